This design comes from an exercise in tuning for small area on the open sky130 flow, not from production work. At most, simulation tests tie the RTL to the original design; equivalence was not proved. The runs stand in the order in which they began. Some may have run side by side, so a run need not build on the results above it, and the first need not be the original design. Some runs may be left out. An edit can pass the tests and still lose a function that they never use. No functional check of the RTL was part of runs 1 and 4 to 6. The clock cells of runs 9 to 18 come from the design's own scripts or RTL, not from TritonCTS. The flow treats the clock pin as an ideal source. Dropping or thinning the clock tree relies on that and would not hold on a real chip. Power is estimated from default activity; no workload was simulated.

==> flow/design.v <==
module swqd_sync (
    input  wire clk,
    input  wire rst,
    input  wire d,
    output wire q
);
    reg s1, s2;
    always @(posedge clk) begin
        if (rst) begin
            s1 <= 1'b0;
            s2 <= 1'b0;
        end else begin
            s1 <= d;
            s2 <= s1;
        end
    end
    assign q = s2;
endmodule
module swqd_tpd #(
    parameter T_START_LOW   = 3000,
    parameter T_RELEASE     = 30,
    parameter ACK_BUDGET    = 100,
    parameter BIT_BUDGET    = 100,
    parameter SAMPLE_OFFSET = 40
) (
    input  wire        clk,
    input  wire        rst,
    input  wire        us_tick,
    input  wire        start,          
    input  wire        line,           
    output wire        busy,
    output wire        drive_low,
    output reg  [5:0]  bitcnt,
    output reg         done,
    output reg  [2:0]  result,
    output reg  [2:0]  stage,
    output reg  [15:0] frame_hum,
    output reg  [15:0] frame_temp,
    output reg  [7:0]  frame_rx_csum,
    output reg  [7:0]  frame_calc_csum,
    output reg  [15:0] temp_signed
);
    localparam [3:0] IDLE      = 4'd0,
                     START_LOW = 4'd1,
                     RELEASE   = 4'd2,
                     ACK1      = 4'd3,
                     ACK2      = 4'd4,
                     ACK3      = 4'd5,
                     BIT_RISE  = 4'd6,
                     BIT_DELAY = 4'd7,
                     BIT_FALL  = 4'd8;
    localparam [2:0] RES_NONE     = 3'd0,
                     RES_OK       = 3'd1,
                     RES_ACK_TO   = 3'd2,
                     RES_BIT_TO   = 3'd3,
                     RES_CSUM_BAD = 3'd4;
    localparam [2:0] STG_NONE     = 3'd0,
                     STG_ACK1     = 3'd1,
                     STG_ACK2     = 3'd2,
                     STG_ACK3     = 3'd3,
                     STG_BIT_RISE = 3'd4,
                     STG_BIT_FALL = 3'd5;
    reg [3:0]  state;
    reg [15:0] cnt;
    reg [39:0] shreg;
    assign busy      = (state != IDLE);
    assign drive_low = (state == START_LOW);
    wire [7:0]  b0 = shreg[39:32];
    wire [7:0]  b1 = shreg[31:24];
    wire [7:0]  b2 = shreg[23:16];
    wire [7:0]  b3 = shreg[15:8];
    wire [7:0]  b4 = shreg[7:0];
    wire [9:0]  sum   = b0 + b1 + b2 + b3;
    wire [7:0]  calc  = sum[7:0];
    wire        valid = (calc == b4);
    wire [15:0] magnitude   = {1'b0, b2[6:0], b3};
    wire [15:0] temp_tenths = b2[7] ? (16'd0 - magnitude) : magnitude;
    always @(posedge clk) begin
        if (rst) begin
            state           <= IDLE;
            cnt             <= 16'd0;
            shreg           <= 40'd0;
            bitcnt          <= 6'd0;
            done            <= 1'b0;
            result          <= RES_NONE;
            stage           <= STG_NONE;
            frame_hum       <= 16'd0;
            frame_temp      <= 16'd0;
            frame_rx_csum   <= 8'd0;
            frame_calc_csum <= 8'd0;
            temp_signed     <= 16'd0;
        end else if (start && state == IDLE) begin
            state           <= START_LOW;
            cnt             <= 16'd0;
            shreg           <= 40'd0;
            bitcnt          <= 6'd0;
            done            <= 1'b0;
            result          <= RES_NONE;
            stage           <= STG_NONE;
            frame_hum       <= 16'd0;
            frame_temp      <= 16'd0;
            frame_rx_csum   <= 8'd0;
            frame_calc_csum <= 8'd0;
            temp_signed     <= 16'd0;
        end else if (us_tick) begin
            case (state)
                START_LOW: begin
                    if (cnt == T_START_LOW - 1) begin
                        state <= RELEASE;
                        cnt   <= 16'd0;
                    end else begin
                        cnt <= cnt + 16'd1;
                    end
                end
                RELEASE: begin
                    if (cnt == T_RELEASE - 1) begin
                        state <= ACK1;
                        cnt   <= 16'd0;
                    end else begin
                        cnt <= cnt + 16'd1;
                    end
                end
                ACK1: begin
                    if (!line) begin
                        state <= ACK2;
                        cnt   <= 16'd0;
                    end else if (cnt == ACK_BUDGET) begin
                        state  <= IDLE;
                        cnt    <= 16'd0;
                        done   <= 1'b1;
                        result <= RES_ACK_TO;
                        stage  <= STG_ACK1;
                    end else begin
                        cnt <= cnt + 16'd1;
                    end
                end
                ACK2: begin
                    if (line) begin
                        state <= ACK3;
                        cnt   <= 16'd0;
                    end else if (cnt == ACK_BUDGET) begin
                        state  <= IDLE;
                        cnt    <= 16'd0;
                        done   <= 1'b1;
                        result <= RES_ACK_TO;
                        stage  <= STG_ACK2;
                    end else begin
                        cnt <= cnt + 16'd1;
                    end
                end
                ACK3: begin
                    if (!line) begin
                        state <= BIT_RISE;
                        cnt   <= 16'd0;
                    end else if (cnt == ACK_BUDGET) begin
                        state  <= IDLE;
                        cnt    <= 16'd0;
                        done   <= 1'b1;
                        result <= RES_ACK_TO;
                        stage  <= STG_ACK3;
                    end else begin
                        cnt <= cnt + 16'd1;
                    end
                end
                BIT_RISE: begin
                    if (line) begin
                        state <= BIT_DELAY;
                        cnt   <= 16'd0;
                    end else if (cnt == BIT_BUDGET) begin
                        state  <= IDLE;
                        cnt    <= 16'd0;
                        done   <= 1'b1;
                        result <= RES_BIT_TO;
                        stage  <= STG_BIT_RISE;
                    end else begin
                        cnt <= cnt + 16'd1;
                    end
                end
                BIT_DELAY: begin
                    if (cnt == SAMPLE_OFFSET - 1) begin
                        shreg  <= {shreg[38:0], line};
                        bitcnt <= bitcnt + 6'd1;
                        state  <= BIT_FALL;
                        cnt    <= 16'd0;
                    end else begin
                        cnt <= cnt + 16'd1;
                    end
                end
                BIT_FALL: begin
                    if (!line) begin
                        cnt <= 16'd0;
                        if (bitcnt == 6'd40) begin
                            state           <= IDLE;
                            done            <= 1'b1;
                            stage           <= STG_NONE;
                            frame_hum       <= {b0, b1};
                            frame_temp      <= {b2, b3};
                            frame_rx_csum   <= b4;
                            frame_calc_csum <= calc;
                            if (valid) begin
                                temp_signed <= temp_tenths;
                                result      <= RES_OK;
                            end else begin
                                result      <= RES_CSUM_BAD;
                            end
                        end else begin
                            state <= BIT_RISE;
                        end
                    end else if (cnt == BIT_BUDGET) begin
                        state  <= IDLE;
                        cnt    <= 16'd0;
                        done   <= 1'b1;
                        result <= RES_BIT_TO;
                        stage  <= STG_BIT_FALL;
                    end else begin
                        cnt <= cnt + 16'd1;
                    end
                end
                default: ;  
            endcase
        end
    end
endmodule
module swqd_qd #(
    parameter [7:0] MAX = 8'd2
) (
    input  wire       clk,
    input  wire       rst,
    input  wire       qd_tick,
    input  wire [3:0] pins,           
    input  wire       consume,        
    output reg  [3:0] snap,
    output reg        primed,
    output reg  [1:0] last_rot,
    output reg        last_edge,
    output reg  [7:0] menu_index,
    output reg        menu_pending
);
    wire a_rise  = primed && !snap[0] && pins[0];
    wire rot_pos = a_rise &&  pins[1];
    wire rot_neg = a_rise && !pins[1];
    wire btn_edge = primed && !snap[2] && pins[2];
    always @(posedge clk) begin
        if (rst) begin
            snap         <= 4'd0;
            primed       <= 1'b0;
            last_rot     <= 2'b00;
            last_edge    <= 1'b0;
            menu_index   <= 8'd0;
            menu_pending <= 1'b0;
        end else begin
            if (qd_tick) begin
                snap      <= pins;
                primed    <= 1'b1;
                last_rot  <= rot_pos ? 2'b01 : (rot_neg ? 2'b11 : 2'b00);
                last_edge <= btn_edge;
                if (rot_pos && menu_index < MAX)
                    menu_index <= menu_index + 8'd1;
                else if (rot_neg && menu_index > 8'd0)
                    menu_index <= menu_index - 8'd1;
            end
            if (qd_tick && btn_edge)
                menu_pending <= 1'b1;
            else if (consume)
                menu_pending <= 1'b0;
        end
    end
endmodule
module swqd (
    input  wire        clk,
    input  wire        rst,
    input  wire        us_tick,
    input  wire        qd_tick,
    input  wire        dq_in,
    output wire        dq_drive_low,
    input  wire        enc_a,
    input  wire        enc_b,
    input  wire        enc_btn,
    input  wire        enc_sw,
    input  wire        bus_sel,
    input  wire        bus_we,
    input  wire [3:0]  bus_addr,
    input  wire [15:0] bus_wdata,
    output reg  [15:0] bus_rdata
);
    localparam [3:0] A_CTRL         = 4'h0,
                     A_TPD_STATUS   = 4'h1,
                     A_FRAME_HUM    = 4'h2,
                     A_FRAME_TEMP   = 4'h3,
                     A_FRAME_CSUM   = 4'h4,
                     A_TEMP_SIGNED  = 4'h5,
                     A_QD_STATUS    = 4'h6,
                     A_MENU_STATE   = 4'h7,
                     A_MENU_CONSUME = 4'h8;
    wire       line;
    wire [3:0] pins;
    swqd_sync u_sync_dq  (.clk(clk), .rst(rst), .d(dq_in),   .q(line));
    swqd_sync u_sync_a   (.clk(clk), .rst(rst), .d(enc_a),   .q(pins[0]));
    swqd_sync u_sync_b   (.clk(clk), .rst(rst), .d(enc_b),   .q(pins[1]));
    swqd_sync u_sync_btn (.clk(clk), .rst(rst), .d(enc_btn), .q(pins[2]));
    swqd_sync u_sync_sw  (.clk(clk), .rst(rst), .d(enc_sw),  .q(pins[3]));
    wire host_rd = bus_sel && !bus_we;
    wire host_wr = bus_sel &&  bus_we;
    wire start   = host_wr && (bus_addr == A_CTRL) && bus_wdata[0];
    wire consume = host_rd && (bus_addr == A_MENU_CONSUME);
    wire        tpd_busy;
    wire [5:0]  tpd_bitcnt;
    wire        tpd_done;
    wire [2:0]  tpd_result;
    wire [2:0]  tpd_stage;
    wire [15:0] frame_hum;
    wire [15:0] frame_temp;
    wire [7:0]  frame_rx_csum;
    wire [7:0]  frame_calc_csum;
    wire [15:0] temp_signed;
    swqd_tpd u_tpd (
        .clk             (clk),
        .rst             (rst),
        .us_tick         (us_tick),
        .start           (start),
        .line            (line),
        .busy            (tpd_busy),
        .drive_low       (dq_drive_low),
        .bitcnt          (tpd_bitcnt),
        .done            (tpd_done),
        .result          (tpd_result),
        .stage           (tpd_stage),
        .frame_hum       (frame_hum),
        .frame_temp      (frame_temp),
        .frame_rx_csum   (frame_rx_csum),
        .frame_calc_csum (frame_calc_csum),
        .temp_signed     (temp_signed)
    );
    wire [3:0] qd_snap;
    wire       qd_primed;
    wire [1:0] qd_last_rot;
    wire       qd_last_edge;
    wire [7:0] menu_index;
    wire       menu_pending;
    swqd_qd u_qd (
        .clk          (clk),
        .rst          (rst),
        .qd_tick      (qd_tick),
        .pins         (pins),
        .consume      (consume),
        .snap         (qd_snap),
        .primed       (qd_primed),
        .last_rot     (qd_last_rot),
        .last_edge    (qd_last_edge),
        .menu_index   (menu_index),
        .menu_pending (menu_pending)
    );
    always @(*) begin
        bus_rdata = 16'h0000;
        if (host_rd && !rst) begin
            case (bus_addr)
                A_TPD_STATUS:   bus_rdata = {2'b00, tpd_bitcnt, tpd_stage, tpd_result, tpd_done, tpd_busy};
                A_FRAME_HUM:    bus_rdata = frame_hum;
                A_FRAME_TEMP:   bus_rdata = frame_temp;
                A_FRAME_CSUM:   bus_rdata = {frame_calc_csum, frame_rx_csum};
                A_TEMP_SIGNED:  bus_rdata = temp_signed;
                A_QD_STATUS:    bus_rdata = {8'h00, qd_last_edge, qd_last_rot, qd_primed, qd_snap};
                A_MENU_STATE,
                A_MENU_CONSUME: bus_rdata = {7'b0, menu_pending, menu_index};
                default:        bus_rdata = 16'h0000;
            endcase
        end
    end
endmodule
==> flow/run.sh <==
#!/bin/bash
# synth_recipe.tcl (not shown) runs the flow's synth.tcl, then flattens the netlist and writes it again
# the make line also repeats each setting of config.mk as NAME=value (left out here)
make -C /OpenROAD-flow-scripts/flow DESIGN_CONFIG=/design/flow/config.mk WORK_HOME=/design/flow/orfs CLKGATE_MAP_FILE= SYNTH_SCRIPT=/design/flow/synth_recipe.tcl finish
==> flow/config.mk <==
export PLATFORM = sky130hd
export DESIGN_NAME = swqd
export DESIGN_NICKNAME = swqd
export VERILOG_FILES = /design/flow/design.v
export SDC_FILE = /design/flow/constraint.sdc
export NUM_CORES = 4
export LEC_CHECK = 0
export CAP_MARGIN = 20
export CORE_MARGIN = 2
export CORE_UTILIZATION = 40
export PLACE_DENSITY = 0.6
export SLEW_MARGIN = 20
==> flow/constraint.sdc <==
create_clock -name core_clock -period 10.0 [get_ports {clk}]
set_input_delay 2.0000 -clock core_clock [delete_from_list [all_inputs] [get_ports {clk}]]
set_output_delay 2.0000 -clock core_clock [all_outputs]
set_load 0.01 [all_outputs]
==> insert_results.sql, run 1 <==
INSERT INTO impl_metrics (metric_group, metric, value, unit) VALUES
('status', 'status', 'timing/DRC/antenna clean', ''),
('grt', 'number_of_antenna_violations_at_the_first_check_in_global_routing', '0', ''),
('floorplan', 'die_x', '151', 'um'),
('sta', 'max_clock_freq', '140', 'MHz'),
('grt', 'global_route.usage.total', '0.207', ''),
('logic_synthesis', 'synth_area_leaders', 'sky130_fd_sc_hd__dfxtp_1 38%, sky130_fd_sc_hd__nand2_1 11%, sky130_fd_sc_hd__a21oi_1 7.0%', ''),
('power_and_ir_drop', 'ir_drop', '80.6', 'uV'),
('cells_and_area', 'diodes', '0', ''),
('worst_setup_path', 'ff2ff_path_depth', '10', ''),
('logic_synthesis', 'syn-cell-area', '0.00861', 'mm^2'),
('grt', 'gr-usage-met3', '0.0324', ''),
('floorplan', 'core.rowCount', '53', ''),
('worst_setup_path', 'worst_ep_required_time', '8.00', 'ns'),
('drt', 'vias_per_cell', '5.50', ''),
('floorplan', 'core_area', '0.0211', 'mm^2'),
('drt', 'drt-initial-drc-count', '586', ''),
('sta', 'totalNegativeSetupSlack', '0', 'ns'),
('logic_synthesis', 'mappedNetlistNets', '1109', ''),
('logic_synthesis', 'postSynth.asyncResetShare', '0', ''),
('logic_synthesis', 'synth_register_bits', '164', ''),
('logic_synthesis', 'netlist.top_cell.by_area', 'sky130_fd_sc_hd__dfxtp_1', ''),
('hold_path', 'min_to', 'u_sync_dq.s2', ''),
('worst_setup_path', 'worst-path-max-fanout', '16', ''),
('logic_synthesis', 'syn-instance-count', '1044', ''),
('floorplan', 'floorplan.die_area', '0.0227', 'mm^2'),
('grt', 'grt_overflow_total', '0', ''),
('clock_tree', 'cts_hold_repair.buffers', '0', ''),
('logic_synthesis', 'primary_ff_master_synth', 'sky130_fd_sc_hd__dfxtp_1', ''),
('logic_synthesis', 'synth.avg_cell_area', '8.25', 'um^2'),
('sta', 'rsz_0062_raised_after_global_routing', 'false', ''),
('grt', 'global_route.usage.met1', '0.288', ''),
('drt', 'drt_drc_violations_left', '0', ''),
('grt', 'grt_start_max_net_pins', '100', ''),
('floorplan', 'die_h', '151', 'um'),
('cells_and_area', 'layout.nets', '1099', ''),
('drt', 'routed_wl', '22800', 'um'),
('logic_synthesis', 'synthTopCellsByCount', '255 x sky130_fd_sc_hd__nand2_1, 164 x sky130_fd_sc_hd__dfxtp_1, 120 x sky130_fd_sc_hd__a21oi_1', ''),
('sta', 'final.min_clock_period', '7.15', 'ns'),
('logic_synthesis', 'synth_warnings', '4', ''),
('job', 'maxCapViolations', '0', ''),
('worst_setup_path', 'worstSetupPathType', 'primary input to output pin', ''),
('place', 'post-place-ws', '2.85', 'ns'),
('worst_setup_path', 'crit_arrival', '5.15', 'ns'),
('clock_tree', 'numCtsBuffers', '17', ''),
('sta', 'slew_margin_rel', '0.288', ''),
('hold_path', 'hold_depth', '1', ''),
('sta', 'fin_hold_ws', '0.434', 'ns'),
('sta', 'worst_slack', '2.85', 'ns'),
('worst_setup_path', 'timing.critical_path.from_type', 'primary input', ''),
('sta', 'setup_viol_count_final', '0', ''),
('clock_tree', 'ctsRootBufferMaster', 'sky130_fd_sc_hd__clkbuf_16', ''),
('sta', 'maxSlewViolCount', '0', ''),
('place', 'hpwl', '15200', 'um'),
('clock_tree', 'clk_path_buf_depth', '2', ''),
('sta', 'finClkSkew', '0.0116', 'ns'),
('drt', 'routed_wire_length_per_instance', '17.2', 'um'),
('worst_setup_path', 'regToRegEndpoint', 'u_tpd.temp_signed[0]', ''),
('grt', 'use_met2', '0.335', ''),
('clock_tree', 'cts_resized', '0', ''),
('sta', 'worst_pin_slew', '1.07', 'ns'),
('clock_tree', 'cts_setup_buffers', '0', ''),
('drt', 'via_count', '7269', ''),
('grt', 'grt-busiest-layer', 'met2', ''),
('floorplan', 'pin_count', '48', ''),
('drt', 'drt.antenna.violating_nets', '0', ''),
('hold_path', 'hold_path_class', 'flop to flop', ''),
('logic_synthesis', 'synth.top_cell.area_share', '0.381', ''),
('power_and_ir_drop', 'total_leakage_power', '3.38', 'nW'),
('place', 'numPortBuffers', '32', ''),
('logic_synthesis', 'post-synth-top-count-cell', 'sky130_fd_sc_hd__nand2_1', ''),
('logic_synthesis', 'seq_area_frac_synth', '0.381', '');
critical path, cell delays in order:
cell and delay (ns):
sky130_fd_sc_hd__clkdlybuf4s50_1 0.55, sky130_fd_sc_hd__nor3_1 0.63, sky130_fd_sc_hd__xor2_1 0.13, sky130_fd_sc_hd__or4b_2 0.92
sky130_fd_sc_hd__a31oi_1 0.31, sky130_fd_sc_hd__clkdlybuf4s50_1 0.60
final cells by class:
cell class,instances,area [um^2],share of cell area
clock buffers,19,453,0.0467
clock inverters,13,170,0.0176
multi-input cells,789,4960,0.511
repair buffers,40,400,0.0413
inverters,22,82.6,0.00852
well taps,275,344,0.0355
flip-flops and latches,164,3280,0.339
sequential cells by signal (all words and copies together) (netlist names), 4 cells and up:
signal	cells
u_tpd.state	4
u_qd.menu_index	8
u_tpd.cnt	16
u_tpd.frame_hum	16
u_tpd.bitcnt	6
u_tpd.frame_rx_csum	8
u_tpd.frame_temp	16
u_qd.snap	4
u_tpd.frame_calc_csum	8
u_tpd.shreg	40
u_tpd.temp_signed	16
cells in the final DEF (no fill, tap or decap), types with 8 or more instances in the layout:
| cell | netlist | routed |
|---|---|---|
| sky130_fd_sc_hd__a22o_1 | 9 | 9 |
| sky130_fd_sc_hd__a221oi_1 | 8 | 8 |
| sky130_fd_sc_hd__nor2b_1 | 12 | 12 |
| sky130_fd_sc_hd__a31oi_1 | 19 | 18 |
| sky130_fd_sc_hd__o31ai_1 | 8 | 8 |
| sky130_fd_sc_hd__xor2_1 | 14 | 14 |
| sky130_fd_sc_hd__nand2_1 | 255 | 255 |
| sky130_fd_sc_hd__ha_1 | 19 | 19 |
| sky130_fd_sc_hd__nand3_1 | 15 | 14 |
| sky130_fd_sc_hd__inv_1 | 22 | 22 |
| sky130_fd_sc_hd__a22oi_1 | 24 | 24 |
| sky130_fd_sc_hd__nand2b_1 | 9 | 8 |
| sky130_fd_sc_hd__clkbuf_16 | 0 | 17 |
| sky130_fd_sc_hd__nand4_1 | 15 | 15 |
| sky130_fd_sc_hd__clkdlybuf4s50_1 | 0 | 32 |
| sky130_fd_sc_hd__nor3_1 | 18 | 14 |
| sky130_fd_sc_hd__a21oi_1 | 120 | 120 |
| sky130_fd_sc_hd__mux2i_1 | 26 | 26 |
| sky130_fd_sc_hd__o21ai_0 | 18 | 18 |
| sky130_fd_sc_hd__fa_1 | 15 | 15 |
| sky130_fd_sc_hd__xnor2_1 | 36 | 36 |
| sky130_fd_sc_hd__dfxtp_1 | 164 | 164 |
| sky130_fd_sc_hd__nor2_1 | 54 | 52 |
stage by stage:
stage	total power [mW]	util	cells	area [um^2]
after floorplan	0.697	-	1044	8610
after global placement	0.713	0.429	1289	9040
after detailed placement	0.713	0.430	1290	9070
after CTS	1.40	0.459	1322	9690
after global routing	1.43	0.459	1322	9690
final	1.39	0.459	1322	9690
worst max path at each step:
stage	slack [ns]	end	depth (start not counted)	startpoint
floorplan	4.29	bus_rdata[10]	6	bus_addr[0]
global route	2.69	bus_rdata[1]	6	bus_addr[2]
CTS	2.83	bus_rdata[1]	6	bus_addr[2]
global placement	2.86	bus_rdata[14]	6	bus_addr[2]
finish	2.85	bus_rdata[1]	6	bus_addr[2]
detailed placement	2.85	bus_rdata[1]	6	bus_addr[2]
power by group:
group	leakage, nW	internal, mW	switching (mW)
registers	1.32	0.656	0.00329
logic	1.76	0.0126	0.0263
clock network	0.297	0.410	0.284
cell families after synthesis:
group | share of synthesized area
and+or+nand+nor | 0.236
AOI/OAI and AO/OA | 0.177
DFF | 0.381
buffers and inverters | 0.0514
xor gates and xnor gates | 0.0615
adders and majority gates | 0.0625
muxes | 0.0302
layer usage:
layer  wire [um]  vias up
met2       10800      144
met5           0        -
met1       10800     3484
met4         348        0
li1            -     3610
met3         886       31
==> run 2: changes to the inputs <==
==> flow/design.v (replaced) <==
module swqd_sync #(
    parameter RST = 1
) (
    input  wire clk,
    input  wire rst,
    input  wire d,
    output wire q
);
    reg s1, s2;
    always @(posedge clk) begin
        if (RST && rst) begin
            s1 <= 1'b0;
            s2 <= 1'b0;
        end else begin
            s1 <= d;
            s2 <= s1;
        end
    end
    assign q = s2;
endmodule
module swqd_tpd (
    input  wire        clk,
    input  wire        rst,
    input  wire        us_tick,
    input  wire        start,          
    input  wire        line,           
    output wire        busy,
    output wire        drive_low,
    output reg  [5:0]  bitcnt,
    output wire        done,
    output wire [2:0]  result,
    output wire [2:0]  stage,
    output wire        fin,            
    output wire        ok,             
    output wire [39:0] frame,
    output wire [7:0]  calc
);
    localparam [3:0] IDLE      = 4'd0,
                     ACK1      = 4'd1,
                     ACK2      = 4'd2,
                     ACK3      = 4'd3,
                     BIT_RISE  = 4'd4,
                     BIT_FALL  = 4'd5,
                     BIT_DELAY = 4'd6,
                     RELEASE   = 4'd7,
                     START_LOW = 4'd8;
    localparam [2:0] OC_NONE = 3'd0,
                     OC_OK   = 3'd6,
                     OC_BAD  = 3'd7;
    reg [3:0]  state;
    reg [6:0]  cnt;
    reg [2:0]  oc;
    reg [39:0] shreg;
    assign busy      = (state != IDLE);
    assign drive_low = state[3];
    assign done   = (oc != OC_NONE);
    assign fin    = oc[2] & oc[1];
    assign ok     = fin & !oc[0];
    assign stage  = fin ? 3'd0 : oc;
    assign result = fin ? (oc[0] ? 3'd4 : 3'd1)
                        : (oc == 3'd0 ? 3'd0 : (oc[2] ? 3'd3 : 3'd2));
    assign frame = shreg;
    wire [7:0] b0 = shreg[39:32];
    wire [7:0] b1 = shreg[31:24];
    wire [7:0] b2 = shreg[23:16];
    wire [7:0] b3 = shreg[15:8];
    wire [7:0] b4 = shreg[7:0];
    assign calc = b0 + b1 + b2 + b3;
    wire [4:0] lfsr    = shreg[4:0];
    wire       lfsr_in = ~(lfsr[4] ^ lfsr[2]);
    localparam [4:0] LFSR_END = 5'd26;   
    wire tick     = us_tick;
    wire target   = ~state[0];         
    wire is_wait  = (state >= ACK1) && (state <= BIT_FALL);
    wire hit      = (line == target);
    wire budget   = (cnt == 7'd100);
    reg  [3:0] state_n;
    reg  [2:0] oc_n;
    reg        clr;                     
    reg        shift;
    reg        shin;
    reg        bitinc;
    always @(*) begin
        state_n = state;
        oc_n    = oc;
        clr     = 1'b0;
        shift   = 1'b0;
        shin    = line;
        bitinc  = 1'b0;
        case (state)
            START_LOW: begin
                if (cnt == 7'd127) begin
                    shift = 1'b1;
                    shin  = lfsr_in;
                end
                if (cnt == 7'd55 && lfsr == LFSR_END) begin
                    state_n = RELEASE;
                    clr     = 1'b1;
                end
            end
            RELEASE: begin
                if (cnt == 7'd29) begin
                    state_n = ACK1;
                    clr     = 1'b1;
                end
            end
            BIT_DELAY: begin
                if (cnt == 7'd39) begin
                    shift   = 1'b1;
                    bitinc  = 1'b1;
                    state_n = BIT_FALL;
                    clr     = 1'b1;
                end
            end
            IDLE: ;
            default: begin  
                if (hit) begin
                    clr = 1'b1;
                    if (state == BIT_FALL) begin
                        if (bitcnt == 6'd40) begin
                            state_n = IDLE;
                            oc_n    = (calc == b4) ? OC_OK : OC_BAD;
                        end else
                            state_n = BIT_RISE;
                    end else if (state == BIT_RISE)
                        state_n = BIT_DELAY;
                    else
                        state_n = state + 4'd1;
                end else if (budget) begin
                    clr     = 1'b1;
                    state_n = IDLE;
                    oc_n    = state[2:0];
                end
            end
        endcase
    end
    wire start_acc = start && (state == IDLE);
    always @(posedge clk) begin
        if (rst) begin
            state  <= IDLE;
            oc     <= OC_NONE;
            bitcnt <= 6'd0;
        end else if (start_acc) begin
            state  <= START_LOW;
            oc     <= OC_NONE;
            bitcnt <= 6'd0;
        end else if (tick) begin
            state  <= state_n;
            oc     <= oc_n;
            if (bitinc)
                bitcnt <= bitcnt + 6'd1;
        end
    end
    always @(posedge clk) begin
        if (state == IDLE || (tick && clr))
            cnt <= 7'd0;
        else if (tick)
            cnt <= cnt + 7'd1;
    end
    always @(posedge clk) begin
        if (start_acc && !rst)
            shreg[4:0] <= 5'd0;
        else if (tick && shift)
            shreg <= {shreg[38:0], shin};
    end
endmodule
module swqd_qd (
    input  wire       clk,
    input  wire       rst,
    input  wire       qd_tick,
    input  wire [3:0] pins,           
    input  wire       consume,        
    output reg  [3:0] snap,
    output reg        primed,
    output reg  [1:0] last_rot,
    output reg        last_edge,
    output reg  [1:0] menu_index,
    output reg        menu_pending
);
    wire a_rise   = primed && !snap[0] && pins[0];
    wire rot_pos  = a_rise &&  pins[1];
    wire rot_neg  = a_rise && !pins[1];
    wire btn_edge = primed && !snap[2] && pins[2];
    always @(posedge clk) begin
        if (rst) begin
            snap         <= 4'd0;
            primed       <= 1'b0;
            last_rot     <= 2'b00;
            last_edge    <= 1'b0;
            menu_index   <= 2'd0;
            menu_pending <= 1'b0;
        end else begin
            if (qd_tick) begin
                snap      <= pins;
                primed    <= 1'b1;
                last_rot  <= {rot_neg, a_rise};
                last_edge <= btn_edge;
                if (rot_pos && !menu_index[1])
                    menu_index <= {menu_index[0], !menu_index[0]};
                else if (rot_neg && (menu_index != 2'd0))
                    menu_index <= {1'b0, menu_index[1]};
            end
            if (qd_tick && btn_edge)
                menu_pending <= 1'b1;
            else if (consume)
                menu_pending <= 1'b0;
        end
    end
endmodule
module swqd (
    input  wire        clk,
    input  wire        rst,
    input  wire        us_tick,
    input  wire        qd_tick,
    input  wire        dq_in,
    output wire        dq_drive_low,
    input  wire        enc_a,
    input  wire        enc_b,
    input  wire        enc_btn,
    input  wire        enc_sw,
    input  wire        bus_sel,
    input  wire        bus_we,
    input  wire [3:0]  bus_addr,
    input  wire [15:0] bus_wdata,
    output reg  [15:0] bus_rdata
);
    localparam [3:0] A_CTRL         = 4'h0,
                     A_TPD_STATUS   = 4'h1,
                     A_FRAME_HUM    = 4'h2,
                     A_FRAME_TEMP   = 4'h3,
                     A_FRAME_CSUM   = 4'h4,
                     A_TEMP_SIGNED  = 4'h5,
                     A_QD_STATUS    = 4'h6,
                     A_MENU_STATE   = 4'h7,
                     A_MENU_CONSUME = 4'h8;
    wire       line;
    wire [3:0] pins;
    swqd_sync #(.RST(0)) u_sync_dq  (.clk(clk), .rst(rst), .d(dq_in),   .q(line));
    swqd_sync #(.RST(1)) u_sync_a   (.clk(clk), .rst(rst), .d(enc_a),   .q(pins[0]));
    swqd_sync #(.RST(1)) u_sync_b   (.clk(clk), .rst(rst), .d(enc_b),   .q(pins[1]));
    swqd_sync #(.RST(1)) u_sync_btn (.clk(clk), .rst(rst), .d(enc_btn), .q(pins[2]));
    swqd_sync #(.RST(1)) u_sync_sw  (.clk(clk), .rst(rst), .d(enc_sw),  .q(pins[3]));
    wire host_rd = bus_sel && !bus_we;
    wire host_wr = bus_sel &&  bus_we;
    wire start   = host_wr && (bus_addr == A_CTRL) && bus_wdata[0];
    wire consume = host_rd && (bus_addr == A_MENU_CONSUME);
    wire        tpd_busy;
    wire [5:0]  tpd_bitcnt;
    wire        tpd_done;
    wire [2:0]  tpd_result;
    wire [2:0]  tpd_stage;
    wire        tpd_fin;
    wire        tpd_ok;
    wire [39:0] frame;
    wire [7:0]  calc;
    swqd_tpd u_tpd (
        .clk       (clk),
        .rst       (rst),
        .us_tick   (us_tick),
        .start     (start),
        .line      (line),
        .busy      (tpd_busy),
        .drive_low (dq_drive_low),
        .bitcnt    (tpd_bitcnt),
        .done      (tpd_done),
        .result    (tpd_result),
        .stage     (tpd_stage),
        .fin       (tpd_fin),
        .ok        (tpd_ok),
        .frame     (frame),
        .calc      (calc)
    );
    wire [14:0] mag = frame[22:8];
    wire        neg = frame[23];
    wire [15:0] temp_signed = neg ? (16'd0 - {1'b0, mag}) : {1'b0, mag};
    wire [3:0] qd_snap;
    wire       qd_primed;
    wire [1:0] qd_last_rot;
    wire       qd_last_edge;
    wire [1:0] menu_index;
    wire       menu_pending;
    swqd_qd u_qd (
        .clk          (clk),
        .rst          (rst),
        .qd_tick      (qd_tick),
        .pins         (pins),
        .consume      (consume),
        .snap         (qd_snap),
        .primed       (qd_primed),
        .last_rot     (qd_last_rot),
        .last_edge    (qd_last_edge),
        .menu_index   (menu_index),
        .menu_pending (menu_pending)
    );
    always @(*) begin
        bus_rdata = 16'h0000;
        if (host_rd && !rst) begin
            case (bus_addr)
                A_TPD_STATUS:   bus_rdata = {2'b00, tpd_bitcnt, tpd_stage, tpd_result, tpd_done, tpd_busy};
                A_FRAME_HUM:    bus_rdata = tpd_fin ? frame[39:24] : 16'h0000;
                A_FRAME_TEMP:   bus_rdata = tpd_fin ? frame[23:8] : 16'h0000;
                A_FRAME_CSUM:   bus_rdata = tpd_fin ? {calc, frame[7:0]} : 16'h0000;
                A_TEMP_SIGNED:  bus_rdata = tpd_ok ? temp_signed : 16'h0000;
                A_QD_STATUS:    bus_rdata = {8'h00, qd_last_edge, qd_last_rot, qd_primed, qd_snap};
                A_MENU_STATE,
                A_MENU_CONSUME: bus_rdata = {7'b0, menu_pending, 6'b0, menu_index};
                default:        bus_rdata = 16'h0000;
            endcase
        end
    end
endmodule
==> insert_results.sql, run 2 <==
INSERT INTO impl_metrics (metric_group, metric, value, unit) VALUES
('job', 'maxCapViolations', '0', ''),
('power_and_ir_drop', 'p_int', '0.564', 'mW'),
('power_and_ir_drop', 'cellPowerDensity', '125', 'mW/mm^2'),
('floorplan', 'core_area', '0.0121', 'mm^2'),
('cells_and_area', 'diodes', '0', ''),
('place', 'numPortBuffers', '32', ''),
('clock_tree', 'ctsRootBufferMaster', 'sky130_fd_sc_hd__clkbuf_16', ''),
('floorplan', 'pin_count', '48', ''),
('logic_synthesis', 'synth_warnings', '5', ''),
('logic_synthesis', 'synth_area_leaders', 'sky130_fd_sc_hd__edfxtp_1 21%, sky130_fd_sc_hd__dfxtp_1 19%, sky130_fd_sc_hd__fa_1 5.7%', ''),
('cells_and_area', 'layout.nets', '586', ''),
('clock_tree', 'clock_latency', '0.34', 'ns'),
('clock_tree', 'cts_setup_buffers', '0', ''),
('worst_setup_path', 'cp-end-kind', 'output pin', ''),
('worst_setup_path', 'cp.buffers_inverters', '2', ''),
('clock_tree', 'clk_path_buf_depth', '2', ''),
('worst_setup_path', 'timing.critical_path.from_type', 'primary input', ''),
('logic_synthesis', 'mappedNetlistNets', '559', ''),
('power_and_ir_drop', 'power.share.switching', '0.216', ''),
('worst_setup_path', 'critPathMaxStageDelay', '0.82', 'ns'),
('logic_synthesis', 'synth_enable_flop_cells', '35', ''),
('sta', 'fin_hold_ws', '0.331', 'ns'),
('power_and_ir_drop', 'clock_power_share', '0.472', ''),
('cells_and_area', 'layout_common_cells', '51 x sky130_fd_sc_hd__nor2_1, 46 x sky130_fd_sc_hd__dfxtp_1, 35 x sky130_fd_sc_hd__edfxtp_1', ''),
('logic_synthesis', 'synth_register_bits', '81', ''),
('drt', 'drt.antenna.violating_nets', '0', ''),
('sta', 'post-route-period-util', '0.696', ''),
('cells_and_area', 'final_common_cell', 'sky130_fd_sc_hd__nor2_1', ''),
('logic_synthesis', 'syn-cell-area', '0.00496', 'mm^2'),
('floorplan', 'die_h', '115', 'um'),
('power_and_ir_drop', 'ir_drop', '68.6', 'uV'),
('logic_synthesis', 'synth.avg_cell_area', '9.97', 'um^2'),
('drt', 'routed_wl', '12400', 'um'),
('power_and_ir_drop', 'net-switching-power', '0.155', 'mW'),
('clock_tree', 'numCtsBuffers', '9', ''),
('logic_synthesis', 'number_of_different_library_cells_in_the_post_synthesis_netlist', '74', ''),
('grt', 'first_global_vias', '3828', ''),
('logic_synthesis', 'netlist.top_cell.by_area', 'sky130_fd_sc_hd__edfxtp_1', ''),
('drt', 'routed_wire_length_per_instance', '17.8', 'um'),
('logic_synthesis', 'synthTopCellsByCount', '51 x sky130_fd_sc_hd__nor2_1, 46 x sky130_fd_sc_hd__dfxtp_1, 35 x sky130_fd_sc_hd__edfxtp_1', ''),
('clock_tree', 'cts.reportedPaths.clkPinSlew', '0.06', 'ns'),
('logic_synthesis', 'post-synth-top-count-cell', 'sky130_fd_sc_hd__nor2_1', ''),
('worst_setup_path', 'cp_cell_sequence', 'clkdlybuf4s50_1 > nor3_1 > xor2_1 > or4b_1 > a41oi_1 > clkdlybuf4s50_1', ''),
('status', 'status', 'timing/DRC/antenna clean', ''),
('logic_synthesis', 'seq_area_frac_synth', '0.398', ''),
('place', 'final_estimated_routing_congestion_in_global_placement', '0.883', ''),
('clock_tree', 'clock_tree.htree_level_count', '3', ''),
('worst_setup_path', 'worst_ep_required_time', '8.00', 'ns'),
('grt', 'grt_overflow_total', '0', ''),
('worst_setup_path', 'crit_arrival', '4.96', 'ns'),
('sta', 'setup_viol_count_final', '0', ''),
('cells_and_area', 'fillerInstances', '1121', ''),
('worst_setup_path', 'cp_top_family', 'simple AND/OR/NAND/NOR gates', ''),
('sta', 'maxSlewViolCount', '0', ''),
('sta', 'slew_margin_rel', '0.361', ''),
('cells_and_area', 'regMostFlops', 'u_tpd.shreg', ''),
('grt', 'first_pass_grt_wire_length', '20200', 'um'),
('clock_tree', 'cts_tree', 'built', ''),
('drt', 'drt-pass1-iter-count', '5', ''),
('grt', 'global_route.usage.total', '0.197', ''),
('cells_and_area', 'largest_register_ffs', '40', ''),
('sta', 'finClkSkew', '0.00874', 'ns'),
('drt', 'drt_drc_violations_left', '0', ''),
('cells_and_area', 'area_delta_synth_final', '16.1', '%'),
('floorplan', 'floorplan.die_area', '0.0133', 'mm^2'),
('logic_synthesis', 'postSynth.asyncResetShare', '0', ''),
('sta', 'worst_slack', '3.04', 'ns'),
('floorplan', 'die_x', '115', 'um'),
('drt', 'vias_per_cell', '5.71', ''),
('power_and_ir_drop', 'share_seq_of_total_power', '0.484', ''),
('sta', 'max_clock_freq', '144', 'MHz'),
('worst_setup_path', 'critPathSlowestCell', 'sky130_fd_sc_hd__or4b_1', ''),
('cells_and_area', 'fraction_of_final_layout_cells_sized_beyond_drive_strength_1', '0.0813', ''),
('place', 'post-place-ws', '3.00', 'ns'),
('hold_path', 'hold_path_class', 'flop to flop', ''),
('clock_tree', 'cts_sinks', '81', ''),
('grt', 'number_of_antenna_violations_at_the_first_check_in_global_routing', '0', ''),
('clock_tree', 'cts_resized', '0', ''),
('drt', 'via_count', '3978', ''),
('grt', 'grt_start_max_net_pins', '36', ''),
('logic_synthesis', 'syn-instance-count', '497', ''),
('power_and_ir_drop', 'total_leakage_power', '2.14', 'nW'),
('floorplan', 'core.rowCount', '40', ''),
('sta', 'final.min_clock_period', '6.96', 'ns'),
('place', 'hpwl', '8950', 'um'),
('floorplan', 'start_util', '0.411', ''),
('logic_synthesis', 'primary_ff_master_synth', 'sky130_fd_sc_hd__dfxtp_1', ''),
('drt', 'drt-initial-drc-count', '412', ''),
('sta', 'rsz_0062_raised_after_global_routing', 'false', ''),
('cells_and_area', 'largest_registers', 'u_tpd.shreg (40), u_tpd.cnt (7), u_tpd.bitcnt (6)', ''),
('worst_setup_path', 'worst-path-max-fanout', '16', ''),
('sta', 'totalNegativeSetupSlack', '0', 'ns'),
('sta', 'hold_viol', '0', ''),
('worst_setup_path', 'critical-path-top-cell-by-count', 'sky130_fd_sc_hd__clkdlybuf4s50_1', ''),
('worst_setup_path', 'worstSetupPathType', 'primary input to output pin', ''),
('sta', 'worst_pin_slew', '0.956', 'ns'),
('logic_synthesis', 'synth.top_cell.area_share', '0.212', ''),
('clock_tree', 'cts_hold_repair.buffers', '0', ''),
('power_and_ir_drop', 'share_of_power_burned_in_combinational_logic', '0.044', '');
-- run 2: cell count changes after synthesis, moves of 10 or more --
cell and delta:
sky130_fd_sc_hd__edfxtp_1 +35, sky130_fd_sc_hd__a21oi_1 -93, sky130_fd_sc_hd__dfxtp_1 -118, sky130_fd_sc_hd__a22oi_1 -19, sky130_fd_sc_hd__nand2_1 -223, sky130_fd_sc_hd__xnor2_1 -16, sky130_fd_sc_hd__buf_2 -10, sky130_fd_sc_hd__clkbuf_1 -26
sky130_fd_sc_hd__a31oi_1 -16, sky130_fd_sc_hd__mux2i_1 -16
-- run 2: through the flow --
stage	instances	power, mW	cell area [um^2]	util
finish	697	0.719	5750	0.477
floorplan	497	0.374	4960	-
CTS	697	0.727	5750	0.477
detailed placement	681	0.387	5440	0.451
global placement	681	0.386	5430	0.450
global route	697	0.744	5750	0.477
-- run 2: kinds of logic after synthesis --
group / count (synthesis) / share of synthesized area
flip-flops: 81 / 0.398
adder cells (fa/ha/maj): 31 / 0.0995
buffers and inverters: 49 / 0.0389
XOR/XNOR: 41 / 0.0798
AO/OA/AOI/OAI: 114 / 0.172
AND/OR/NAND/NOR: 170 / 0.190
multiplexers: 11 / 0.0225
-- run 2: metal layers --
metal / vias up / wire, um / track usage
met5: - / 0 / 0
met4: 0 / 235 / 0.0851
met3: 16 / 826 / 0.0353
met2: 160 / 5640 / 0.292
met1: 1920 / 5720 / 0.281
li1: 1882 / - / -
-- run 2: power by group through the flow --
stage          Sequential, mW  Clock, mW  Combinational, mW
2_1_floorplan           0.354          0             0.0195
3_3_place_gp            0.355          0             0.0310
3_5_place_dp            0.355          0             0.0319
4_1_cts                 0.348      0.347             0.0321
5_1_grt                 0.348      0.360             0.0350
6_report                0.348      0.339             0.0320
-- run 2: layout make-up --
| cell class | count | area, um^2 | area share |
|---|---|---|---|
| Sequential cell | 81 | 1970 | 0.343 |
| Tap cell | 168 | 210 | 0.0365 |
| Clock inverter | 3 | 20.0 | 0.00348 |
| Clock buffer | 13 | 293 | 0.0509 |
| Multi-Input combinational cell | 367 | 2800 | 0.486 |
| Inverter | 29 | 109 | 0.0189 |
| Timing Repair Buffer | 36 | 350 | 0.0609 |
-- run 2: worst paths after layout --
path,slack [ns],to,cells after the start,from
worst min-delay path,0.33,u_sync_dq.s2,0,u_sync_dq.s1
worst min register to register,0.33,u_sync_dq.s2,0,u_sync_dq.s1
worst max register to register,6.33,u_tpd.oc[0],13,u_tpd.shreg[17]
worst max-delay path,3.04,bus_rdata[1],6,bus_addr[0]
==> run 3: changes to the inputs <==
--- a/flow/config.mk
+++ b/flow/config.mk
@@ -7,2 +7,3 @@
 export LEC_CHECK = 0
+export ABC_AREA = 1
 export CAP_MARGIN = 20
==> insert_results.sql, run 3 <==
INSERT INTO impl_metrics (metric_group, metric, value, unit) VALUES
('worst_setup_path', 'cp-end-kind', 'output pin', ''),
('logic_synthesis', 'seq_area_frac_synth', '0.379', ''),
('place', 'numPortBuffers', '32', ''),
('logic_synthesis', 'syn-cell-area', '0.00520', 'mm^2'),
('power_and_ir_drop', 'clock_power_share', '0.451', ''),
('power_and_ir_drop', 'share_seq_of_total_power', '0.491', ''),
('worst_setup_path', 'worst-path-max-fanout', '13', ''),
('logic_synthesis', 'main_combinational_cell_family_by_area_after_synthesis', 'simple AND/OR/NAND/NOR gates', ''),
('logic_synthesis', 'synth_register_bits', '81', ''),
('grt', 'global_route.usage.total', '0.217', ''),
('clock_tree', 'cts.reportedPaths.clkPinSlew', '0.07', 'ns'),
('logic_synthesis', 'synth.mux.area_fraction', '0', ''),
('clock_tree', 'cts_tree', 'built', ''),
('place', 'final_estimated_routing_congestion_in_global_placement', '0.950', ''),
('power_and_ir_drop', 'cellPowerDensity', '121', 'mW/mm^2'),
('drt', 'routed_wire_length_per_instance', '16.1', 'um'),
('floorplan', 'die_h', '118', 'um'),
('worst_setup_path', 'startpoint', 'bus_sel', ''),
('power_and_ir_drop', 'ir_drop', '115', 'uV'),
('floorplan', 'die_x', '118', 'um'),
('cells_and_area', 'finalInstanceArea', '0.00598', 'mm^2'),
('clock_tree', 'cts_sinks', '81', ''),
('clock_tree', 'clk_path_buf_depth', '2', ''),
('floorplan', 'pin_count', '48', ''),
('power_and_ir_drop', 'total_leakage_power', '2.50', 'nW'),
('sta', 'slew_margin_rel', '0.480', ''),
('logic_synthesis', 'postSynth.asyncResetShare', '0', ''),
('cells_and_area', 'regMostFlops', 'u_tpd.shreg', ''),
('logic_synthesis', 'synth-adder-area-share', '0.0948', ''),
('grt', 'grt_overflow_total', '0', ''),
('status', 'status', 'timing/DRC/antenna clean', ''),
('logic_synthesis', 'primary_ff_master_synth', 'sky130_fd_sc_hd__dfxtp_1', ''),
('sta', 'maxSlewViolCount', '0', ''),
('drt', 'vias_per_cell', '5.33', ''),
('grt', 'first_global_vias', '4509', ''),
('power_and_ir_drop', 'power.share.switching', '0.240', ''),
('cells_and_area', 'fraction_of_final_layout_cells_sized_beyond_drive_strength_1', '0.0606', ''),
('worst_setup_path', 'worstSetupPathType', 'primary input to output pin', ''),
('logic_synthesis', 'simple_gate_share_of_the_synthesized_area', '0.261', ''),
('cells_and_area', 'largest_registers', 'u_tpd.shreg (40), u_tpd.cnt (7), u_tpd.bitcnt (6)', ''),
('cells_and_area', 'final_core_util', '0.472', ''),
('logic_synthesis', 'synth.avg_cell_area', '7.56', 'um^2'),
('place', 'post-place-ws', '3.24', 'ns'),
('sta', 'final.min_clock_period', '6.82', 'ns'),
('grt', 'number_of_antenna_violations_at_the_first_check_in_global_routing', '0', ''),
('place', 'hpwl', '11200', 'um'),
('sta', 'setup_viol_count_final', '0', ''),
('drt', 'drt-pass1-iter-count', '5', ''),
('drt', 'drt.antenna.violating_nets', '0', ''),
('drt', 'routed_wl', '14400', 'um'),
('sta', 'rsz_0062_raised_after_global_routing', 'false', ''),
('power_and_ir_drop', 'net-switching-power', '0.173', 'mW'),
('logic_synthesis', 'netlist.top_cell.by_area', 'sky130_fd_sc_hd__edfxtp_1', ''),
('logic_synthesis', 'compound_cell_area_share_of_the_yosys_netlist', '0.141', ''),
('sta', 'hold_viol', '0', ''),
('clock_tree', 'clock_tree.htree_level_count', '3', ''),
('floorplan', 'core_area', '0.0127', 'mm^2'),
('logic_synthesis', 'synth_area_leaders', 'sky130_fd_sc_hd__edfxtp_1 20%, sky130_fd_sc_hd__dfxtp_1 18%, sky130_fd_sc_hd__nand2_1 10%', ''),
('sta', 'finClkSkew', '0.0100', 'ns'),
('hold_path', 'hold_path_class', 'flop to flop', ''),
('logic_synthesis', 'syn-instance-count', '688', ''),
('cells_and_area', 'final_common_cell', 'sky130_fd_sc_hd__nand2_1', ''),
('worst_setup_path', 'regToRegStartpoint', 'u_tpd.shreg[17]', ''),
('worst_setup_path', 'timing.critical_path.from_type', 'primary input', ''),
('power_and_ir_drop', 'p_int', '0.548', 'mW'),
('cells_and_area', 'diodes', '0', ''),
('cells_and_area', 'instances_no_fill', '898', ''),
('clock_tree', 'numCtsBuffers', '9', ''),
('logic_synthesis', 'synthTopCellsByCount', '144 x sky130_fd_sc_hd__nand2_1, 111 x sky130_fd_sc_hd__inv_1, 60 x sky130_fd_sc_hd__nor2_1', ''),
('place', 'dpl.cell_count', '882', ''),
('place', 'dpl-instance-area', '0.00569', 'mm^2'),
('drt', 'via_count', '4785', ''),
('grt', 'grt_start_max_net_pins', '43', ''),
('cells_and_area', 'area_delta_synth_final', '14.9', '%'),
('logic_synthesis', 'post-synth-top-count-cell', 'sky130_fd_sc_hd__nand2_1', ''),
('floorplan', 'core.rowCount', '41', ''),
('worst_setup_path', 'worst_ep_required_time', '8.00', 'ns'),
('cells_and_area', 'layout_common_cells', '144 x sky130_fd_sc_hd__nand2_1, 111 x sky130_fd_sc_hd__inv_1, 60 x sky130_fd_sc_hd__nor2_1', ''),
('clock_tree', 'cts_hold_repair.buffers', '0', ''),
('grt', 'first_pass_grt_wire_length', '23600', 'um'),
('clock_tree', 'cts_resized', '0', ''),
('logic_synthesis', 'synth_enable_flop_cells', '35', ''),
('sta', 'totalNegativeSetupSlack', '0', 'ns'),
('sta', 'worst_pin_slew', '0.773', 'ns'),
('job', 'maxCapViolations', '0', ''),
('logic_synthesis', 'synth_xor_xnor_area_share', '0.0269', ''),
('floorplan', 'floorplan.die_area', '0.0139', 'mm^2'),
('clock_tree', 'clock_latency', '0.35', 'ns'),
('drt', 'drt-initial-drc-count', '582', ''),
('sta', 'worst_slack', '3.18', 'ns'),
('cells_and_area', 'largest_register_ffs', '40', ''),
('worst_setup_path', 'crit_arrival', '4.82', 'ns'),
('drt', 'drt_drc_violations_left', '0', ''),
('logic_synthesis', 'synth.top_cell.area_share', '0.202', ''),
('floorplan', 'start_util', '0.410', ''),
('clock_tree', 'cts_setup_buffers', '0', ''),
('cells_and_area', 'layout.nets', '783', ''),
('logic_synthesis', 'synth_warnings', '5', ''),
('clock_tree', 'ctsRootBufferMaster', 'sky130_fd_sc_hd__clkbuf_16', ''),
('sta', 'fin_hold_ws', '0.329', 'ns'),
('sta', 'max_clock_freq', '147', 'MHz'),
('logic_synthesis', 'mappedNetlistNets', '750', ''),
('hold_path', 'hold_start', 'u_sync_dq.s1', ''),
('power_and_ir_drop', 'share_of_power_burned_in_combinational_logic', '0.057', ''),
('power_and_ir_drop', 'totalPowerFinal', '0.721', 'mW'),
('sta', 'post-route-period-util', '0.682', ''),
('logic_synthesis', 'number_of_different_library_cells_in_the_post_synthesis_netlist', '42', '');
## run 3: layout make-up
| class | instances | area (um^2) |
|---|---|---|
| clock buffers | 11 | 253 |
| clock inverters | 5 | 36.3 |
| fillers | 1290 | 6690 |
| inverters | 119 | 447 |
| multi-input cells | 476 | 2720 |
| flip-flops and latches | 81 | 1970 |
| well taps | 172 | 215 |
| repair buffers | 34 | 335 |
## run 3: worst paths after layout
check / cells after the start / to / slack (ns)
min reg2reg: 0 / u_sync_dq.s2 / 0.33
max: 8 / bus_rdata[15] / 3.18
max reg2reg: 17 / u_tpd.oc[0] / 6.63
min: 0 / u_sync_dq.s2 / 0.33
## run 3: logic make-up (layout without fill, tap and decap cells)
group / count (synthesis) / in the layout
buffers and inverters: 131 / 169
and+or+nand+nor: 306 / 306
adders and majority gates: 31 / 31
xor gates and xnor gates: 16 / 16
DFF: 81 / 81
AOI/OAI and AO/OA: 123 / 123
## run 3: worst max-delay path: stages
cell                              delay [ns]
sky130_fd_sc_hd__clkdlybuf4s50_1        0.45
sky130_fd_sc_hd__inv_1                  0.06
sky130_fd_sc_hd__nor3_1                 0.60
sky130_fd_sc_hd__inv_1                  0.48
sky130_fd_sc_hd__a21oi_1                0.41
sky130_fd_sc_hd__o2111ai_1              0.17
sky130_fd_sc_hd__nand2_1                0.11
sky130_fd_sc_hd__clkdlybuf4s50_1        0.53
## run 3: per-layer routing
metal | wire [um] | global-route usage
met1 | 6620 | 0.300
met5 | 0 | 0
met4 | 249 | 0.0580
met2 | 6560 | 0.337
met3 | 993 | 0.0543
## run 3: power groups by stage
stage / Clock, mW / Combinational (mW) / Sequential (mW)
after floorplan: 0 / 0.0267 / 0.360
after global placement: 0 / 0.0401 / 0.361
after detailed placement: 0 / 0.0408 / 0.361
after CTS: 0.331 / 0.0410 / 0.354
after global routing: 0.346 / 0.0465 / 0.355
final: 0.325 / 0.0413 / 0.354
==> run 4: changes to the inputs <==
--- a/flow/design.v
+++ b/flow/design.v
@@ -35,3 +35,3 @@
     output wire [39:0] frame,
-    output wire [7:0]  calc
+    output reg  [7:0]  calc
 );
@@ -49,2 +49,8 @@
                      OC_BAD  = 3'd7;
+    localparam [6:0] C_29  = 7'd97,
+                     C_39  = 7'd105,
+                     C_78  = 7'd73,
+                     C_100 = 7'd22,
+                     C_126 = 7'd64;    
+    localparam [4:0] L_23  = 5'd26;
     reg [3:0]  state;
@@ -62,16 +68,9 @@
     assign frame = shreg;
-    wire [7:0] b0 = shreg[39:32];
-    wire [7:0] b1 = shreg[31:24];
-    wire [7:0] b2 = shreg[23:16];
-    wire [7:0] b3 = shreg[15:8];
-    wire [7:0] b4 = shreg[7:0];
-    assign calc = b0 + b1 + b2 + b3;
     wire [4:0] lfsr    = shreg[4:0];
     wire       lfsr_in = ~(lfsr[4] ^ lfsr[2]);
-    localparam [4:0] LFSR_END = 5'd26;   
+    wire [6:0] cnt_inc = {cnt[5:0], ~(cnt[6] ^ cnt[5])};
     wire tick     = us_tick;
     wire target   = ~state[0];         
-    wire is_wait  = (state >= ACK1) && (state <= BIT_FALL);
     wire hit      = (line == target);
-    wire budget   = (cnt == 7'd100);
+    wire budget   = (cnt == C_100);
     reg  [3:0] state_n;
@@ -81,3 +80,3 @@
     reg        shin;
-    reg        bitinc;
+    reg        sample;
     always @(*) begin
@@ -88,6 +87,6 @@
         shin    = line;
-        bitinc  = 1'b0;
+        sample  = 1'b0;
         case (state)
             START_LOW: begin
-                if (cnt == 7'd127) begin
+                if (cnt == C_126) begin
                     shift = 1'b1;
@@ -95,3 +94,3 @@
                 end
-                if (cnt == 7'd55 && lfsr == LFSR_END) begin
+                if (cnt == C_78 && lfsr == L_23) begin
                     state_n = RELEASE;
@@ -101,3 +100,3 @@
             RELEASE: begin
-                if (cnt == 7'd29) begin
+                if (cnt == C_29) begin
                     state_n = ACK1;
@@ -107,5 +106,5 @@
             BIT_DELAY: begin
-                if (cnt == 7'd39) begin
+                if (cnt == C_39) begin
                     shift   = 1'b1;
-                    bitinc  = 1'b1;
+                    sample  = 1'b1;
                     state_n = BIT_FALL;
@@ -121,3 +120,3 @@
                             state_n = IDLE;
-                            oc_n    = (calc == b4) ? OC_OK : OC_BAD;
+                            oc_n    = (calc == shreg[7:0]) ? OC_OK : OC_BAD;
                         end else
@@ -137,2 +136,3 @@
     wire start_acc = start && (state == IDLE);
+    wire add_byte  = sample && (bitcnt[2:0] == 3'd0) && (bitcnt[5:3] != 3'd0);
     always @(posedge clk) begin
@@ -149,3 +149,3 @@
             oc     <= oc_n;
-            if (bitinc)
+            if (sample)
                 bitcnt <= bitcnt + 6'd1;
@@ -157,6 +157,6 @@
         else if (tick)
-            cnt <= cnt + 7'd1;
+            cnt <= cnt_inc;
     end
     always @(posedge clk) begin
-        if (start_acc && !rst)
+        if (start_acc)
             shreg[4:0] <= 5'd0;
@@ -165,2 +165,8 @@
     end
+    always @(posedge clk) begin
+        if (start_acc)
+            calc <= 8'd0;
+        else if (tick && add_byte)
+            calc <= calc + shreg[7:0];
+    end
 endmodule
@@ -274,3 +280,11 @@
     wire        neg = frame[23];
-    wire [15:0] temp_signed = neg ? (16'd0 - {1'b0, mag}) : {1'b0, mag};
+    wire [14:0] below;                  
+    assign below[0] = 1'b0;
+    genvar gi;
+    generate
+        for (gi = 1; gi < 15; gi = gi + 1) begin : g_below
+            assign below[gi] = below[gi-1] | mag[gi-1];
+        end
+    endgenerate
+    wire [15:0] temp_signed = {neg & (below[14] | mag[14]), mag ^ ({15{neg}} & below)};
     wire [3:0] qd_snap;
--- a/flow/config.mk
+++ b/flow/config.mk
@@ -7,3 +7,2 @@
 export LEC_CHECK = 0
-export ABC_AREA = 1
 export CAP_MARGIN = 20
@@ -11,2 +10,5 @@
 export CORE_UTILIZATION = 40
+export CTS_BUF_LIST = sky130_fd_sc_hd__clkbuf_8
+export CTS_CLUSTER_DIAMETER = 60
+export CTS_CLUSTER_SIZE = 20
 export PLACE_DENSITY = 0.6
==> insert_results.sql, run 4 <==
INSERT INTO impl_metrics (metric_group, metric, value, unit) VALUES
('clock_tree', 'cts_tree', 'built', ''),
('sta', 'maxSlewViolCount', '0', ''),
('floorplan', 'core_area', '0.0115', 'mm^2'),
('cells_and_area', 'area_delta_synth_final', '12.6', '%'),
('clock_tree', 'cts_hold_repair.buffers', '0', ''),
('drt', 'drt.antenna.violating_nets', '0', ''),
('grt', 'global_route.usage.total', '0.194', ''),
('cells_and_area', 'largest_register_ffs', '40', ''),
('logic_synthesis', 'synth_warnings', '5', ''),
('clock_tree', 'clock_latency', '0.37', 'ns'),
('floorplan', 'pin_count', '48', ''),
('worst_setup_path', 'worst-path-max-fanout', '10', ''),
('power_and_ir_drop', 'share_seq_of_total_power', '0.606', ''),
('sta', 'final.min_clock_period', '6.99', 'ns'),
('worst_setup_path', 'timing.critical_path.from_type', 'primary input', ''),
('sta', 'worst_pin_slew', '1.01', 'ns'),
('drt', 'drt_drc_violations_left', '0', ''),
('drt', 'vias_per_cell', '5.83', ''),
('cells_and_area', 'fraction_of_final_layout_cells_sized_beyond_drive_strength_1', '0.0497', ''),
('sta', 'setup_viol_count_final', '0', ''),
('power_and_ir_drop', 'power.share.switching', '0.232', ''),
('power_and_ir_drop', 'p_int', '0.483', 'mW'),
('logic_synthesis', 'synth.top_cell.area_share', '0.229', ''),
('clock_tree', 'cts.reportedPaths.clkPinSlew', '0.08', 'ns'),
('sta', 'max_clock_freq', '143', 'MHz'),
('grt', 'first_global_vias', '3696', ''),
('clock_tree', 'clock_tree.htree_level_count', '3', ''),
('power_and_ir_drop', 'cellPowerDensity', '118', 'mW/mm^2'),
('sta', 'hold_viol', '0', ''),
('power_and_ir_drop', 'share_of_power_burned_in_combinational_logic', '0.050', ''),
('power_and_ir_drop', 'net-switching-power', '0.146', 'mW'),
('sta', 'finClkSkew', '0.0123', 'ns'),
('clock_tree', 'ctsRootBufferMaster', 'sky130_fd_sc_hd__clkbuf_8', ''),
('place', 'final_estimated_routing_congestion_in_global_placement', '0.884', ''),
('grt', 'number_of_antenna_violations_at_the_first_check_in_global_routing', '0', ''),
('cells_and_area', 'final_common_cell', 'sky130_fd_sc_hd__nor2_1', ''),
('cells_and_area', 'diodes', '0', ''),
('grt', 'grt_start_max_net_pins', '43', ''),
('hold_path', 'hold_path_class', 'flop to flop', ''),
('drt', 'drt-initial-drc-count', '392', ''),
('logic_synthesis', 'postSynth.asyncResetShare', '0', ''),
('clock_tree', 'clk_path_buf_depth', '2', ''),
('logic_synthesis', 'syn-instance-count', '497', ''),
('logic_synthesis', 'synthTopCellsByCount', '63 x sky130_fd_sc_hd__nor2_1, 54 x sky130_fd_sc_hd__dfxtp_1, 36 x sky130_fd_sc_hd__nand2_1', ''),
('logic_synthesis', 'post-synth-top-count-cell', 'sky130_fd_sc_hd__nor2_1', ''),
('clock_tree', 'numCtsBuffers', '9', ''),
('cells_and_area', 'largest_registers', 'u_tpd.shreg (40), u_tpd.calc (8), u_tpd.cnt (7)', ''),
('floorplan', 'start_util', '0.411', ''),
('drt', 'routed_wire_length_per_instance', '17.8', 'um'),
('grt', 'first_pass_grt_wire_length', '19500', 'um'),
('worst_setup_path', 'crit_arrival', '4.99', 'ns'),
('worst_setup_path', 'worst_ep_required_time', '8.00', 'ns'),
('cells_and_area', 'layout_common_cells', '63 x sky130_fd_sc_hd__nor2_1, 54 x sky130_fd_sc_hd__dfxtp_1, 36 x sky130_fd_sc_hd__nand2_1', ''),
('place', 'numPortBuffers', '32', ''),
('grt', 'grt_overflow_total', '0', ''),
('logic_synthesis', 'netlist.top_cell.by_area', 'sky130_fd_sc_hd__dfxtp_1', ''),
('place', 'hpwl', '8520', 'um'),
('logic_synthesis', 'synth_enable_flop_cells', '35', ''),
('floorplan', 'die_x', '113', 'um'),
('job', 'maxCapViolations', '0', ''),
('worst_setup_path', 'worstSetupPathType', 'primary input to output pin', ''),
('clock_tree', 'cts_resized', '0', ''),
('clock_tree', 'cts_setup_buffers', '0', ''),
('floorplan', 'die_h', '113', 'um'),
('logic_synthesis', 'mappedNetlistNets', '542', ''),
('clock_tree', 'cts_sinks', '89', ''),
('logic_synthesis', 'seq_area_frac_synth', '0.452', ''),
('sta', 'post-route-period-util', '0.699', ''),
('drt', 'drt-pass1-iter-count', '7', ''),
('drt', 'via_count', '3884', ''),
('power_and_ir_drop', 'total_leakage_power', '1.84', 'nW'),
('power_and_ir_drop', 'ir_drop', '84.9', 'uV'),
('floorplan', 'core.rowCount', '39', ''),
('logic_synthesis', 'synth_register_bits', '89', ''),
('sta', 'totalNegativeSetupSlack', '0', 'ns'),
('floorplan', 'floorplan.die_area', '0.0127', 'mm^2'),
('logic_synthesis', 'primary_ff_master_synth', 'sky130_fd_sc_hd__dfxtp_1', ''),
('worst_setup_path', 'cp-end-kind', 'output pin', ''),
('logic_synthesis', 'synth_area_leaders', 'sky130_fd_sc_hd__dfxtp_1 23%, sky130_fd_sc_hd__edfxtp_1 22%, sky130_fd_sc_hd__nor2_1 5.0%', ''),
('cells_and_area', 'regMostFlops', 'u_tpd.shreg', ''),
('power_and_ir_drop', 'clock_power_share', '0.344', ''),
('status', 'status', 'timing/DRC/antenna clean', ''),
('drt', 'routed_wl', '11900', 'um'),
('cells_and_area', 'layout.nets', '564', ''),
('cells_and_area', 'final_core_util', '0.463', ''),
('sta', 'slew_margin_rel', '0.324', ''),
('logic_synthesis', 'number_of_different_library_cells_in_the_post_synthesis_netlist', '59', ''),
('logic_synthesis', 'synth.avg_cell_area', '9.49', 'um^2'),
('logic_synthesis', 'syn-cell-area', '0.00471', 'mm^2'),
('sta', 'rsz_0062_raised_after_global_routing', 'false', '');
[run 4: cell count changes after synthesis, sizes merged, moves of 11 or more]
cell,previous run,this run
a21oi,47,26
clkbuf,8,23
nor2b,0,13
inv,119,14
mux2i,0,19
nand3,60,11
fa,14,1
o21ai,33,18
xnor2,4,15
nand2,148,36
[run 4: critical path, stage by stage]
cell and delay [ns]:
sky130_fd_sc_hd__clkdlybuf4s50_1 0.62, sky130_fd_sc_hd__nand2b_1 0.34, sky130_fd_sc_hd__or3_1 0.39, sky130_fd_sc_hd__nor2_1 0.60
sky130_fd_sc_hd__a22oi_1 0.20, sky130_fd_sc_hd__a21oi_1 0.23, sky130_fd_sc_hd__clkdlybuf4s50_1 0.60
[run 4: path summary, 6_finish.rpt]
check | start | end | slack, ns | cells past startpoint
min reg2reg | u_sync_dq.s1 | u_sync_dq.s2 | 0.33 | 0
max reg2reg | u_tpd.state[0] | u_tpd.shreg[3] | 7.08 | 7
min | u_sync_dq.s1 | u_sync_dq.s2 | 0.33 | 0
max | bus_addr[3] | bus_rdata[4] | 3.01 | 7
[run 4: routing by layer]
layer  vias up  GRT usage  routed length [um]
met4         0     0.0431                 151
met5         -          0                   0
met3        13     0.0459                 573
li1       1889          -                   -
met1      1871      0.269                5610
met2       111      0.311                5520
[run 4: layout make-up]
cell class | count | area, um^2
clock buffers | 10 | 138
clock inverters | 5 | 20.0
fillers | 1106 | 6160
inverters | 14 | 52.6
multi-input cells | 370 | 2440
flip-flops and latches | 89 | 2130
well taps | 143 | 179
repair buffers | 35 | 343
[run 4: logic make-up after synthesis]
kind of cell	count (synthesis)	synth area share
and+or+nand+nor	197	0.220
AOI/OAI and AO/OA	113	0.167
DFF	89	0.452
buffers and inverters	38	0.0305
xor gates and xnor gates	25	0.0464
muxes	20	0.0427
adders and majority gates	15	0.0409
[run 4: per-stage QoR]
step | power, mW | hold slack, ns | cells | worst slack (ns) | instance area [um^2]
2_1_floorplan | 0.408 | 0.310 | 497 | 4.47 | 4710
3_3_place_gp | 0.420 | 0.313 | 651 | 3.00 | 5150
3_5_place_dp | 0.421 | 0.316 | 651 | 3.03 | 5150
4_1_cts | 0.634 | 0.335 | 666 | 3.02 | 5310
5_1_grt | 0.654 | 0.340 | 666 | 2.83 | 5310
6_report | 0.629 | 0.331 | 666 | 3.01 | 5310
[run 4: power by group through the flow]
stage               clock network (mW)  logic (mW)  registers, mW
CTS                              0.222      0.0315          0.381
floorplan                            0      0.0202          0.388
detailed placement                   0      0.0314          0.390
global route                     0.237      0.0352          0.382
global placement                     0      0.0310          0.389
finish                           0.216      0.0315          0.381
==> run 5: changes to the inputs <==
--- a/flow/config.mk
+++ b/flow/config.mk
@@ -10,5 +10,5 @@
 export CORE_UTILIZATION = 40
-export CTS_BUF_LIST = sky130_fd_sc_hd__clkbuf_8
-export CTS_CLUSTER_DIAMETER = 60
-export CTS_CLUSTER_SIZE = 20
+export CTS_BUF_LIST = sky130_fd_sc_hd__clkbuf_16
+export CTS_CLUSTER_DIAMETER = 500
+export CTS_CLUSTER_SIZE = 100
 export PLACE_DENSITY = 0.6
==> insert_results.sql, run 5 <==
INSERT INTO impl_metrics (metric_group, metric, value, unit) VALUES
('clock_tree', 'ctsRootBufferMaster', 'sky130_fd_sc_hd__clkbuf_16', ''),
('grt', 'grt_overflow_total', '0', ''),
('cells_and_area', 'final_common_cell', 'sky130_fd_sc_hd__nor2_1', ''),
('place', 'dpl-instance-area', '0.00515', 'mm^2'),
('place', 'final_estimated_routing_congestion_in_global_placement', '0.884', ''),
('power_and_ir_drop', 'p_int', '0.554', 'mW'),
('power_and_ir_drop', 'share_seq_of_total_power', '0.539', ''),
('clock_tree', 'clock_latency', '0.34', 'ns'),
('clock_tree', 'cts_tree', 'built', ''),
('floorplan', 'pin_count', '48', ''),
('logic_synthesis', 'number_of_different_library_cells_in_the_post_synthesis_netlist', '59', ''),
('clock_tree', 'numCtsBuffers', '9', ''),
('cells_and_area', 'area_delta_synth_final', '14.5', '%'),
('drt', 'vias_per_cell', '5.82', ''),
('logic_synthesis', 'main_combinational_cell_family_by_area_after_synthesis', 'simple AND/OR/NAND/NOR gates', ''),
('logic_synthesis', 'synth_warnings', '5', ''),
('logic_synthesis', 'compound_cell_area_share_of_the_yosys_netlist', '0.167', ''),
('drt', 'drt-initial-drc-count', '425', ''),
('sta', 'max_clock_freq', '142', 'MHz'),
('floorplan', 'floorplan.die_area', '0.0127', 'mm^2'),
('place', 'numPortBuffers', '32', ''),
('hold_path', 'hold_path_class', 'flop to flop', ''),
('sta', 'rsz_0062_raised_after_global_routing', 'false', ''),
('logic_synthesis', 'simple_gate_share_of_the_synthesized_area', '0.220', ''),
('logic_synthesis', 'synth.top_cell.area_share', '0.229', ''),
('worst_setup_path', 'cp-end-kind', 'output pin', ''),
('worst_setup_path', 'timing.critical_path.from_type', 'primary input', ''),
('sta', 'maxSlewViolCount', '0', ''),
('logic_synthesis', 'synth.mux.area_fraction', '0.0427', ''),
('clock_tree', 'cts_sinks', '89', ''),
('floorplan', 'start_util', '0.411', ''),
('power_and_ir_drop', 'cellPowerDensity', '131', 'mW/mm^2'),
('logic_synthesis', 'synthTopCellsByCount', '63 x sky130_fd_sc_hd__nor2_1, 54 x sky130_fd_sc_hd__dfxtp_1, 36 x sky130_fd_sc_hd__nand2_1', ''),
('power_and_ir_drop', 'ir_drop', '79.1', 'uV'),
('cells_and_area', 'fillerInstances', '1102', ''),
('logic_synthesis', 'seq_area_frac_synth', '0.452', ''),
('cells_and_area', 'finalInstanceArea', '0.00540', 'mm^2'),
('logic_synthesis', 'synth.avg_cell_area', '9.49', 'um^2'),
('clock_tree', 'cts_setup_buffers', '0', ''),
('worst_setup_path', 'worst_ep_required_time', '8.00', 'ns'),
('sta', 'totalNegativeSetupSlack', '0', 'ns'),
('drt', 'routed_wl', '11800', 'um'),
('cells_and_area', 'largest_registers', 'u_tpd.shreg (40), u_tpd.calc (8), u_tpd.cnt (7)', ''),
('drt', 'drt_drc_violations_left', '0', ''),
('logic_synthesis', 'syn-instance-count', '497', ''),
('cells_and_area', 'layout.nets', '564', ''),
('logic_synthesis', 'synth_area_leaders', 'sky130_fd_sc_hd__dfxtp_1 23%, sky130_fd_sc_hd__edfxtp_1 22%, sky130_fd_sc_hd__nor2_1 5.0%', ''),
('sta', 'final.min_clock_period', '7.05', 'ns'),
('sta', 'worst_slack', '2.95', 'ns'),
('grt', 'global_route.usage.total', '0.195', ''),
('cells_and_area', 'layout_common_cells', '63 x sky130_fd_sc_hd__nor2_1, 54 x sky130_fd_sc_hd__dfxtp_1, 36 x sky130_fd_sc_hd__nand2_1', ''),
('worst_setup_path', 'worstSetupPathType', 'primary input to output pin', ''),
('sta', 'slew_margin_rel', '0.326', ''),
('floorplan', 'core_area', '0.0115', 'mm^2'),
('power_and_ir_drop', 'share_of_power_burned_in_combinational_logic', '0.044', ''),
('logic_synthesis', 'synth_xor_xnor_area_share', '0.0464', ''),
('logic_synthesis', 'primary_ff_master_synth', 'sky130_fd_sc_hd__dfxtp_1', ''),
('sta', 'setup_viol_count_final', '0', ''),
('logic_synthesis', 'synth-adder-area-share', '0.0409', ''),
('sta', 'worst_pin_slew', '1.00', 'ns'),
('drt', 'via_count', '3874', ''),
('sta', 'hold_viol', '0', ''),
('power_and_ir_drop', 'total_leakage_power', '1.88', 'nW'),
('sta', 'post-route-period-util', '0.705', ''),
('logic_synthesis', 'synth_enable_flop_cells', '35', ''),
('place', 'hpwl', '8520', 'um'),
('job', 'maxCapViolations', '0', ''),
('floorplan', 'die_h', '113', 'um'),
('logic_synthesis', 'syn-cell-area', '0.00471', 'mm^2'),
('power_and_ir_drop', 'net-switching-power', '0.154', 'mW'),
('grt', 'first_pass_grt_wire_length', '19500', 'um'),
('drt', 'drt.antenna.violating_nets', '0', ''),
('clock_tree', 'clock_tree.htree_level_count', '3', ''),
('worst_setup_path', 'worst-path-max-fanout', '10', ''),
('worst_setup_path', 'crit_arrival', '5.05', 'ns'),
('sta', 'finClkSkew', '0.00741', 'ns'),
('logic_synthesis', 'mappedNetlistNets', '542', ''),
('cells_and_area', 'largest_register_ffs', '40', ''),
('cells_and_area', 'regMostFlops', 'u_tpd.shreg', ''),
('grt', 'grt_start_max_net_pins', '43', ''),
('power_and_ir_drop', 'clock_power_share', '0.417', ''),
('status', 'status', 'timing/DRC/antenna clean', ''),
('logic_synthesis', 'postSynth.asyncResetShare', '0', ''),
('logic_synthesis', 'netlist.top_cell.by_area', 'sky130_fd_sc_hd__dfxtp_1', ''),
('floorplan', 'core.rowCount', '39', ''),
('logic_synthesis', 'post-synth-top-count-cell', 'sky130_fd_sc_hd__nor2_1', ''),
('clock_tree', 'cts_resized', '0', ''),
('cells_and_area', 'diodes', '0', ''),
('grt', 'number_of_antenna_violations_at_the_first_check_in_global_routing', '0', ''),
('place', 'post-place-ws', '3.03', 'ns'),
('drt', 'drt-pass1-iter-count', '5', ''),
('clock_tree', 'clk_path_buf_depth', '2', ''),
('cells_and_area', 'fraction_of_final_layout_cells_sized_beyond_drive_strength_1', '0.0478', ''),
('power_and_ir_drop', 'power.share.switching', '0.218', ''),
('grt', 'first_global_vias', '3683', ''),
('clock_tree', 'cts.reportedPaths.clkPinSlew', '0.06', 'ns'),
('floorplan', 'die_x', '113', 'um'),
('clock_tree', 'cts_hold_repair.buffers', '0', ''),
('drt', 'routed_wire_length_per_instance', '17.8', 'um'),
('logic_synthesis', 'synth_register_bits', '89', '');
run 5: changes by cell type in the layout (fill, tap and decap cells not counted):
cell / previous run / this run
sky130_fd_sc_hd__clkbuf_16: 0 / 9
sky130_fd_sc_hd__clkbuf_8: 10 / 0
sky130_fd_sc_hd__clkinv_1: 0 / 1
run 5: path summary, 6_finish.rpt:
| path | start | to | slack [ns] | depth (start not counted) |
|---|---|---|---|---|
| max reg2reg | u_tpd.state[0] | u_tpd.shreg[4] | 7.08 | 7 |
| min reg2reg | u_sync_dq.s1 | u_sync_dq.s2 | 0.33 | 0 |
| max | bus_addr[3] | bus_rdata[4] | 2.95 | 7 |
| min | u_sync_dq.s1 | u_sync_dq.s2 | 0.33 | 0 |
run 5: kinds of logic after synthesis:
kind of cell / count (synthesis)
and+or+nand+nor: 197
buffers and inverters: 38
DFF: 89
xor gates and xnor gates: 25
AOI/OAI and AO/OA: 113
adders and majority gates: 15
muxes: 20
run 5: cell type report:
type	count	area, um^2	area share
multi-input cells	370	2440	0.453
flip-flops and latches	89	2130	0.395
well taps	143	179	0.0331
repair buffers	35	343	0.0635
inverters	14	52.6	0.00973
clock inverters	6	23.8	0.00440
clock buffers	9	225	0.0417
run 5: routing by layer:
layer | share of wire | GRT usage
met1 | 0.47 | 0.270
met2 | 0.46 | 0.311
met3 | 0.048 | 0.0356
met4 | 0.014 | 0.0626
met5 | 0 | 0
run 5: through the flow:
stage	std cells	hold WS, ns	power (mW)	util
finish	666	0.326	0.708	0.471
global route	666	0.334	0.734	0.471
CTS	666	0.330	0.715	0.471
detailed placement	651	0.316	0.421	0.449
global placement	651	0.313	0.420	0.449
floorplan	497	0.310	0.408	-
run 5: worst max-delay path, cell delays in order:
cell and delay [ns]:
sky130_fd_sc_hd__clkdlybuf4s50_1 0.63, sky130_fd_sc_hd__nand2b_1 0.34, sky130_fd_sc_hd__or3_1 0.39, sky130_fd_sc_hd__nor2_1 0.64, sky130_fd_sc_hd__a22oi_1 0.21, sky130_fd_sc_hd__a21oi_1 0.24, sky130_fd_sc_hd__clkdlybuf4s50_1 0.60
run 5: power by group through the flow:
stage	registers [mW]	logic, mW	clock network [mW]
finish	0.381	0.0315	0.295
global route	0.382	0.0352	0.317
CTS	0.381	0.0315	0.303
detailed placement	0.390	0.0314	0
global placement	0.389	0.0310	0
floorplan	0.388	0.0202	0
==> run 6: changes to the inputs <==
==> flow/flow/run.sh (new file) <==
#!/bin/bash
# The standard layout (standard.sh) with three changes:
#  - synthesis maps the logic with an area-oriented ABC script
#    (flow/abc_area.script, used in place of ORFS's abc_speed.script);
#  - every port is still buffered, but with buf_1 cells;
#  - CTS builds the tree from clkbuf_8 cells, without dummy loads.
# Each step's full output goes to a log file in this folder; ORFS's own
# per-step logs are under orfs/logs/.
set -euo pipefail
W=$(pwd)

# Synthesis: a copy of ORFS's scripts with the area ABC script swapped in.
rm -rf "$W/scripts_area"
mkdir -p "$W/scripts_area"
cp -r "$FLOW_HOME/scripts/." "$W/scripts_area/"
cp "$W/flow/abc_area.script" "$W/scripts_area/abc_speed.script"
SCRIPTS_DIR="$W/scripts_area" bash "$W/standard.sh" synth > "$W/run_synth.log" 2>&1

# Floorplan to the final layout with ORFS's own scripts.
export BUFFER_PORTS_ARGS="-buffer_cell sky130_fd_sc_hd__buf_1"
export CTS_ARGS="-sink_clustering_enable -repair_clock_nets -buf_list sky130_fd_sc_hd__clkbuf_8 -dont_use_dummy_load"
bash "$W/standard.sh" > "$W/run_layout.log" 2>&1
==> flow/flow/abc_area.script (new file) <==
&get -n
&st
&deepsyn -T 60
&dch
&nf -a
&put
==> flow/standard.sh (new file) <==
#!/bin/bash
# synth_recipe.tcl (not shown) runs the flow's synth.tcl, then flattens the netlist and writes it again
# the make line also repeats each setting of config.mk as NAME=value (left out here)
make -C /OpenROAD-flow-scripts/flow DESIGN_CONFIG=/design/flow/config.mk WORK_HOME=/design/flow/orfs CLKGATE_MAP_FILE= SYNTH_SCRIPT=/design/flow/synth_recipe.tcl "${@:-finish}"
--- a/flow/config.mk
+++ b/flow/config.mk
@@ -10,5 +10,2 @@
 export CORE_UTILIZATION = 40
-export CTS_BUF_LIST = sky130_fd_sc_hd__clkbuf_16
-export CTS_CLUSTER_DIAMETER = 500
-export CTS_CLUSTER_SIZE = 100
 export PLACE_DENSITY = 0.6
removed: flow/run.sh
==> insert_results.sql, run 6 <==
INSERT INTO impl_metrics (metric_group, metric, value, unit) VALUES
('worst_setup_path', 'timing.critical_path.from_type', 'primary input', ''),
('worst_setup_path', 'cp-end-kind', 'output pin', ''),
('logic_synthesis', 'synth-adder-area-share', '0.0446', ''),
('worst_setup_path', 'setup.reg_to_reg.worst_slack', '7.18', 'ns'),
('grt', 'number_of_antenna_violations_at_the_first_check_in_global_routing', '0', ''),
('clock_tree', 'clk_path_buf_depth', '2', ''),
('floorplan', 'start_util', '0.416', ''),
('cells_and_area', 'largest_registers', 'u_tpd.shreg (40), u_tpd.calc (8), u_tpd.cnt (7)', ''),
('clock_tree', 'clock_tree.htree_level_count', '3', ''),
('logic_synthesis', 'synthTopCellsByCount', '54 x sky130_fd_sc_hd__dfxtp_1, 40 x sky130_fd_sc_hd__nand2_1, 35 x sky130_fd_sc_hd__edfxtp_1', ''),
('grt', 'grt_overflow_total', '0', ''),
('floorplan', 'core.rowCount', '36', ''),
('job', 'maxCapViolations', '0', ''),
('cells_and_area', 'largest_register_ffs', '40', ''),
('clock_tree', 'cts_sinks', '89', ''),
('clock_tree', 'cts_tree', 'built', ''),
('logic_synthesis', 'synth_enable_flop_cells', '35', ''),
('logic_synthesis', 'post-synth-top-count-cell', 'sky130_fd_sc_hd__dfxtp_1', ''),
('sta', 'post-route-period-util', '0.622', ''),
('logic_synthesis', 'primary_ff_master_synth', 'sky130_fd_sc_hd__dfxtp_1', ''),
('cells_and_area', 'diodes', '0', ''),
('floorplan', 'die_h', '105', 'um'),
('clock_tree', 'cts.reportedPaths.clkPinSlew', '0.08', 'ns'),
('clock_tree', 'cts_hold_repair.buffers', '0', ''),
('logic_synthesis', 'simple_gate_share_of_the_synthesized_area', '0.190', ''),
('cells_and_area', 'layout.nets', '489', ''),
('logic_synthesis', 'postSynth.asyncResetShare', '0', ''),
('cells_and_area', 'area_delta_synth_final', '10.8', '%'),
('place', 'dpl.cell_count', '566', ''),
('place', 'final_estimated_routing_congestion_in_global_placement', '0.852', ''),
('cells_and_area', 'final_common_cell', 'sky130_fd_sc_hd__dfxtp_1', ''),
('worst_setup_path', 'worstSetupPathType', 'primary input to output pin', ''),
('worst_setup_path', 'crit_arrival', '4.22', 'ns'),
('power_and_ir_drop', 'ir_drop', '67.7', 'uV'),
('logic_synthesis', 'mappedNetlistNets', '443', ''),
('cells_and_area', 'final_core_util', '0.460', ''),
('grt', 'grt_start_max_net_pins', '42', ''),
('cells_and_area', 'layout_common_cells', '54 x sky130_fd_sc_hd__dfxtp_1, 40 x sky130_fd_sc_hd__nand2_1, 35 x sky130_fd_sc_hd__edfxtp_1', ''),
('logic_synthesis', 'synth_xor_xnor_area_share', '0.0406', ''),
('drt', 'routed_wl', '9580', 'um'),
('logic_synthesis', 'compound_cell_area_share_of_the_yosys_netlist', '0.190', ''),
('sta', 'maxSlewViolCount', '0', ''),
('grt', 'global_route.usage.total', '0.177', ''),
('drt', 'routed_wire_length_per_instance', '16.7', 'um'),
('logic_synthesis', 'synth_register_bits', '89', ''),
('sta', 'final.min_clock_period', '6.22', 'ns'),
('sta', 'max_clock_freq', '161', 'MHz'),
('logic_synthesis', 'number_of_different_library_cells_in_the_post_synthesis_netlist', '49', ''),
('logic_synthesis', 'synth.mux.area_fraction', '0.00275', ''),
('logic_synthesis', 'main_combinational_cell_family_by_area_after_synthesis', 'compound AO/OA/AOI/OAI gates', ''),
('worst_setup_path', 'worst_ep_required_time', '8.00', 'ns'),
('place', 'hpwl', '6980', 'um'),
('logic_synthesis', 'seq_area_frac_synth', '0.520', ''),
('worst_setup_path', 'ff2ff_path_depth', '9', ''),
('drt', 'drt.antenna.violating_nets', '0', ''),
('drt', 'drt-pass1-iter-count', '6', ''),
('power_and_ir_drop', 'cellPowerDensity', '128', 'mW/mm^2'),
('drt', 'drt_drc_violations_left', '0', ''),
('grt', 'first_pass_grt_wire_length', '15500', 'um'),
('sta', 'setup_viol_count_final', '0', ''),
('floorplan', 'floorplan.die_area', '0.0111', 'mm^2'),
('logic_synthesis', 'netlist.top_cell.by_area', 'sky130_fd_sc_hd__dfxtp_1', ''),
('sta', 'slew_margin_rel', '0.311', ''),
('worst_setup_path', 'critPathSlowestCell', 'sky130_fd_sc_hd__nor3b_1', ''),
('power_and_ir_drop', 'total_leakage_power', '1.73', 'nW'),
('sta', 'hold_viol', '0', ''),
('clock_tree', 'ctsRootBufferMaster', 'sky130_fd_sc_hd__clkbuf_8', ''),
('hold_path', 'hold_start', 'u_sync_dq.s1', ''),
('place', 'numPortBuffers', '32', ''),
('logic_synthesis', 'syn-instance-count', '398', ''),
('sta', 'finClkSkew', '0.0338', 'ns'),
('worst_setup_path', 'cp_cell_sequence', 'buf_1 > nor3b_1 > nor3b_1 > nand2_1 > o21ai_0 > a221oi_1 > o21ai_0 > buf_1', ''),
('status', 'status', 'timing/DRC/antenna clean', ''),
('power_and_ir_drop', 'totalPowerFinal', '0.583', 'mW'),
('clock_tree', 'cts_setup_buffers', '0', ''),
('sta', 'worst_pin_slew', '1.03', 'ns'),
('clock_tree', 'cts_resized', '0', ''),
('floorplan', 'pin_count', '48', ''),
('clock_tree', 'numCtsBuffers', '9', ''),
('logic_synthesis', 'synth.avg_cell_area', '10.3', 'um^2'),
('sta', 'totalNegativeSetupSlack', '0', 'ns'),
('floorplan', 'core_area', '0.00986', 'mm^2'),
('cells_and_area', 'fraction_of_final_layout_cells_sized_beyond_drive_strength_1', '0.0317', ''),
('drt', 'via_count', '3276', ''),
('logic_synthesis', 'synth_warnings', '5', ''),
('floorplan', 'die_x', '105', 'um'),
('logic_synthesis', 'synth_area_leaders', 'sky130_fd_sc_hd__dfxtp_1 26%, sky130_fd_sc_hd__edfxtp_1 26%, sky130_fd_sc_hd__ha_1 4.0%', ''),
('worst_setup_path', 'worst-path-max-fanout', '15', ''),
('cells_and_area', 'regMostFlops', 'u_tpd.shreg', ''),
('clock_tree', 'clock_latency', '0.36', 'ns'),
('worst_setup_path', 'regToRegStartpoint', 'u_tpd.state[0]', ''),
('sta', 'rsz_0062_raised_after_global_routing', 'false', ''),
('grt', 'first_global_vias', '3016', ''),
('cells_and_area', 'instances_no_fill', '575', ''),
('hold_path', 'hold_depth', '0', ''),
('hold_path', 'hold_path_class', 'flop to flop', ''),
('logic_synthesis', 'synth.top_cell.area_share', '0.264', ''),
('drt', 'vias_per_cell', '5.70', ''),
('worst_setup_path', 'critPathMaxStageDelay', '0.87', 'ns'),
('logic_synthesis', 'syn-cell-area', '0.00410', 'mm^2'),
('hold_path', 'min_to', 'u_sync_dq.s2', ''),
('drt', 'drt-initial-drc-count', '214', ''),
('worst_setup_path', 'regToRegEndpoint', 'u_tpd.bitcnt[3]', '');
run 6: cell count changes after synthesis, moves of 8 or more:
cell,change
sky130_fd_sc_hd__clkinv_1,+13
sky130_fd_sc_hd__nor2_1,-29
sky130_fd_sc_hd__a22o_1,+13
sky130_fd_sc_hd__inv_1,-14
sky130_fd_sc_hd__mux2i_1,-19
sky130_fd_sc_hd__o21ai_0,+8
sky130_fd_sc_hd__clkbuf_1,-23
run 6: worst max-delay path by stage:
stage           start      endpoint  slack [ns]  cells past startpoint
6_report          rst  bus_rdata[6]        3.78                      8
5_1_grt           rst  bus_rdata[2]        3.52                     10
4_1_cts           rst  bus_rdata[8]        3.43                      8
3_5_place_dp      rst  bus_rdata[8]        3.47                      8
3_3_place_gp      rst  bus_rdata[8]        3.48                      8
2_1_floorplan  bus_we  bus_rdata[6]        4.27                      7
run 6: layer usage:
metal  track usage  vias up  routed length [um]
met5             0        -                   0
met4        0.0448        0                  79
met3        0.0445       11                 452
met2         0.252       89                4240
met1         0.266     1565                4810
li1              -     1611                   -
run 6: final cells by class:
cell class | count | area, um^2
multi-input combinational | 296 | 1930
clock buffer | 9 | 124
sequential | 89 | 2130
fill | 921 | 5320
timing repair buffer | 35 | 143
inverter | 13 | 48.8
tap | 133 | 166
run 6: kinds of logic (layout without fill, tap and decap cells):
family / count (synthesis) / count (layout)
AND/OR/NAND/NOR: 152 / 152
AO/OA/AOI/OAI: 110 / 110
flip-flops: 89 / 89
XOR/XNOR: 19 / 19
adder cells (fa/ha/maj): 14 / 14
buffers and inverters: 13 / 57
multiplexers: 1 / 1
run 6: worst max-delay path: cells and delay by family:
| kind | cells | cell delay (ns) |
|---|---|---|
| simple gates | 3 | 1.37 |
| buf+inv | 2 | 0.43 |
| compound gates | 3 | 0.41 |
run 6: per-stage QoR:
| stage | hold slack [ns] | setup slack, ns | instance area (um^2) |
|---|---|---|---|
| finish | 0.336 | 3.78 | 4540 |
| global route | 0.349 | 3.52 | 4540 |
| CTS | 0.343 | 3.43 | 4530 |
| detailed placement | 0.323 | 3.47 | 4410 |
| global placement | 0.314 | 3.48 | 4410 |
| floorplan | 0.310 | 4.27 | 4100 |
run 6: power breakdown:
group	total [mW]	switching, mW	leakage (nW)	internal (mW)
Clock	0.193	0.112	0.0647	0.0807
Combinational	0.0125	0.00776	0.823	0.00469
Sequential	0.378	0.00176	0.845	0.377
Total	0.583	0.121	1.73	0.462
==> run 7: changes to the inputs <==
--- a/flow/design.v
+++ b/flow/design.v
@@ -37,14 +37,13 @@
 );
-    localparam [3:0] IDLE      = 4'd0,
-                     ACK1      = 4'd1,
-                     ACK2      = 4'd2,
-                     ACK3      = 4'd3,
-                     BIT_RISE  = 4'd4,
-                     BIT_FALL  = 4'd5,
-                     BIT_DELAY = 4'd6,
-                     RELEASE   = 4'd7,
-                     START_LOW = 4'd8;
-    localparam [2:0] OC_NONE = 3'd0,
-                     OC_OK   = 3'd6,
-                     OC_BAD  = 3'd7;
+    localparam [3:0] START_LOW = 4'b1000,
+                     ACK1      = 4'b1001,
+                     ACK2      = 4'b1010,
+                     ACK3      = 4'b1011,
+                     BIT_RISE  = 4'b1100,
+                     BIT_FALL  = 4'b1101,
+                     RELEASE   = 4'b1110,
+                     BIT_DELAY = 4'b1111;
+    localparam [3:0] IDLE_NONE = 4'b0000,
+                     IDLE_OK   = 4'b0110,
+                     IDLE_BAD  = 4'b0111;
     localparam [6:0] C_29  = 7'd97,
@@ -55,14 +54,15 @@
     localparam [4:0] L_23  = 5'd26;
-    reg [3:0]  state;
+    reg [3:0]  s;
     reg [6:0]  cnt;
-    reg [2:0]  oc;
     reg [39:0] shreg;
-    assign busy      = (state != IDLE);
-    assign drive_low = state[3];
-    assign done   = (oc != OC_NONE);
-    assign fin    = oc[2] & oc[1];
-    assign ok     = fin & !oc[0];
-    assign stage  = fin ? 3'd0 : oc;
-    assign result = fin ? (oc[0] ? 3'd4 : 3'd1)
-                        : (oc == 3'd0 ? 3'd0 : (oc[2] ? 3'd3 : 3'd2));
+    assign busy      = s[3];
+    assign drive_low = (s == START_LOW);
+    assign done   = !s[3] && (s[2:0] != 3'd0);
+    assign fin    = !s[3] && s[2] && s[1];
+    assign ok     = fin && !s[0];
+    assign stage  = (s[3] || fin) ? 3'd0 : s[2:0];
+    assign result = s[3]          ? 3'd0 :
+                    fin           ? (s[0] ? 3'd4 : 3'd1) :
+                    (s[2:0] == 3'd0) ? 3'd0 :
+                    s[2]          ? 3'd3 : 3'd2;
     assign frame = shreg;
@@ -72,7 +72,6 @@
     wire tick     = us_tick;
-    wire target   = ~state[0];         
+    wire target   = ~s[0];             
     wire hit      = (line == target);
     wire budget   = (cnt == C_100);
-    reg  [3:0] state_n;
-    reg  [2:0] oc_n;
+    reg  [3:0] s_n;
     reg        clr;                     
@@ -82,9 +81,8 @@
     always @(*) begin
-        state_n = state;
-        oc_n    = oc;
-        clr     = 1'b0;
-        shift   = 1'b0;
-        shin    = line;
-        sample  = 1'b0;
-        case (state)
+        s_n    = s;
+        clr    = 1'b0;
+        shift  = 1'b0;
+        shin   = line;
+        sample = 1'b0;
+        case (s)
             START_LOW: begin
@@ -95,4 +93,4 @@
                 if (cnt == C_78 && lfsr == L_23) begin
-                    state_n = RELEASE;
-                    clr     = 1'b1;
+                    s_n = RELEASE;
+                    clr = 1'b1;
                 end
@@ -101,4 +99,4 @@
                 if (cnt == C_29) begin
-                    state_n = ACK1;
-                    clr     = 1'b1;
+                    s_n = ACK1;
+                    clr = 1'b1;
                 end
@@ -107,31 +105,29 @@
                 if (cnt == C_39) begin
-                    shift   = 1'b1;
-                    sample  = 1'b1;
-                    state_n = BIT_FALL;
-                    clr     = 1'b1;
+                    shift  = 1'b1;
+                    sample = 1'b1;
+                    s_n    = BIT_FALL;
+                    clr    = 1'b1;
                 end
             end
-            IDLE: ;
-            default: begin  
+            ACK1, ACK2, ACK3, BIT_RISE, BIT_FALL: begin
                 if (hit) begin
                     clr = 1'b1;
-                    if (state == BIT_FALL) begin
-                        if (bitcnt == 6'd40) begin
-                            state_n = IDLE;
-                            oc_n    = (calc == shreg[7:0]) ? OC_OK : OC_BAD;
-                        end else
-                            state_n = BIT_RISE;
-                    end else if (state == BIT_RISE)
-                        state_n = BIT_DELAY;
+                    if (s == BIT_FALL) begin
+                        if (bitcnt == 6'd40)
+                            s_n = (calc == shreg[7:0]) ? IDLE_OK : IDLE_BAD;
+                        else
+                            s_n = BIT_RISE;
+                    end else if (s == BIT_RISE)
+                        s_n = BIT_DELAY;
                     else
-                        state_n = state + 4'd1;
+                        s_n = s + 4'd1;
                 end else if (budget) begin
-                    clr     = 1'b1;
-                    state_n = IDLE;
-                    oc_n    = state[2:0];
+                    clr = 1'b1;
+                    s_n = {1'b0, s[2:0]};    
                 end
             end
+            default: ;   
         endcase
     end
-    wire start_acc = start && (state == IDLE);
+    wire start_acc = start && !s[3];
     wire add_byte  = sample && (bitcnt[2:0] == 3'd0) && (bitcnt[5:3] != 3'd0);
@@ -139,12 +135,9 @@
         if (rst) begin
-            state  <= IDLE;
-            oc     <= OC_NONE;
+            s      <= IDLE_NONE;
             bitcnt <= 6'd0;
         end else if (start_acc) begin
-            state  <= START_LOW;
-            oc     <= OC_NONE;
+            s      <= START_LOW;
             bitcnt <= 6'd0;
         end else if (tick) begin
-            state  <= state_n;
-            oc     <= oc_n;
+            s <= s_n;
             if (sample)
@@ -154,3 +147,3 @@
     always @(posedge clk) begin
-        if (state == IDLE || (tick && clr))
+        if (!s[3] || (tick && clr))
             cnt <= 7'd0;
@@ -160,3 +153,3 @@
     always @(posedge clk) begin
-        if (start_acc)
+        if (start_acc && !rst)
             shreg[4:0] <= 5'd0;
==> flow/flow/abc_area.script (replaced) <==
&get -n
&st
&deepsyn -T 60
&dch -f
&nf -a -R 1000
&put
==> insert_results.sql, run 7 <==
INSERT INTO impl_metrics (metric_group, metric, value, unit) VALUES
('cells_and_area', 'fraction_of_final_layout_cells_sized_beyond_drive_strength_1', '0.0294', ''),
('logic_synthesis', 'synth_warnings', '5', ''),
('grt', 'first_pass_grt_wire_length', '16000', 'um'),
('place', 'final_estimated_routing_congestion_in_global_placement', '0.857', ''),
('clock_tree', 'cts_sinks', '86', ''),
('logic_synthesis', 'netlist.top_cell.by_area', 'sky130_fd_sc_hd__edfxtp_1', ''),
('grt', 'global_route.usage.total', '0.184', ''),
('worst_setup_path', 'timing.critical_path.from_type', 'primary input', ''),
('clock_tree', 'clock_latency', '0.36', 'ns'),
('logic_synthesis', 'synth_enable_flop_cells', '35', ''),
('logic_synthesis', 'synth.avg_cell_area', '10.1', 'um^2'),
('place', 'numPortBuffers', '32', ''),
('worst_setup_path', 'worst_ep_required_time', '8.00', 'ns'),
('drt', 'vias_per_cell', '5.81', ''),
('power_and_ir_drop', 'total_leakage_power', '1.54', 'nW'),
('power_and_ir_drop', 'share_seq_of_total_power', '0.642', ''),
('power_and_ir_drop', 'ir_drop', '79.2', 'uV'),
('floorplan', 'pin_count', '48', ''),
('power_and_ir_drop', 'power.share.switching', '0.212', ''),
('cells_and_area', 'largest_registers', 'u_tpd.shreg (40), u_tpd.calc (8), u_tpd.cnt (7)', ''),
('sta', 'fin_hold_ws', '0.327', 'ns'),
('floorplan', 'core.rowCount', '36', ''),
('worst_setup_path', 'crit_arrival', '4.89', 'ns'),
('logic_synthesis', 'synth.top_cell.area_share', '0.261', ''),
('sta', 'rsz_0062_raised_after_global_routing', 'false', ''),
('cells_and_area', 'fillerInstances', '977', ''),
('drt', 'routed_wire_length_per_instance', '17.2', 'um'),
('logic_synthesis', 'primary_ff_master_synth', 'sky130_fd_sc_hd__dfxtp_1', ''),
('logic_synthesis', 'seq_area_frac_synth', '0.515', ''),
('hold_path', 'hold_path_class', 'flop to flop', ''),
('job', 'maxCapViolations', '0', ''),
('cells_and_area', 'layout_common_cells', '51 x sky130_fd_sc_hd__dfxtp_1, 36 x sky130_fd_sc_hd__nand2_1, 35 x sky130_fd_sc_hd__edfxtp_1', ''),
('logic_synthesis', 'syn-instance-count', '399', ''),
('clock_tree', 'cts_hold_repair.buffers', '0', ''),
('power_and_ir_drop', 'cellPowerDensity', '128', 'mW/mm^2'),
('sta', 'worst_pin_slew', '0.928', 'ns'),
('cells_and_area', 'area_delta_synth_final', '10.7', '%'),
('status', 'status', 'timing/DRC/antenna clean', ''),
('grt', 'number_of_antenna_violations_at_the_first_check_in_global_routing', '0', ''),
('place', 'hpwl', '7250', 'um'),
('drt', 'routed_wl', '9890', 'um'),
('clock_tree', 'clock_tree.htree_level_count', '3', ''),
('sta', 'finClkSkew', '0.0261', 'ns'),
('sta', 'slew_margin_rel', '0.376', ''),
('cells_and_area', 'largest_register_ffs', '40', ''),
('worst_setup_path', 'cp_cell_sequence', 'buf_1 > nand2b_1 > or3_1 > nor3_1 > or2_0 > nand2_1 > mux2_1 > a31oi_1 > buf_1', ''),
('clock_tree', 'cts_setup_buffers', '0', ''),
('power_and_ir_drop', 'p_int', '0.450', 'mW'),
('sta', 'post-route-period-util', '0.689', ''),
('cells_and_area', 'final_common_cell', 'sky130_fd_sc_hd__dfxtp_1', ''),
('logic_synthesis', 'number_of_different_library_cells_in_the_post_synthesis_netlist', '47', ''),
('clock_tree', 'clk_path_buf_depth', '2', ''),
('logic_synthesis', 'post-synth-top-count-cell', 'sky130_fd_sc_hd__dfxtp_1', ''),
('clock_tree', 'numCtsBuffers', '9', ''),
('worst_setup_path', 'critPathSlowestCell', 'sky130_fd_sc_hd__or2_0', ''),
('sta', 'totalNegativeSetupSlack', '0', 'ns'),
('floorplan', 'die_x', '104', 'um'),
('grt', 'grt_overflow_total', '0', ''),
('floorplan', 'floorplan.die_area', '0.0109', 'mm^2'),
('drt', 'drt.antenna.violating_nets', '0', ''),
('sta', 'setup_viol_count_final', '0', ''),
('floorplan', 'core_area', '0.00977', 'mm^2'),
('grt', 'grt_start_max_net_pins', '42', ''),
('worst_setup_path', 'critPathMaxStageDelay', '0.78', 'ns'),
('logic_synthesis', 'postSynth.asyncResetShare', '0', ''),
('clock_tree', 'cts_resized', '0', ''),
('drt', 'via_count', '3343', ''),
('cells_and_area', 'regMostFlops', 'u_tpd.shreg', ''),
('worst_setup_path', 'worst-path-max-fanout', '15', ''),
('drt', 'drt-pass1-iter-count', '7', ''),
('logic_synthesis', 'synth_area_leaders', 'sky130_fd_sc_hd__edfxtp_1 26%, sky130_fd_sc_hd__dfxtp_1 25%, sky130_fd_sc_hd__ha_1 4.0%', ''),
('logic_synthesis', 'synthTopCellsByCount', '51 x sky130_fd_sc_hd__dfxtp_1, 36 x sky130_fd_sc_hd__nand2_1, 35 x sky130_fd_sc_hd__edfxtp_1', ''),
('floorplan', 'start_util', '0.412', ''),
('logic_synthesis', 'synth_register_bits', '86', ''),
('cells_and_area', 'seq_area', '0.00207', 'mm^2'),
('sta', 'maxSlewViolCount', '0', ''),
('power_and_ir_drop', 'net-switching-power', '0.121', 'mW'),
('power_and_ir_drop', 'clock_power_share', '0.334', ''),
('grt', 'first_global_vias', '3151', ''),
('sta', 'final.min_clock_period', '6.89', 'ns'),
('cells_and_area', 'multiInputGateArea', '0.00189', 'mm^2'),
('worst_setup_path', 'critical-path-top-cell-by-count', 'sky130_fd_sc_hd__buf_1', ''),
('worst_setup_path', 'worstSetupPathType', 'primary input to output pin', ''),
('clock_tree', 'ctsRootBufferMaster', 'sky130_fd_sc_hd__clkbuf_8', ''),
('sta', 'max_clock_freq', '145', 'MHz'),
('power_and_ir_drop', 'share_of_power_burned_in_combinational_logic', '0.025', ''),
('clock_tree', 'cts_tree', 'built', ''),
('worst_setup_path', 'cp-end-kind', 'output pin', ''),
('sta', 'hold_viol', '0', ''),
('floorplan', 'die_h', '104', 'um'),
('place', 'dpl-instance-area', '0.00433', 'mm^2'),
('cells_and_area', 'diodes', '0', ''),
('logic_synthesis', 'mappedNetlistNets', '444', ''),
('logic_synthesis', 'syn-cell-area', '0.00403', 'mm^2'),
('clock_tree', 'cts.reportedPaths.clkPinSlew', '0.06', 'ns'),
('drt', 'drt-initial-drc-count', '213', ''),
('drt', 'drt_drc_violations_left', '0', ''),
('cells_and_area', 'finalInstanceArea', '0.00446', 'mm^2'),
('cells_and_area', 'layout.nets', '489', '');
==> run 7: routing by layer <==
layer | up-vias | routed length (um) | GRT usage
met2 | 98 | 4480 | 0.298
met3 | 15 | 466 | 0.0294
met1 | 1600 | 4760 | 0.249
met4 | 0 | 188 | 0.0685
met5 | - | 0 | 0
li1 | 1630 | - | -
==> run 7: final cells by class <==
type                    count  area share
clock buffers               9      0.0278
inverters                  18      0.0152
multi-input cells         295       0.424
flip-flops and latches     86       0.465
well taps                 133      0.0373
repair buffers             34      0.0303
==> run 7: through the flow <==
step | utilization | total power [mW] | instances | worst slack [ns]
2_1_floorplan | - | 0.381 | 399 | 4.09
3_3_place_gp | 0.443 | 0.388 | 566 | 3.22
3_5_place_dp | 0.443 | 0.388 | 566 | 3.15
4_1_cts | 0.455 | 0.578 | 575 | 3.16
5_1_grt | 0.456 | 0.594 | 575 | 2.92
6_report | 0.456 | 0.571 | 575 | 3.11
==> run 7: worst max-delay path: cells and delay by family <==
kind	cells	cell delay [ns]
AND/OR/NAND/NOR	5	1.89
AO/OA/AOI/OAI	1	0.25
multiplexers	1	0.33
buffers and inverters	2	0.43
==> run 7: final timing paths <==
check | from | end | cells after the start | slack (ns)
min | u_sync_dq.s1 | u_sync_dq.s2 | 0 | 0.33
max reg2reg | u_tpd.s[2] | u_tpd.shreg[0] | 8 | 6.98
max | bus_addr[0] | bus_rdata[9] | 9 | 3.11
min reg2reg | u_sync_dq.s1 | u_sync_dq.s2 | 0 | 0.33
==> run 7: logic make-up (layout without fill, tap and decap cells) <==
| family | after synthesis | count (layout) | synth area share |
|---|---|---|---|
| muxes | 3 | 3 | 0.00808 |
| and+or+nand+nor | 149 | 149 | 0.184 |
| DFF | 86 | 86 | 0.515 |
| xor gates and xnor gates | 10 | 10 | 0.0218 |
| buffers and inverters | 18 | 61 | 0.0168 |
| AOI/OAI and AO/OA | 119 | 119 | 0.209 |
| adders and majority gates | 14 | 14 | 0.0454 |
==> run 7: power groups by stage <==
stage | Combinational, mW | Clock [mW] | Sequential (mW)
after floorplan | 0.00730 | 0 | 0.374
after global placement | 0.0135 | 0 | 0.374
after detailed placement | 0.0139 | 0 | 0.374
after CTS | 0.0139 | 0.198 | 0.366
after global routing | 0.0156 | 0.212 | 0.367
final | 0.0141 | 0.190 | 0.366
==> run 8: changes to the inputs <==
==> flow/flow/run.sh (replaced) <==
#!/bin/bash
# The standard layout (standard.sh) with these changes:
#  - synthesis maps the logic with an area-oriented ABC script
#    (flow/abc_area.script, used in place of ORFS's abc_speed.script);
#  - every port is still buffered, but with buf_1 cells;
#  - the clock tree is one clkbuf_16 driving every flip-flop (the CTS step
#    runs flow/clock_buffers.tcl in place of clock_tree_synthesis, then
#    ORFS's usual legalisation and timing repair).
# Each step's full output goes to a log file in this folder; ORFS's own
# per-step logs are under orfs/logs/.
set -euo pipefail
W=$(pwd)

# A copy of ORFS's scripts with the two changes above.
S="$W/scripts_mod"
rm -rf "$S"
mkdir -p "$S"
cp -r "$FLOW_HOME/scripts/." "$S/"
cp "$W/flow/abc_area.script" "$S/abc_speed.script"
cp "$W/flow/clock_buffers.tcl" "$S/clock_buffers.tcl"
python3 - "$S/cts.tcl" <<'PY'
import sys
p = sys.argv[1]
s = open(p).read()
old = "log_cmd clock_tree_synthesis {*}$cts_args"
assert s.count(old) == 1
s = s.replace(old, "source $::env(SCRIPTS_DIR)/clock_buffers.tcl\nbuild_clock_buffers")
open(p, "w").write(s)
PY

export SCRIPTS_DIR="$S"
export BUFFER_PORTS_ARGS="-buffer_cell sky130_fd_sc_hd__buf_1"
export CLOCK_BUFFERS=1
export CLOCK_BUFFER_CELL=sky130_fd_sc_hd__clkbuf_16
bash "$W/standard.sh" synth > "$W/run_synth.log" 2>&1
bash "$W/standard.sh" > "$W/run_layout.log" 2>&1
==> flow/flow/clock_buffers.tcl (new file) <==
# Clock distribution used in place of clock_tree_synthesis: the clock port
# drives CLOCK_BUFFERS buffers (CLOCK_BUFFER_CELL), each placed at the centre
# of the flip-flops it drives; the flip-flops are split into equal groups by
# x position. All flip-flops see the same buffer depth (one).
proc build_clock_buffers { } {
  set nbuf $::env(CLOCK_BUFFERS)
  set cell $::env(CLOCK_BUFFER_CELL)
  set block [ord::get_db_block]
  foreach clk_port [get_ports [get_property [lindex [all_clocks] 0] sources]] {
    set net [$block findNet [get_property $clk_port name]]
    set sinks {}
    foreach it [$net getITerms] {
      set inst [$it getInst]
      set loc [$inst getLocation]
      lappend sinks [list [lindex $loc 0] [lindex $loc 1] \
        "[$inst getName]/[[$it getMTerm] getName]"]
    }
    set sinks [lsort -integer -index 0 $sinks]
    set n [llength $sinks]
    puts "Clock net [$net getName]: $n sinks, $nbuf buffer(s) of $cell"
    for {set b 0} {$b < $nbuf} {incr b} {
      set lo [expr {$b * $n / $nbuf}]
      set hi [expr {($b + 1) * $n / $nbuf - 1}]
      set pins {}
      set sx 0
      set sy 0
      foreach s [lrange $sinks $lo $hi] {
        lappend pins [lindex $s 2]
        incr sx [lindex $s 0]
        incr sy [lindex $s 1]
      }
      set k [llength $pins]
      set x [expr {$sx / $k * [$block getDbUnitsPerMicron] ** -1.0}]
      set y [expr {$sy / $k * [$block getDbUnitsPerMicron] ** -1.0}]
      insert_buffer -buffer_cell $cell -net [$net getName] \
        -load_pins [get_pins $pins] -location [list $x $y] \
        -buffer_name clkbuf_leaf_$b -net_name clknet_leaf_$b
    }
  }
  set_propagated_clock [all_clocks]
}
==> insert_results.sql, run 8 <==
INSERT INTO impl_metrics (metric_group, metric, value, unit) VALUES
('status', 'status', 'aborted with a tool error', ''),
('status', 'stop_stage', '4_1_cts', ''),
('status', 'error_line', '[ERROR STA-0333] object ''_62db71c0c17f0000_p_Pin'' is not a port.', ''),
('logic_synthesis', 'post-synth-top-count-cell', 'sky130_fd_sc_hd__dfxtp_1', ''),
('place', 'final_estimated_routing_congestion_in_global_placement', '0.857', ''),
('floorplan', 'start_util', '0.412', ''),
('logic_synthesis', 'synth_enable_flop_cells', '35', ''),
('logic_synthesis', 'synth.top_cell.area_share', '0.261', ''),
('place', 'post-place-ws', '3.15', 'ns'),
('logic_synthesis', 'mappedNetlistNets', '444', ''),
('logic_synthesis', 'syn-instance-count', '399', ''),
('logic_synthesis', 'synth_register_bits', '86', ''),
('floorplan', 'die_h', '104', 'um'),
('floorplan', 'die_x', '104', 'um'),
('place', 'hpwl', '7250', 'um'),
('floorplan', 'pin_count', '48', ''),
('floorplan', 'core.rowCount', '36', ''),
('logic_synthesis', 'seq_area_frac_synth', '0.515', ''),
('logic_synthesis', 'synth.avg_cell_area', '10.1', 'um^2'),
('place', 'dpl.cell_count', '566', ''),
('place', 'numPortBuffers', '32', ''),
('logic_synthesis', 'syn-cell-area', '0.00403', 'mm^2'),
('logic_synthesis', 'postSynth.asyncResetShare', '0', ''),
('logic_synthesis', 'synth_warnings', '5', ''),
('logic_synthesis', 'number_of_different_library_cells_in_the_post_synthesis_netlist', '47', ''),
('logic_synthesis', 'synth_area_leaders', 'sky130_fd_sc_hd__edfxtp_1 26%, sky130_fd_sc_hd__dfxtp_1 25%, sky130_fd_sc_hd__ha_1 4.0%', ''),
('logic_synthesis', 'netlist.top_cell.by_area', 'sky130_fd_sc_hd__edfxtp_1', ''),
('logic_synthesis', 'primary_ff_master_synth', 'sky130_fd_sc_hd__dfxtp_1', ''),
('logic_synthesis', 'synthTopCellsByCount', '51 x sky130_fd_sc_hd__dfxtp_1, 36 x sky130_fd_sc_hd__nand2_1, 35 x sky130_fd_sc_hd__edfxtp_1', '');
## run 8: kinds of logic after synthesis
group,after synthesis,share of synthesized area
AO/OA/AOI/OAI,119,0.209
flip-flops,86,0.515
multiplexers,3,0.00808
adder cells (fa/ha/maj),14,0.0454
buffers and inverters,18,0.0168
XOR/XNOR,10,0.0218
AND/OR/NAND/NOR,149,0.184
## run 8: metrics by stage
stage                     utilization  area [um^2]
after floorplan                     -         4030
after global placement          0.443         4330
after detailed placement        0.443         4330
## run 8: worst min-delay path by stage
stage	depth (start not counted)	to	slack [ns]	from
2_1_floorplan	0	u_sync_dq.s2	0.31	u_sync_dq.s1
3_3_place_gp	0	u_sync_dq.s2	0.31	u_sync_dq.s1
3_5_place_dp	0	u_sync_dq.s2	0.31	u_sync_dq.s1
## run 8: power by group through the flow
stage	combinational (mW)	sequential (mW)	clock, mW
after floorplan	0.00730	0.374	0
after global placement	0.0135	0.374	0
after detailed placement	0.0139	0.374	0
==> run 9: changes to the inputs <==
--- a/flow/design.v
+++ b/flow/design.v
@@ -54,2 +54,5 @@
     localparam [4:0] L_23  = 5'd26;
+    localparam [6:0] M_29  = 7'b0110010,
+                     M_39  = 7'b0011110;
+    localparam [11:0] M_END = 12'b1110_1011_1110;   
     reg [3:0]  s;
@@ -92,3 +95,3 @@
                 end
-                if (cnt == C_78 && lfsr == L_23) begin
+                if ((({lfsr, cnt} ^ {L_23, C_78}) & M_END) == 12'd0) begin
                     s_n = RELEASE;
@@ -98,3 +101,3 @@
             RELEASE: begin
-                if (cnt == C_29) begin
+                if (((cnt ^ C_29) & M_29) == 7'd0) begin
                     s_n = ACK1;
@@ -104,3 +107,3 @@
             BIT_DELAY: begin
-                if (cnt == C_39) begin
+                if (((cnt ^ C_39) & M_39) == 7'd0) begin
                     shift  = 1'b1;
@@ -115,3 +118,3 @@
                     if (s == BIT_FALL) begin
-                        if (bitcnt == 6'd40)
+                        if (bitcnt[5] && bitcnt[3])      
                             s_n = (calc == shreg[7:0]) ? IDLE_OK : IDLE_BAD;
@@ -281,3 +284,2 @@
     endgenerate
-    wire [15:0] temp_signed = {neg & (below[14] | mag[14]), mag ^ ({15{neg}} & below)};
     wire [3:0] qd_snap;
@@ -301,17 +303,20 @@
     );
+    wire rd       = host_rd && !rst;
+    wire sel_stat = rd && (bus_addr == A_TPD_STATUS);
+    wire sel_hum  = rd && (bus_addr == A_FRAME_HUM) && tpd_fin;
+    wire sel_raw  = rd && (bus_addr == A_FRAME_TEMP) && tpd_fin;
+    wire sel_sgn  = rd && (bus_addr == A_TEMP_SIGNED) && tpd_ok;
+    wire sel_csum = rd && (bus_addr == A_FRAME_CSUM) && tpd_fin;
+    wire sel_qd   = rd && (bus_addr == A_QD_STATUS);
+    wire sel_menu = rd && (bus_addr == A_MENU_STATE || bus_addr == A_MENU_CONSUME);
+    wire flip     = (bus_addr == A_TEMP_SIGNED) && neg;
+    wire [15:0] temp_word = {neg & ((bus_addr == A_FRAME_TEMP) | below[14] | mag[14]),
+                             mag ^ ({15{flip}} & below)};
     always @(*) begin
-        bus_rdata = 16'h0000;
-        if (host_rd && !rst) begin
-            case (bus_addr)
-                A_TPD_STATUS:   bus_rdata = {2'b00, tpd_bitcnt, tpd_stage, tpd_result, tpd_done, tpd_busy};
-                A_FRAME_HUM:    bus_rdata = tpd_fin ? frame[39:24] : 16'h0000;
-                A_FRAME_TEMP:   bus_rdata = tpd_fin ? frame[23:8] : 16'h0000;
-                A_FRAME_CSUM:   bus_rdata = tpd_fin ? {calc, frame[7:0]} : 16'h0000;
-                A_TEMP_SIGNED:  bus_rdata = tpd_ok ? temp_signed : 16'h0000;
-                A_QD_STATUS:    bus_rdata = {8'h00, qd_last_edge, qd_last_rot, qd_primed, qd_snap};
-                A_MENU_STATE,
-                A_MENU_CONSUME: bus_rdata = {7'b0, menu_pending, 6'b0, menu_index};
-                default:        bus_rdata = 16'h0000;
-            endcase
-        end
+        bus_rdata = ({16{sel_stat}} & {2'b00, tpd_bitcnt, tpd_stage, tpd_result, tpd_done, tpd_busy})
+                  | ({16{sel_hum}}  & frame[39:24])
+                  | ({16{sel_raw | sel_sgn}} & temp_word)
+                  | ({16{sel_csum}} & {calc, frame[7:0]})
+                  | ({16{sel_qd}}   & {8'h00, qd_last_edge, qd_last_rot, qd_primed, qd_snap})
+                  | ({16{sel_menu}} & {7'b0, menu_pending, 6'b0, menu_index});
     end
--- a/flow/flow/run.sh
+++ b/flow/flow/run.sh
@@ -5,3 +5,3 @@
 #  - every port is still buffered, but with buf_1 cells;
-#  - the clock tree is one clkbuf_16 driving every flip-flop (the CTS step
+#  - the clock port drives four clkbuf_16, each driving a group of flip-flops (the CTS step
 #    runs flow/clock_buffers.tcl in place of clock_tree_synthesis, then
@@ -32,3 +32,3 @@
 export BUFFER_PORTS_ARGS="-buffer_cell sky130_fd_sc_hd__buf_1"
-export CLOCK_BUFFERS=1
+export CLOCK_BUFFERS=4
 export CLOCK_BUFFER_CELL=sky130_fd_sc_hd__clkbuf_16
==> flow/flow/clock_buffers.tcl (replaced) <==
# Clock distribution used in place of clock_tree_synthesis: the clock port
# drives CLOCK_BUFFERS buffers (CLOCK_BUFFER_CELL), each placed at the centre
# of the group of flip-flops it drives; the groups come from k-means on the
# flip-flops' placed positions. Every flip-flop sees the same buffer depth
# (one).
proc build_clock_buffers { } {
  set nbuf $::env(CLOCK_BUFFERS)
  set cell $::env(CLOCK_BUFFER_CELL)
  set block [ord::get_db_block]
  set dbu [$block getDbUnitsPerMicron]
  foreach src [get_property [lindex [all_clocks] 0] sources] {
    set net_name [get_full_name $src]
    set xs {}
    set ys {}
    set pins {}
    foreach pin [get_pins -of_objects [get_nets $net_name]] {
      set loc [[[sta::sta_to_db_pin $pin] getInst] getLocation]
      lappend xs [expr {double([lindex $loc 0]) / $dbu}]
      lappend ys [expr {double([lindex $loc 1]) / $dbu}]
      lappend pins $pin
    }
    set n [llength $pins]
    puts "Clock net $net_name: $n sinks, $nbuf buffer(s) of $cell"
    # k-means, seeded with sinks spread along x
    set order [lsort -real -indices $xs]
    set cx {}
    set cy {}
    for {set b 0} {$b < $nbuf} {incr b} {
      set i [lindex $order [expr {(2 * $b + 1) * $n / (2 * $nbuf)}]]
      lappend cx [lindex $xs $i]
      lappend cy [lindex $ys $i]
    }
    for {set iter 0} {$iter < 50} {incr iter} {
      set grp {}
      for {set i 0} {$i < $n} {incr i} {
        set best 0
        set bd 1e30
        for {set b 0} {$b < $nbuf} {incr b} {
          set d [expr {abs([lindex $xs $i] - [lindex $cx $b]) + abs([lindex $ys $i] - [lindex $cy $b])}]
          if { $d < $bd } {
            set bd $d
            set best $b
          }
        }
        lappend grp $best
      }
      set ncx {}
      set ncy {}
      for {set b 0} {$b < $nbuf} {incr b} {
        set sx 0.0
        set sy 0.0
        set k 0
        for {set i 0} {$i < $n} {incr i} {
          if { [lindex $grp $i] == $b } {
            set sx [expr {$sx + [lindex $xs $i]}]
            set sy [expr {$sy + [lindex $ys $i]}]
            incr k
          }
        }
        if { $k > 0 } {
          lappend ncx [expr {$sx / $k}]
          lappend ncy [expr {$sy / $k}]
        } else {
          lappend ncx [lindex $cx $b]
          lappend ncy [lindex $cy $b]
        }
      }
      set cx $ncx
      set cy $ncy
    }
    for {set b 0} {$b < $nbuf} {incr b} {
      set load {}
      for {set i 0} {$i < $n} {incr i} {
        if { [lindex $grp $i] == $b } {
          lappend load [lindex $pins $i]
        }
      }
      if { [llength $load] == 0 } {
        continue
      }
      puts "  buffer $b: [llength $load] sinks at ([lindex $cx $b], [lindex $cy $b])"
      insert_buffer -buffer_cell $cell -net $net_name \
        -load_pins $load -location [list [lindex $cx $b] [lindex $cy $b]] \
        -buffer_name clkbuf_leaf_$b -net_name clknet_leaf_$b
    }
    set left [llength [get_pins -of_objects [get_nets $net_name]]]
    if { $left > $nbuf } {
      error "clock net $net_name still drives $left cell pins"
    }
  }
  set_propagated_clock [all_clocks]
}
==> insert_results.sql, run 9 <==
INSERT INTO impl_metrics (metric_group, metric, value, unit) VALUES
('sta', 'max_clock_freq', '155', 'MHz'),
('logic_synthesis', 'seq_area_frac_synth', '0.518', ''),
('logic_synthesis', 'netlist.top_cell.by_area', 'sky130_fd_sc_hd__edfxtp_1', ''),
('hold_path', 'hold_start', 'u_sync_dq.s1', ''),
('power_and_ir_drop', 'total_leakage_power', '1.63', 'nW'),
('worst_setup_path', 'timing.critical_path.from_type', 'primary input', ''),
('cells_and_area', 'fillerInstances', '966', ''),
('cells_and_area', 'seq_area', '0.00207', 'mm^2'),
('floorplan', 'die_h', '104', 'um'),
('logic_synthesis', 'number_of_different_library_cells_in_the_post_synthesis_netlist', '47', ''),
('clock_tree', 'clock_latency', '0.17', 'ns'),
('cells_and_area', 'regMostFlops', 'u_tpd.shreg', ''),
('worst_setup_path', 'critical-path-top-cell-by-count', 'sky130_fd_sc_hd__buf_1', ''),
('place', 'final_estimated_routing_congestion_in_global_placement', '0.884', ''),
('logic_synthesis', 'synth_warnings', '5', ''),
('power_and_ir_drop', 'ir_drop', '88.4', 'uV'),
('floorplan', 'start_util', '0.411', ''),
('cells_and_area', 'largest_registers', 'u_tpd.shreg (40), u_tpd.calc (8), u_tpd.cnt (7)', ''),
('logic_synthesis', 'syn-instance-count', '398', ''),
('drt', 'drt-pass1-iter-count', '4', ''),
('sta', 'final.min_clock_period', '6.46', 'ns'),
('sta', 'maxSlewViolCount', '0', ''),
('status', 'status', 'timing/DRC/antenna clean', ''),
('cells_and_area', 'diodes', '0', ''),
('grt', 'first_global_vias', '3054', ''),
('grt', 'first_pass_grt_wire_length', '15200', 'um'),
('drt', 'routed_wire_length_per_instance', '16.4', 'um'),
('sta', 'finClkSkew', '0.0379', 'ns'),
('cells_and_area', 'final_common_cell', 'sky130_fd_sc_hd__dfxtp_1', ''),
('worst_setup_path', 'critPathMaxStageDelay', '0.55', 'ns'),
('grt', 'number_of_antenna_violations_at_the_first_check_in_global_routing', '0', ''),
('grt', 'grt_start_max_net_pins', '43', ''),
('drt', 'vias_per_cell', '5.53', ''),
('sta', 'post-route-period-util', '0.646', ''),
('worst_setup_path', 'cp-end-kind', 'output pin', ''),
('logic_synthesis', 'post-synth-top-count-cell', 'sky130_fd_sc_hd__dfxtp_1', ''),
('floorplan', 'die_x', '104', 'um'),
('logic_synthesis', 'synth.top_cell.area_share', '0.263', ''),
('floorplan', 'core.rowCount', '36', ''),
('cells_and_area', 'multiInputGateArea', '0.00191', 'mm^2'),
('place', 'numPortBuffers', '32', ''),
('worst_setup_path', 'worst_ep_required_time', '8.00', 'ns'),
('floorplan', 'pin_count', '48', ''),
('hold_path', 'hold_path_class', 'flop to flop', ''),
('floorplan', 'floorplan.die_area', '0.0108', 'mm^2'),
('sta', 'rsz_0062_raised_after_global_routing', 'false', ''),
('clock_tree', 'cts_setup_buffers', '0', ''),
('logic_synthesis', 'synth_area_leaders', 'sky130_fd_sc_hd__edfxtp_1 26%, sky130_fd_sc_hd__dfxtp_1 26%, sky130_fd_sc_hd__nand2_1 4.5%', ''),
('drt', 'drt.antenna.violating_nets', '0', ''),
('logic_synthesis', 'synth_register_bits', '86', ''),
('worst_setup_path', 'crit_arrival', '4.46', 'ns'),
('grt', 'grt_overflow_total', '0', ''),
('logic_synthesis', 'synth.avg_cell_area', '10.1', 'um^2'),
('clock_tree', 'cts_hold_repair.buffers', '0', ''),
('sta', 'worst_pin_slew', '1.02', 'ns'),
('worst_setup_path', 'worst-path-max-fanout', '16', ''),
('place', 'hpwl', '6940', 'um'),
('logic_synthesis', 'mappedNetlistNets', '443', ''),
('sta', 'slew_margin_rel', '0.321', ''),
('clock_tree', 'cts.reportedPaths.clkPinSlew', '0.06', 'ns'),
('sta', 'totalNegativeSetupSlack', '0', 'ns'),
('cells_and_area', 'layout.nets', '483', ''),
('grt', 'global_route.usage.total', '0.168', ''),
('drt', 'drt_drc_violations_left', '0', ''),
('power_and_ir_drop', 'cellPowerDensity', '123', 'mW/mm^2'),
('drt', 'drt-initial-drc-count', '248', ''),
('logic_synthesis', 'synth_enable_flop_cells', '35', ''),
('floorplan', 'core_area', '0.00973', 'mm^2'),
('worst_setup_path', 'regToRegStartpoint', 'u_tpd.s[0]', ''),
('cells_and_area', 'area_delta_synth_final', '10.5', '%'),
('worst_setup_path', 'critPathSlowestCell', 'sky130_fd_sc_hd__nor2_2', ''),
('cells_and_area', 'fraction_of_final_layout_cells_sized_beyond_drive_strength_1', '0.0252', ''),
('logic_synthesis', 'primary_ff_master_synth', 'sky130_fd_sc_hd__dfxtp_1', ''),
('job', 'maxCapViolations', '0', ''),
('sta', 'fin_hold_ws', '0.328', 'ns'),
('sta', 'setup_viol_count_final', '0', ''),
('worst_setup_path', 'startpoint', 'rst', ''),
('worst_setup_path', 'cp.buffers_inverters', '3', ''),
('sta', 'hold_viol', '0', ''),
('worst_setup_path', 'cp_top_family', 'simple AND/OR/NAND/NOR gates', ''),
('drt', 'routed_wl', '9340', 'um'),
('worst_setup_path', 'cp_cell_sequence', 'buf_1 > clkinv_1 > nand3b_1 > nor2_1 > or4b_1 > nor2_2 > a222oi_1 > o21ai_0 > or2_0 > buf_1', ''),
('logic_synthesis', 'syn-cell-area', '0.00400', 'mm^2'),
('clock_tree', 'cts_resized', '0', ''),
('cells_and_area', 'largest_register_ffs', '40', ''),
('logic_synthesis', 'synthTopCellsByCount', '51 x sky130_fd_sc_hd__dfxtp_1, 48 x sky130_fd_sc_hd__nand2_1, 35 x sky130_fd_sc_hd__edfxtp_1', ''),
('logic_synthesis', 'postSynth.asyncResetShare', '0', ''),
('cells_and_area', 'layout_common_cells', '51 x sky130_fd_sc_hd__dfxtp_1, 48 x sky130_fd_sc_hd__nand2_1, 35 x sky130_fd_sc_hd__edfxtp_1', ''),
('drt', 'via_count', '3149', ''),
('worst_setup_path', 'worstSetupPathType', 'primary input to output pin', '');
==> run 9: cell types whose count changed after synthesis, sizes merged, moves of 4 or more <==
cell,delta
o21ai,+8
nand2,+12
clkinv,-6
xnor2,+6
a22oi,-5
nor3,-4
nand4b,-4
a31oi,-11
nor2b,+4
a21oi,-5
nor4,+5
==> run 9: worst paths after layout <==
kind	end	slack (ns)	cells past startpoint
hold / removal	u_sync_dq.s2	0.33	0
setup reg to reg	u_tpd.shreg[2]	6.88	6
hold reg to reg	u_sync_dq.s2	0.33	0
setup / recovery	bus_rdata[7]	3.54	10
==> run 9: cell type report, without the clock buffers <==
| type | instances | share of cell area |
|---|---|---|
| Sequential cell | 86 | 0.468 |
| Multi-Input combinational cell | 300 | 0.431 |
| Tap cell | 133 | 0.0376 |
| Timing Repair Buffer | 34 | 0.0305 |
| Inverter | 12 | 0.0102 |
==> run 9: worst reg2reg max path: stages (launching register included) <==
cell and delay [ns]:
sky130_fd_sc_hd__dfxtp_1 0.54, sky130_fd_sc_hd__ha_1 0.30, sky130_fd_sc_hd__nand2_1 0.11, sky130_fd_sc_hd__nor3_1 0.69
sky130_fd_sc_hd__nand2b_2 0.92, sky130_fd_sc_hd__nor2_1 0.21, sky130_fd_sc_hd__a22o_1 0.23
==> run 9: cells by family (layout without fill, tap and decap cells) <==
kind of cell	after synthesis	in the layout	share of synthesized area
simple gates	165	165	0.203
compound gates	103	103	0.182
flops	86	86	0.518
xor+xnor	16	16	0.0350
fa+ha+maj	14	14	0.0456
buf+inv	12	50	0.0113
mux	2	2	0.00500
==> run 9: metal layers <==
layer  global-route usage  routed length, um  vias to the layer above
li1                     -                  -                     1583
met5                    0                  0                        -
met2                0.274               4190                       64
met1                0.245               4600                     1494
met4               0.0338                126                        0
met3               0.0132                423                        8
==> run 9: report_power, final <==
part,switching [mW],internal (mW)
logic,0.00960,0.00650
registers,0.00365,0.366
clock network,0.0859,0.0730
==> run 9: metrics by stage <==
stage | worst slack [ns] | total power [mW] | instance area (um^2) | utilization | cells
finish | 3.54 | 0.545 | 4420 | 0.455 | 569
detailed placement | 3.16 | 0.394 | 4310 | 0.443 | 565
global placement | 3.20 | 0.393 | 4310 | 0.443 | 565
floorplan | 4.02 | 0.386 | 4000 | - | 398
CTS | 3.16 | 0.548 | 4410 | 0.454 | 569
global route | 3.24 | 0.564 | 4420 | 0.455 | 569
==> run 10: changes to the inputs <==
--- a/flow/design.v
+++ b/flow/design.v
@@ -37,3 +37,3 @@
 );
-    localparam [3:0] START_LOW = 4'b1000,
+    localparam [3:0] START_LOW = 4'b1111,
                      ACK1      = 4'b1001,
@@ -43,7 +43,7 @@
                      BIT_FALL  = 4'b1101,
-                     RELEASE   = 4'b1110,
-                     BIT_DELAY = 4'b1111;
+                     RELEASE   = 4'b1000,
+                     BIT_DELAY = 4'b1110;
     localparam [3:0] IDLE_NONE = 4'b0000,
-                     IDLE_OK   = 4'b0110,
-                     IDLE_BAD  = 4'b0111;
+                     IDLE_OK   = 4'b0111,
+                     IDLE_BAD  = 4'b0110;
     localparam [6:0] C_29  = 7'd97,
@@ -64,6 +64,6 @@
     assign fin    = !s[3] && s[2] && s[1];
-    assign ok     = fin && !s[0];
+    assign ok     = fin && s[0];
     assign stage  = (s[3] || fin) ? 3'd0 : s[2:0];
     assign result = s[3]          ? 3'd0 :
-                    fin           ? (s[0] ? 3'd4 : 3'd1) :
+                    fin           ? (s[0] ? 3'd1 : 3'd4) :
                     (s[2:0] == 3'd0) ? 3'd0 :
==> insert_results.sql, run 10 <==
INSERT INTO impl_metrics (metric_group, metric, value, unit) VALUES
('status', 'status', 'timing/DRC/antenna clean', ''),
('place', 'final_estimated_routing_congestion_in_global_placement', '0.876', ''),
('grt', 'grt_start_max_net_pins', '42', ''),
('cells_and_area', 'layout.nets', '473', ''),
('sta', 'slew_margin_rel', '0.326', ''),
('sta', 'worst_pin_slew', '1.00', 'ns'),
('place', 'numPortBuffers', '32', ''),
('logic_synthesis', 'mappedNetlistNets', '428', ''),
('logic_synthesis', 'number_of_different_library_cells_in_the_post_synthesis_netlist', '49', ''),
('sta', 'post-route-period-util', '0.658', ''),
('worst_setup_path', 'cp-end-kind', 'output pin', ''),
('floorplan', 'core_area', '0.00973', 'mm^2'),
('clock_tree', 'clock_latency', '0.15', 'ns'),
('logic_synthesis', 'synth_warnings', '5', ''),
('floorplan', 'pin_count', '48', ''),
('logic_synthesis', 'synth_area_leaders', 'sky130_fd_sc_hd__edfxtp_1 26%, sky130_fd_sc_hd__dfxtp_1 26%, sky130_fd_sc_hd__ha_1 4.1%', ''),
('drt', 'drt.antenna.violating_nets', '0', ''),
('power_and_ir_drop', 'cellPowerDensity', '123', 'mW/mm^2'),
('grt', 'first_global_vias', '3075', ''),
('grt', 'first_pass_grt_wire_length', '15700', 'um'),
('sta', 'max_clock_freq', '152', 'MHz'),
('cells_and_area', 'final_common_cell', 'sky130_fd_sc_hd__dfxtp_1', ''),
('sta', 'totalNegativeSetupSlack', '0', 'ns'),
('drt', 'routed_wire_length_per_instance', '17.0', 'um'),
('floorplan', 'die_h', '104', 'um'),
('hold_path', 'hold_path_class', 'flop to flop', ''),
('place', 'dpl-instance-area', '0.00431', 'mm^2'),
('sta', 'maxSlewViolCount', '0', ''),
('clock_tree', 'cts.reportedPaths.clkPinSlew', '0.07', 'ns'),
('place', 'hpwl', '7050', 'um'),
('drt', 'drt_drc_violations_left', '0', ''),
('place', 'dpl.cell_count', '555', ''),
('sta', 'finClkSkew', '0.0142', 'ns'),
('clock_tree', 'cts_setup_buffers', '0', ''),
('power_and_ir_drop', 'total_leakage_power', '1.53', 'nW'),
('logic_synthesis', 'synth.top_cell.area_share', '0.264', ''),
('floorplan', 'die_x', '104', 'um'),
('floorplan', 'core.rowCount', '36', ''),
('cells_and_area', 'largest_registers', 'u_tpd.shreg (40), u_tpd.calc (8), u_tpd.cnt (7)', ''),
('cells_and_area', 'regMostFlops', 'u_tpd.shreg', ''),
('cells_and_area', 'fraction_of_final_layout_cells_sized_beyond_drive_strength_1', '0.0258', ''),
('cells_and_area', 'largest_register_ffs', '40', ''),
('logic_synthesis', 'syn-instance-count', '383', ''),
('logic_synthesis', 'seq_area_frac_synth', '0.521', ''),
('cells_and_area', 'area_delta_synth_final', '11.0', '%'),
('logic_synthesis', 'postSynth.asyncResetShare', '0', ''),
('logic_synthesis', 'syn-cell-area', '0.00398', 'mm^2'),
('cells_and_area', 'finalInstanceArea', '0.00441', 'mm^2'),
('hold_path', 'hold_depth', '0', ''),
('worst_setup_path', 'worst_ep_required_time', '8.00', 'ns'),
('grt', 'global_route.usage.total', '0.174', ''),
('power_and_ir_drop', 'ir_drop', '114', 'uV'),
('floorplan', 'start_util', '0.409', ''),
('logic_synthesis', 'synth.avg_cell_area', '10.4', 'um^2'),
('drt', 'drt-pass1-iter-count', '8', ''),
('drt', 'vias_per_cell', '5.67', ''),
('sta', 'final.min_clock_period', '6.58', 'ns'),
('cells_and_area', 'instances_no_fill', '559', ''),
('grt', 'number_of_antenna_violations_at_the_first_check_in_global_routing', '0', ''),
('worst_setup_path', 'worst-path-max-fanout', '14', ''),
('clock_tree', 'cts_resized', '0', ''),
('cells_and_area', 'diodes', '0', ''),
('job', 'maxCapViolations', '0', ''),
('clock_tree', 'cts_hold_repair.buffers', '0', ''),
('sta', 'rsz_0062_raised_after_global_routing', 'false', ''),
('logic_synthesis', 'synthTopCellsByCount', '51 x sky130_fd_sc_hd__dfxtp_1, 39 x sky130_fd_sc_hd__nand2_1, 35 x sky130_fd_sc_hd__edfxtp_1', ''),
('logic_synthesis', 'post-synth-top-count-cell', 'sky130_fd_sc_hd__dfxtp_1', ''),
('drt', 'via_count', '3169', ''),
('floorplan', 'floorplan.die_area', '0.0108', 'mm^2'),
('worst_setup_path', 'ff2ff_path_depth', '11', ''),
('logic_synthesis', 'primary_ff_master_synth', 'sky130_fd_sc_hd__dfxtp_1', ''),
('logic_synthesis', 'synth_register_bits', '86', ''),
('cells_and_area', 'fillerInstances', '956', ''),
('sta', 'hold_viol', '0', ''),
('drt', 'drt-initial-drc-count', '291', ''),
('worst_setup_path', 'crit_arrival', '4.58', 'ns'),
('logic_synthesis', 'synth_enable_flop_cells', '35', ''),
('worst_setup_path', 'timing.critical_path.from_type', 'primary input', ''),
('drt', 'routed_wl', '9480', 'um'),
('worst_setup_path', 'worstSetupPathType', 'primary input to output pin', ''),
('logic_synthesis', 'netlist.top_cell.by_area', 'sky130_fd_sc_hd__edfxtp_1', ''),
('cells_and_area', 'layout_common_cells', '51 x sky130_fd_sc_hd__dfxtp_1, 39 x sky130_fd_sc_hd__nand2_1, 35 x sky130_fd_sc_hd__edfxtp_1', ''),
('sta', 'setup_viol_count_final', '0', ''),
('grt', 'grt_overflow_total', '0', '');
==> run 10: cell types whose count changed after synthesis, sizes merged, moves of 3 or more <==
cell / previous run / this run
nand2: 48 / 39
nand3: 16 / 11
xor2: 4 / 9
clkinv: 12 / 18
nand2b: 8 / 2
o221a: 0 / 3
nand3b: 3 / 0
nor2: 34 / 27
nor4: 10 / 4
==> run 10: metrics by stage <==
step	power [mW]	hold slack [ns]	setup WS, ns	util
2_1_floorplan	0.385	0.310	3.95	-
3_3_place_gp	0.393	0.314	3.48	0.443
3_5_place_dp	0.393	0.313	3.44	0.443
4_1_cts	0.548	0.331	3.43	0.454
5_1_grt	0.564	0.334	3.20	0.454
6_report	0.543	0.331	3.42	0.454
==> run 10: cell type report, without the clock buffers <==
type	count	area, um^2	area share
sequential	86	2070	0.469
multi-input combinational	279	1840	0.416
timing repair buffer	39	173	0.0391
tap	133	166	0.0377
inverter	18	67.6	0.0153
==> run 10: worst paths after layout <==
check	from	end	slack (ns)
hold reg to reg	u_sync_dq.s1	u_sync_dq.s2	0.33
hold / removal	u_sync_dq.s1	u_sync_dq.s2	0.33
setup reg to reg	u_tpd.s[0]	u_tpd.s[2]	7.36
setup / recovery	rst	bus_rdata[8]	3.42
==> run 10: report_power, final <==
part	leakage [nW]	internal, mW	switching [mW]
Combinational	0.760	0.00604	0.0101
Clock	0.0493	0.0729	0.0852
Sequential	0.724	0.366	0.00328
==> run 10: per-layer routing <==
layer / share of wire / up-vias / global-route usage / wire length, um
met5: 0 / - / 0 / 0
met4: 0.025 / 0 / 0.0376 / 240
met3: 0.046 / 15 / 0.0138 / 436
met2: 0.47 / 87 / 0.294 / 4440
met1: 0.46 / 1519 / 0.244 / 4360
li1: - / 1548 / - / -
==> run 10: cell families (layout without fill, tap and decap cells) <==
family                   count (synthesis)  after routing  synth area share
AO/OA/AOI/OAI                          111            111             0.203
XOR/XNOR                                19             19            0.0419
adder cells (fa/ha/maj)                 14             14            0.0460
buffers and inverters                   18             61            0.0170
flip-flops                              86             86             0.521
multiplexers                             1              1           0.00252
AND/OR/NAND/NOR                        134            134             0.168
==> run 10: critical path: stages <==
cell                       delay (ns)
sky130_fd_sc_hd__buf_1           0.27
sky130_fd_sc_hd__nor2_1          0.22
sky130_fd_sc_hd__nand2_1         0.09
sky130_fd_sc_hd__nor2_1          0.12
sky130_fd_sc_hd__or4b_1          0.46
sky130_fd_sc_hd__nor3_1          0.57
sky130_fd_sc_hd__buf_4           0.31
sky130_fd_sc_hd__a222oi_1        0.16
sky130_fd_sc_hd__o211ai_1        0.19
sky130_fd_sc_hd__buf_1           0.17
==> run 11: changes to the inputs <==
--- a/flow/config.mk
+++ b/flow/config.mk
@@ -9,4 +9,4 @@
 export CORE_MARGIN = 2
-export CORE_UTILIZATION = 40
-export PLACE_DENSITY = 0.6
+export CORE_UTILIZATION = 65
+export PLACE_DENSITY = 0.85
 export SLEW_MARGIN = 20
==> insert_results.sql, run 11 <==
INSERT INTO impl_metrics (metric_group, metric, value, unit) VALUES
('power_and_ir_drop', 'share_seq_of_total_power', '0.684', ''),
('worst_setup_path', 'setup.reg_to_reg.worst_slack', '7.11', 'ns'),
('power_and_ir_drop', 'clock_power_share', '0.287', ''),
('floorplan', 'core.rowCount', '28', ''),
('place', 'final_estimated_routing_congestion_in_global_placement', '0.880', ''),
('sta', 'worst_pin_slew', '1.15', 'ns'),
('power_and_ir_drop', 'total_leakage_power', '1.52', 'nW'),
('cells_and_area', 'regMostFlops', 'u_tpd.shreg', ''),
('logic_synthesis', 'synth_enable_flop_cells', '35', ''),
('worst_setup_path', 'worst-path-max-fanout', '16', ''),
('worst_setup_path', 'worst_ep_required_time', '8.00', 'ns'),
('sta', 'max_clock_freq', '150', 'MHz'),
('grt', 'first_pass_grt_wire_length', '14400', 'um'),
('power_and_ir_drop', 'net-switching-power', '0.0953', 'mW'),
('logic_synthesis', 'synth_area_leaders', 'sky130_fd_sc_hd__edfxtp_1 26%, sky130_fd_sc_hd__dfxtp_1 26%, sky130_fd_sc_hd__ha_1 4.1%', ''),
('sta', 'totalNegativeSetupSlack', '0', 'ns'),
('logic_synthesis', 'syn-cell-area', '0.00398', 'mm^2'),
('worst_setup_path', 'crit_arrival', '4.68', 'ns'),
('logic_synthesis', 'number_of_different_library_cells_in_the_post_synthesis_netlist', '49', ''),
('power_and_ir_drop', 'share_of_power_burned_in_combinational_logic', '0.030', ''),
('worst_setup_path', 'ff2ff_path_depth', '7', ''),
('power_and_ir_drop', 'cellPowerDensity', '125', 'mW/mm^2'),
('floorplan', 'die_x', '82.2', 'um'),
('worst_setup_path', 'startpoint', 'rst', ''),
('worst_setup_path', 'critPathMaxStageDelay', '0.89', 'ns'),
('logic_synthesis', 'syn-instance-count', '383', ''),
('worst_setup_path', 'cp-end-kind', 'output pin', ''),
('sta', 'finClkSkew', '0.0249', 'ns'),
('power_and_ir_drop', 'p_int', '0.445', 'mW'),
('cells_and_area', 'largest_register_ffs', '40', ''),
('drt', 'routed_wire_length_per_instance', '18.4', 'um'),
('drt', 'via_count', '3212', ''),
('cells_and_area', 'area_delta_synth_final', '8.84', '%'),
('logic_synthesis', 'synthTopCellsByCount', '51 x sky130_fd_sc_hd__dfxtp_1, 39 x sky130_fd_sc_hd__nand2_1, 35 x sky130_fd_sc_hd__edfxtp_1', ''),
('worst_setup_path', 'cp_top_family', 'simple AND/OR/NAND/NOR gates', ''),
('worst_setup_path', 'timing.critical_path.to', 'bus_rdata[11]', ''),
('worst_setup_path', 'cp_cell_sequence', 'buf_1 > nor2_1 > nand2_1 > nor2_1 > or4b_1 > nor2_1 > a222oi_1 > o21ai_0 > buf_1', ''),
('sta', 'slew_margin_rel', '0.233', ''),
('sta', 'hold_viol', '0', ''),
('drt', 'routed_wl', '9180', 'um'),
('worst_setup_path', 'critical-path-top-cell-by-count', 'sky130_fd_sc_hd__nor2_1', ''),
('logic_synthesis', 'primary_ff_master_synth', 'sky130_fd_sc_hd__dfxtp_1', ''),
('logic_synthesis', 'synth_warnings', '5', ''),
('clock_tree', 'cts_hold_repair.buffers', '0', ''),
('floorplan', 'core_area', '0.00592', 'mm^2'),
('worst_setup_path', 'worstSetupPathType', 'primary input to output pin', ''),
('drt', 'drt.antenna.violating_nets', '0', ''),
('hold_path', 'hold_path_class', 'flop to flop', ''),
('clock_tree', 'clock_latency', '0.16', 'ns'),
('power_and_ir_drop', 'power.share.switching', '0.177', ''),
('sta', 'worst_slack', '3.32', 'ns'),
('cells_and_area', 'fillerInstances', '428', ''),
('clock_tree', 'cts_resized', '0', ''),
('worst_setup_path', 'critPathSlowestCell', 'sky130_fd_sc_hd__nor2_1', ''),
('floorplan', 'floorplan.die_area', '0.00676', 'mm^2'),
('drt', 'drt_drc_violations_left', '0', ''),
('grt', 'first_global_vias', '3019', ''),
('sta', 'maxSlewViolCount', '0', ''),
('cells_and_area', 'diodes', '0', ''),
('cells_and_area', 'layout.nets', '471', ''),
('drt', 'drt-pass1-iter-count', '5', ''),
('clock_tree', 'cts.reportedPaths.clkPinSlew', '0.07', 'ns'),
('cells_and_area', 'layout_common_cells', '51 x sky130_fd_sc_hd__dfxtp_1, 39 x sky130_fd_sc_hd__nand2_1, 35 x sky130_fd_sc_hd__edfxtp_1', ''),
('place', 'post-place-ws', '3.35', 'ns'),
('sta', 'rsz_0062_raised_after_global_routing', 'false', ''),
('worst_setup_path', 'regToRegEndpoint', 'u_tpd.shreg[0]', ''),
('clock_tree', 'cts_setup_buffers', '0', ''),
('floorplan', 'die_h', '82.2', 'um'),
('cells_and_area', 'final_common_cell', 'sky130_fd_sc_hd__dfxtp_1', ''),
('drt', 'vias_per_cell', '6.44', ''),
('grt', 'grt_start_max_net_pins', '42', ''),
('cells_and_area', 'fraction_of_final_layout_cells_sized_beyond_drive_strength_1', '0.0212', ''),
('worst_setup_path', 'cp_num_cells', '9', ''),
('power_and_ir_drop', 'ir_drop', '149', 'uV'),
('drt', 'drt-initial-drc-count', '299', ''),
('grt', 'grt_overflow_total', '0', ''),
('worst_setup_path', 'cp.buffers_inverters', '2', ''),
('grt', 'number_of_antenna_violations_at_the_first_check_in_global_routing', '0', ''),
('worst_setup_path', 'regToRegStartpoint', 'u_tpd.s[1]', ''),
('logic_synthesis', 'post-synth-top-count-cell', 'sky130_fd_sc_hd__dfxtp_1', ''),
('floorplan', 'pin_count', '48', ''),
('floorplan', 'start_util', '0.671', ''),
('status', 'status', 'timing/DRC/antenna clean', ''),
('logic_synthesis', 'mappedNetlistNets', '428', ''),
('place', 'numPortBuffers', '32', ''),
('logic_synthesis', 'seq_area_frac_synth', '0.521', ''),
('logic_synthesis', 'synth.avg_cell_area', '10.4', 'um^2'),
('job', 'maxCapViolations', '0', ''),
('grt', 'global_route.usage.total', '0.272', ''),
('cells_and_area', 'largest_registers', 'u_tpd.shreg (40), u_tpd.calc (8), u_tpd.cnt (7)', ''),
('sta', 'final.min_clock_period', '6.68', 'ns'),
('place', 'hpwl', '6850', 'um'),
('logic_synthesis', 'synth_register_bits', '86', ''),
('worst_setup_path', 'timing.critical_path.from_type', 'primary input', ''),
('sta', 'post-route-period-util', '0.668', ''),
('logic_synthesis', 'synth.top_cell.area_share', '0.264', ''),
('logic_synthesis', 'netlist.top_cell.by_area', 'sky130_fd_sc_hd__edfxtp_1', ''),
('logic_synthesis', 'postSynth.asyncResetShare', '0', ''),
('sta', 'setup_viol_count_final', '0', '');
run 11: cell counts after synthesis:
Identical to the previous run, type by type.
run 11: cells by family (layout without fill, tap and decap cells):
kind of cell / Yosys count / count (layout) / synth area share
AO/OA/AOI/OAI: 111 / 111 / 0.203
adder cells (fa/ha/maj): 14 / 14 / 0.0460
AND/OR/NAND/NOR: 134 / 134 / 0.168
flip-flops: 86 / 86 / 0.521
multiplexers: 1 / 1 / 0.00252
buffers and inverters: 18 / 59 / 0.0170
XOR/XNOR: 19 / 19 / 0.0419
run 11: cell type report, without the clock buffers:
type / count / area [um^2] / area share
multi-input combinational: 279 / 1840 / 0.424
sequential: 86 / 2070 / 0.479
inverter: 18 / 67.6 / 0.0156
timing repair buffer: 37 / 158 / 0.0364
tap: 75 / 93.8 / 0.0217
run 11: worst reg2reg max path: cells and delay by family, from the launching register on:
family	cells	cell delay, ns
buf+inv	1	0.44
flops	1	0.52
simple gates	2	0.91
compound gates	3	0.60
fa+ha+maj	1	0.32
run 11: layer usage:
layer | up-vias | routed length [um] | share of wire | track usage
met2 | 135 | 4540 | 0.49 | 0.490
met3 | 22 | 577 | 0.063 | 0.0239
li1 | 1548 | - | - | -
met1 | 1507 | 3820 | 0.42 | 0.347
met5 | - | 0 | 0 | 0
met4 | 0 | 243 | 0.026 | 0.0800
run 11: how the worst min path moves through the flow:
stage	cells past startpoint	to	startpoint
after CTS	0	u_sync_dq.s2	u_sync_dq.s1
final	0	u_sync_dq.s2	u_sync_dq.s1
after global placement	0	u_sync_dq.s2	u_sync_dq.s1
after global routing	0	u_sync_dq.s2	u_sync_dq.s1
after detailed placement	0	u_sync_dq.s2	u_sync_dq.s1
after floorplan	0	u_sync_dq.s2	u_sync_dq.s1
run 11: power by group through the flow:
stage	Sequential [mW]	Combinational [mW]	Clock [mW]
finish	0.369	0.0160	0.155
global route	0.369	0.0181	0.168
CTS	0.369	0.0160	0.156
detailed placement	0.377	0.0160	0
global placement	0.377	0.0152	0
floorplan	0.376	0.00922	0
run 11: stage by stage:
stage / total power, mW / cell area (um^2) / instances / hold WS [ns] / util
3_5_place_dp: 0.393 / 4230 / 495 / 0.315 / 0.714
3_3_place_gp: 0.392 / 4230 / 495 / 0.312 / 0.714
4_1_cts: 0.541 / 4330 / 499 / 0.332 / 0.731
6_report: 0.540 / 4330 / 499 / 0.329 / 0.731
2_1_floorplan: 0.385 / 3980 / 383 / 0.310 / -
5_1_grt: 0.556 / 4330 / 499 / 0.348 / 0.731
==> run 12: changes to the inputs <==
--- a/flow/flow/run.sh
+++ b/flow/flow/run.sh
@@ -5,5 +5,7 @@
 #  - every port is still buffered, but with buf_1 cells;
-#  - the clock port drives four clkbuf_16, each driving a group of flip-flops (the CTS step
-#    runs flow/clock_buffers.tcl in place of clock_tree_synthesis, then
-#    ORFS's usual legalisation and timing repair).
+#  - the clock port drives a few clock buffers, each driving a group of
+#    flip-flops (the CTS step runs flow/clock_buffers.tcl in place of
+#    clock_tree_synthesis, then ORFS's usual legalisation and timing repair).
+#    The smallest choice whose worst flip-flop clock slew, estimated on the
+#    placed design, stays under 100 ps is used (flow/clock_eval.tcl).
 # Each step's full output goes to a log file in this folder; ORFS's own
@@ -13,3 +15,3 @@
 
-# A copy of ORFS's scripts with the two changes above.
+# A copy of ORFS's scripts with the changes above.
 S="$W/scripts_mod"
@@ -32,5 +34,27 @@
 export BUFFER_PORTS_ARGS="-buffer_cell sky130_fd_sc_hd__buf_1"
+bash "$W/standard.sh" synth > "$W/run_synth.log" 2>&1
+bash "$W/standard.sh" place > "$W/run_place.log" 2>&1
+
+# Pick the clock buffers, smallest total area first.
+R="$W/orfs/results/$FLOW_PLATFORM/swqd/base"
+export LIB_FILE="$FLOW_HOME/platforms/$FLOW_PLATFORM/lib/sky130_fd_sc_hd__tt_025C_1v80.lib"
+export SETRC_FILE="$FLOW_HOME/platforms/$FLOW_PLATFORM/setRC.tcl"
+export PLACE_ODB="$R/3_place.odb" PLACE_SDC="$R/3_place.sdc" FLOW_DIR="$W/flow"
 export CLOCK_BUFFERS=4
 export CLOCK_BUFFER_CELL=sky130_fd_sc_hd__clkbuf_16
-bash "$W/standard.sh" synth > "$W/run_synth.log" 2>&1
+: > "$W/run_clock_eval.log"
+for choice in "1 sky130_fd_sc_hd__clkbuf_16" "2 sky130_fd_sc_hd__clkbuf_8" \
+              "3 sky130_fd_sc_hd__clkbuf_8" "2 sky130_fd_sc_hd__clkbuf_16" \
+              "4 sky130_fd_sc_hd__clkbuf_8" "3 sky130_fd_sc_hd__clkbuf_16"; do
+  set -- $choice
+  slew=$(CLOCK_BUFFERS=$1 CLOCK_BUFFER_CELL=$2 openroad -no_init -exit "$W/flow/clock_eval.tcl" 2>&1 \
+         | tee -a "$W/run_clock_eval.log" | awk '/^CLOCK_EVAL/ {print $5}' || true)
+  if [[ -n "$slew" ]] && awk -v s="$slew" 'BEGIN {exit !(s < 0.100)}'; then
+    CLOCK_BUFFERS=$1
+    CLOCK_BUFFER_CELL=$2
+    break
+  fi
+done
+echo "clock buffers: $CLOCK_BUFFERS x $CLOCK_BUFFER_CELL" | tee -a "$W/run_clock_eval.log"
+
 bash "$W/standard.sh" > "$W/run_layout.log" 2>&1
==> flow/flow/clock_eval.tcl (new file) <==
# Trial of one clock buffer choice (CLOCK_BUFFERS x CLOCK_BUFFER_CELL) on the
# placed design: prints the largest flip-flop clock-pin slew it would give,
# with placement parasitics. Nothing is written back.
read_liberty $::env(LIB_FILE)
read_db $::env(PLACE_ODB)
read_sdc $::env(PLACE_SDC)
source $::env(SETRC_FILE)
source $::env(FLOW_DIR)/clock_buffers.tcl
build_clock_buffers
detailed_placement
estimate_parasitics -placement
set worst 0.0
foreach pin [get_pins -hierarchical */CLK] {
  set s [get_property $pin slew_max]
  if { $s > $worst } {
    set worst $s
  }
}
puts "CLOCK_EVAL $::env(CLOCK_BUFFERS) $::env(CLOCK_BUFFER_CELL) slew_ns $worst"
==> insert_results.sql, run 12 <==
INSERT INTO impl_metrics (metric_group, metric, value, unit) VALUES
('power_and_ir_drop', 'ir_drop', '149', 'uV'),
('clock_tree', 'cts_setup_buffers', '0', ''),
('place', 'dpl-instance-area', '0.00423', 'mm^2'),
('worst_setup_path', 'crit_arrival', '4.68', 'ns'),
('logic_synthesis', 'number_of_different_library_cells_in_the_post_synthesis_netlist', '49', ''),
('cells_and_area', 'finalInstanceArea', '0.00433', 'mm^2'),
('drt', 'routed_wl', '9180', 'um'),
('logic_synthesis', 'mappedNetlistNets', '428', ''),
('cells_and_area', 'layout_common_cells', '51 x sky130_fd_sc_hd__dfxtp_1, 39 x sky130_fd_sc_hd__nand2_1, 35 x sky130_fd_sc_hd__edfxtp_1', ''),
('clock_tree', 'clock_latency', '0.16', 'ns'),
('hold_path', 'hold_start', 'u_sync_dq.s1', ''),
('logic_synthesis', 'synth_enable_flop_cells', '35', ''),
('floorplan', 'die_h', '82.2', 'um'),
('worst_setup_path', 'setup.reg_to_reg.worst_slack', '7.11', 'ns'),
('power_and_ir_drop', 'cellPowerDensity', '125', 'mW/mm^2'),
('job', 'maxCapViolations', '0', ''),
('drt', 'vias_per_cell', '6.44', ''),
('worst_setup_path', 'worst-path-max-fanout', '16', ''),
('cells_and_area', 'fraction_of_final_layout_cells_sized_beyond_drive_strength_1', '0.0212', ''),
('sta', 'fin_hold_ws', '0.329', 'ns'),
('status', 'status', 'timing/DRC/antenna clean', ''),
('logic_synthesis', 'synth.avg_cell_area', '10.4', 'um^2'),
('place', 'numPortBuffers', '32', ''),
('logic_synthesis', 'primary_ff_master_synth', 'sky130_fd_sc_hd__dfxtp_1', ''),
('sta', 'worst_pin_slew', '1.15', 'ns'),
('worst_setup_path', 'worst_ep_required_time', '8.00', 'ns'),
('power_and_ir_drop', 'totalPowerFinal', '0.540', 'mW'),
('worst_setup_path', 'timing.critical_path.from_type', 'primary input', ''),
('worst_setup_path', 'ff2ff_path_depth', '7', ''),
('floorplan', 'die_x', '82.2', 'um'),
('grt', 'grt_start_max_net_pins', '42', ''),
('drt', 'via_count', '3212', ''),
('grt', 'grt_overflow_total', '0', ''),
('worst_setup_path', 'worstSetupPathType', 'primary input to output pin', ''),
('worst_setup_path', 'regToRegStartpoint', 'u_tpd.s[1]', ''),
('logic_synthesis', 'synth_area_leaders', 'sky130_fd_sc_hd__edfxtp_1 26%, sky130_fd_sc_hd__dfxtp_1 26%, sky130_fd_sc_hd__ha_1 4.1%', ''),
('drt', 'routed_wire_length_per_instance', '18.4', 'um'),
('logic_synthesis', 'synth_register_bits', '86', ''),
('cells_and_area', 'instances_no_fill', '499', ''),
('floorplan', 'core.rowCount', '28', ''),
('clock_tree', 'cts_hold_repair.buffers', '0', ''),
('cells_and_area', 'final_core_util', '0.731', ''),
('cells_and_area', 'final_common_cell', 'sky130_fd_sc_hd__dfxtp_1', ''),
('sta', 'maxSlewViolCount', '0', ''),
('logic_synthesis', 'seq_area_frac_synth', '0.521', ''),
('grt', 'number_of_antenna_violations_at_the_first_check_in_global_routing', '0', ''),
('logic_synthesis', 'post-synth-top-count-cell', 'sky130_fd_sc_hd__dfxtp_1', ''),
('logic_synthesis', 'synth_warnings', '5', ''),
('drt', 'drt.antenna.violating_nets', '0', ''),
('place', 'hpwl', '6850', 'um'),
('floorplan', 'core_area', '0.00592', 'mm^2'),
('logic_synthesis', 'netlist.top_cell.by_area', 'sky130_fd_sc_hd__edfxtp_1', ''),
('cells_and_area', 'layout.nets', '471', ''),
('place', 'post-place-ws', '3.35', 'ns'),
('sta', 'setup_viol_count_final', '0', ''),
('sta', 'finClkSkew', '0.0249', 'ns'),
('sta', 'final.min_clock_period', '6.68', 'ns'),
('clock_tree', 'cts_resized', '0', ''),
('drt', 'drt_drc_violations_left', '0', ''),
('grt', 'global_route.usage.total', '0.272', ''),
('clock_tree', 'cts.reportedPaths.clkPinSlew', '0.07', 'ns'),
('logic_synthesis', 'postSynth.asyncResetShare', '0', ''),
('sta', 'totalNegativeSetupSlack', '0', 'ns'),
('logic_synthesis', 'synth.top_cell.area_share', '0.264', ''),
('sta', 'max_clock_freq', '150', 'MHz'),
('drt', 'drt-initial-drc-count', '299', ''),
('sta', 'post-route-period-util', '0.668', ''),
('sta', 'worst_slack', '3.32', 'ns'),
('worst_setup_path', 'regToRegEndpoint', 'u_tpd.shreg[0]', ''),
('hold_path', 'hold_depth', '0', ''),
('cells_and_area', 'largest_register_ffs', '40', ''),
('grt', 'first_pass_grt_wire_length', '14400', 'um'),
('hold_path', 'min_to', 'u_sync_dq.s2', ''),
('floorplan', 'pin_count', '48', ''),
('floorplan', 'floorplan.die_area', '0.00676', 'mm^2'),
('grt', 'first_global_vias', '3019', ''),
('drt', 'drt-pass1-iter-count', '5', ''),
('power_and_ir_drop', 'total_leakage_power', '1.52', 'nW'),
('place', 'final_estimated_routing_congestion_in_global_placement', '0.880', ''),
('logic_synthesis', 'syn-instance-count', '383', ''),
('logic_synthesis', 'syn-cell-area', '0.00398', 'mm^2'),
('worst_setup_path', 'cp-end-kind', 'output pin', ''),
('sta', 'slew_margin_rel', '0.233', ''),
('cells_and_area', 'largest_registers', 'u_tpd.shreg (40), u_tpd.calc (8), u_tpd.cnt (7)', ''),
('cells_and_area', 'diodes', '0', ''),
('sta', 'hold_viol', '0', ''),
('place', 'dpl.cell_count', '495', ''),
('cells_and_area', 'regMostFlops', 'u_tpd.shreg', ''),
('sta', 'rsz_0062_raised_after_global_routing', 'false', ''),
('logic_synthesis', 'synthTopCellsByCount', '51 x sky130_fd_sc_hd__dfxtp_1, 39 x sky130_fd_sc_hd__nand2_1, 35 x sky130_fd_sc_hd__edfxtp_1', ''),
('cells_and_area', 'area_delta_synth_final', '8.84', '%'),
('hold_path', 'hold_path_class', 'flop to flop', ''),
('floorplan', 'start_util', '0.671', '');
[run 12: power by group]
group          internal, mW  switching, mW  leakage [nW]
Sequential            0.366        0.00338         0.724
Clock                0.0728         0.0820        0.0493
Combinational       0.00603        0.00994         0.749
Total                 0.445         0.0953          1.52
[run 12: area by class of cell, without the clock buffers]
cell class	count	area, um^2
fill	428	1590
inverter	18	67.6
sequential	86	2070
tap	75	93.8
timing repair buffer	37	158
multi-input combinational	279	1840
[run 12: metal layers]
metal | part of all wire | track usage | vias up
met5 | 0 | 0 | -
met4 | 0.026 | 0.0800 | 0
met3 | 0.063 | 0.0239 | 22
met2 | 0.49 | 0.490 | 135
met1 | 0.42 | 0.347 | 1507
li1 | - | - | 1548
[run 12: worst max-delay path by stage]
stage | startpoint | to | cells after the start
floorplan | bus_we | bus_rdata[7] | 7
global placement | rst | bus_rdata[2] | 11
detailed placement | rst | bus_rdata[11] | 9
CTS | rst | bus_rdata[11] | 9
global route | rst | bus_rdata[2] | 11
finish | rst | bus_rdata[11] | 9
[run 12: kinds of logic (layout without fill, tap and decap cells)]
group,after synthesis,in the layout,share of synthesized area
flops,86,86,0.521
compound gates,111,111,0.203
fa+ha+maj,14,14,0.0460
xor+xnor,19,19,0.0419
buf+inv,18,59,0.0170
simple gates,134,134,0.168
mux,1,1,0.00252
[run 12: critical path, cell delays in order]
cell                       delay (ns)
sky130_fd_sc_hd__buf_1           0.26
sky130_fd_sc_hd__nor2_1          0.21
sky130_fd_sc_hd__nand2_1         0.09
sky130_fd_sc_hd__nor2_1          0.12
sky130_fd_sc_hd__or4b_1          0.47
sky130_fd_sc_hd__nor2_1          0.89
sky130_fd_sc_hd__a222oi_1        0.29
sky130_fd_sc_hd__o21ai_0         0.17
sky130_fd_sc_hd__buf_1           0.17
==> run 13: changes to the inputs <==
--- a/flow/config.mk
+++ b/flow/config.mk
@@ -10,2 +10,3 @@
 export CORE_UTILIZATION = 65
+export GPL_TIMING_DRIVEN = 0
 export PLACE_DENSITY = 0.85
==> insert_results.sql, run 13 <==
INSERT INTO impl_metrics (metric_group, metric, value, unit) VALUES
('logic_synthesis', 'primary_ff_master_synth', 'sky130_fd_sc_hd__dfxtp_1', ''),
('floorplan', 'die_x', '82.2', 'um'),
('sta', 'final.min_clock_period', '6.50', 'ns'),
('drt', 'drt-pass1-iter-count', '7', ''),
('place', 'final_estimated_routing_congestion_in_global_placement', '0.856', ''),
('worst_setup_path', 'cp-end-kind', 'output pin', ''),
('logic_synthesis', 'synth_warnings', '5', ''),
('drt', 'vias_per_cell', '6.55', ''),
('logic_synthesis', 'mappedNetlistNets', '428', ''),
('worst_setup_path', 'worstSetupPathType', 'primary input to output pin', ''),
('clock_tree', 'cts_hold_repair.buffers', '0', ''),
('sta', 'maxSlewViolCount', '0', ''),
('floorplan', 'floorplan.die_area', '0.00676', 'mm^2'),
('cells_and_area', 'regMostFlops', 'u_tpd.shreg', ''),
('floorplan', 'pin_count', '48', ''),
('place', 'dpl-instance-area', '0.00425', 'mm^2'),
('grt', 'number_of_antenna_violations_at_the_first_check_in_global_routing', '0', ''),
('power_and_ir_drop', 'total_leakage_power', '1.51', 'nW'),
('worst_setup_path', 'worst-path-max-fanout', '16', ''),
('cells_and_area', 'fraction_of_final_layout_cells_sized_beyond_drive_strength_1', '0.0261', ''),
('sta', 'totalNegativeSetupSlack', '0', 'ns'),
('drt', 'drt_drc_violations_left', '0', ''),
('status', 'status', 'timing/DRC/antenna clean', ''),
('sta', 'worst_slack', '3.50', 'ns'),
('sta', 'max_clock_freq', '154', 'MHz'),
('drt', 'routed_wire_length_per_instance', '18.5', 'um'),
('power_and_ir_drop', 'net-switching-power', '0.0942', 'mW'),
('clock_tree', 'cts_resized', '0', ''),
('floorplan', 'core.rowCount', '28', ''),
('logic_synthesis', 'synthTopCellsByCount', '51 x sky130_fd_sc_hd__dfxtp_1, 39 x sky130_fd_sc_hd__nand2_1, 35 x sky130_fd_sc_hd__edfxtp_1', ''),
('worst_setup_path', 'crit_arrival', '4.50', 'ns'),
('grt', 'first_pass_grt_wire_length', '14900', 'um'),
('logic_synthesis', 'synth.avg_cell_area', '10.4', 'um^2'),
('logic_synthesis', 'syn-instance-count', '383', ''),
('logic_synthesis', 'synth.top_cell.area_share', '0.264', ''),
('sta', 'hold_viol', '0', ''),
('cells_and_area', 'largest_registers', 'u_tpd.shreg (40), u_tpd.calc (8), u_tpd.cnt (7)', ''),
('floorplan', 'start_util', '0.671', ''),
('sta', 'rsz_0062_raised_after_global_routing', 'false', ''),
('clock_tree', 'clock_latency', '0.15', 'ns'),
('cells_and_area', 'largest_register_ffs', '40', ''),
('power_and_ir_drop', 'share_seq_of_total_power', '0.685', ''),
('drt', 'via_count', '3254', ''),
('clock_tree', 'cts.reportedPaths.clkPinSlew', '0.07', 'ns'),
('logic_synthesis', 'number_of_different_library_cells_in_the_post_synthesis_netlist', '49', ''),
('power_and_ir_drop', 'cellPowerDensity', '124', 'mW/mm^2'),
('place', 'hpwl', '6830', 'um'),
('drt', 'drt-initial-drc-count', '314', ''),
('sta', 'slew_margin_rel', '0.355', ''),
('cells_and_area', 'area_delta_synth_final', '9.44', '%'),
('job', 'maxCapViolations', '0', ''),
('clock_tree', 'cts_setup_buffers', '0', ''),
('logic_synthesis', 'post-synth-top-count-cell', 'sky130_fd_sc_hd__dfxtp_1', ''),
('logic_synthesis', 'syn-cell-area', '0.00398', 'mm^2'),
('cells_and_area', 'final_core_util', '0.735', ''),
('sta', 'worst_pin_slew', '0.960', 'ns'),
('power_and_ir_drop', 'power.share.switching', '0.175', ''),
('power_and_ir_drop', 'share_of_power_burned_in_combinational_logic', '0.030', ''),
('power_and_ir_drop', 'clock_power_share', '0.285', ''),
('floorplan', 'core_area', '0.00592', 'mm^2'),
('place', 'dpl.cell_count', '493', ''),
('grt', 'global_route.usage.total', '0.282', ''),
('cells_and_area', 'final_common_cell', 'sky130_fd_sc_hd__dfxtp_1', ''),
('place', 'numPortBuffers', '32', ''),
('worst_setup_path', 'worst_ep_required_time', '8.00', 'ns'),
('cells_and_area', 'diodes', '0', ''),
('grt', 'first_global_vias', '3042', ''),
('hold_path', 'hold_path_class', 'flop to flop', ''),
('drt', 'drt.antenna.violating_nets', '0', ''),
('cells_and_area', 'instances_no_fill', '497', ''),
('sta', 'finClkSkew', '0.0150', 'ns'),
('worst_setup_path', 'timing.critical_path.from_type', 'primary input', ''),
('logic_synthesis', 'synth_register_bits', '86', ''),
('logic_synthesis', 'postSynth.asyncResetShare', '0', ''),
('logic_synthesis', 'synth_area_leaders', 'sky130_fd_sc_hd__edfxtp_1 26%, sky130_fd_sc_hd__dfxtp_1 26%, sky130_fd_sc_hd__ha_1 4.1%', ''),
('logic_synthesis', 'synth_enable_flop_cells', '35', ''),
('floorplan', 'die_h', '82.2', 'um'),
('cells_and_area', 'layout_common_cells', '51 x sky130_fd_sc_hd__dfxtp_1, 39 x sky130_fd_sc_hd__nand2_1, 35 x sky130_fd_sc_hd__edfxtp_1', ''),
('power_and_ir_drop', 'ir_drop', '181', 'uV'),
('sta', 'post-route-period-util', '0.650', ''),
('place', 'post-place-ws', '3.27', 'ns'),
('sta', 'setup_viol_count_final', '0', ''),
('power_and_ir_drop', 'p_int', '0.444', 'mW'),
('grt', 'grt_start_max_net_pins', '25', ''),
('cells_and_area', 'finalInstanceArea', '0.00435', 'mm^2'),
('cells_and_area', 'layout.nets', '469', ''),
('grt', 'grt_overflow_total', '0', ''),
('logic_synthesis', 'netlist.top_cell.by_area', 'sky130_fd_sc_hd__edfxtp_1', ''),
('logic_synthesis', 'seq_area_frac_synth', '0.521', ''),
('drt', 'routed_wl', '9200', 'um');
## run 13: metrics by stage
stage	hold WS [ns]	total power, mW
finish	0.336	0.539
global placement	0.311	0.392
floorplan	0.310	0.385
CTS	0.340	0.542
detailed placement	0.320	0.393
global route	0.341	0.556
## run 13: final timing paths
path | startpoint | to | slack (ns) | cells after the start
max | rst | bus_rdata[2] | 3.50 | 11
min | u_sync_dq.s1 | u_sync_dq.s2 | 0.34 | 0
max reg2reg | u_tpd.s[1] | u_tpd.shreg[0] | 7.14 | 6
min reg2reg | u_sync_dq.s1 | u_sync_dq.s2 | 0.34 | 0
## run 13: critical path, stage by stage
cell and delay [ns]:
sky130_fd_sc_hd__buf_1 0.25, sky130_fd_sc_hd__nor2_1 0.21, sky130_fd_sc_hd__nand2_1 0.10, sky130_fd_sc_hd__nor2_1 0.12
sky130_fd_sc_hd__or4b_1 0.50, sky130_fd_sc_hd__nor2_2 0.63, sky130_fd_sc_hd__nand2_1 0.12, sky130_fd_sc_hd__o21ai_0 0.13
sky130_fd_sc_hd__a221oi_1 0.08, sky130_fd_sc_hd__o21ai_0 0.17, sky130_fd_sc_hd__buf_1 0.19
## run 13: cell type report, without the clock buffers
cell class,count,area [um^2]
sequential,86,2070
multi-input combinational,279,1860
fill,419,1570
timing repair buffer,35,159
tap,75,93.8
inverter,18,67.6
## run 13: power groups by stage
| stage | Sequential [mW] | Combinational [mW] | Clock, mW |
|---|---|---|---|
| after floorplan | 0.376 | 0.00922 | 0 |
| after global placement | 0.377 | 0.0151 | 0 |
| after detailed placement | 0.377 | 0.0160 | 0 |
| after CTS | 0.369 | 0.0160 | 0.157 |
| after global routing | 0.369 | 0.0183 | 0.168 |
| final | 0.369 | 0.0162 | 0.154 |
## run 13: per-layer routing
metal	track usage	routed length [um]	vias to the layer above
met5	0	0	-
met2	0.501	4500	157
met1	0.372	3820	1524
li1	-	-	1544
met4	0.0750	263	0
met3	0.0196	616	29
## run 13: cell families (layout without fill, tap and decap cells)
logic type | Yosys count | in the layout | share of synthesized area
buffers and inverters | 18 | 57 | 0.0170
AND/OR/NAND/NOR | 134 | 134 | 0.168
AO/OA/AOI/OAI | 111 | 111 | 0.203
flip-flops | 86 | 86 | 0.521
adder cells (fa/ha/maj) | 14 | 14 | 0.0460
XOR/XNOR | 19 | 19 | 0.0419
multiplexers | 1 | 1 | 0.00252
==> run 14: changes to the inputs <==
--- a/flow/config.mk
+++ b/flow/config.mk
@@ -7,7 +7,6 @@
 export LEC_CHECK = 0
-export CAP_MARGIN = 20
+export CAP_MARGIN = 0
 export CORE_MARGIN = 2
 export CORE_UTILIZATION = 65
-export GPL_TIMING_DRIVEN = 0
 export PLACE_DENSITY = 0.85
-export SLEW_MARGIN = 20
+export SLEW_MARGIN = 0
==> insert_results.sql, run 14 <==
INSERT INTO impl_metrics (metric_group, metric, value, unit) VALUES
('floorplan', 'core.rowCount', '28', ''),
('cells_and_area', 'finalInstanceArea', '0.00433', 'mm^2'),
('floorplan', 'start_util', '0.671', ''),
('drt', 'routed_wire_length_per_instance', '18.4', 'um'),
('logic_synthesis', 'synth_enable_flop_cells', '35', ''),
('logic_synthesis', 'syn-cell-area', '0.00398', 'mm^2'),
('floorplan', 'floorplan.die_area', '0.00676', 'mm^2'),
('logic_synthesis', 'synth_warnings', '5', ''),
('logic_synthesis', 'post-synth-top-count-cell', 'sky130_fd_sc_hd__dfxtp_1', ''),
('drt', 'vias_per_cell', '6.44', ''),
('drt', 'drt_drc_violations_left', '0', ''),
('logic_synthesis', 'seq_area_frac_synth', '0.521', ''),
('cells_and_area', 'layout.nets', '471', ''),
('place', 'numPortBuffers', '32', ''),
('grt', 'number_of_antenna_violations_at_the_first_check_in_global_routing', '0', ''),
('clock_tree', 'cts_hold_repair.buffers', '0', ''),
('cells_and_area', 'final_common_cell', 'sky130_fd_sc_hd__dfxtp_1', ''),
('cells_and_area', 'layout_common_cells', '51 x sky130_fd_sc_hd__dfxtp_1, 39 x sky130_fd_sc_hd__nand2_1, 35 x sky130_fd_sc_hd__edfxtp_1', ''),
('logic_synthesis', 'syn-instance-count', '383', ''),
('logic_synthesis', 'primary_ff_master_synth', 'sky130_fd_sc_hd__dfxtp_1', ''),
('sta', 'post-route-period-util', '0.668', ''),
('worst_setup_path', 'timing.critical_path.from_type', 'primary input', ''),
('sta', 'rsz_0062_raised_after_global_routing', 'false', ''),
('power_and_ir_drop', 'share_of_power_burned_in_combinational_logic', '0.030', ''),
('sta', 'finClkSkew', '0.0249', 'ns'),
('power_and_ir_drop', 'share_seq_of_total_power', '0.684', ''),
('grt', 'global_route.usage.total', '0.272', ''),
('sta', 'slew_margin_rel', '0.233', ''),
('job', 'maxCapViolations', '0', ''),
('sta', 'setup_viol_count_final', '0', ''),
('status', 'status', 'timing/DRC/antenna clean', ''),
('power_and_ir_drop', 'total_leakage_power', '1.52', 'nW'),
('place', 'hpwl', '6850', 'um'),
('power_and_ir_drop', 'clock_power_share', '0.287', ''),
('hold_path', 'hold_path_class', 'flop to flop', ''),
('logic_synthesis', 'synth_register_bits', '86', ''),
('place', 'final_estimated_routing_congestion_in_global_placement', '0.880', ''),
('logic_synthesis', 'synthTopCellsByCount', '51 x sky130_fd_sc_hd__dfxtp_1, 39 x sky130_fd_sc_hd__nand2_1, 35 x sky130_fd_sc_hd__edfxtp_1', ''),
('worst_setup_path', 'worst-path-max-fanout', '16', ''),
('clock_tree', 'cts.reportedPaths.clkPinSlew', '0.07', 'ns'),
('floorplan', 'die_h', '82.2', 'um'),
('grt', 'grt_overflow_total', '0', ''),
('cells_and_area', 'fillerInstances', '428', ''),
('logic_synthesis', 'mappedNetlistNets', '428', ''),
('sta', 'max_clock_freq', '150', 'MHz'),
('drt', 'drt-initial-drc-count', '299', ''),
('grt', 'first_pass_grt_wire_length', '14400', 'um'),
('power_and_ir_drop', 'ir_drop', '149', 'uV'),
('logic_synthesis', 'synth.avg_cell_area', '10.4', 'um^2'),
('cells_and_area', 'diodes', '0', ''),
('power_and_ir_drop', 'power.share.switching', '0.177', ''),
('drt', 'via_count', '3212', ''),
('power_and_ir_drop', 'p_int', '0.445', 'mW'),
('clock_tree', 'cts_setup_buffers', '0', ''),
('floorplan', 'die_x', '82.2', 'um'),
('sta', 'totalNegativeSetupSlack', '0', 'ns'),
('logic_synthesis', 'number_of_different_library_cells_in_the_post_synthesis_netlist', '49', ''),
('power_and_ir_drop', 'cellPowerDensity', '125', 'mW/mm^2'),
('cells_and_area', 'fraction_of_final_layout_cells_sized_beyond_drive_strength_1', '0.0212', ''),
('drt', 'drt.antenna.violating_nets', '0', ''),
('clock_tree', 'clock_latency', '0.16', 'ns'),
('place', 'dpl-instance-area', '0.00423', 'mm^2'),
('worst_setup_path', 'cp-end-kind', 'output pin', ''),
('worst_setup_path', 'worst_ep_required_time', '8.00', 'ns'),
('floorplan', 'pin_count', '48', ''),
('power_and_ir_drop', 'net-switching-power', '0.0953', 'mW'),
('logic_synthesis', 'netlist.top_cell.by_area', 'sky130_fd_sc_hd__edfxtp_1', ''),
('floorplan', 'core_area', '0.00592', 'mm^2'),
('logic_synthesis', 'synth_area_leaders', 'sky130_fd_sc_hd__edfxtp_1 26%, sky130_fd_sc_hd__dfxtp_1 26%, sky130_fd_sc_hd__ha_1 4.1%', ''),
('worst_setup_path', 'worstSetupPathType', 'primary input to output pin', ''),
('sta', 'final.min_clock_period', '6.68', 'ns'),
('drt', 'routed_wl', '9180', 'um'),
('drt', 'drt-pass1-iter-count', '5', ''),
('cells_and_area', 'largest_registers', 'u_tpd.shreg (40), u_tpd.calc (8), u_tpd.cnt (7)', ''),
('cells_and_area', 'regMostFlops', 'u_tpd.shreg', ''),
('clock_tree', 'cts_resized', '0', ''),
('grt', 'grt_start_max_net_pins', '42', ''),
('logic_synthesis', 'postSynth.asyncResetShare', '0', ''),
('sta', 'maxSlewViolCount', '0', ''),
('sta', 'worst_pin_slew', '1.15', 'ns'),
('cells_and_area', 'area_delta_synth_final', '8.84', '%'),
('cells_and_area', 'largest_register_ffs', '40', ''),
('sta', 'hold_viol', '0', ''),
('worst_setup_path', 'crit_arrival', '4.68', 'ns'),
('logic_synthesis', 'synth.top_cell.area_share', '0.264', ''),
('grt', 'first_global_vias', '3019', '');
## run 14: cell count changes in the layout (fill, tap and decap cells not counted), sizes merged
cell  previous run  this run
buf             35        37
## run 14: final cells by class, without the clock buffers
type / count / area (um^2) / area share
inverter: 18 / 67.6 / 0.0156
multi-input combinational: 279 / 1840 / 0.424
sequential: 86 / 2070 / 0.479
tap: 75 / 93.8 / 0.0217
timing repair buffer: 37 / 158 / 0.0364
## run 14: final timing paths
kind	cells after the start	endpoint	slack, ns	startpoint
worst max-delay path	9	bus_rdata[11]	3.32	rst
worst min-delay path	0	u_sync_dq.s2	0.33	u_sync_dq.s1
worst max register to register	7	u_tpd.shreg[0]	7.11	u_tpd.s[1]
worst min register to register	0	u_sync_dq.s2	0.33	u_sync_dq.s1
## run 14: layer usage
metal,routed length [um],vias up,part of all wire,GRT usage
met2,4540,135,0.49,0.490
li1,-,1548,-,-
met3,577,22,0.063,0.0239
met4,243,0,0.026,0.0800
met1,3820,1507,0.42,0.347
met5,0,-,0,0
## run 14: kinds of logic after synthesis
group,synth area share
fa+ha+maj,0.0460
mux,0.00252
simple gates,0.168
buf+inv,0.0170
flops,0.521
xor+xnor,0.0419
compound gates,0.203
## run 14: critical path, stage by stage
cell                       delay (ns)
sky130_fd_sc_hd__buf_1           0.26
sky130_fd_sc_hd__nor2_1          0.21
sky130_fd_sc_hd__nand2_1         0.09
sky130_fd_sc_hd__nor2_1          0.12
sky130_fd_sc_hd__or4b_1          0.47
sky130_fd_sc_hd__nor2_1          0.89
sky130_fd_sc_hd__a222oi_1        0.29
sky130_fd_sc_hd__o21ai_0         0.17
sky130_fd_sc_hd__buf_1           0.17
## run 14: power groups by stage
stage	clock network [mW]	logic [mW]	registers (mW)
after floorplan	0	0.00922	0.376
after global placement	0	0.0152	0.377
after detailed placement	0	0.0160	0.377
after CTS	0.156	0.0160	0.369
after global routing	0.168	0.0181	0.369
final	0.155	0.0160	0.369
## run 14: through the flow
| step | std cells | setup WS (ns) | hold slack (ns) | util | power, mW |
|---|---|---|---|---|---|
| 2_1_floorplan | 383 | 3.95 | 0.310 | - | 0.385 |
| 3_3_place_gp | 495 | 3.44 | 0.312 | 0.714 | 0.392 |
| 3_5_place_dp | 495 | 3.35 | 0.315 | 0.714 | 0.393 |
| 4_1_cts | 499 | 3.35 | 0.332 | 0.731 | 0.541 |
| 5_1_grt | 499 | 3.12 | 0.348 | 0.731 | 0.556 |
| 6_report | 499 | 3.32 | 0.329 | 0.731 | 0.540 |
==> run 15: changes to the inputs <==
--- a/flow/design.v
+++ b/flow/design.v
@@ -156,3 +156,3 @@
     always @(posedge clk) begin
-        if (start_acc && !rst)
+        if (start_acc)
             shreg[4:0] <= 5'd0;
--- a/flow/flow/run.sh
+++ b/flow/flow/run.sh
@@ -37,3 +37,4 @@
 
-# Pick the clock buffers, smallest total area first.
+# Pick the clock buffers, smallest total area first; four clkbuf_16 if
+# nothing smaller keeps the estimated clock slew under 100 ps.
 R="$W/orfs/results/$FLOW_PLATFORM/swqd/base"
@@ -46,4 +47,6 @@
 for choice in "1 sky130_fd_sc_hd__clkbuf_16" "2 sky130_fd_sc_hd__clkbuf_8" \
-              "3 sky130_fd_sc_hd__clkbuf_8" "2 sky130_fd_sc_hd__clkbuf_16" \
-              "4 sky130_fd_sc_hd__clkbuf_8" "3 sky130_fd_sc_hd__clkbuf_16"; do
+              "2 sky130_fd_sc_hd__buf_12" "3 sky130_fd_sc_hd__clkbuf_8" \
+              "2 sky130_fd_sc_hd__clkbuf_16" "4 sky130_fd_sc_hd__clkbuf_8" \
+              "3 sky130_fd_sc_hd__buf_12" "3 sky130_fd_sc_hd__clkbuf_16" \
+              "4 sky130_fd_sc_hd__buf_12"; do
   set -- $choice
--- a/flow/config.mk
+++ b/flow/config.mk
@@ -7,3 +7,3 @@
 export LEC_CHECK = 0
-export CAP_MARGIN = 0
+export CAP_MARGIN = 20
 export CORE_MARGIN = 2
@@ -11,2 +11,2 @@
 export PLACE_DENSITY = 0.85
-export SLEW_MARGIN = 0
+export SLEW_MARGIN = 20
==> insert_results.sql, run 15 <==
INSERT INTO impl_metrics (metric_group, metric, value, unit) VALUES
('sta', 'fin_hold_ws', '0.338', 'ns'),
('place', 'dpl-instance-area', '0.00420', 'mm^2'),
('logic_synthesis', 'synth_register_bits', '86', ''),
('cells_and_area', 'diodes', '0', ''),
('sta', 'final.min_clock_period', '6.36', 'ns'),
('worst_setup_path', 'regToRegStartpoint', 'u_tpd.s[0]', ''),
('clock_tree', 'clock_latency', '0.13', 'ns'),
('logic_synthesis', 'synth.top_cell.area_share', '0.266', ''),
('power_and_ir_drop', 'cellPowerDensity', '123', 'mW/mm^2'),
('clock_tree', 'cts.reportedPaths.clkPinSlew', '0.09', 'ns'),
('logic_synthesis', 'simple_gate_share_of_the_synthesized_area', '0.196', ''),
('cells_and_area', 'layout.nets', '480', ''),
('logic_synthesis', 'post-synth-top-count-cell', 'sky130_fd_sc_hd__dfxtp_1', ''),
('power_and_ir_drop', 'totalPowerFinal', '0.527', 'mW'),
('worst_setup_path', 'cp.buffers_inverters', '3', ''),
('logic_synthesis', 'synth_warnings', '5', ''),
('place', 'dpl.cell_count', '504', ''),
('grt', 'first_global_vias', '3010', ''),
('drt', 'drt_drc_violations_left', '0', ''),
('floorplan', 'die_h', '82.0', 'um'),
('floorplan', 'pin_count', '48', ''),
('place', 'numPortBuffers', '32', ''),
('sta', 'worst_slack', '3.64', 'ns'),
('logic_synthesis', 'synth-adder-area-share', '0.0462', ''),
('logic_synthesis', 'synth_xor_xnor_area_share', '0.0244', ''),
('floorplan', 'floorplan.die_area', '0.00673', 'mm^2'),
('cells_and_area', 'fillerInstances', '439', ''),
('sta', 'slew_margin_rel', '0.449', ''),
('logic_synthesis', 'syn-instance-count', '394', ''),
('logic_synthesis', 'postSynth.asyncResetShare', '0', ''),
('sta', 'post-route-period-util', '0.636', ''),
('worst_setup_path', 'worstSetupPathType', 'primary input to output pin', ''),
('cells_and_area', 'seq_area', '0.00207', 'mm^2'),
('floorplan', 'start_util', '0.672', ''),
('drt', 'drt.antenna.violating_nets', '0', ''),
('drt', 'drt-pass1-iter-count', '6', ''),
('place', 'post-place-ws', '3.66', 'ns'),
('worst_setup_path', 'critical-path-top-cell-by-count', 'sky130_fd_sc_hd__buf_1', ''),
('worst_setup_path', 'startpoint', 'rst', ''),
('cells_and_area', 'layout_common_cells', '51 x sky130_fd_sc_hd__dfxtp_1, 42 x sky130_fd_sc_hd__nand2_1, 39 x sky130_fd_sc_hd__nor2_1', ''),
('hold_path', 'hold_start', 'u_sync_dq.s1', ''),
('drt', 'vias_per_cell', '6.44', ''),
('power_and_ir_drop', 'total_leakage_power', '1.57', 'nW'),
('worst_setup_path', 'timing.critical_path.from_type', 'primary input', ''),
('worst_setup_path', 'cp_cell_sequence', 'buf_1 > clkinv_1 > nand3b_1 > nor3_1 > and3_1 > a222oi_1 > o21ai_0 > buf_1', ''),
('logic_synthesis', 'syn-cell-area', '0.00396', 'mm^2'),
('logic_synthesis', 'netlist.top_cell.by_area', 'sky130_fd_sc_hd__edfxtp_1', ''),
('status', 'status', 'timing/DRC/antenna clean', ''),
('grt', 'grt_overflow_total', '0', ''),
('job', 'maxCapViolations', '0', ''),
('worst_setup_path', 'worst-path-max-fanout', '16', ''),
('logic_synthesis', 'seq_area_frac_synth', '0.524', ''),
('worst_setup_path', 'critPathSlowestCell', 'sky130_fd_sc_hd__a222oi_1', ''),
('drt', 'drt-initial-drc-count', '343', ''),
('place', 'final_estimated_routing_congestion_in_global_placement', '0.924', ''),
('cells_and_area', 'largest_registers', 'u_tpd.shreg (40), u_tpd.calc (8), u_tpd.cnt (7)', ''),
('worst_setup_path', 'cp-end-kind', 'output pin', ''),
('sta', 'maxSlewViolCount', '0', ''),
('logic_synthesis', 'number_of_different_library_cells_in_the_post_synthesis_netlist', '41', ''),
('cells_and_area', 'instances_no_fill', '508', ''),
('logic_synthesis', 'synth_area_leaders', 'sky130_fd_sc_hd__edfxtp_1 27%, sky130_fd_sc_hd__dfxtp_1 26%, sky130_fd_sc_hd__ha_1 4.1%', ''),
('logic_synthesis', 'mappedNetlistNets', '439', ''),
('floorplan', 'core_area', '0.00589', 'mm^2'),
('clock_tree', 'cts_hold_repair.buffers', '0', ''),
('logic_synthesis', 'main_combinational_cell_family_by_area_after_synthesis', 'simple AND/OR/NAND/NOR gates', ''),
('worst_setup_path', 'critPathMaxStageDelay', '0.51', 'ns'),
('cells_and_area', 'multiInputGateArea', '0.00184', 'mm^2'),
('sta', 'hold_viol', '0', ''),
('cells_and_area', 'regMostFlops', 'u_tpd.shreg', ''),
('floorplan', 'die_x', '82.0', 'um'),
('sta', 'totalNegativeSetupSlack', '0', 'ns'),
('place', 'hpwl', '6590', 'um'),
('logic_synthesis', 'compound_cell_area_share_of_the_yosys_netlist', '0.192', ''),
('sta', 'rsz_0062_raised_after_global_routing', 'false', ''),
('clock_tree', 'cts_setup_buffers', '0', ''),
('sta', 'setup_viol_count_final', '0', ''),
('drt', 'routed_wire_length_per_instance', '17.7', 'um'),
('worst_setup_path', 'crit_arrival', '4.36', 'ns'),
('grt', 'number_of_antenna_violations_at_the_first_check_in_global_routing', '0', ''),
('cells_and_area', 'area_delta_synth_final', '8.32', '%'),
('grt', 'grt_start_max_net_pins', '42', ''),
('sta', 'finClkSkew', '0.0158', 'ns'),
('grt', 'global_route.usage.total', '0.275', ''),
('drt', 'routed_wl', '8990', 'um'),
('grt', 'first_pass_grt_wire_length', '14400', 'um'),
('sta', 'max_clock_freq', '157', 'MHz'),
('cells_and_area', 'final_common_cell', 'sky130_fd_sc_hd__dfxtp_1', ''),
('power_and_ir_drop', 'ir_drop', '181', 'uV'),
('drt', 'via_count', '3274', ''),
('hold_path', 'hold_path_class', 'flop to flop', ''),
('clock_tree', 'cts_resized', '0', ''),
('cells_and_area', 'final_core_util', '0.728', ''),
('logic_synthesis', 'primary_ff_master_synth', 'sky130_fd_sc_hd__dfxtp_1', ''),
('logic_synthesis', 'synth_enable_flop_cells', '35', ''),
('sta', 'worst_pin_slew', '0.819', 'ns'),
('logic_synthesis', 'synth.avg_cell_area', '10.0', 'um^2'),
('worst_setup_path', 'cp_top_family', 'buffers and inverters', ''),
('logic_synthesis', 'synth.mux.area_fraction', '0.00253', ''),
('worst_setup_path', 'worst_ep_required_time', '8.00', 'ns'),
('logic_synthesis', 'synthTopCellsByCount', '51 x sky130_fd_sc_hd__dfxtp_1, 42 x sky130_fd_sc_hd__nand2_1, 39 x sky130_fd_sc_hd__nor2_1', ''),
('cells_and_area', 'finalInstanceArea', '0.00429', 'mm^2'),
('cells_and_area', 'fraction_of_final_layout_cells_sized_beyond_drive_strength_1', '0.0208', ''),
('floorplan', 'core.rowCount', '28', ''),
('cells_and_area', 'largest_register_ffs', '40', '');
run 15: layer usage:
| layer | vias to the layer above | GRT usage | wire length [um] |
|---|---|---|---|
| li1 | 1574 | - | - |
| met1 | 1523 | 0.381 | 3860 |
| met2 | 161 | 0.474 | 4270 |
| met3 | 16 | 0.0220 | 680 |
| met4 | 0 | 0.0567 | 177 |
| met5 | - | 0 | 0 |
run 15: kinds of logic (layout without fill, tap and decap cells):
group	count (synthesis)	after routing
simple gates	158	158
compound gates	108	108
flops	86	86
buf+inv	16	55
fa+ha+maj	14	14
xor+xnor	11	11
mux	1	1
run 15: final timing paths:
check	end	slack, ns	depth (start not counted)
hold / removal	u_sync_dq.s2	0.34	0
hold reg to reg	u_sync_dq.s2	0.34	0
setup / recovery	bus_rdata[9]	3.64	8
setup reg to reg	u_tpd.calc[7]	7.41	8
run 15: layout make-up, without the clock buffers:
cell class	instances	area share
Tap cell	75	0.0219
Inverter	16	0.0140
Sequential cell	86	0.484
Timing Repair Buffer	35	0.0333
Multi-Input combinational cell	292	0.429
run 15: report_power, final:
| part | leakage (nW) | total (mW) | internal (mW) | switching (mW) |
|---|---|---|---|---|
| Combinational | 0.806 | 0.0132 | 0.00462 | 0.00854 |
| Clock | 0.0376 | 0.147 | 0.0650 | 0.0818 |
| Sequential | 0.724 | 0.367 | 0.365 | 0.00215 |
==> run 16: changes to the inputs <==
--- a/flow/config.mk
+++ b/flow/config.mk
@@ -7,6 +7,7 @@
 export LEC_CHECK = 0
-export CAP_MARGIN = 20
+export CAP_MARGIN = 0
 export CORE_MARGIN = 2
 export CORE_UTILIZATION = 65
+export GPL_TIMING_DRIVEN = 0
 export PLACE_DENSITY = 0.85
-export SLEW_MARGIN = 20
+export SLEW_MARGIN = 0
==> insert_results.sql, run 16 <==
INSERT INTO impl_metrics (metric_group, metric, value, unit) VALUES
('status', 'status', 'timing/DRC/antenna clean', ''),
('logic_synthesis', 'synth_enable_flop_cells', '35', ''),
('logic_synthesis', 'primary_ff_master_synth', 'sky130_fd_sc_hd__dfxtp_1', ''),
('grt', 'grt_overflow_total', '0', ''),
('worst_setup_path', 'cp_top_family', 'buffers and inverters', ''),
('place', 'hpwl', '6560', 'um'),
('logic_synthesis', 'syn-instance-count', '394', ''),
('sta', 'worst_pin_slew', '1.11', 'ns'),
('drt', 'routed_wire_length_per_instance', '17.6', 'um'),
('cells_and_area', 'final_common_cell', 'sky130_fd_sc_hd__dfxtp_1', ''),
('cells_and_area', 'largest_registers', 'u_tpd.shreg (40), u_tpd.calc (8), u_tpd.cnt (7)', ''),
('floorplan', 'floorplan.die_area', '0.00673', 'mm^2'),
('job', 'maxCapViolations', '0', ''),
('worst_setup_path', 'cp-end-kind', 'output pin', ''),
('cells_and_area', 'regMostFlops', 'u_tpd.shreg', ''),
('sta', 'rsz_0062_raised_after_global_routing', 'false', ''),
('place', 'dpl-instance-area', '0.00420', 'mm^2'),
('cells_and_area', 'seq_area', '0.00207', 'mm^2'),
('grt', 'number_of_antenna_violations_at_the_first_check_in_global_routing', '0', ''),
('floorplan', 'core.rowCount', '28', ''),
('worst_setup_path', 'cp_cell_sequence', 'buf_1 > clkinv_1 > nand3b_1 > nor3_1 > and3_1 > a222oi_1 > o21ai_0 > buf_1', ''),
('logic_synthesis', 'synth_area_leaders', 'sky130_fd_sc_hd__edfxtp_1 27%, sky130_fd_sc_hd__dfxtp_1 26%, sky130_fd_sc_hd__ha_1 4.1%', ''),
('logic_synthesis', 'mappedNetlistNets', '439', ''),
('worst_setup_path', 'cp.buffers_inverters', '3', ''),
('sta', 'post-route-period-util', '0.643', ''),
('sta', 'totalNegativeSetupSlack', '0', 'ns'),
('sta', 'hold_viol', '0', ''),
('logic_synthesis', 'post-synth-top-count-cell', 'sky130_fd_sc_hd__dfxtp_1', ''),
('logic_synthesis', 'synthTopCellsByCount', '51 x sky130_fd_sc_hd__dfxtp_1, 42 x sky130_fd_sc_hd__nand2_1, 39 x sky130_fd_sc_hd__nor2_1', ''),
('place', 'numPortBuffers', '32', ''),
('sta', 'maxSlewViolCount', '0', ''),
('worst_setup_path', 'critPathMaxStageDelay', '0.53', 'ns'),
('clock_tree', 'cts_hold_repair.buffers', '0', ''),
('logic_synthesis', 'synth.top_cell.area_share', '0.266', ''),
('logic_synthesis', 'postSynth.asyncResetShare', '0', ''),
('cells_and_area', 'fraction_of_final_layout_cells_sized_beyond_drive_strength_1', '0.0185', ''),
('clock_tree', 'cts_resized', '0', ''),
('hold_path', 'hold_path_class', 'flop to flop', ''),
('power_and_ir_drop', 'cellPowerDensity', '123', 'mW/mm^2'),
('sta', 'max_clock_freq', '156', 'MHz'),
('logic_synthesis', 'number_of_different_library_cells_in_the_post_synthesis_netlist', '41', ''),
('floorplan', 'core_area', '0.00589', 'mm^2'),
('logic_synthesis', 'syn-cell-area', '0.00396', 'mm^2'),
('floorplan', 'die_x', '82.0', 'um'),
('sta', 'final.min_clock_period', '6.43', 'ns'),
('clock_tree', 'cts_setup_buffers', '0', ''),
('cells_and_area', 'largest_register_ffs', '40', ''),
('clock_tree', 'cts.reportedPaths.clkPinSlew', '0.08', 'ns'),
('sta', 'finClkSkew', '0.0132', 'ns'),
('grt', 'global_route.usage.total', '0.271', ''),
('drt', 'drt.antenna.violating_nets', '0', ''),
('grt', 'grt_start_max_net_pins', '42', ''),
('sta', 'slew_margin_rel', '0.252', ''),
('worst_setup_path', 'crit_arrival', '4.43', 'ns'),
('cells_and_area', 'layout_common_cells', '51 x sky130_fd_sc_hd__dfxtp_1, 42 x sky130_fd_sc_hd__nand2_1, 39 x sky130_fd_sc_hd__nor2_1', ''),
('drt', 'routed_wl', '8930', 'um'),
('cells_and_area', 'area_delta_synth_final', '8.13', '%'),
('drt', 'drt-initial-drc-count', '332', ''),
('sta', 'setup_viol_count_final', '0', ''),
('grt', 'first_global_vias', '2956', ''),
('drt', 'vias_per_cell', '6.58', ''),
('floorplan', 'pin_count', '48', ''),
('floorplan', 'start_util', '0.672', ''),
('power_and_ir_drop', 'totalPowerFinal', '0.528', 'mW'),
('logic_synthesis', 'synth_warnings', '5', ''),
('cells_and_area', 'finalInstanceArea', '0.00428', 'mm^2'),
('power_and_ir_drop', 'ir_drop', '169', 'uV'),
('grt', 'first_pass_grt_wire_length', '14300', 'um'),
('drt', 'drt_drc_violations_left', '0', ''),
('cells_and_area', 'diodes', '0', ''),
('cells_and_area', 'multiInputGateArea', '0.00183', 'mm^2'),
('worst_setup_path', 'critical-path-top-cell-by-count', 'sky130_fd_sc_hd__buf_1', ''),
('power_and_ir_drop', 'total_leakage_power', '1.56', 'nW'),
('worst_setup_path', 'worst_ep_required_time', '8.00', 'ns'),
('cells_and_area', 'fillerInstances', '431', ''),
('logic_synthesis', 'netlist.top_cell.by_area', 'sky130_fd_sc_hd__edfxtp_1', ''),
('logic_synthesis', 'synth.avg_cell_area', '10.0', 'um^2'),
('worst_setup_path', 'worstSetupPathType', 'primary input to output pin', ''),
('sta', 'fin_hold_ws', '0.333', 'ns'),
('worst_setup_path', 'critPathSlowestCell', 'sky130_fd_sc_hd__a222oi_1', ''),
('floorplan', 'die_h', '82.0', 'um'),
('logic_synthesis', 'seq_area_frac_synth', '0.524', ''),
('drt', 'via_count', '3336', ''),
('worst_setup_path', 'timing.critical_path.from_type', 'primary input', ''),
('drt', 'drt-pass1-iter-count', '8', ''),
('logic_synthesis', 'synth_register_bits', '86', ''),
('cells_and_area', 'layout.nets', '479', ''),
('clock_tree', 'clock_latency', '0.13', 'ns'),
('worst_setup_path', 'worst-path-max-fanout', '16', ''),
('cells_and_area', 'final_core_util', '0.727', ''),
('place', 'final_estimated_routing_congestion_in_global_placement', '0.929', '');
-- run 16: cell counts after synthesis --
Identical to the previous run, type by type.
-- run 16: path summary, 6_finish.rpt --
kind | endpoint | cells after the start | start | slack, ns
worst max register to register | u_tpd.shreg[0] | 6 | u_tpd.s[1] | 7.27
worst max-delay path | bus_rdata[9] | 8 | rst | 3.57
worst min-delay path | u_sync_dq.s2 | 0 | u_sync_dq.s1 | 0.33
worst min register to register | u_sync_dq.s2 | 0 | u_sync_dq.s1 | 0.33
-- run 16: worst reg2reg max path: cells and delay by family (launching register included) --
family / cells / cell delay, ns
AO/OA/AOI/OAI: 2 / 1.03
adder cells (fa/ha/maj): 1 / 0.31
flip-flops: 1 / 0.49
AND/OR/NAND/NOR: 3 / 0.80
-- run 16: through the flow --
step                      cells  worst slack (ns)
final                       507              3.57
after global routing        507              3.34
after CTS                   507              3.59
after detailed placement    503              3.61
after global placement      501              2.51
after floorplan             394              3.90
-- run 16: cell type report, without the clock buffers --
class / instances / area share
inverters: 16 / 0.0140
multi-input cells: 292 / 0.428
flip-flops and latches: 86 / 0.484
well taps: 75 / 0.0219
repair buffers: 34 / 0.0325
-- run 16: cell families (layout without fill, tap and decap cells) --
family,after synthesis,in the layout,synth area share
flip-flops,86,86,0.524
multiplexers,1,1,0.00253
AO/OA/AOI/OAI,108,108,0.192
adder cells (fa/ha/maj),14,14,0.0462
AND/OR/NAND/NOR,158,158,0.196
XOR/XNOR,11,11,0.0244
buffers and inverters,16,54,0.0152
-- run 16: power breakdown --
part | total [mW] | internal, mW | switching [mW]
combinational | 0.0129 | 0.00461 | 0.00824
clock | 0.148 | 0.0650 | 0.0831
sequential | 0.367 | 0.365 | 0.00211
-- run 16: layer usage --
metal / global-route usage / share of wire
met2: 0.446 / 0.47
met3: 0.0154 / 0.066
met4: 0.0950 / 0.038
met1: 0.383 / 0.43
met5: 0 / 0
==> run 17: changes to the inputs <==
--- a/flow/config.mk
+++ b/flow/config.mk
@@ -9,5 +9,5 @@
 export CORE_MARGIN = 2
-export CORE_UTILIZATION = 65
+export CORE_UTILIZATION = 80
 export GPL_TIMING_DRIVEN = 0
-export PLACE_DENSITY = 0.85
+export PLACE_DENSITY = 0.92
 export SLEW_MARGIN = 0
==> insert_results.sql, run 17 <==
INSERT INTO impl_metrics (metric_group, metric, value, unit) VALUES
('cells_and_area', 'area_delta_synth_final', '9.17', '%'),
('worst_setup_path', 'crit_arrival', '4.66', 'ns'),
('logic_synthesis', 'postSynth.asyncResetShare', '0', ''),
('power_and_ir_drop', 'cellPowerDensity', '125', 'mW/mm^2'),
('power_and_ir_drop', 'total_leakage_power', '1.58', 'nW'),
('drt', 'routed_wire_length_per_instance', '22.9', 'um'),
('sta', 'setup_viol_count_final', '0', ''),
('sta', 'maxSlewViolCount', '0', ''),
('worst_setup_path', 'cp_cell_sequence', 'buf_1 > clkinv_1 > nand3b_1 > nor3_1 > and3_1 > a222oi_1 > o21ai_0 > buf_1', ''),
('logic_synthesis', 'synth_warnings', '5', ''),
('logic_synthesis', 'mappedNetlistNets', '439', ''),
('logic_synthesis', 'post-synth-top-count-cell', 'sky130_fd_sc_hd__dfxtp_1', ''),
('cells_and_area', 'fraction_of_final_layout_cells_sized_beyond_drive_strength_1', '0.0208', ''),
('sta', 'rsz_0062_raised_after_global_routing', 'false', ''),
('logic_synthesis', 'syn-instance-count', '394', ''),
('sta', 'totalNegativeSetupSlack', '0', 'ns'),
('cells_and_area', 'regMostFlops', 'u_tpd.shreg', ''),
('grt', 'first_pass_grt_wire_length', '17900', 'um'),
('clock_tree', 'clock_latency', '0.16', 'ns'),
('cells_and_area', 'instances_no_fill', '500', ''),
('sta', 'slew_margin_rel', '0.352', ''),
('drt', 'routed_wl', '11400', 'um'),
('job', 'maxCapViolations', '0', ''),
('worst_setup_path', 'timing.critical_path.from_type', 'primary input', ''),
('drt', 'vias_per_cell', '7.46', ''),
('logic_synthesis', 'synth_area_leaders', 'sky130_fd_sc_hd__edfxtp_1 27%, sky130_fd_sc_hd__dfxtp_1 26%, sky130_fd_sc_hd__ha_1 4.1%', ''),
('grt', 'grt_overflow_total', '0', ''),
('power_and_ir_drop', 'totalPowerFinal', '0.541', 'mW'),
('worst_setup_path', 'critPathMaxStageDelay', '0.62', 'ns'),
('logic_synthesis', 'primary_ff_master_synth', 'sky130_fd_sc_hd__dfxtp_1', ''),
('clock_tree', 'cts_setup_buffers', '0', ''),
('floorplan', 'core.rowCount', '25', ''),
('grt', 'grt_start_max_net_pins', '30', ''),
('sta', 'finClkSkew', '0.0327', 'ns'),
('grt', 'global_route.usage.total', '0.429', ''),
('drt', 'via_count', '3728', ''),
('place', 'numPortBuffers', '32', ''),
('logic_synthesis', 'seq_area_frac_synth', '0.524', ''),
('logic_synthesis', 'synth.top_cell.area_share', '0.266', ''),
('floorplan', 'start_util', '0.832', ''),
('clock_tree', 'cts.reportedPaths.clkPinSlew', '0.07', 'ns'),
('sta', 'worst_pin_slew', '0.964', 'ns'),
('sta', 'max_clock_freq', '150', 'MHz'),
('sta', 'hold_viol', '0', ''),
('place', 'final_estimated_routing_congestion_in_global_placement', '0.894', ''),
('worst_setup_path', 'cp.buffers_inverters', '3', ''),
('worst_setup_path', 'critical-path-top-cell-by-count', 'sky130_fd_sc_hd__buf_1', ''),
('drt', 'drt_drc_violations_left', '0', ''),
('worst_setup_path', 'cp-end-kind', 'output pin', ''),
('logic_synthesis', 'synth_register_bits', '86', ''),
('floorplan', 'core_area', '0.00475', 'mm^2'),
('cells_and_area', 'diodes', '0', ''),
('cells_and_area', 'layout_common_cells', '51 x sky130_fd_sc_hd__dfxtp_1, 42 x sky130_fd_sc_hd__nand2_1, 39 x sky130_fd_sc_hd__nor2_1', ''),
('floorplan', 'pin_count', '48', ''),
('hold_path', 'hold_path_class', 'flop to flop', ''),
('floorplan', 'floorplan.die_area', '0.00552', 'mm^2'),
('worst_setup_path', 'critPathSlowestCell', 'sky130_fd_sc_hd__a222oi_1', ''),
('floorplan', 'die_x', '74.3', 'um'),
('logic_synthesis', 'synth_enable_flop_cells', '35', ''),
('worst_setup_path', 'worst_ep_required_time', '8.00', 'ns'),
('grt', 'first_global_vias', '3567', ''),
('floorplan', 'die_h', '74.3', 'um'),
('drt', 'drt.antenna.violating_nets', '0', ''),
('logic_synthesis', 'synthTopCellsByCount', '51 x sky130_fd_sc_hd__dfxtp_1, 42 x sky130_fd_sc_hd__nand2_1, 39 x sky130_fd_sc_hd__nor2_1', ''),
('power_and_ir_drop', 'ir_drop', '162', 'uV'),
('cells_and_area', 'largest_registers', 'u_tpd.shreg (40), u_tpd.calc (8), u_tpd.cnt (7)', ''),
('drt', 'drt-pass1-iter-count', '11', ''),
('drt', 'drt-initial-drc-count', '589', ''),
('logic_synthesis', 'number_of_different_library_cells_in_the_post_synthesis_netlist', '41', ''),
('clock_tree', 'cts_hold_repair.buffers', '0', ''),
('cells_and_area', 'final_common_cell', 'sky130_fd_sc_hd__dfxtp_1', ''),
('grt', 'number_of_antenna_violations_at_the_first_check_in_global_routing', '0', ''),
('logic_synthesis', 'netlist.top_cell.by_area', 'sky130_fd_sc_hd__edfxtp_1', ''),
('worst_setup_path', 'cp_top_family', 'buffers and inverters', ''),
('logic_synthesis', 'syn-cell-area', '0.00396', 'mm^2'),
('worst_setup_path', 'worst-path-max-fanout', '16', ''),
('sta', 'final.min_clock_period', '6.66', 'ns'),
('worst_setup_path', 'worstSetupPathType', 'primary input to output pin', ''),
('clock_tree', 'cts_resized', '0', ''),
('place', 'hpwl', '7480', 'um'),
('cells_and_area', 'layout.nets', '480', ''),
('status', 'status', 'timing/DRC/antenna clean', ''),
('logic_synthesis', 'synth.avg_cell_area', '10.0', 'um^2'),
('cells_and_area', 'largest_register_ffs', '40', ''),
('sta', 'post-route-period-util', '0.666', ''),
('place', 'dpl.cell_count', '496', '');
-- run 17: final timing paths --
| path | start | to | slack, ns | depth (start not counted) |
|---|---|---|---|---|
| setup / recovery | rst | bus_rdata[11] | 3.34 | 8 |
| hold / removal | u_sync_dq.s1 | u_sync_dq.s2 | 0.33 | 0 |
| setup reg to reg | u_tpd.s[1] | u_tpd.shreg[0] | 7.31 | 6 |
| hold reg to reg | u_sync_dq.s1 | u_sync_dq.s2 | 0.33 | 0 |
-- run 17: logic make-up after synthesis --
| logic type | Yosys count | synth area share |
|---|---|---|
| mux | 1 | 0.00253 |
| simple gates | 158 | 0.196 |
| buf+inv | 16 | 0.0152 |
| xor+xnor | 11 | 0.0244 |
| flops | 86 | 0.524 |
| compound gates | 108 | 0.192 |
| fa+ha+maj | 14 | 0.0462 |
-- run 17: per-layer routing --
| metal | global-route usage | up-vias | part of all wire |
|---|---|---|---|
| li1 | - | 1568 | - |
| met1 | 0.525 | 1677 | 0.33 |
| met2 | 0.741 | 376 | 0.48 |
| met3 | 0.0772 | 107 | 0.13 |
| met4 | 0.200 | 0 | 0.068 |
| met5 | 0 | - | 0 |
-- run 17: cell type report, without the clock buffers --
class | instances | area (um^2)
Inverter | 16 | 60.1
Timing Repair Buffer | 35 | 165
Tap cell | 67 | 83.8
Multi-Input combinational cell | 292 | 1840
Fill cell | 213 | 435
Sequential cell | 86 | 2070
-- run 17: power by group --
part           switching, mW  total [mW]  leakage (nW)  internal (mW)
combinational        0.00909      0.0137         0.810        0.00464
clock                 0.0873       0.160        0.0493         0.0730
sequential           0.00231       0.367         0.724          0.365
-- run 17: per-stage QoR --
step	hold WS [ns]	util	setup slack (ns)	area [um^2]
after floorplan	0.310	-	3.90	3960
after global placement	0.312	0.875	2.57	4160
after detailed placement	0.317	0.886	3.54	4210
after CTS	0.333	0.907	3.44	4310
after global routing	0.340	0.908	3.16	4320
final	0.332	0.908	3.34	4320
==> run 18: changes to the inputs <==
--- a/flow/design.v
+++ b/flow/design.v
@@ -8,10 +8,10 @@
 );
-    reg s1, s2;
+    reg s1_n, s2;
     always @(posedge clk) begin
         if (RST && rst) begin
-            s1 <= 1'b0;
-            s2 <= 1'b0;
+            s1_n <= 1'b1;
+            s2   <= 1'b0;
         end else begin
-            s1 <= d;
-            s2 <= s1;
+            s1_n <= !d;
+            s2   <= !s1_n;
         end
--- a/flow/config.mk
+++ b/flow/config.mk
@@ -9,5 +9,5 @@
 export CORE_MARGIN = 2
-export CORE_UTILIZATION = 80
+export CORE_UTILIZATION = 65
 export GPL_TIMING_DRIVEN = 0
-export PLACE_DENSITY = 0.92
+export PLACE_DENSITY = 0.85
 export SLEW_MARGIN = 0
==> insert_results.sql, run 18 <==
INSERT INTO impl_metrics (metric_group, metric, value, unit) VALUES
('floorplan', 'core.rowCount', '28', ''),
('power_and_ir_drop', 'totalPowerFinal', '0.539', 'mW'),
('logic_synthesis', 'mappedNetlistNets', '431', ''),
('power_and_ir_drop', 'net-switching-power', '0.101', 'mW'),
('sta', 'maxSlewViolCount', '0', ''),
('floorplan', 'die_h', '82.1', 'um'),
('worst_setup_path', 'cp_top_family', 'simple AND/OR/NAND/NOR gates', ''),
('worst_setup_path', 'timing.critical_path.to', 'bus_rdata[15]', ''),
('worst_setup_path', 'cp_num_cells', '9', ''),
('job', 'maxCapViolations', '0', ''),
('drt', 'routed_wire_length_per_instance', '18.2', 'um'),
('worst_setup_path', 'regToRegEndpoint', 'u_tpd.shreg[0]', ''),
('worst_setup_path', 'cp.buffers_inverters', '3', ''),
('logic_synthesis', 'number_of_different_library_cells_in_the_post_synthesis_netlist', '42', ''),
('logic_synthesis', 'synthTopCellsByCount', '51 x sky130_fd_sc_hd__dfxtp_1, 39 x sky130_fd_sc_hd__nand2_1, 35 x sky130_fd_sc_hd__edfxtp_1', ''),
('floorplan', 'die_x', '82.1', 'um'),
('worst_setup_path', 'crit_arrival', '4.71', 'ns'),
('grt', 'number_of_antenna_violations_at_the_first_check_in_global_routing', '0', ''),
('cells_and_area', 'layout_common_cells', '51 x sky130_fd_sc_hd__dfxtp_1, 39 x sky130_fd_sc_hd__nand2_1, 35 x sky130_fd_sc_hd__edfxtp_1', ''),
('hold_path', 'hold_path_class', 'flop to flop', ''),
('cells_and_area', 'fraction_of_final_layout_cells_sized_beyond_drive_strength_1', '0.0118', ''),
('drt', 'drt-pass1-iter-count', '7', ''),
('grt', 'first_pass_grt_wire_length', '14300', 'um'),
('clock_tree', 'clock_latency', '0.13', 'ns'),
('drt', 'drt_drc_violations_left', '0', ''),
('drt', 'via_count', '3271', ''),
('status', 'status', 'timing/DRC/antenna clean', ''),
('sta', 'slew_margin_rel', '0.126', ''),
('worst_setup_path', 'critPathMaxStageDelay', '1.10', 'ns'),
('sta', 'rsz_0062_raised_after_global_routing', 'false', ''),
('sta', 'finClkSkew', '0.0180', 'ns'),
('power_and_ir_drop', 'share_of_power_burned_in_combinational_logic', '0.039', ''),
('logic_synthesis', 'post-synth-top-count-cell', 'sky130_fd_sc_hd__dfxtp_1', ''),
('logic_synthesis', 'synth_register_bits', '86', ''),
('cells_and_area', 'area_delta_synth_final', '7.45', '%'),
('worst_setup_path', 'worst-path-max-fanout', '14', ''),
('worst_setup_path', 'startpoint', 'rst', ''),
('power_and_ir_drop', 'share_seq_of_total_power', '0.686', ''),
('worst_setup_path', 'cp-end-kind', 'output pin', ''),
('sta', 'worst_slack', '3.29', 'ns'),
('cells_and_area', 'fillerInstances', '432', ''),
('cells_and_area', 'largest_registers', 'u_tpd.shreg (40), u_tpd.calc (8), u_tpd.cnt (7)', ''),
('power_and_ir_drop', 'p_int', '0.439', 'mW'),
('sta', 'final.min_clock_period', '6.71', 'ns'),
('worst_setup_path', 'regToRegStartpoint', 'u_tpd.s[0]', ''),
('drt', 'drt-initial-drc-count', '367', ''),
('logic_synthesis', 'primary_ff_master_synth', 'sky130_fd_sc_hd__dfxtp_1', ''),
('cells_and_area', 'regMostFlops', 'u_tpd.shreg', ''),
('drt', 'drt.antenna.violating_nets', '0', ''),
('place', 'post-place-ws', '3.30', 'ns'),
('cells_and_area', 'final_common_cell', 'sky130_fd_sc_hd__dfxtp_1', ''),
('logic_synthesis', 'synth.avg_cell_area', '10.3', 'um^2'),
('clock_tree', 'cts_hold_repair.buffers', '0', ''),
('sta', 'post-route-period-util', '0.671', ''),
('cells_and_area', 'diodes', '0', ''),
('logic_synthesis', 'postSynth.asyncResetShare', '0', ''),
('sta', 'totalNegativeSetupSlack', '0', 'ns'),
('floorplan', 'start_util', '0.670', ''),
('grt', 'first_global_vias', '2970', ''),
('grt', 'grt_overflow_total', '0', ''),
('drt', 'vias_per_cell', '6.58', ''),
('logic_synthesis', 'syn-instance-count', '386', ''),
('power_and_ir_drop', 'cellPowerDensity', '127', 'mW/mm^2'),
('floorplan', 'core_area', '0.00592', 'mm^2'),
('worst_setup_path', 'cp_cell_sequence', 'buf_1 > clkinv_1 > nand3b_1 > nor2_1 > nand2_1 > nor4_1 > o311ai_0 > nand2_1 > buf_1', ''),
('sta', 'worst_pin_slew', '1.30', 'ns'),
('logic_synthesis', 'syn-cell-area', '0.00397', 'mm^2'),
('logic_synthesis', 'synth_area_leaders', 'sky130_fd_sc_hd__edfxtp_1 27%, sky130_fd_sc_hd__dfxtp_1 26%, sky130_fd_sc_hd__ha_1 4.1%', ''),
('logic_synthesis', 'seq_area_frac_synth', '0.523', ''),
('floorplan', 'pin_count', '48', ''),
('logic_synthesis', 'synth_enable_flop_cells', '35', ''),
('cells_and_area', 'largest_register_ffs', '40', ''),
('power_and_ir_drop', 'ir_drop', '153', 'uV'),
('sta', 'fin_hold_ws', '0.360', 'ns'),
('worst_setup_path', 'setup.reg_to_reg.worst_slack', '6.98', 'ns'),
('grt', 'global_route.usage.total', '0.270', ''),
('power_and_ir_drop', 'total_leakage_power', '1.50', 'nW'),
('clock_tree', 'cts_setup_buffers', '0', ''),
('place', 'numPortBuffers', '32', ''),
('logic_synthesis', 'netlist.top_cell.by_area', 'sky130_fd_sc_hd__edfxtp_1', ''),
('worst_setup_path', 'worstSetupPathType', 'primary input to output pin', ''),
('cells_and_area', 'layout.nets', '469', ''),
('sta', 'max_clock_freq', '149', 'MHz'),
('sta', 'setup_viol_count_final', '0', ''),
('floorplan', 'floorplan.die_area', '0.00674', 'mm^2'),
('worst_setup_path', 'timing.critical_path.from_type', 'primary input', ''),
('power_and_ir_drop', 'power.share.switching', '0.187', ''),
('worst_setup_path', 'worst_ep_required_time', '8.00', 'ns'),
('worst_setup_path', 'critPathSlowestCell', 'sky130_fd_sc_hd__nor4_1', ''),
('place', 'hpwl', '6580', 'um'),
('logic_synthesis', 'synth_warnings', '5', ''),
('worst_setup_path', 'ff2ff_path_depth', '8', ''),
('clock_tree', 'cts.reportedPaths.clkPinSlew', '0.09', 'ns'),
('clock_tree', 'cts_resized', '0', ''),
('sta', 'hold_viol', '0', ''),
('power_and_ir_drop', 'clock_power_share', '0.275', ''),
('place', 'final_estimated_routing_congestion_in_global_placement', '0.903', ''),
('grt', 'grt_start_max_net_pins', '42', ''),
('drt', 'routed_wl', '9030', 'um'),
('logic_synthesis', 'synth.top_cell.area_share', '0.265', '');
[run 18: metal layers]
| metal | track usage | vias up | wire length (um) |
|---|---|---|---|
| met3 | 0.0337 | 31 | 612 |
| met2 | 0.446 | 162 | 4360 |
| li1 | - | 1553 | - |
| met4 | 0.0917 | 0 | 284 |
| met1 | 0.371 | 1525 | 3770 |
| met5 | 0 | - | 0 |
[run 18: metrics by stage]
step	util	std cells	instance area [um^2]
floorplan	-	386	3970
global placement	0.706	493	4180
detailed placement	0.706	493	4180
CTS	0.720	497	4260
global route	0.720	497	4260
finish	0.720	497	4260
[run 18: worst min path at each step]
| stage | startpoint | end | slack (ns) | depth (start not counted) |
|---|---|---|---|---|
| 6_report | u_sync_dq.s1_n | u_sync_dq.s2 | 0.36 | 1 |
| 4_1_cts | u_sync_dq.s1_n | u_sync_dq.s2 | 0.36 | 1 |
| 2_1_floorplan | u_sync_dq.s1_n | u_sync_dq.s2 | 0.34 | 1 |
| 5_1_grt | u_sync_dq.s1_n | u_sync_dq.s2 | 0.39 | 1 |
| 3_5_place_dp | u_sync_dq.s1_n | u_sync_dq.s2 | 0.34 | 1 |
| 3_3_place_gp | u_sync_dq.s1_n | u_sync_dq.s2 | 0.34 | 1 |
[run 18: cell type report, without the clock buffers]
cell class / instances / area, um^2 / share of cell area
flip-flops and latches: 86 / 2070 / 0.486
multi-input cells: 287 / 1850 / 0.433
well taps: 75 / 93.8 / 0.0220
repair buffers: 32 / 120 / 0.0282
inverters: 13 / 48.8 / 0.0115
[run 18: kinds of logic (layout without fill, tap and decap cells)]
family | after synthesis | count (layout) | share of synthesized area
AND/OR/NAND/NOR | 147 | 147 | 0.183
adder cells (fa/ha/maj) | 14 | 14 | 0.0461
flip-flops | 86 | 86 | 0.523
AO/OA/AOI/OAI | 108 | 108 | 0.196
multiplexers | 1 | 1 | 0.00252
buffers and inverters | 13 | 49 | 0.0123
XOR/XNOR | 17 | 17 | 0.0376
[run 18: power by group through the flow]
stage	combinational [mW]	clock [mW]	sequential, mW
global route	0.0235	0.160	0.370
detailed placement	0.0206	0	0.378
global placement	0.0198	0	0.378
finish	0.0209	0.149	0.370
CTS	0.0207	0.150	0.370
floorplan	0.0132	0	0.376

-- what the ideal ports hide --
How much do the figures lean on ideal ports? The routed layouts below were timed once more, with nothing changed but the port constraints.
Step 1, drivers: a clkbuf_16 drives clk and a buf_2 each remaining input, both assumed.
Step 2 times the ports against the registers' clock, not the clock port: input delays grow and output delays shrink by t, the midpoint of the rising clock arrivals with the driver on.
Three values: ideal ports, drivers, drivers and shift; two values: the first two.
| run | t, ns | setup slack, ns | latest minus earliest clock arrival (ns) | slew at the worst register clock pin (ns) | worst data-port slew with drivers (ns) |
|---|---|---|---|---|---|
| run 1 | 0.472 | 2.846 / 2.823 / 2.823 | 0.012 / 0.012 | 0.07 / 0.07 | 0.04 |
| run 2 | 0.377 | 3.044 / 3.021 / 3.021 | 0.009 / 0.010 | 0.07 / 0.07 | 0.03 |
| run 3 | 0.384 | 3.178 / 3.156 / 3.156 | 0.010 / 0.011 | 0.07 / 0.07 | 0.03 |
| run 4 | 0.398 | 3.005 / 2.979 / 2.979 | 0.012 / 0.013 | 0.09 / 0.09 | 0.04 |
| run 5 | 0.377 | 2.948 / 2.922 / 2.922 | 0.007 / 0.007 | 0.06 / 0.06 | 0.04 |
| run 6 | 0.380 | 3.782 / 3.762 / 3.762 | 0.035 / 0.035 | 0.10 / 0.10 | 0.03 |
| run 7 | 0.372 | 3.107 / 3.082 / 3.082 | 0.027 / 0.027 | 0.09 / 0.09 | 0.05 |
| run 9 | 0.232 | 3.537 / 3.518 / 3.518 | 0.038 / 0.038 | 0.11 / 0.11 | 0.03 |
| run 10 | 0.231 | 3.425 / 3.406 / 3.406 | 0.018 / 0.017 | 0.09 / 0.09 | 0.04 |
| run 11 | 0.222 | 3.315 / 3.295 / 3.295 | 0.025 / 0.025 | 0.10 / 0.10 | 0.04 |
| run 12 | 0.222 | 3.315 / 3.295 / 3.295 | 0.025 / 0.025 | 0.10 / 0.10 | 0.04 |
| run 13 | 0.222 | 3.500 / 3.480 / 3.480 | 0.015 / 0.015 | 0.09 / 0.09 | 0.04 |
| run 14 | 0.222 | 3.315 / 3.295 / 3.295 | 0.025 / 0.025 | 0.10 / 0.10 | 0.04 |
| run 15 | 0.204 | 3.642 / 3.616 / 3.616 | 0.016 / 0.016 | 0.09 / 0.09 | 0.03 |
| run 16 | 0.208 | 3.573 / 3.550 / 3.550 | 0.015 / 0.015 | 0.09 / 0.09 | 0.03 |
| run 17 | 0.233 | 3.339 / 3.303 / 3.303 | 0.033 / 0.032 | 0.10 / 0.10 | 0.03 |
| run 18 | 0.207 | 3.295 / 3.273 / 3.273 | 0.020 / 0.020 | 0.09 / 0.09 | 0.04 |
After both steps every run listed still meets setup and hold. For run 17, which loses most, drivers alone change the setup slack by -0.036 ns; drivers and shift together by -0.036 ns.
